From an optimization exercise on the open Yosys and OpenROAD flow, aimed at small area, a short achievable clock period and few clock cycles per item; shortcuts taken in it are not production practice.
At most, simulation tests tie the RTL to the original design; equivalence was not proved.
Order is by start time. A run may have started before the one above it ended, and the first run may already hold edits.
The series may have gaps, and a smaller design here may also do less where the tests do not look.
For runs 3 to 5, only the layout was checked, not whether the RTL still works.

==> flow/design.v <==
module hdrs_enc (
    input  wire        clk,
    input  wire        rst,
    input  wire        cmd_valid,
    output wire        cmd_ready,
    input  wire        cmd_op,         
    input  wire        cmd_crc_init,   
    input  wire [4:0]  cmd_nsym,
    input  wire [2:0]  cmd_t4,
    input  wire [6:0]  cmd_t8,
    input  wire        sym_valid,
    output wire        sym_ready,
    input  wire [31:0] sym_data,
    output wire        out_valid,
    input  wire        out_ready,
    output wire [7:0]  out_data,
    output wire        done,
    output wire        done_err,
    output wire [4:0]  done_count,
    output wire [6:0]  done_bytes,
    output wire [31:0] done_crc
);
    localparam S_MAX = 16;
    localparam ST_IDLE = 2'd0;
    localparam ST_LOAD = 2'd1;
    localparam ST_EMIT = 2'd2;
    localparam ST_DONE = 2'd3;
    localparam PH_BITMAP = 2'd0;
    localparam PH_FIELDS = 2'd1;
    localparam PH_FLUSH  = 2'd2;
    localparam OP_REF = 1'b0;
    localparam OP_ENC = 1'b1;
    function [31:0] crc_update;
        input [31:0] st;
        input [7:0]  b;
        integer k;
        reg [31:0] c;
        begin
            c = st ^ {24'd0, b};
            for (k = 0; k < 8; k = k + 1)
                c = c[0] ? ((c >> 1) ^ 32'hEDB88320) : (c >> 1);
            crc_update = c;
        end
    endfunction
    reg [1:0]  state;
    reg [1:0]  phase;
    reg        op;
    reg [4:0]  nsym;
    reg [2:0]  t4;
    reg [6:0]  t8;
    reg [4:0]  idx;
    reg        err;
    reg [4:0]  count;
    reg [6:0]  byte_cnt;
    reg [31:0] crc;
    reg [47:0] acc;        
    reg [5:0]  acc_cnt;    
    reg [31:0] cur_buf [0:S_MAX-1];    
    reg [31:0] val_mem [0:S_MAX-1];    
    reg [S_MAX-1:0] chg;               
    reg [1:0]  tier [0:S_MAX-1];       
    wire [31:0] in_val  = val_mem[idx[3:0]];
    wire signed [32:0] in_d = $signed({sym_data[31], sym_data}) - $signed({in_val[31], in_val});
    wire signed [32:0] t4_pos = $signed({30'd0, t4});
    wire signed [32:0] t8_pos = $signed({26'd0, t8});
    wire in_tier0 = (in_d >= -t4_pos) && (in_d <= t4_pos);
    wire in_tier1 = (in_d >= -t8_pos) && (in_d <= t8_pos);
    wire [1:0] in_tier = in_tier0 ? 2'd0 : (in_tier1 ? 2'd1 : 2'd2);
    wire in_chg = (sym_data != in_val);
    wire [31:0] f_cur = cur_buf[idx[3:0]];
    wire [31:0] f_val = val_mem[idx[3:0]];
    wire [31:0] f_d   = f_cur - f_val;
    wire [1:0]  f_tier = tier[idx[3:0]];
    wire [2:0]  nbm_bytes = (nsym + 5'd7) >> 3;    
    reg [33:0] fld;        
    reg [5:0]  fld_w;      
    reg [7:0]  bm_byte;
    integer j;
    always @(*) begin
        for (j = 0; j < 8; j = j + 1)
            bm_byte[7-j] = chg[{idx[0], 3'd0} + j];
        fld   = 34'd0;
        fld_w = 6'd0;
        if (phase == PH_BITMAP) begin
            fld   = {bm_byte, 26'd0};
            fld_w = 6'd8;
        end else if (op == OP_REF) begin
            fld   = {f_cur, 2'd0};
            fld_w = 6'd32;
        end else if (chg[idx[3:0]]) begin
            case (f_tier)
                2'd0: begin fld = {2'b00, f_d[3:0], 28'd0}; fld_w = 6'd6;  end
                2'd1: begin fld = {2'b01, f_d[7:0], 24'd0}; fld_w = 6'd10; end
                default: begin fld = {2'b10, f_cur};       fld_w = 6'd34; end
            endcase
        end
    end
    wire [47:0] fld_shifted = {fld, 14'd0} >> acc_cnt;
    wire have_byte = (acc_cnt >= 6'd8) || (phase == PH_FLUSH && acc_cnt != 6'd0);
    assign cmd_ready = (state == ST_IDLE);
    assign sym_ready = (state == ST_LOAD);
    assign out_valid = (state == ST_EMIT) && have_byte;
    assign out_data  = acc[47:40];
    assign done       = (state == ST_DONE);
    assign done_err   = err;
    assign done_count = count;
    assign done_bytes = byte_cnt;
    assign done_crc   = crc ^ 32'hFFFFFFFF;
    wire cmd_fire = cmd_valid && cmd_ready;
    wire sym_fire = sym_valid && sym_ready;
    wire out_fire = out_valid && out_ready;
    wire bad_nsym = (cmd_nsym == 5'd0) || (cmd_nsym > S_MAX);
    integer s;
    always @(posedge clk) begin
        if (rst) begin
            state <= ST_IDLE;
            phase <= PH_BITMAP;
            crc   <= 32'hFFFFFFFF;
            err   <= 1'b0;
            acc_cnt <= 6'd0;
        end else begin
            case (state)
                ST_IDLE: begin
                    if (cmd_fire) begin
                        op       <= cmd_op;
                        nsym     <= cmd_nsym;
                        t4       <= cmd_t4;
                        t8       <= cmd_t8;
                        idx      <= 5'd0;
                        count    <= 5'd0;
                        byte_cnt <= 7'd0;
                        chg      <= {S_MAX{1'b0}};
                        acc      <= 48'd0;
                        acc_cnt  <= 6'd0;
                        if (bad_nsym) begin
                            err   <= 1'b1;
                            state <= ST_DONE;
                        end else begin
                            err   <= 1'b0;
                            if (cmd_crc_init)
                                crc <= 32'hFFFFFFFF;
                            state <= ST_LOAD;
                        end
                    end
                end
                ST_LOAD: begin
                    if (sym_fire) begin
                        cur_buf[idx[3:0]] <= sym_data;
                        if (op == OP_ENC) begin
                            chg[idx[3:0]]  <= in_chg;
                            tier[idx[3:0]] <= in_tier;
                            if (in_chg)
                                count <= count + 5'd1;
                        end
                        if (idx == nsym - 5'd1) begin
                            idx   <= 5'd0;
                            phase <= (op == OP_ENC) ? PH_BITMAP : PH_FIELDS;
                            state <= ST_EMIT;
                        end else begin
                            idx <= idx + 5'd1;
                        end
                    end
                end
                ST_EMIT: begin
                    if (have_byte) begin
                        if (out_fire) begin
                            acc      <= acc << 8;
                            acc_cnt  <= (acc_cnt >= 6'd8) ? acc_cnt - 6'd8 : 6'd0;
                            crc      <= crc_update(crc, acc[47:40]);
                            byte_cnt <= byte_cnt + 7'd1;
                        end
                    end else if (phase == PH_FLUSH) begin
                        state <= ST_DONE;
                    end else begin
                        acc     <= acc | fld_shifted;
                        acc_cnt <= acc_cnt + fld_w;
                        if (phase == PH_BITMAP) begin
                            if (idx == {2'd0, nbm_bytes} - 5'd1) begin
                                idx   <= 5'd0;
                                phase <= PH_FIELDS;
                            end else begin
                                idx <= idx + 5'd1;
                            end
                        end else begin
                            if (idx == nsym - 5'd1)
                                phase <= PH_FLUSH;
                            idx <= idx + 5'd1;
                        end
                    end
                end
                default: begin    
                    if (!err) begin
                        for (s = 0; s < S_MAX; s = s + 1)
                            if (s < nsym)
                                val_mem[s] <= cur_buf[s];
                    end
                    state <= ST_IDLE;
                end
            endcase
        end
    end
endmodule
==> flow/run.sh <==
#!/bin/bash
# synth_recipe.tcl (not shown) runs the flow's synth.tcl, then flattens the netlist and writes it again
# the make line also repeats each setting of config.mk as NAME=value (left out here)
make -C /OpenROAD-flow-scripts/flow DESIGN_CONFIG=/design/flow/config.mk WORK_HOME=/design/flow/orfs CLKGATE_MAP_FILE= SYNTH_SCRIPT=/design/flow/synth_recipe.tcl finish
==> flow/config.mk <==
export PLATFORM = sky130hd
export DESIGN_NAME = hdrs_enc
export DESIGN_NICKNAME = hdrs_enc
export VERILOG_FILES = /design/flow/design.v
export SDC_FILE = /design/flow/constraint.sdc
export NUM_CORES = 4
export LEC_CHECK = 0
export CAP_MARGIN = 20
export CORE_MARGIN = 2
export CORE_UTILIZATION = 40
export PLACE_DENSITY = 0.6
export SLEW_MARGIN = 20
==> flow/constraint.sdc <==
create_clock -name core_clock -period 9.0 [get_ports {clk}]
set_input_delay 1.8000 -clock core_clock [delete_from_list [all_inputs] [get_ports {clk}]]
set_output_delay 1.8000 -clock core_clock [all_outputs]
set_load 0.01 [all_outputs]
==> impl_metrics.toml, run 1 <==
[synthesis]
postSynth.asyncResetShare = 0
ys_types = 86
ys_seq_area_frac = 0.681
synthTopCellsByArea = "edfxtp_1, mux4_2, ha_1, dfxtp_1, xnor2_1"
synth_nets = 3563
ys_seq_elements = 1199
syn_inst = 3375
yosysTopAreaCellShare = 0.663
synth_edf_count = 1153
synth_top_area_cell = "edfxtp_1"
ys.flop_type = "edfxtp_1"
syn_avg_cell_area_um2 = 15.5
yosys-top-cells-count = "edfxtp_1, nand2_1, mux4_2"
synth_warnings = 2
yosysMostFrequentCell = "edfxtp_1"
synth_area_um2 = 52200

[placement]
hpwl_um = 109000
port_buffers = 110
gp_congestion = 0.936

[layout]
drive_gt1_frac = 0.155
n_fill_cell = 11200
final_nets = 3740
area.growth.synth_to_final_pct = 15.1

[grt]
grt_max_degree = 81
grt_pass1_vias = 32000
antenna_found_initial = 10
grt-ovfl-total = 0
grt_pass1_wl_um = 245000
grt.total_usage = 0.262

[cts]
clock_path_buffers = 3
cts_tree = "built"
cts-resized-gates = 0
htree_levels = 3
clkTransAtPathRegs_ns = 0.07
worstSkewPairLatency_ns = 0.75
clock_sinks = 1199
post_cts_buffers = 0
clockRootBuffer = "clkbuf_16"
numCtsBuffers = 119
cts_hold_buf = 0

[timing]
fin_crit_sh = 0.917
worst_slew_pin_slew_ns = 1.12
max_freq_ghz = 0.121
slew_headroom = 0.246
rsz0062_at_grt = "no"
fin_tns_setup_ns = 0
maxSlewViolCount = 0
finalHoldViolCount = 0
fin_crit_ns = 8.26
finClkSkew_ns = 0.0561
setup_viol = 0

[critical_path]
cp.required_ns = 9.44
critPathMostFrequentCell = "a21oi_1"
end_kind = "flop"
worstPathMaxFanout = 16
startpoint = "idx[0]"
slowest_stage = "and4bb_1"
endpoint = "tier[7][0]"
regToRegEndpoint = "tier[7][0]"
worstPathArrival_ns = 8.70
r2r_setup_slack_ns = 0.74
worst_setup_path_start_kind = "flop"
reg2reg_depth = 29
cpPeakStageDelay_ns = 0.63
r2r_start = "idx[0]"
crit_type = "flop to flop"

[detailed_routing]
dr.pass1.iters = 6
ant_nets = 0
via_per_inst = 6.14
post_drt_wl_per_cell_um = 32.7
remaining_drc_errors = 0
wirelength_um = 177000
drtIter0Drc = 4803
num_vias = 33100

[floorplanning]
start_util = 0.403
rows = 132
die_w_um = 365
pin_count = 111
die_h_um = 365
design.die.area_um2 = 133000
core_um2 = 129000

[flow_run]
drv_cap = 0

[hold_path]
hold_path.class = "flop to flop"

[status]
outcome = "finished clean"
-- area by class of cell --
cell class | instances | area (um2) | area share
Sequential cell | 1199 | 35600 | 0.591
Clock inverter | 83 | 787 | 0.0131
Multi-Input combinational cell | 1895 | 15900 | 0.265
Clock buffer | 139 | 3050 | 0.0508
Timing Repair Buffer | 253 | 2310 | 0.0384
Antenna cell | 1 | 2.50 | 0.0000416
Inverter | 84 | 315 | 0.00524
Tap cell | 1742 | 2180 | 0.0363
-- sequential cells by signal (all words and copies together) (netlist names), 7 cells and up, named ones only --
register and count:
acc 48, byte_cnt 7, chg 16, crc 32, cur_buf 512, t8 7, tier 32, val_mem 512
-- critical path: cells and delay by family, from the launching register on --
family / cells / cell delay, ns
and+or+nand+nor: 4 / 1.49
buffers and inverters: 3 / 0.44
AOI/OAI and AO/OA: 18 / 4.16
DFF: 1 / 0.43
adders and majority gates: 4 / 1.40
-- placed cells by master (no fill, tap or decap), drive strengths merged, types with 50 or more instances in the layout --
cell and n:
a22oi 96, clkinv 66, a21oi 151, ha 131, xnor2 105, inv 85, clkdlybuf4s50 110, nand3 50
nand4 58, a221oi 53, nand2 179, a22o 53, edfxtp 1153, buf 143, nor2 168, mux4 173
clkbuf 139, o21ai 157
-- routing by layer --
layer | vias to the layer above | GRT usage | wire (um)
li1 | 13800 | - | -
met1 | 16900 | 0.350 | 68000
met2 | 2025 | 0.413 | 80900
met3 | 397 | 0.0584 | 19200
met4 | 14 | 0.113 | 8440
met5 | - | 0 | 106
-- kinds of logic after synthesis --
group                    synth area share
XOR/XNOR                           0.0216
buffers and inverters              0.0213
flip-flops                          0.681
AO/OA/AOI/OAI                      0.0929
AND/OR/NAND/NOR                    0.0640
adder cells (fa/ha/maj)            0.0333
multiplexers                       0.0862
-- how the worst min path moves through the flow --
stage          depth (start not counted)  slack, ns            from              to
2_1_floorplan                          0       0.42  cur_buf[10][0]  val_mem[10][0]
3_3_place_gp                           0       0.42  cur_buf[5][27]  val_mem[5][27]
3_5_place_dp                           0       0.43   cur_buf[4][3]   val_mem[4][3]
4_1_cts                                0       0.43  cur_buf[7][31]  val_mem[7][31]
5_1_grt                                0       0.44  cur_buf[7][31]  val_mem[7][31]
6_report                               0       0.42  cur_buf[9][28]  val_mem[9][28]
-- stage by stage --
stage / setup slack, ns / hold slack, ns / instances / utilization / instance area (um2)
after CTS: 0.615 / 0.430 / 5394 / 0.464 / 60100
after floorplan: 0.688 / 0.421 / 3375 / - / 52200
after global routing: 0.0492 / 0.436 / 5395 / 0.464 / 60100
after detailed placement: 0.712 / 0.429 / 5172 / 0.435 / 56300
after global placement: 0.707 / 0.424 / 5172 / 0.435 / 56300
final: 0.745 / 0.425 / 5396 / 0.464 / 60100
Testbench counts, summed over its fixed seeds: cycles 34,757, symbols 9,235.
Power of run 1 is not shown: the default activity estimate is doubtful for this run.
==> run 2: changes to the inputs <==
==> flow/design.v (replaced) <==
module hdrs_enc (
    input  wire        clk,
    input  wire        rst,
    input  wire        cmd_valid,
    output wire        cmd_ready,
    input  wire        cmd_op,         
    input  wire        cmd_crc_init,   
    input  wire [4:0]  cmd_nsym,
    input  wire [2:0]  cmd_t4,
    input  wire [6:0]  cmd_t8,
    input  wire        sym_valid,
    output wire        sym_ready,
    input  wire [31:0] sym_data,
    output wire        out_valid,
    input  wire        out_ready,
    output wire [7:0]  out_data,
    output wire        done,
    output wire        done_err,
    output wire [4:0]  done_count,
    output wire [6:0]  done_bytes,
    output wire [31:0] done_crc
);
    localparam OP_REF = 1'b0;
    localparam OP_ENC = 1'b1;
    localparam EP_CRC = 2'd0;    
    localparam EP_BM  = 2'd1;    
    localparam EP_FLD = 2'd2;    
    localparam C_T4  = 2'd0;
    localparam C_T8  = 2'd1;
    localparam C_T32 = 2'd2;
    localparam C_UNC = 2'd3;
    function [31:0] crc_update;
        input [31:0] st;
        input [7:0]  b;
        integer k;
        reg [31:0] c;
        begin
            c = st ^ {24'd0, b};
            for (k = 0; k < 8; k = k + 1)
                c = c[0] ? ((c >> 1) ^ 32'hEDB88320) : (c >> 1);
            crc_update = c;
        end
    endfunction
    reg        p_v, p_op, p_ci;
    reg [4:0]  p_n;
    reg [2:0]  p_t4;
    reg [6:0]  p_t8;
    reg        l_v, l_op, l_ci, l_err;
    reg [4:0]  l_n, l_s, l_cnt;
    reg [2:0]  l_t4;
    reg [6:0]  l_t8;
    reg [15:0] l_bm;
    reg [41:0] ring [0:15];
    reg [4:0]  rn;
    reg        e_v, e_op, e_err, e_lk;
    reg [1:0]  e_ph;
    reg [4:0]  e_n, e_i, e_cnt;
    reg [15:0] e_bm;
    reg [9:0]  e_bits;
    reg [47:0] acc;
    reg [5:0]  acnt;
    reg [31:0] crc;
    reg        d_v, d_err;
    reg [4:0]  d_cnt;
    reg [6:0]  d_bytes;
    reg [2:0]  d_left;
    wire [3:0]  hidx  = 4'd0 - rn[3:0];
    wire [41:0] head  = ring[hidx];
    wire [31:0] hv    = head[31:0];
    wire [7:0]  hd    = head[39:32];
    wire [1:0]  hcode = head[41:40];
    wire signed [32:0] ld = $signed({sym_data[31], sym_data}) - $signed({hv[31], hv});
    wire signed [32:0] t4p = $signed({30'd0, l_t4});
    wire signed [32:0] t8p = $signed({26'd0, l_t8});
    wire l_t0  = (ld >= -t4p) && (ld <= t4p);
    wire l_t1  = (ld >= -t8p) && (ld <= t8p);
    wire l_chg = (sym_data != hv);
    wire [1:0] l_code = !l_chg ? C_UNC : l_t0 ? C_T4 : l_t1 ? C_T8 : C_T32;
    reg [33:0] fld;
    reg [5:0]  fw;
    always @(*) begin
        fld = 34'd0;
        fw  = 6'd0;
        if (e_ph == EP_BM) begin
            fld = {e_bm, 18'd0};
            fw  = (e_n > 5'd8) ? 6'd16 : 6'd8;
        end else if (e_op == OP_REF) begin
            fld = {hv, 2'b00};
            fw  = 6'd32;
        end else begin
            case (hcode)
                C_T4:  begin fld = {2'b00, hd[3:0], 28'd0}; fw = 6'd6;  end
                C_T8:  begin fld = {2'b01, hd, 24'd0};      fw = 6'd10; end
                C_T32: begin fld = {2'b10, hv};             fw = 6'd34; end
                default: begin fld = 34'd0;                 fw = 6'd0;  end
            endcase
        end
    end
    wire       room     = ({1'b0, acnt} + {1'b0, fw}) <= 7'd48;
    wire       d_free   = !d_v || (d_left == 3'd0);
    wire       e_last   = (e_i == e_n - 5'd1);
    wire       e_fld    = e_v && !e_err && (e_ph == EP_FLD);
    wire       e_can    = room && (!e_last || d_free);
    wire       l_go     = l_v && !l_err;
    wire       cand     = e_fld && (e_i == 5'd0) && l_go && (l_s == 5'd0) && (l_n >= e_n);
    wire       tog      = e_fld && (e_lk || cand);
    assign sym_ready = l_go && (tog ? e_can : !e_v);
    wire   l_step   = sym_ready && sym_valid;
    wire   e_fstep  = e_fld && e_can && (tog ? sym_valid : 1'b1);
    wire   e_bstep  = e_v && !e_err && (e_ph == EP_BM) && room;
    wire   e_app    = e_fstep || e_bstep;
    wire   e_done   = e_fstep && e_last;
    wire   e_edone  = e_v && e_err && d_free;
    wire   e_free   = !e_v || e_done || e_edone;
    wire   l_last   = (l_s == l_n - 5'd1);
    wire   l_done   = l_v && (l_err ? !e_v : (l_step && l_last));
    wire   shift    = l_step || e_fstep;
    assign out_valid = (acnt >= 6'd8);
    assign out_data  = acc[47:40];
    wire   out_fire  = out_valid && out_ready;
    wire [47:0] acc_a  = e_app ? (acc | ({fld, 14'd0} >> acnt)) : acc;
    wire [5:0]  cnt_s  = acnt + (e_app ? fw : 6'd0);
    wire [5:0]  cnt_a  = e_done ? ((cnt_s + 6'd7) & 6'b111000) : cnt_s;
    wire [5:0]  cnt_n  = out_fire ? cnt_a - 6'd8 : cnt_a;
    wire [9:0]  bits_n = e_bits + {4'd0, fw};
    wire [9:0]  bits_r = bits_n + 10'd7;
    assign cmd_ready = !p_v;
    wire cmd_fire = cmd_valid && !p_v;
    wire p_take   = p_v && (!l_v || l_done);
    assign done       = d_v && (d_left == 3'd0);
    assign done_err   = d_err;
    assign done_count = d_cnt;
    assign done_bytes = d_bytes;
    assign done_crc   = ~crc;
    integer i;
    always @(posedge clk) begin
        if (shift) begin
            for (i = 0; i < 15; i = i + 1)
                ring[i] <= ring[i + 1];
            ring[15] <= l_step ? {l_code, ld[7:0], sym_data} : head;
        end
    end
    always @(posedge clk) begin
        if (rst) begin
            p_v    <= 1'b0;
            l_v    <= 1'b0;
            e_v    <= 1'b0;
            e_lk   <= 1'b0;
            d_v    <= 1'b0;
            acc    <= 48'd0;
            acnt   <= 6'd0;
            crc    <= 32'hFFFFFFFF;
            rn     <= 5'd16;
        end else begin
            if (cmd_fire) begin
                p_v  <= 1'b1;
                p_op <= cmd_op;
                p_ci <= cmd_crc_init;
                p_n  <= cmd_nsym;
                p_t4 <= cmd_t4;
                p_t8 <= cmd_t8;
            end else if (p_take) begin
                p_v <= 1'b0;
            end
            if (l_step) begin
                l_s <= l_s + 5'd1;
                if (l_op == OP_ENC) begin
                    l_bm[~l_s[3:0]] <= l_chg;
                    if (l_chg)
                        l_cnt <= l_cnt + 5'd1;
                end
            end
            if (l_done || !l_v) begin
                l_v   <= p_v;
                l_op  <= p_op;
                l_ci  <= p_ci;
                l_n   <= p_n;
                l_t4  <= p_t4;
                l_t8  <= p_t8;
                l_err <= (p_n == 5'd0) || (p_n > 5'd16);
                l_s   <= 5'd0;
                l_cnt <= 5'd0;
                l_bm  <= 16'd0;
            end
            if (l_done && !l_err)
                rn <= l_n;
            if (e_app)
                e_bits <= bits_n;
            if (e_fstep) begin
                e_i <= e_i + 5'd1;
                if (tog)
                    e_lk <= 1'b1;
            end
            if (e_bstep)
                e_ph <= EP_FLD;
            if (e_v && !e_err && e_ph == EP_CRC && acnt == 6'd0) begin
                crc  <= 32'hFFFFFFFF;
                e_ph <= (e_op == OP_ENC) ? EP_BM : EP_FLD;
            end
            if (e_done || e_edone) begin
                e_v  <= 1'b0;
                e_lk <= 1'b0;
            end
            if (l_done) begin
                e_v    <= 1'b1;
                e_lk   <= 1'b0;
                e_op   <= l_op;
                e_err  <= l_err;
                e_n    <= l_n;
                e_i    <= 5'd0;
                e_bits <= 10'd0;
                e_cnt  <= (l_op == OP_ENC) ? l_cnt + {4'd0, l_step && l_chg} : 5'd0;
                e_bm   <= l_bm;
                if (l_step && l_op == OP_ENC)
                    e_bm[~l_s[3:0]] <= l_chg;
                e_ph   <= l_ci ? EP_CRC : (l_op == OP_ENC) ? EP_BM : EP_FLD;
            end
            acc  <= out_fire ? {acc_a[39:0], 8'd0} : acc_a;
            acnt <= cnt_n;
            if (out_fire)
                crc <= crc_update(crc, acc[47:40]);
            if (e_done || e_edone) begin
                d_v     <= 1'b1;
                d_err   <= e_err;
                d_cnt   <= e_err ? 5'd0 : e_cnt;
                d_bytes <= e_err ? 7'd0 : bits_r[9:3];
                d_left  <= e_err ? 3'd0 : cnt_n[5:3];
            end else if (done) begin
                d_v <= 1'b0;
            end else if (out_fire && d_v) begin
                d_left <= d_left - 3'd1;
            end
        end
    end
endmodule
==> run 2 against run 1 <==
Hold slack got worse by 0.015 ns. Maximum frequency down 0.20%. Register-to-register slack improved by 0.095 ns. Flip-flop and latch count is 312 lower. Setup slack worse by 0.017 ns. Via count is 0.55% lower. Critical path depth shrank 12. Still clean on timing, DRC and antenna. Non-clock buffer count fell by 13. Die area shrank 15%.
==> impl_metrics.toml, run 2 <==
[detailed_routing]
via_per_inst = 6.16
drtIter0Drc = 4162
ant_nets = 0
num_vias = 32900
dr.pass1.iters = 6
post_drt_wl_per_cell_um = 27.1
remaining_drc_errors = 0
wirelength_um = 145000

[critical_path]
cp.depth = 17
worst_setup_path_start_kind = "flop"
crit_family = "compound AO/OA/AOI/OAI gates"
endpoint = "sym_ready"
r2r_start = "rn[0]"
regToRegEndpoint = "ring[15][40]"
end_kind = "primary output"
worstPathArrival_ns = 6.47
r2r_setup_slack_ns = 0.84
slowest_stage = "dfxtp_4"
cp.required_ns = 7.20
startpoint = "rn[2]"
worst-path-buf-inv = 3
crit_type = "flop to primary output"
path_cells = "nor2b_1 -> buf_4 -> a22o_1 -> a221o_1 -> o32a_1 -> nor3_1 -> xnor2_1 -> ha_1 -> nor4_1 -> o21ai_0 -> o311ai_0 -> a221o_1 -> a211oi_4 -> buf_4 -> o31ai_2 -> and2_1 -> clkdlybuf4s50_1"
reg2reg_depth = 26
cpPeakStageDelay_ns = 0.78
worstPathMaxFanout = 56

[layout]
n_antenna_cell = 0
area.growth.synth_to_final_pct = 14.4
largest_register_ffs = 672
drive_gt1_frac = 0.108
fin_area_um2 = 50700
final_common_cell = "edfxtp_1"
top_register = "ring"
final_nets = 3980
layout_common_cells = "edfxtp_1, nand2_1, nor2_1"

[timing]
rsz0062_at_grt = "no"
slew_headroom = 0.208
fin_crit_sh = 0.919
max_freq_ghz = 0.121
setup_viol = 0
fin_crit_ns = 8.27
fin_tns_setup_ns = 0
finalHoldViolCount = 0
finClkSkew_ns = 0.0567
worst_slew_pin_slew_ns = 1.17
maxSlewViolCount = 0
worst_slack_ns = 0.728

[cts]
worstSkewPairLatency_ns = 0.72
post_cts_buffers = 0
numCtsBuffers = 95
cts_hold_buf = 0
clockRootBuffer = "clkbuf_16"
clock_path_buffers = 3
clkTransAtPathRegs_ns = 0.06
cts-resized-gates = 0
clock_sinks = 887
htree_levels = 3
cts_tree = "built"

[synthesis]
yosysMostFrequentCell = "edfxtp_1"
syn_inst = 3679
postSynth.asyncResetShare = 0
synthTopCellsByArea = "edfxtp_1, dfxtp_1, ha_1, mux2i_1, xnor2_1"
ys_types = 101
ys.flop_type = "edfxtp_1"
syn_avg_cell_area_um2 = 12.0
synth_warnings = 2
synth_nets = 3879
yosysTopAreaCellShare = 0.537
yosys-top-cells-count = "edfxtp_1, nand2_1, nor2_1"
synth_edf_count = 793
ys_seq_area_frac = 0.580
synth_top_area_cell = "edfxtp_1"
synth_area_um2 = 44300
ys_seq_elements = 887

[floorplanning]
die_h_um = 337
rows = 122
pin_count = 111
start_util = 0.402
die_w_um = 337
design.die.area_um2 = 113000
core_um2 = 110000

[placement]
port_buffers = 110
hpwl_um = 101000
gp_congestion = 0.930
pre_cts_slack_ns = 1.04
place_area_um2 = 47400

[grt]
grt.total_usage = 0.251
grt_pass1_vias = 31300
antenna_found_initial = 0
grt_max_degree = 94
grt_pass1_wl_um = 211000
grt-ovfl-total = 0

[flow_run]
drv_cap = 0

[status]
outcome = "finished clean"

[hold_path]
hold_path.class = "flop to flop"
hold_start = "p_t4[0]"
-- run 2: stage by stage --
| step | hold WS, ns | std cells | util |
|---|---|---|---|
| finish | 0.409 | 5350 | 0.460 |
| global route | 0.407 | 5350 | 0.460 |
| CTS | 0.399 | 5350 | 0.460 |
| detailed placement | 0.405 | 5171 | 0.430 |
| global placement | 0.401 | 5171 | 0.430 |
| floorplan | 0.400 | 3679 | - |
-- run 2: final cells by class --
class | count | area [um2]
clock buffer | 115 | 2470
timing repair buffer | 240 | 2210
tap | 1488 | 1860
clock inverter | 64 | 800
sequential | 887 | 25700
fill | 10100 | 59500
inverter | 139 | 522
multi-input combinational | 2417 | 17100
-- run 2: how the worst min path moves through the flow --
stage	endpoint	slack [ns]	depth (start not counted)
3_5_place_dp	l_t8[6]	0.41	0
4_1_cts	ring[0][37]	0.40	0
2_1_floorplan	l_ci	0.40	0
3_3_place_gp	l_ci	0.40	0
6_report	l_t4[0]	0.41	0
5_1_grt	l_t8[4]	0.41	0
-- run 2: metal layers --
layer / vias to the layer above / wire, um / share of wire / track usage
li1: 14500 / - / - / -
met3: 305 / 13400 / 0.092 / 0.0451
met4: 0 / 6030 / 0.042 / 0.0969
met1: 16400 / 61400 / 0.42 / 0.355
met2: 1734 / 64300 / 0.44 / 0.385
met5: - / 0 / 0 / 0
-- run 2: logic make-up (layout without fill, tap and decap cells) --
| family | count (synthesis) | after routing | share of synthesized area |
|---|---|---|---|
| AND/OR/NAND/NOR | 969 | 969 | 0.112 |
| adder cells (fa/ha/maj) | 146 | 146 | 0.0416 |
| multiplexers | 160 | 160 | 0.0403 |
| AO/OA/AOI/OAI | 1000 | 1000 | 0.161 |
| flip-flops | 887 | 887 | 0.580 |
| XOR/XNOR | 142 | 142 | 0.0281 |
| buffers and inverters | 375 | 558 | 0.0364 |
Testbench counts for the RTL of run 2, summed over its fixed seeds: cycles 14,036, symbols 9,235.
Power of run 2 is not shown: the default activity estimate is doubtful for this run.
==> run 3: changes to the inputs <==
--- a/flow/design.v
+++ b/flow/design.v
@@ -51,7 +51,6 @@
     reg [6:0]  l_t8;
     reg [15:0] l_bm;
     reg [41:0] ring [0:15];
-    reg [4:0]  rn;
     reg        e_v, e_op, e_err, e_lk;
     reg [1:0]  e_ph;
     reg [4:0]  e_n, e_i, e_cnt;
@@ -64,8 +63,7 @@
     reg [4:0]  d_cnt;
     reg [6:0]  d_bytes;
     reg [2:0]  d_left;
-    wire [3:0]  hidx  = 4'd0 - rn[3:0];
-    wire [41:0] head  = ring[hidx];
+    wire [41:0] head  = ring[0];
     wire [31:0] hv    = head[31:0];
     wire [7:0]  hd    = head[39:32];
     wire [1:0]  hcode = head[41:40];
@@ -133,11 +131,14 @@
     assign done_bytes = d_bytes;
     assign done_crc   = ~crc;
     integer i;
+    wire [4:0]  ins_n = (l_go && (tog || !e_v)) ? l_n : e_n;
+    wire [3:0]  ins   = ins_n[3:0] - 4'd1;
+    wire [41:0] tail  = l_step ? {l_code, ld[7:0], sym_data} : head;
     always @(posedge clk) begin
         if (shift) begin
             for (i = 0; i < 15; i = i + 1)
-                ring[i] <= ring[i + 1];
-            ring[15] <= l_step ? {l_code, ld[7:0], sym_data} : head;
+                ring[i] <= (ins == i) ? tail : ring[i + 1];
+            ring[15] <= tail;
         end
     end
     always @(posedge clk) begin
@@ -150,7 +151,6 @@
             acc    <= 48'd0;
             acnt   <= 6'd0;
             crc    <= 32'hFFFFFFFF;
-            rn     <= 5'd16;
         end else begin
             if (cmd_fire) begin
                 p_v  <= 1'b1;
@@ -182,8 +182,6 @@
                 l_cnt <= 5'd0;
                 l_bm  <= 16'd0;
             end
-            if (l_done && !l_err)
-                rn <= l_n;
             if (e_app)
                 e_bits <= bits_n;
             if (e_fstep) begin
--- a/flow/config.mk
+++ b/flow/config.mk
@@ -5,8 +5,10 @@
 export SDC_FILE = /design/flow/constraint.sdc
 export NUM_CORES = 4
 export LEC_CHECK = 0
+export ABC_CLOCK_PERIOD_IN_PS = 5000
 export CAP_MARGIN = 20
 export CORE_MARGIN = 2
 export CORE_UTILIZATION = 40
 export PLACE_DENSITY = 0.6
+export SETUP_SLACK_MARGIN = 4
 export SLEW_MARGIN = 20
==> run 3 against run 2 <==
Largest cell class unchanged. Cell count grew 10%. Setup slack gained 2.3 ns. First-iteration DRC count shrank 26%. Global-route usage shrank 4.6 points. Clock-buffer cell count shrank 6. Maximum frequency grew 38%. Design area grew 3.1%. Critical path depth grew 6. Via count shrank 0.97%. Flip-flop and latch count shrank 4. Sequential share of layout area shrank 1.7 points.
==> impl_metrics.toml, run 3 <==
[status]
outcome = "finished clean"

[synthesis]
synth_nets = 4463
synth_top_area_cell = "edfxtp_1"
synth_area_um2 = 45200
syn_inst = 4261
yosys-top-cells-count = "edfxtp_1, nor2_1, a21oi_1"
synth_edf_count = 793
ys_seq_area_frac = 0.567
ys_types = 97
synthTopCellsByArea = "edfxtp_1, a21oi_1, nor2_1, dfxtp_1, ha_1"
synth_warnings = 2
ys_seq_elements = 883
postSynth.asyncResetShare = 0
syn_avg_cell_area_um2 = 10.6
yosysMostFrequentCell = "edfxtp_1"
ys.flop_type = "edfxtp_1"
yosysTopAreaCellShare = 0.527

[critical_path]
slowest_stage = "or4_4"
r2r_start = "ring[0][0]"
reg2reg_depth = 21
worstPathArrival_ns = 6.44
regToRegEndpoint = "ring[10][41]"
cpPeakStageDelay_ns = 0.44
cp.required_ns = 9.43
path_cells = "buf_12 -> clkinv_8 -> ha_4 -> inv_2 -> fa_2 -> a211oi_4 -> o21a_2 -> nor3_4 -> buf_6 -> o31a_1 -> or3_4 -> and2_4 -> ha_4 -> nand4_1 -> or4_4 -> or4_4 -> a31oi_4 -> a311oi_4 -> o2bb2ai_1 -> and3_4 -> a21oi_4 -> buf_12 -> mux2_2"
crit_type = "input pin to flop"
end_kind = "flop"
r2r_setup_slack_ns = 3.65
worst_setup_path_start_kind = "input pin"
worstPathMaxFanout = 8

[cts]
numCtsBuffers = 93
clockRootBuffer = "clkbuf_16"
clkTransAtPathRegs_ns = 0.06
htree_levels = 3
worstSkewPairLatency_ns = 0.69
clock_path_buffers = 3
clock_sinks = 883
cts_tree = "built"
cts_hold_buf = 0

[layout]
drive_gt1_frac = 0.140
area.growth.synth_to_final_pct = 15.6
largest_register_ffs = 672
top_register = "ring"
final_nets = 4522
fin_area_um2 = 52200
final_common_cell = "edfxtp_1"
layout_common_cells = "edfxtp_1, nor2_1, a21oi_1"

[grt]
antenna_found_initial = 3
grt_max_degree = 95
grt-ovfl-total = 0
grt_pass1_wl_um = 185000
grt_pass1_vias = 30500
grt.total_usage = 0.205

[timing]
fin_crit_ns = 6.01
maxSlewViolCount = 0
rsz0062_at_grt = "yes"
fin_tns_setup_ns = 0
max_freq_ghz = 0.166
setup_viol = 0
finClkSkew_ns = 0.0377
worst_slew_pin_slew_ns = 1.11
hold_ws_ns = 0.422
fin_crit_sh = 0.668
slew_headroom = 0.261
finalHoldViolCount = 0

[detailed_routing]
dr.pass1.iters = 8
via_per_inst = 5.53
num_vias = 32600
ant_nets = 0
wirelength_um = 121000
drtIter0Drc = 3082
post_drt_wl_per_cell_um = 20.6
remaining_drc_errors = 0

[flow_run]
drv_cap = 0

[placement]
gp_congestion = 0.901
port_buffers = 110
place_area_um2 = 47400
hpwl_um = 77800

[floorplanning]
die_h_um = 340
die_w_um = 340
design.die.area_um2 = 116000
start_util = 0.402
rows = 123
pin_count = 111
core_um2 = 112000

[hold_path]
min_path_cells = 0
hold_start = "p_t8[6]"
min_to = "l_t8[6]"
hold_path.class = "flop to flop"
==> run 3: cell types whose count changed after synthesis, moves of 24 or more <==
cell / change
a21oi_1: +410
nor2_1: +390
o21ai_0: +154
nand2_1: +94
mux2i_1: -60
a22oi_1: -52
a22o_1: -43
a221oi_1: -41
a21oi_4: +32
mux2_2: -27
o21ai_1: -27
clkbuf_1: +26
o221ai_1: -25
inv_1: +24
==> run 3: layout make-up <==
cell class | count | area, um2
Antenna cell | 1 | 2.50
Clock buffer | 109 | 2410
Clock inverter | 65 | 557
Fill cell | 10400 | 60100
Inverter | 168 | 656
Multi-Input combinational cell | 2918 | 18700
Sequential cell | 883 | 25600
Tap cell | 1500 | 1880
Timing Repair Buffer | 256 | 2470
==> run 3: repair_timing <==
item                                   4_1_cts  5_1_grt
gates resized for setup                    216       49
endpoints found under the hold margin        0        0
cloned                                      10        0
setup endpoints to repair                 1344      258
pin swaps                                   40       20
setup buffers                               64       20
==> run 3: critical path: cells and delay by family <==
kind	cells	cell delay, ns
adder cells (fa/ha/maj)	3	0.76
AO/OA/AOI/OAI	7	1.32
AND/OR/NAND/NOR	7	1.78
buffers and inverters	5	0.48
multiplexers	1	0.26
==> run 3: worst max path at each step <==
| stage | to | depth (start not counted) | startpoint |
|---|---|---|---|
| 3_3_place_gp | ring[5][41] | 21 | sym_data[0] |
| 3_5_place_dp | ring[11][41] | 21 | sym_data[0] |
| 6_report | ring[10][41] | 23 | sym_data[0] |
| 2_1_floorplan | ring[14][41] | 21 | sym_data[0] |
| 4_1_cts | ring[10][41] | 24 | sym_data[0] |
| 5_1_grt | ring[8][41] | 23 | sym_data[0] |
==> run 3: kinds of logic (layout without fill, tap and decap cells) <==
family | count (synthesis) | after routing | share of synthesized area
compound gates | 1211 | 1212 | 0.163
xor+xnor | 151 | 151 | 0.0293
fa+ha+maj | 148 | 148 | 0.0416
buf+inv | 465 | 598 | 0.0453
flops | 883 | 883 | 0.567
mux | 89 | 89 | 0.0251
other cells | 0 | 1 | 0
simple gates | 1314 | 1318 | 0.129
==> run 3: stage by stage <==
step | setup slack [ns] | util | std cells
floorplan | 2.92 | - | 4261
global placement | 1.31 | 0.422 | 5628
detailed placement | 1.37 | 0.422 | 5629
CTS | 3.08 | 0.462 | 5877
global route | 2.91 | 0.465 | 5899
finish | 2.99 | 0.465 | 5900
==> run 3: routing by layer <==
metal | global-route usage | vias to the layer above | wire length, um
met5 | 0 | - | 13
met1 | 0.289 | 16000 | 54900
met2 | 0.327 | 933 | 55600
li1 | - | 15500 | -
met4 | 0.0558 | 2 | 3030
met3 | 0.0359 | 185 | 7860
Power of run 3 is not shown: the default activity estimate is doubtful for this run.
==> run 4: changes to the inputs <==
--- a/flow/design.v
+++ b/flow/design.v
@@ -45,6 +45,8 @@
     reg [4:0]  p_n;
     reg [2:0]  p_t4;
     reg [6:0]  p_t8;
+    reg [31:0] s0, s1;
+    reg        s_one, s_two;      
     reg        l_v, l_op, l_ci, l_err;
     reg [4:0]  l_n, l_s, l_cnt;
     reg [2:0]  l_t4;
@@ -58,8 +60,9 @@
     reg [9:0]  e_bits;
     reg [47:0] acc;
     reg [5:0]  acnt;
+    reg        ov;
     reg [31:0] crc;
-    reg        d_v, d_err;
+    reg        d_v, d_err, d_fire;
     reg [4:0]  d_cnt;
     reg [6:0]  d_bytes;
     reg [2:0]  d_left;
@@ -67,12 +70,21 @@
     wire [31:0] hv    = head[31:0];
     wire [7:0]  hd    = head[39:32];
     wire [1:0]  hcode = head[41:40];
-    wire signed [32:0] ld = $signed({sym_data[31], sym_data}) - $signed({hv[31], hv});
-    wire signed [32:0] t4p = $signed({30'd0, l_t4});
-    wire signed [32:0] t8p = $signed({26'd0, l_t8});
-    wire l_t0  = (ld >= -t4p) && (ld <= t4p);
-    wire l_t1  = (ld >= -t8p) && (ld <= t8p);
-    wire l_chg = (sym_data != hv);
+    wire [8:0]  dl8   = {1'b0, s0[7:0]} - {1'b0, hv[7:0]};
+    wire [7:0]  d8    = dl8[7:0];
+    wire        b8    = dl8[8];
+    wire [24:0] s_hi  = {s0[31], s0[31:8]};
+    wire [24:0] v_hi  = {hv[31], hv[31:8]};
+    wire        hi_eq = (s_hi == v_hi);
+    wire        hi_p1 = (s_hi == v_hi + 25'd1);
+    wire        hi_m1 = (s_hi == v_hi - 25'd1);
+    wire        dh_0  = b8 ? hi_p1 : hi_eq;     
+    wire        dh_m1 = b8 ? hi_eq : hi_m1;     
+    wire        fit8  = d8[7] ? dh_m1 : dh_0;   
+    wire signed [8:0] d8s = {d8[7], d8};
+    wire l_t0  = fit8 && (d8s >= -$signed({6'd0, l_t4})) && (d8s <= $signed({6'd0, l_t4}));
+    wire l_t1  = fit8 && (d8s >= -$signed({2'd0, l_t8})) && (d8s <= $signed({2'd0, l_t8}));
+    wire l_chg = (s0 != hv);
     wire [1:0] l_code = !l_chg ? C_UNC : l_t0 ? C_T4 : l_t1 ? C_T8 : C_T32;
     reg [33:0] fld;
     reg [5:0]  fw;
@@ -95,27 +107,25 @@
         end
     end
     wire       room     = ({1'b0, acnt} + {1'b0, fw}) <= 7'd48;
-    wire       d_free   = !d_v || (d_left == 3'd0);
+    wire       d_free   = !d_v || d_fire;
     wire       e_last   = (e_i == e_n - 5'd1);
     wire       e_fld    = e_v && !e_err && (e_ph == EP_FLD);
     wire       e_can    = room && (!e_last || d_free);
     wire       l_go     = l_v && !l_err;
     wire       cand     = e_fld && (e_i == 5'd0) && l_go && (l_s == 5'd0) && (l_n >= e_n);
     wire       tog      = e_fld && (e_lk || cand);
-    assign sym_ready = l_go && (tog ? e_can : !e_v);
-    wire   l_step   = sym_ready && sym_valid;
-    wire   e_fstep  = e_fld && e_can && (tog ? sym_valid : 1'b1);
+    wire   l_step   = s_one && l_go && (tog ? e_can : !e_v);
+    wire   e_fstep  = e_fld && e_can && (tog ? s_one : 1'b1);
     wire   e_bstep  = e_v && !e_err && (e_ph == EP_BM) && room;
     wire   e_app    = e_fstep || e_bstep;
     wire   e_done   = e_fstep && e_last;
     wire   e_edone  = e_v && e_err && d_free;
-    wire   e_free   = !e_v || e_done || e_edone;
     wire   l_last   = (l_s == l_n - 5'd1);
     wire   l_done   = l_v && (l_err ? !e_v : (l_step && l_last));
     wire   shift    = l_step || e_fstep;
-    assign out_valid = (acnt >= 6'd8);
+    assign out_valid = ov;
     assign out_data  = acc[47:40];
-    wire   out_fire  = out_valid && out_ready;
+    wire   out_fire  = ov && out_ready;
     wire [47:0] acc_a  = e_app ? (acc | ({fld, 14'd0} >> acnt)) : acc;
     wire [5:0]  cnt_s  = acnt + (e_app ? fw : 6'd0);
     wire [5:0]  cnt_a  = e_done ? ((cnt_s + 6'd7) & 6'b111000) : cnt_s;
@@ -125,7 +135,9 @@
     assign cmd_ready = !p_v;
     wire cmd_fire = cmd_valid && !p_v;
     wire p_take   = p_v && (!l_v || l_done);
-    assign done       = d_v && (d_left == 3'd0);
+    assign sym_ready = !s_two;
+    wire sym_fire = sym_valid && !s_two;
+    assign done       = d_fire;
     assign done_err   = d_err;
     assign done_count = d_cnt;
     assign done_bytes = d_bytes;
@@ -133,7 +145,7 @@
     integer i;
     wire [4:0]  ins_n = (l_go && (tog || !e_v)) ? l_n : e_n;
     wire [3:0]  ins   = ins_n[3:0] - 4'd1;
-    wire [41:0] tail  = l_step ? {l_code, ld[7:0], sym_data} : head;
+    wire [41:0] tail  = l_step ? {l_code, d8, s0} : head;
     always @(posedge clk) begin
         if (shift) begin
             for (i = 0; i < 15; i = i + 1)
@@ -142,14 +154,26 @@
         end
     end
     always @(posedge clk) begin
+        if (sym_fire && (!s_one || l_step))
+            s0 <= sym_data;
+        else if (l_step)
+            s0 <= s1;
+        if (sym_fire)
+            s1 <= sym_data;
+    end
+    always @(posedge clk) begin
         if (rst) begin
             p_v    <= 1'b0;
+            s_one  <= 1'b0;
+            s_two  <= 1'b0;
             l_v    <= 1'b0;
             e_v    <= 1'b0;
             e_lk   <= 1'b0;
             d_v    <= 1'b0;
+            d_fire <= 1'b0;
             acc    <= 48'd0;
             acnt   <= 6'd0;
+            ov     <= 1'b0;
             crc    <= 32'hFFFFFFFF;
         end else begin
             if (cmd_fire) begin
@@ -161,6 +185,13 @@
                 p_t8 <= cmd_t8;
             end else if (p_take) begin
                 p_v <= 1'b0;
+            end
+            if (sym_fire && !l_step) begin
+                s_one <= 1'b1;
+                s_two <= s_one;
+            end else if (l_step && !sym_fire) begin
+                s_one <= s_two;
+                s_two <= 1'b0;
             end
             if (l_step) begin
                 l_s <= l_s + 5'd1;
@@ -215,6 +246,7 @@
             end
             acc  <= out_fire ? {acc_a[39:0], 8'd0} : acc_a;
             acnt <= cnt_n;
+            ov   <= (cnt_n >= 6'd8);
             if (out_fire)
                 crc <= crc_update(crc, acc[47:40]);
             if (e_done || e_edone) begin
@@ -223,10 +255,13 @@
                 d_cnt   <= e_err ? 5'd0 : e_cnt;
                 d_bytes <= e_err ? 7'd0 : bits_r[9:3];
                 d_left  <= e_err ? 3'd0 : cnt_n[5:3];
-            end else if (done) begin
-                d_v <= 1'b0;
+                d_fire  <= e_err || (cnt_n[5:3] == 3'd0);
+            end else if (d_fire) begin
+                d_v    <= 1'b0;
+                d_fire <= 1'b0;
             end else if (out_fire && d_v) begin
                 d_left <= d_left - 3'd1;
+                d_fire <= (d_left == 3'd1);
             end
         end
     end
--- a/flow/config.mk
+++ b/flow/config.mk
@@ -12,3 +12,4 @@
 export PLACE_DENSITY = 0.6
 export SETUP_SLACK_MARGIN = 4
 export SLEW_MARGIN = 20
+export TNS_END_PERCENT = 20
==> run 4 against run 3 <==
Hold slack got worse by 0.0037 ns. Cell count rose by 0.83%. Via count rose by 0.64%.
==> impl_metrics.toml, run 4 <==
[synthesis]
yosysTopAreaCellShare = 0.549
synth_top_area_cell = "edfxtp_1"
yosysMostFrequentCell = "edfxtp_1"
synthTopCellsByArea = "edfxtp_1, o21ai_0, nand2_1, dfxtp_1, nor2_1"
postSynth.asyncResetShare = 0
synth_nets = 4473
ys_seq_elements = 952
ys_types = 96
ys_seq_area_frac = 0.590
syn_avg_cell_area_um2 = 10.8
ys.flop_type = "edfxtp_1"
synth_edf_count = 857
yosys-top-cells-count = "edfxtp_1, nand2_1, o21ai_0"
syn_inst = 4341
synth_warnings = 2
synth_area_um2 = 46900

[timing]
finClkSkew_ns = 0.0361
slew_headroom = 0.304
finalHoldViolCount = 0
worst_slack_ns = 3.06
worst_slew_pin_slew_ns = 1.04
fin_tns_setup_ns = 0
fin_crit_sh = 0.660
rsz0062_at_grt = "yes"
fin_crit_ns = 5.94
setup_viol = 0
max_freq_ghz = 0.168
maxSlewViolCount = 0

[placement]
port_buffers = 110
hpwl_um = 78800
pre_cts_slack_ns = 1.95
gp_congestion = 0.950

[detailed_routing]
remaining_drc_errors = 0
drtIter0Drc = 3117
via_per_inst = 5.52
wirelength_um = 119000
ant_nets = 0
post_drt_wl_per_cell_um = 20.0
num_vias = 32800
dr.pass1.iters = 5

[grt]
grt.total_usage = 0.195
grt-ovfl-total = 0
grt_max_degree = 128
antenna_found_initial = 0
grt_pass1_wl_um = 186000
grt_pass1_vias = 31200

[layout]
top_register = "ring"
n_antenna_cell = 0
final_common_cell = "edfxtp_1"
drive_gt1_frac = 0.114
final_nets = 4473
area.growth.synth_to_final_pct = 13.8
postLayoutCoreUtil = 0.459
largest_register_ffs = 672
layout_common_cells = "edfxtp_1, nand2_1, o21ai_0"

[cts]
worstSkewPairLatency_ns = 0.71
clock_sinks = 952
htree_levels = 3
numCtsBuffers = 101
clkTransAtPathRegs_ns = 0.06
clockRootBuffer = "clkbuf_16"
clock_path_buffers = 3
cts_tree = "built"

[hold_path]
hold_path.class = "flop to flop"

[critical_path]
critPathMostFrequentCell = "buf_4"
cpPeakStageDelay_ns = 0.57
worstPathMaxFanout = 4
slowest_stage = "or4_4"
worst_setup_path_start_kind = "flop"
end_kind = "flop"
crit_type = "flop to flop"
cp.required_ns = 9.44
worstPathArrival_ns = 6.38

[status]
outcome = "finished clean"

[flow_run]
drv_cap = 0

[floorplanning]
pin_count = 111
start_util = 0.403
core_um2 = 116000
rows = 125
die_w_um = 346
die_h_um = 346
design.die.area_um2 = 120000
-- run 4: metal layers --
| layer | share of wire | up-vias | global-route usage |
|---|---|---|---|
| met1 | 0.45 | 16000 | 0.267 |
| met5 | 0 | - | 0 |
| li1 | - | 15700 | - |
| met2 | 0.47 | 820 | 0.316 |
| met4 | 0.034 | 0 | 0.0736 |
| met3 | 0.049 | 207 | 0.0268 |
-- run 4: kinds of logic after synthesis --
| family | Yosys count | share of synthesized area |
|---|---|---|
| multiplexers | 182 | 0.0466 |
| flip-flops | 952 | 0.590 |
| buffers and inverters | 489 | 0.0414 |
| AND/OR/NAND/NOR | 1368 | 0.130 |
| AO/OA/AOI/OAI | 1091 | 0.137 |
| XOR/XNOR | 180 | 0.0339 |
| adder cells (fa/ha/maj) | 79 | 0.0217 |
-- run 4: stage by stage --
stage / cell area [um2] / hold slack (ns) / std cells
floorplan: 47100 / 0.400 / 4341
global placement: 49400 / 0.407 / 5717
detailed placement: 49400 / 0.405 / 5718
CTS: 53200 / 0.419 / 5944
global route: 53400 / 0.423 / 5949
finish: 53400 / 0.418 / 5949
-- run 4: critical path: cells and delay by family (launching register included) --
family                     cells  cell delay [ns]
buffers and inverters          8             0.87
and+or+nand+nor                8             1.82
adders and majority gates      5             1.25
AOI/OAI and AO/OA              6             0.59
DFF                            1             0.46
xor gates and xnor gates       4             0.68
-- run 4: repair_timing --
action	CTS	global route
setup buffers	38	3
hold buffers	0	0
gates cloned	1	0
pin swaps	22	9
endpoints found under the setup margin	817	91
gates resized for setup	33	12
-- run 4: area by class of cell --
type | instances | area [um2]
Tap cell | 1524 | 1910
Clock inverter | 66 | 649
Fill cell | 10700 | 62800
Sequential cell | 952 | 27600
Inverter | 157 | 591
Clock buffer | 121 | 2700
Timing Repair Buffer | 228 | 2040
Multi-Input combinational cell | 2901 | 17800
-- run 4: final timing paths --
path | from | endpoint | slack, ns | cells after the start
setup reg to reg | ring[0][41] | d_left[2] | 3.06 | 31
hold reg to reg | p_t8[6] | l_t8[6] | 0.42 | 0
hold / removal | p_t8[6] | l_t8[6] | 0.42 | 0
setup / recovery | ring[0][41] | d_left[2] | 3.06 | 31
Power of run 4 is not shown: the default activity estimate is doubtful for this run.
==> run 5: changes to the inputs <==
--- a/flow/design.v
+++ b/flow/design.v
@@ -49,11 +49,12 @@
     reg        s_one, s_two;      
     reg        l_v, l_op, l_ci, l_err;
     reg [4:0]  l_n, l_s, l_cnt;
+    reg        l_last;
     reg [2:0]  l_t4;
     reg [6:0]  l_t8;
     reg [15:0] l_bm;
     reg [41:0] ring [0:15];
-    reg        e_v, e_op, e_err, e_lk;
+    reg        e_v, e_op, e_err, e_lk, e_last;
     reg [1:0]  e_ph;
     reg [4:0]  e_n, e_i, e_cnt;
     reg [15:0] e_bm;
@@ -106,9 +107,20 @@
             endcase
         end
     end
-    wire       room     = ({1'b0, acnt} + {1'b0, fw}) <= 7'd48;
+    reg        room;
+    always @(*) begin
+        if (e_ph == EP_BM)
+            room = (e_n > 5'd8) ? (acnt <= 6'd32) : (acnt <= 6'd40);
+        else if (e_op == OP_REF)
+            room = (acnt <= 6'd16);
+        else case (hcode)
+            C_T4:    room = (acnt <= 6'd42);
+            C_T8:    room = (acnt <= 6'd38);
+            C_T32:   room = (acnt <= 6'd14);
+            default: room = 1'b1;
+        endcase
+    end
     wire       d_free   = !d_v || d_fire;
-    wire       e_last   = (e_i == e_n - 5'd1);
     wire       e_fld    = e_v && !e_err && (e_ph == EP_FLD);
     wire       e_can    = room && (!e_last || d_free);
     wire       l_go     = l_v && !l_err;
@@ -120,16 +132,17 @@
     wire   e_app    = e_fstep || e_bstep;
     wire   e_done   = e_fstep && e_last;
     wire   e_edone  = e_v && e_err && d_free;
-    wire   l_last   = (l_s == l_n - 5'd1);
     wire   l_done   = l_v && (l_err ? !e_v : (l_step && l_last));
     wire   shift    = l_step || e_fstep;
     assign out_valid = ov;
     assign out_data  = acc[47:40];
     wire   out_fire  = ov && out_ready;
     wire [47:0] acc_a  = e_app ? (acc | ({fld, 14'd0} >> acnt)) : acc;
-    wire [5:0]  cnt_s  = acnt + (e_app ? fw : 6'd0);
-    wire [5:0]  cnt_a  = e_done ? ((cnt_s + 6'd7) & 6'b111000) : cnt_s;
-    wire [5:0]  cnt_n  = out_fire ? cnt_a - 6'd8 : cnt_a;
+    wire [5:0]  c_app  = acnt + fw;
+    wire [5:0]  c_end  = (c_app + 6'd7) & 6'b111000;
+    wire [5:0]  cnt_a  = e_done ? c_end : e_app ? c_app : acnt;
+    wire [5:0]  cnt_n  = {cnt_a[5:3] - {2'd0, out_fire}, cnt_a[2:0]};
+    wire [2:0]  end_left = c_end[5:3] - {2'd0, out_fire};
     wire [9:0]  bits_n = e_bits + {4'd0, fw};
     wire [9:0]  bits_r = bits_n + 10'd7;
     assign cmd_ready = !p_v;
@@ -195,6 +208,7 @@
             end
             if (l_step) begin
                 l_s <= l_s + 5'd1;
+                l_last <= (l_s + 5'd2 == l_n);
                 if (l_op == OP_ENC) begin
                     l_bm[~l_s[3:0]] <= l_chg;
                     if (l_chg)
@@ -210,6 +224,7 @@
                 l_t8  <= p_t8;
                 l_err <= (p_n == 5'd0) || (p_n > 5'd16);
                 l_s   <= 5'd0;
+                l_last <= (p_n == 5'd1);
                 l_cnt <= 5'd0;
                 l_bm  <= 16'd0;
             end
@@ -217,6 +232,7 @@
                 e_bits <= bits_n;
             if (e_fstep) begin
                 e_i <= e_i + 5'd1;
+                e_last <= (e_i + 5'd2 == e_n);
                 if (tog)
                     e_lk <= 1'b1;
             end
@@ -237,6 +253,7 @@
                 e_err  <= l_err;
                 e_n    <= l_n;
                 e_i    <= 5'd0;
+                e_last <= (l_n == 5'd1);
                 e_bits <= 10'd0;
                 e_cnt  <= (l_op == OP_ENC) ? l_cnt + {4'd0, l_step && l_chg} : 5'd0;
                 e_bm   <= l_bm;
@@ -254,8 +271,8 @@
                 d_err   <= e_err;
                 d_cnt   <= e_err ? 5'd0 : e_cnt;
                 d_bytes <= e_err ? 7'd0 : bits_r[9:3];
-                d_left  <= e_err ? 3'd0 : cnt_n[5:3];
-                d_fire  <= e_err || (cnt_n[5:3] == 3'd0);
+                d_left  <= e_err ? 3'd0 : end_left;
+                d_fire  <= e_err || (end_left == 3'd0);
             end else if (d_fire) begin
                 d_v    <= 1'b0;
                 d_fire <= 1'b0;
==> flow/config.mk (replaced) <==
export PLATFORM = sky130hd
export DESIGN_NAME = hdrs_enc
export DESIGN_NICKNAME = hdrs_enc
export VERILOG_FILES = /design/flow/design.v
export SDC_FILE = /design/flow/constraint.sdc
export NUM_CORES = 4
export LEC_CHECK = 0
export ABC_CLOCK_PERIOD_IN_PS = 4500
export CAP_MARGIN = 20
export CORE_MARGIN = 2
export CORE_UTILIZATION = 40
export PLACE_DENSITY = 0.6
export SETUP_SLACK_MARGIN = 4.5
export SLEW_MARGIN = 20
export TNS_END_PERCENT = 20
==> run 5 against run 4 <==
Still clean. Clock-buffer cell count is 4 higher. Wire length is 2.0% lower. Die area is 0.56% higher. Core utilization is 0.50 points lower. Design area is 0.82% lower. Register-to-register slack better by 1.6 ns. Area after synthesis is 0.56% higher. Sequential share of layout area is 0.56 points higher. Synthesized cell count is 1.4% lower. Clock skew is 0.0074 ns lower. First-iteration DRC count is 1.3% lower. Critical path type unchanged. Critical endpoint is now ring[14][41]. Highest routed layer unchanged.
==> impl_metrics.toml, run 5 <==
[grt]
grt_max_degree = 126
antenna_found_initial = 2
grt.total_usage = 0.188
grt_pass1_vias = 30100
grt_pass1_wl_um = 180000
grt-ovfl-total = 0

[synthesis]
yosys-top-cells-count = "edfxtp_1, nor2_1, a21oi_1"
yosysTopAreaCellShare = 0.547
ys.flop_type = "edfxtp_1"
ys_types = 102
synth_fa_ha_area_frac = 0.0201
muxShareOfSynthArea = 0.0582
synth_nets = 4410
synth_warnings = 2
synth_comb_area_leader = "compound AO/OA/AOI/OAI gates"
yosysMostFrequentCell = "edfxtp_1"
ys_seq_elements = 954
postSynth.asyncResetShare = 0
ys_seq_area_frac = 0.588
synthXorXnorAreaFrac = 0.0330
synth_edf_count = 859
synthTopCellsByArea = "edfxtp_1, a21oi_1, nor2_1, dfxtp_1, mux2_2"
syn_avg_cell_area_um2 = 11.0
synth_compound_area_frac = 0.129
synth_area_um2 = 47100
synth_simple_gate_area_frac = 0.128
synth_top_area_cell = "edfxtp_1"
syn_inst = 4282

[floorplanning]
design.die.area_um2 = 121000
die_h_um = 347
core_um2 = 117000
die_w_um = 347
start_util = 0.405
pin_count = 111
rows = 125

[timing]
rsz0062_at_grt = "yes"
max_freq_ghz = 0.228
fin_crit_sh = 0.486
fin_tns_setup_ns = 0
finalHoldViolCount = 0
maxSlewViolCount = 0
slew_headroom = 0.290
setup_viol = 0
finClkSkew_ns = 0.0287
worst_slew_pin_slew_ns = 1.06
fin_crit_ns = 4.38

[cts]
clock_sinks = 954
clkTransAtPathRegs_ns = 0.06
numCtsBuffers = 100
cts_tree = "built"
clockRootBuffer = "clkbuf_16"
htree_levels = 3
clock_path_buffers = 3
worstSkewPairLatency_ns = 0.69

[critical_path]
cp.required_ns = 9.44
worstPathMaxFanout = 51
cpPeakStageDelay_ns = 0.60
worstPathArrival_ns = 4.82
slowest_stage = "edfxtp_1"
crit_type = "flop to flop"
end_kind = "flop"
worst-path-buf-inv = 4
worst_setup_path_start_kind = "flop"
path_cells = "inv_2 -> ha_1 -> nand2b_1 -> a21o_1 -> a21oi_1 -> o211ai_1 -> nand4_1 -> a21o_1 -> buf_4 -> mux2i_4 -> buf_4 -> buf_6 -> mux2_2"
crit_family = "buffers and inverters"

[detailed_routing]
ant_nets = 0
drtIter0Drc = 3076
post_drt_wl_per_cell_um = 19.9
remaining_drc_errors = 0
wirelength_um = 116000
via_per_inst = 5.55
dr.pass1.iters = 8
num_vias = 32500

[layout]
drive_gt1_frac = 0.103
top_register = "ring"
area.growth.synth_to_final_pct = 12.3
largest_register_ffs = 672
final_nets = 4369
layout_common_cells = "edfxtp_1, nor2_1, a21oi_1"
final_common_cell = "edfxtp_1"

[placement]
hpwl_um = 74200
port_buffers = 110
gp_congestion = 0.967

[flow_run]
drv_cap = 0

[status]
outcome = "finished clean"

[hold_path]
hold_path.class = "flop to flop"
==> run 5: worst paths after layout <==
path	end	cells past startpoint	from	slack, ns
max	ring[14][41]	13	l_n[0]	4.62
min	l_t8[0]	0	p_t8[0]	0.42
max reg2reg	ring[14][41]	13	l_n[0]	4.62
min reg2reg	l_t8[0]	0	p_t8[0]	0.42
==> run 5: area by class of cell <==
| class | instances | area [um2] |
|---|---|---|
| sequential | 954 | 27700 |
| clock inverter | 60 | 558 |
| antenna | 1 | 2.50 |
| tap | 1524 | 1910 |
| inverter | 161 | 609 |
| multi-input combinational | 2829 | 17600 |
| fill | 10700 | 63600 |
| timing repair buffer | 195 | 1890 |
| clock buffer | 125 | 2620 |
==> run 5: logic make-up (layout without fill, tap and decap cells) <==
group                    Yosys count  after routing
AND/OR/NAND/NOR                 1327           1329
AO/OA/AOI/OAI                   1030           1030
flip-flops                       954            954
buffers and inverters            501            541
multiplexers                     220            220
XOR/XNOR                         176            176
adder cells (fa/ha/maj)           74             74
other                              0              1
==> run 5: layer usage <==
metal | GRT usage | vias to the layer above | routed length [um]
met5 | 0 | - | 0
met4 | 0.0631 | 0 | 3490
met3 | 0.0236 | 175 | 5890
met2 | 0.306 | 863 | 54600
met1 | 0.261 | 15900 | 52500
li1 | - | 15500 | -
==> run 5: metrics by stage <==
| step | instance area (um2) | setup WS (ns) | util | std cells | hold WS (ns) |
|---|---|---|---|---|---|
| after floorplan | 47200 | 4.20 | - | 4282 | 0.400 |
| after global placement | 49400 | 3.73 | 0.424 | 5649 | 0.406 |
| after detailed placement | 49500 | 3.62 | 0.425 | 5649 | 0.407 |
| after CTS | 52700 | 4.31 | 0.453 | 5838 | 0.422 |
| after global routing | 52900 | 4.43 | 0.454 | 5848 | 0.427 |
| final | 52900 | 4.62 | 0.454 | 5849 | 0.421 |
==> run 5: repair_timing <==
action                     CTS  global route
pin swaps                    1             1
setup endpoints to repair  943           934
gates cloned                 3             0
resized for setup            6            21
hold buffers                 0             0
setup buffers                1            10
Power of run 5 is not shown: the default activity estimate is doubtful for this run.
==> run 6: changes to the inputs <==
--- a/flow/design.v
+++ b/flow/design.v
@@ -41,85 +41,137 @@
             crc_update = c;
         end
     endfunction
+    function [8:0] carries8;
+        input [7:0] g;
+        input [7:0] p;
+        input       cin;
+        reg   [7:0] gg, pp, gn, pn;
+        integer i, k;
+        begin
+            gg = g;
+            pp = p;
+            for (k = 1; k < 8; k = k * 2) begin
+                gn = gg;
+                pn = pp;
+                for (i = k; i < 8; i = i + 1) begin
+                    gn[i] = gg[i] | (pp[i] & gg[i - k]);
+                    pn[i] = pp[i] & pp[i - k];
+                end
+                gg = gn;
+                pp = pn;
+            end
+            carries8[0] = cin;
+            for (i = 0; i < 8; i = i + 1)
+                carries8[i + 1] = gg[i] | (pp[i] & cin);
+        end
+    endfunction
+    function eq_inc25;
+        input [24:0] x;
+        input [24:0] y;
+        reg   [24:0] t;
+        integer i;
+        begin
+            t[0] = 1'b1;
+            for (i = 1; i < 25; i = i + 1)
+                t[i] = t[i - 1] & y[i - 1];
+            eq_inc25 = ((x ^ y ^ t) == 25'd0);
+        end
+    endfunction
+    function [1:0] tier_of;
+        input [8:0] m;
+        input [2:0] t4;
+        input [6:0] t8;
+        reg   [7:0] d;
+        reg   [6:0] t4x;
+        reg   [8:0] c4le, c4ge, c8le, c8ge;
+        reg         in4, in8;
+        begin
+            d    = m[7:0];
+            t4x  = {4'd0, t4};
+            c4le = carries8({1'b0, t4x & ~d[6:0]}, {1'b0, t4x ^ ~d[6:0]}, 1'b1);
+            c4ge = carries8({1'b0, t4x & d[6:0]},  {1'b0, t4x ^ d[6:0]},  1'b0);
+            c8le = carries8({1'b0, t8 & ~d[6:0]},  {1'b0, t8 ^ ~d[6:0]},  1'b1);
+            c8ge = carries8({1'b0, t8 & d[6:0]},   {1'b0, t8 ^ d[6:0]},   1'b0);
+            in4  = d[7] ? c4ge[7] : c4le[7];
+            in8  = d[7] ? c8ge[7] : c8le[7];
+            if (m[8] && d == 8'd0)
+                tier_of = C_UNC;
+            else if (m[8] && in4)
+                tier_of = C_T4;
+            else if (m[8] && in8)
+                tier_of = C_T8;
+            else
+                tier_of = C_T32;
+        end
+    endfunction
     reg        p_v, p_op, p_ci;
     reg [4:0]  p_n;
     reg [2:0]  p_t4;
     reg [6:0]  p_t8;
     reg [31:0] s0, s1;
     reg        s_one, s_two;      
-    reg        l_v, l_op, l_ci, l_err;
+    reg        l_v, l_op, l_ci, l_err, l_last;
     reg [4:0]  l_n, l_s, l_cnt;
-    reg        l_last;
     reg [2:0]  l_t4;
     reg [6:0]  l_t8;
     reg [15:0] l_bm;
-    reg [41:0] ring [0:15];
-    reg        e_v, e_op, e_err, e_lk, e_last;
+    reg [40:0] ring [0:15];
+    reg [1:0]  hc;                
+    reg        e_v, e_op, e_err, e_lk, e_last, e_big;
     reg [1:0]  e_ph;
     reg [4:0]  e_n, e_i, e_cnt;
+    reg [2:0]  e_t4;
+    reg [6:0]  e_t8;
     reg [15:0] e_bm;
     reg [9:0]  e_bits;
     reg [47:0] acc;
     reg [5:0]  acnt;
     reg        ov;
+    reg [5:0]  rf;                
     reg [31:0] crc;
-    reg        d_v, d_err, d_fire;
+    reg        d_v, d_err, d_fire, d_init, d_rb;
     reg [4:0]  d_cnt;
     reg [6:0]  d_bytes;
     reg [2:0]  d_left;
-    wire [41:0] head  = ring[0];
+    wire [40:0] head  = ring[0];
     wire [31:0] hv    = head[31:0];
     wire [7:0]  hd    = head[39:32];
-    wire [1:0]  hcode = head[41:40];
-    wire [8:0]  dl8   = {1'b0, s0[7:0]} - {1'b0, hv[7:0]};
-    wire [7:0]  d8    = dl8[7:0];
-    wire        b8    = dl8[8];
+    wire [8:0]  dc8   = carries8(s0[7:0] & ~hv[7:0], ~(s0[7:0] ^ hv[7:0]), 1'b1);
+    wire [7:0]  d8    = ~(s0[7:0] ^ hv[7:0]) ^ dc8[7:0];
+    wire        b8    = ~dc8[8];
     wire [24:0] s_hi  = {s0[31], s0[31:8]};
     wire [24:0] v_hi  = {hv[31], hv[31:8]};
     wire        hi_eq = (s_hi == v_hi);
-    wire        hi_p1 = (s_hi == v_hi + 25'd1);
-    wire        hi_m1 = (s_hi == v_hi - 25'd1);
+    wire        hi_p1 = eq_inc25(s_hi, v_hi);
+    wire        hi_m1 = eq_inc25(v_hi, s_hi);
     wire        dh_0  = b8 ? hi_p1 : hi_eq;     
     wire        dh_m1 = b8 ? hi_eq : hi_m1;     
     wire        fit8  = d8[7] ? dh_m1 : dh_0;   
-    wire signed [8:0] d8s = {d8[7], d8};
-    wire l_t0  = fit8 && (d8s >= -$signed({6'd0, l_t4})) && (d8s <= $signed({6'd0, l_t4}));
-    wire l_t1  = fit8 && (d8s >= -$signed({2'd0, l_t8})) && (d8s <= $signed({2'd0, l_t8}));
-    wire l_chg = (s0 != hv);
-    wire [1:0] l_code = !l_chg ? C_UNC : l_t0 ? C_T4 : l_t1 ? C_T8 : C_T32;
+    wire        l_chg = (s0 != hv);
     reg [33:0] fld;
     reg [5:0]  fw;
+    reg        room;
     always @(*) begin
-        fld = 34'd0;
-        fw  = 6'd0;
+        fld  = 34'd0;
+        fw   = 6'd0;
+        room = 1'b1;
         if (e_ph == EP_BM) begin
             fld = {e_bm, 18'd0};
-            fw  = (e_n > 5'd8) ? 6'd16 : 6'd8;
+            if (e_big)      begin fw = 6'd16; room = rf[3]; end
+            else            begin fw = 6'd8;  room = rf[1]; end
         end else if (e_op == OP_REF) begin
-            fld = {hv, 2'b00};
-            fw  = 6'd32;
+            fld  = {hv, 2'b00};
+            fw   = 6'd32;
+            room = rf[4];
         end else begin
-            case (hcode)
-                C_T4:  begin fld = {2'b00, hd[3:0], 28'd0}; fw = 6'd6;  end
-                C_T8:  begin fld = {2'b01, hd, 24'd0};      fw = 6'd10; end
-                C_T32: begin fld = {2'b10, hv};             fw = 6'd34; end
-                default: begin fld = 34'd0;                 fw = 6'd0;  end
+            case (hc)
+                C_T4:  begin fld = {2'b00, hd[3:0], 28'd0}; fw = 6'd6;  room = rf[0]; end
+                C_T8:  begin fld = {2'b01, hd, 24'd0};      fw = 6'd10; room = rf[2]; end
+                C_T32: begin fld = {2'b10, hv};             fw = 6'd34; room = rf[5]; end
+                default: begin fld = 34'd0;                 fw = 6'd0;  room = 1'b1;  end
             endcase
         end
     end
-    reg        room;
-    always @(*) begin
-        if (e_ph == EP_BM)
-            room = (e_n > 5'd8) ? (acnt <= 6'd32) : (acnt <= 6'd40);
-        else if (e_op == OP_REF)
-            room = (acnt <= 6'd16);
-        else case (hcode)
-            C_T4:    room = (acnt <= 6'd42);
-            C_T8:    room = (acnt <= 6'd38);
-            C_T32:   room = (acnt <= 6'd14);
-            default: room = 1'b1;
-        endcase
-    end
     wire       d_free   = !d_v || d_fire;
     wire       e_fld    = e_v && !e_err && (e_ph == EP_FLD);
     wire       e_can    = room && (!e_last || d_free);
@@ -138,13 +190,30 @@
     assign out_data  = acc[47:40];
     wire   out_fire  = ov && out_ready;
     wire [47:0] acc_a  = e_app ? (acc | ({fld, 14'd0} >> acnt)) : acc;
-    wire [5:0]  c_app  = acnt + fw;
-    wire [5:0]  c_end  = (c_app + 6'd7) & 6'b111000;
-    wire [5:0]  cnt_a  = e_done ? c_end : e_app ? c_app : acnt;
-    wire [5:0]  cnt_n  = {cnt_a[5:3] - {2'd0, out_fire}, cnt_a[2:0]};
-    wire [2:0]  end_left = c_end[5:3] - {2'd0, out_fire};
+    wire [3:0]  b_sum  = {1'b0, acnt[2:0]} + {1'b0, fw[2:0]};
+    wire [2:0]  a_app  = acnt[5:3] + fw[5:3] + {2'd0, b_sum[3]};
+    wire [2:0]  a_end  = acnt[5:3] + fw[5:3] + {2'd0, b_sum[3]} + {2'd0, (b_sum[2:0] != 3'd0)};
+    wire [5:0]  k_app  = {a_app, b_sum[2:0]};
+    wire [5:0]  k_end  = {a_end, 3'd0};
+    wire [5:0]  k_sel  = e_done ? k_end : e_app ? k_app : acnt;
+    wire [5:0]  k_app8 = {a_app - 3'd1, b_sum[2:0]};
+    wire [5:0]  k_end8 = {a_end - 3'd1, 3'd0};
+    wire [5:0]  acnt8  = {acnt[5:3] - 3'd1, acnt[2:0]};
+    wire [5:0]  k_sel8 = e_done ? k_end8 : e_app ? k_app8 : acnt8;
+    wire [5:0]  cnt_n  = out_fire ? k_sel8 : k_sel;
     wire [9:0]  bits_n = e_bits + {4'd0, fw};
-    wire [9:0]  bits_r = bits_n + 10'd7;
+    function [5:0] room_flags;
+        input [5:0] k;
+        begin
+            room_flags = {k <= 6'd14, k <= 6'd16, k <= 6'd32, k <= 6'd38, k <= 6'd40, k <= 6'd42};
+        end
+    endfunction
+    wire [5:0]  rf_e0 = room_flags(k_end),  rf_e8 = room_flags(k_end8);
+    wire [5:0]  rf_a0 = room_flags(k_app),  rf_a8 = room_flags(k_app8);
+    wire [5:0]  rf_k0 = room_flags(acnt),   rf_k8 = room_flags(acnt8);
+    wire [5:0]  rf_s0 = e_done ? rf_e0 : e_app ? rf_a0 : rf_k0;
+    wire [5:0]  rf_s8 = e_done ? rf_e8 : e_app ? rf_a8 : rf_k8;
+    wire [5:0]  rf_n  = out_fire ? rf_s8 : rf_s0;
     assign cmd_ready = !p_v;
     wire cmd_fire = cmd_valid && !p_v;
     wire p_take   = p_v && (!l_v || l_done);
@@ -156,15 +225,20 @@
     assign done_bytes = d_bytes;
     assign done_crc   = ~crc;
     integer i;
-    wire [4:0]  ins_n = (l_go && (tog || !e_v)) ? l_n : e_n;
+    wire        l_act = l_go && (tog || !e_v);    
+    wire [4:0]  ins_n = l_act ? l_n : e_n;
     wire [3:0]  ins   = ins_n[3:0] - 4'd1;
-    wire [41:0] tail  = l_step ? {l_code, d8, s0} : head;
+    wire [40:0] tail  = l_act ? {fit8, d8, s0} : head;
     always @(posedge clk) begin
         if (shift) begin
             for (i = 0; i < 15; i = i + 1)
                 ring[i] <= (ins == i) ? tail : ring[i + 1];
             ring[15] <= tail;
         end
+        if (shift)
+            hc <= tier_of(ring[1][40:32], e_t4, e_t8);
+        else
+            hc <= tier_of(ring[0][40:32], e_t4, e_t8);
     end
     always @(posedge clk) begin
         if (sym_fire && (!s_one || l_step))
@@ -184,9 +258,11 @@
             e_lk   <= 1'b0;
             d_v    <= 1'b0;
             d_fire <= 1'b0;
+            d_init <= 1'b0;
             acc    <= 48'd0;
             acnt   <= 6'd0;
             ov     <= 1'b0;
+            rf     <= 6'b111111;
             crc    <= 32'hFFFFFFFF;
         end else begin
             if (cmd_fire) begin
@@ -207,7 +283,7 @@
                 s_two <= 1'b0;
             end
             if (l_step) begin
-                l_s <= l_s + 5'd1;
+                l_s    <= l_s + 5'd1;
                 l_last <= (l_s + 5'd2 == l_n);
                 if (l_op == OP_ENC) begin
                     l_bm[~l_s[3:0]] <= l_chg;
@@ -216,29 +292,29 @@
                 end
             end
             if (l_done || !l_v) begin
-                l_v   <= p_v;
-                l_op  <= p_op;
-                l_ci  <= p_ci;
-                l_n   <= p_n;
-                l_t4  <= p_t4;
-                l_t8  <= p_t8;
-                l_err <= (p_n == 5'd0) || (p_n > 5'd16);
-                l_s   <= 5'd0;
+                l_v    <= p_v;
+                l_op   <= p_op;
+                l_ci   <= p_ci;
+                l_n    <= p_n;
+                l_t4   <= p_t4;
+                l_t8   <= p_t8;
+                l_err  <= (p_n == 5'd0) || (p_n > 5'd16);
+                l_s    <= 5'd0;
                 l_last <= (p_n == 5'd1);
-                l_cnt <= 5'd0;
-                l_bm  <= 16'd0;
+                l_cnt  <= 5'd0;
+                l_bm   <= 16'd0;
             end
             if (e_app)
                 e_bits <= bits_n;
             if (e_fstep) begin
-                e_i <= e_i + 5'd1;
+                e_i    <= e_i + 5'd1;
                 e_last <= (e_i + 5'd2 == e_n);
                 if (tog)
                     e_lk <= 1'b1;
             end
             if (e_bstep)
                 e_ph <= EP_FLD;
-            if (e_v && !e_err && e_ph == EP_CRC && acnt == 6'd0) begin
+            if (e_v && !e_err && e_ph == EP_CRC && acnt == 6'd0 && d_free) begin
                 crc  <= 32'hFFFFFFFF;
                 e_ph <= (e_op == OP_ENC) ? EP_BM : EP_FLD;
             end
@@ -252,6 +328,9 @@
                 e_op   <= l_op;
                 e_err  <= l_err;
                 e_n    <= l_n;
+                e_big  <= (l_n > 5'd8);
+                e_t4   <= l_t4;
+                e_t8   <= l_t8;
                 e_i    <= 5'd0;
                 e_last <= (l_n == 5'd1);
                 e_bits <= 10'd0;
@@ -263,16 +342,23 @@
             end
             acc  <= out_fire ? {acc_a[39:0], 8'd0} : acc_a;
             acnt <= cnt_n;
-            ov   <= (cnt_n >= 6'd8);
+            ov   <= (cnt_n[5:3] != 3'd0);
+            rf   <= rf_n;
             if (out_fire)
                 crc <= crc_update(crc, acc[47:40]);
             if (e_done || e_edone) begin
                 d_v     <= 1'b1;
+                d_init  <= !e_err;
                 d_err   <= e_err;
                 d_cnt   <= e_err ? 5'd0 : e_cnt;
-                d_bytes <= e_err ? 7'd0 : bits_r[9:3];
-                d_left  <= e_err ? 3'd0 : end_left;
-                d_fire  <= e_err || (end_left == 3'd0);
+                d_bytes <= e_err ? 7'd0 : bits_n[9:3];
+                d_rb    <= !e_err && (bits_n[2:0] != 3'd0);
+                d_fire  <= e_err;
+            end else if (d_init) begin
+                d_init  <= 1'b0;
+                d_bytes <= d_bytes + {6'd0, d_rb};
+                d_left  <= acnt[5:3] - {2'd0, out_fire};
+                d_fire  <= (acnt[5:3] == {2'd0, out_fire});
             end else if (d_fire) begin
                 d_v    <= 1'b0;
                 d_fire <= 1'b0;
--- a/flow/config.mk
+++ b/flow/config.mk
@@ -8,8 +8,8 @@
 export ABC_CLOCK_PERIOD_IN_PS = 4500
 export CAP_MARGIN = 20
 export CORE_MARGIN = 2
-export CORE_UTILIZATION = 40
-export PLACE_DENSITY = 0.6
+export CORE_UTILIZATION = 65
+export PLACE_DENSITY = 0.75
 export SETUP_SLACK_MARGIN = 4.5
 export SLEW_MARGIN = 20
 export TNS_END_PERCENT = 20
==> run 6 against run 5 <==
Die area fell by 38%. Still clean. Critical path depth is 1 lower. Critical path type unchanged. Clock skew increased by 0.014 ns. Hold slack worse by 0.031 ns.
==> impl_metrics.toml, run 6 <==
[detailed_routing]
num_vias = 33700
remaining_drc_errors = 0
wirelength_um = 112000
dr.pass1.iters = 6
via_per_inst = 6.30
ant_nets = 0
post_drt_wl_per_cell_um = 21.0
drtIter0Drc = 3475

[synthesis]
syn_avg_cell_area_um2 = 10.7
ys_seq_elements = 958
synth_nets = 4517
synth_warnings = 2
ys_seq_area_frac = 0.591
syn_inst = 4369
synth_top_area_cell = "edfxtp_1"
ys_types = 87
synth_area_um2 = 46900
postSynth.asyncResetShare = 0
yosysMostFrequentCell = "edfxtp_1"
yosysTopAreaCellShare = 0.547
ys.flop_type = "edfxtp_1"
yosys-top-cells-count = "edfxtp_1, nor2_1, a21oi_1"
synth_edf_count = 855
synthTopCellsByArea = "edfxtp_1, a21oi_1, nor2_1, dfxtp_1, o21ai_0"

[grt]
grt-ovfl-total = 0
antenna_found_initial = 0
grt_pass1_vias = 32100
grt_pass1_wl_um = 178000
grt_max_degree = 153
grt.total_usage = 0.300

[hold_path]
min_to = "l_op"
min_path_cells = 0
hold_start = "p_op"
hold_path.class = "flop to flop"

[critical_path]
worst_setup_path_start_kind = "flop"
worstPathArrival_ns = 4.89
cp.depth = 12
regToRegEndpoint = "ring[13][32]"
reg2reg_depth = 12
cpPeakStageDelay_ns = 0.51
crit_type = "flop to flop"
cp.required_ns = 9.43
slowest_stage = "edfxtp_1"
startpoint = "l_s[1]"
path_cells = "inv_1 -> ha_1 -> nand4b_1 -> nor4_4 -> and3b_1 -> a21o_4 -> clkbuf_8 -> a31oi_2 -> nor2_4 -> buf_6 -> buf_6 -> mux2_2"
worst-path-buf-inv = 4
end_kind = "flop"
r2r_setup_slack_ns = 4.54
worstPathMaxFanout = 42
critPathMostFrequentCell = "buf_6"
r2r_start = "l_s[1]"
crit_family = "buffers and inverters"

[placement]
port_buffers = 110
gp_congestion = 0.971
pre_cts_slack_ns = 3.97
hpwl_um = 71100
place_area_um2 = 48600

[timing]
fin_crit_ns = 4.46
fin_tns_setup_ns = 0
setup_viol = 0
finalHoldViolCount = 0
slew_headroom = 0.236
worst_slack_ns = 4.54
maxSlewViolCount = 0
rsz0062_at_grt = "yes"
finClkSkew_ns = 0.0422
max_freq_ghz = 0.224
fin_crit_sh = 0.496
worst_slew_pin_slew_ns = 1.12

[cts]
clock_sinks = 958
worstSkewPairLatency_ns = 0.68
clockRootBuffer = "clkbuf_16"
numCtsBuffers = 99
clock_path_buffers = 3
cts_tree = "built"
htree_levels = 3
clkTransAtPathRegs_ns = 0.06

[floorplanning]
design.die.area_um2 = 74400
die_w_um = 273
core_um2 = 71500
rows = 98
die_h_um = 273
pin_count = 111
start_util = 0.656

[flow_run]
drv_cap = 0

[layout]
n_antenna_cell = 0
area.growth.synth_to_final_pct = 11.0
final_common_cell = "edfxtp_1"
final_nets = 4469
largest_register_ffs = 656
fin_area_um2 = 52100
layout_common_cells = "edfxtp_1, nor2_1, a21oi_1"
drive_gt1_frac = 0.0861
top_register = "ring"
postLayoutCoreUtil = 0.729

[status]
outcome = "finished clean"
-- run 6: kinds of logic after synthesis --
| kind of cell | after synthesis | synth area share |
|---|---|---|
| xor gates and xnor gates | 154 | 0.0290 |
| and+or+nand+nor | 1373 | 0.131 |
| adders and majority gates | 94 | 0.0257 |
| DFF | 958 | 0.591 |
| muxes | 158 | 0.0392 |
| AOI/OAI and AO/OA | 1123 | 0.139 |
| buffers and inverters | 509 | 0.0443 |
-- run 6: stage by stage --
| stage | hold WS, ns | std cells |
|---|---|---|
| after floorplan | 0.400 | 4369 |
| after global placement | 0.402 | 5159 |
| after detailed placement | 0.405 | 5159 |
| after CTS | 0.401 | 5343 |
| after global routing | 0.419 | 5353 |
| final | 0.390 | 5353 |
-- run 6: layer usage --
metal	global-route usage	part of all wire	vias to the layer above
met2	0.496	0.48	1264
met5	0	0	-
met4	0.116	0.038	0
met3	0.0414	0.064	267
met1	0.408	0.42	16400
li1	-	-	15700
-- run 6: area by class of cell --
cell class              instances  area (um2)
flip-flops and latches        958       27700
repair buffers                195        1860
fillers                      4963       19400
well taps                     950        1190
clock buffers                 117        2560
inverters                     163         612
multi-input cells            2904       17400
clock inverters                66         737
-- run 6: worst register-to-register path, cell delays in order (launching register included) --
cell	delay, ns
edfxtp_1	0.51
inv_1	0.12
ha_1	0.36
nand4b_1	0.19
nor4_4	0.24
and3b_1	0.26
a21o_4	0.36
clkbuf_8	0.48
a31oi_2	0.40
nor2_4	0.19
buf_6	0.34
buf_6	0.36
mux2_2	0.39
-- run 6: worst max path at each step --
stage                         endpoint  slack, ns
after global routing      ring[13][32]       4.30
final                     ring[13][32]       4.54
after floorplan                  hc[0]       3.90
after detailed placement         rf[1]       3.97
after global placement           rf[1]       4.06
after CTS                  ring[14][4]       4.35
-- run 6: what timing repair did --
| action | 4_1_cts | 5_1_grt |
|---|---|---|
| setup buffers | 0 | 6 |
| gates resized for setup | 10 | 22 |
| setup endpoints to repair | 232 | 824 |
| hold buffers | 0 | 0 |
| gates cloned | 1 | 1 |
Testbench counts for the RTL of run 6, summed over its fixed seeds: cycles 14,036, symbols 9,235.
Power of run 6 is not shown: the default activity estimate is doubtful for this run.
==> run 7: changes to the inputs <==
==> flow/config.mk (replaced) <==
export PLATFORM = sky130hd
export DESIGN_NAME = hdrs_enc
export DESIGN_NICKNAME = hdrs_enc
export VERILOG_FILES = /design/flow/design.v
export SDC_FILE = /design/flow/constraint.sdc
export NUM_CORES = 4
export LEC_CHECK = 0
export ABC_CLOCK_PERIOD_IN_PS = 4000
export CAP_MARGIN = 20
export CORE_MARGIN = 2
export CORE_UTILIZATION = 65
export PLACE_DENSITY = 0.75
export SETUP_SLACK_MARGIN = 5
export SLEW_MARGIN = 20
export TNS_END_PERCENT = 20
==> run 7 against run 6 <==
First-iteration DRC count increased by 13%. Clock skew is essentially flat. Critical path depth down 4. Area after synthesis unchanged. Largest cell class unchanged.
==> impl_metrics.toml, run 7 <==
[status]
outcome = "finished clean"

[critical_path]
cpPeakStageDelay_ns = 0.59
crit_type = "flop to flop"
worstPathMaxFanout = 76
crit_family = "simple AND/OR/NAND/NOR gates"
r2r_setup_slack_ns = 4.98
r2r_start = "l_s[3]"
slowest_stage = "or4_4"
regToRegEndpoint = "ring[3][22]"
endpoint = "ring[3][22]"
cp.required_ns = 9.32
worst-path-buf-inv = 2
cp.depth = 8
end_kind = "flop"
worstPathArrival_ns = 4.33
worst_setup_path_start_kind = "flop"
path_cells = "or4_4 -> nor4_4 -> and3b_1 -> a21o_4 -> o311a_2 -> inv_2 -> nand2_8 -> bufbuf_16"
startpoint = "l_s[3]"
reg2reg_depth = 8

[grt]
grt.total_usage = 0.307
antenna_found_initial = 0
grt_max_degree = 133
grt_pass1_wl_um = 181000
grt-ovfl-total = 0
grt_pass1_vias = 32600

[synthesis]
synth_nets = 4517
yosys-top-cells-count = "edfxtp_1, nor2_1, a21oi_1"
yosysMostFrequentCell = "edfxtp_1"
ys_seq_elements = 958
synth_top_area_cell = "edfxtp_1"
ys_types = 87
yosysTopAreaCellShare = 0.547
synth_area_um2 = 46900
syn_avg_cell_area_um2 = 10.7
postSynth.asyncResetShare = 0
synth_warnings = 2
synth_edf_count = 855
syn_inst = 4369
synthTopCellsByArea = "edfxtp_1, a21oi_1, nor2_1, dfxtp_1, o21ai_0"
ys.flop_type = "edfxtp_1"
ys_seq_area_frac = 0.591

[floorplanning]
rows = 98
pin_count = 111
die_h_um = 273
die_w_um = 273
core_um2 = 71500
start_util = 0.656
design.die.area_um2 = 74400

[timing]
fin_crit_sh = 0.446
max_freq_ghz = 0.249
fin_crit_ns = 4.02
rsz0062_at_grt = "yes"
setup_viol = 0
finClkSkew_ns = 0.0425
hold_ws_ns = 0.390
finalHoldViolCount = 0
slew_headroom = 0.236
fin_tns_setup_ns = 0
maxSlewViolCount = 0
worst_slew_pin_slew_ns = 1.12

[layout]
n_antenna_cell = 0
final_nets = 4495
drive_gt1_frac = 0.0948
largest_register_ffs = 656
final_common_cell = "edfxtp_1"
area.growth.synth_to_final_pct = 12.1
top_register = "ring"
fin_area_um2 = 52600
layout_common_cells = "edfxtp_1, nor2_1, a21oi_1"

[detailed_routing]
wirelength_um = 116000
post_drt_wl_per_cell_um = 21.6
via_per_inst = 6.33
ant_nets = 0
remaining_drc_errors = 0
dr.pass1.iters = 6
num_vias = 34000
drtIter0Drc = 3921

[placement]
port_buffers = 110
gp_congestion = 0.971
place_area_um2 = 48600
hpwl_um = 71100

[cts]
numCtsBuffers = 99
clkTransAtPathRegs_ns = 0.06
clockRootBuffer = "clkbuf_16"
clock_path_buffers = 3
worstSkewPairLatency_ns = 0.68
htree_levels = 3
cts_tree = "built"
clock_sinks = 958

[hold_path]
hold_path.class = "flop to flop"

[flow_run]
drv_cap = 0
==> run 7: cell counts after synthesis <==
Identical to the previous run, type by type.
==> run 7: how the worst min path moves through the flow <==
| stage | from | end | slack [ns] | depth (start not counted) |
|---|---|---|---|---|
| after floorplan | l_t4[0] | e_t4[0] | 0.40 | 0 |
| after global placement | p_ci | l_ci | 0.40 | 0 |
| after detailed placement | l_t4[2] | e_t4[2] | 0.40 | 0 |
| after CTS | p_op | l_op | 0.40 | 0 |
| after global routing | p_op | l_op | 0.42 | 0 |
| final | p_op | l_op | 0.39 | 0 |
==> run 7: logic make-up after synthesis <==
logic type	after synthesis	share of synthesized area
AND/OR/NAND/NOR	1373	0.131
AO/OA/AOI/OAI	1123	0.139
flip-flops	958	0.591
buffers and inverters	509	0.0443
multiplexers	158	0.0392
XOR/XNOR	154	0.0290
adder cells (fa/ha/maj)	94	0.0257
==> run 7: timing repair <==
item | in CTS | in global routing
pin swaps | 6 | 1
setup buffers | 13 | 8
endpoints found under the setup margin | 1197 | 1155
hold buffers | 0 | 0
gates resized for setup | 44 | 32
cloned | 12 | 3
==> run 7: through the flow <==
stage	util	std cells	setup WS, ns
5_1_grt	0.736	5379	4.85
2_1_floorplan	-	4369	3.90
3_3_place_gp	0.679	5159	4.06
4_1_cts	0.732	5367	4.81
6_report	0.736	5379	4.98
3_5_place_dp	0.679	5159	3.97
==> run 7: cell type report <==
class | instances | area, um2
Sequential cell | 958 | 27700
Timing Repair Buffer | 213 | 2170
Inverter | 163 | 612
Clock inverter | 66 | 737
Tap cell | 950 | 1190
Multi-Input combinational cell | 2912 | 17600
Fill cell | 4892 | 18900
Clock buffer | 117 | 2560
==> run 7: layer usage <==
layer	share of wire	up-vias	wire length (um)	global-route usage
li1	-	15800	-	-
met1	0.41	16600	47200	0.414
met2	0.48	1377	56200	0.508
met3	0.071	284	8210	0.0419
met4	0.040	0	4620	0.122
met5	0	-	0	0
Power of run 7 is not shown: the default activity estimate is doubtful for this run.
==> run 8: changes to the inputs <==
--- a/flow/design.v
+++ b/flow/design.v
@@ -117,7 +117,8 @@
     reg [15:0] l_bm;
     reg [40:0] ring [0:15];
     reg [1:0]  hc;                
-    reg        e_v, e_op, e_err, e_lk, e_last, e_big;
+    reg        e_v, e_op, e_err, e_lk, e_last, e_big, e_i0;
+    reg        l_s0, compat;          
     reg [1:0]  e_ph;
     reg [4:0]  e_n, e_i, e_cnt;
     reg [2:0]  e_t4;
@@ -176,7 +177,7 @@
     wire       e_fld    = e_v && !e_err && (e_ph == EP_FLD);
     wire       e_can    = room && (!e_last || d_free);
     wire       l_go     = l_v && !l_err;
-    wire       cand     = e_fld && (e_i == 5'd0) && l_go && (l_s == 5'd0) && (l_n >= e_n);
+    wire       cand     = e_fld && e_i0 && l_go && l_s0 && compat;
     wire       tog      = e_fld && (e_lk || cand);
     wire   l_step   = s_one && l_go && (tog ? e_can : !e_v);
     wire   e_fstep  = e_fld && e_can && (tog ? s_one : 1'b1);
@@ -190,14 +191,13 @@
     assign out_data  = acc[47:40];
     wire   out_fire  = ov && out_ready;
     wire [47:0] acc_a  = e_app ? (acc | ({fld, 14'd0} >> acnt)) : acc;
-    wire [3:0]  b_sum  = {1'b0, acnt[2:0]} + {1'b0, fw[2:0]};
-    wire [2:0]  a_app  = acnt[5:3] + fw[5:3] + {2'd0, b_sum[3]};
-    wire [2:0]  a_end  = acnt[5:3] + fw[5:3] + {2'd0, b_sum[3]} + {2'd0, (b_sum[2:0] != 3'd0)};
-    wire [5:0]  k_app  = {a_app, b_sum[2:0]};
-    wire [5:0]  k_end  = {a_end, 3'd0};
+    wire [6:0]  k_sum  = {1'b0, acnt} + {1'b0, fw};
+    wire        k_frac = (k_sum[2:0] != 3'd0);
+    wire [5:0]  k_app  = k_sum[5:0];
+    wire [5:0]  k_end  = {k_sum[5:3] + {2'd0, k_frac}, 3'd0};
     wire [5:0]  k_sel  = e_done ? k_end : e_app ? k_app : acnt;
-    wire [5:0]  k_app8 = {a_app - 3'd1, b_sum[2:0]};
-    wire [5:0]  k_end8 = {a_end - 3'd1, 3'd0};
+    wire [5:0]  k_app8 = {k_sum[5:3] - 3'd1, k_sum[2:0]};
+    wire [5:0]  k_end8 = {k_frac ? k_sum[5:3] : k_sum[5:3] - 3'd1, 3'd0};
     wire [5:0]  acnt8  = {acnt[5:3] - 3'd1, acnt[2:0]};
     wire [5:0]  k_sel8 = e_done ? k_end8 : e_app ? k_app8 : acnt8;
     wire [5:0]  cnt_n  = out_fire ? k_sel8 : k_sel;
@@ -208,12 +208,35 @@
             room_flags = {k <= 6'd14, k <= 6'd16, k <= 6'd32, k <= 6'd38, k <= 6'd40, k <= 6'd42};
         end
     endfunction
-    wire [5:0]  rf_e0 = room_flags(k_end),  rf_e8 = room_flags(k_end8);
-    wire [5:0]  rf_a0 = room_flags(k_app),  rf_a8 = room_flags(k_app8);
-    wire [5:0]  rf_k0 = room_flags(acnt),   rf_k8 = room_flags(acnt8);
+    function [5:0] room_flags_end;
+        input [5:0] k;
+        begin
+            room_flags_end = {k <= 6'd8, k <= 6'd16, k <= 6'd32, k <= 6'd32, k <= 6'd40, k <= 6'd40};
+        end
+    endfunction
+    function [5:0] room_flags8;
+        input [5:0] k;
+        begin
+            room_flags8 = {k <= 6'd22, k <= 6'd24, k <= 6'd40, k <= 6'd46, k <= 6'd48, k <= 6'd50};
+        end
+    endfunction
+    function [5:0] room_flags_end8;
+        input [5:0] k;
+        begin
+            room_flags_end8 = {k <= 6'd16, k <= 6'd24, k <= 6'd40, k <= 6'd40, k <= 6'd48, k <= 6'd48};
+        end
+    endfunction
+    wire [5:0]  rf_e0 = (k_sum[6] ? 6'd0 : room_flags_end(k_sum[5:0]));
+    wire [5:0]  rf_e8 = (k_sum[6] ? 6'd0 : room_flags_end8(k_sum[5:0]));
+    wire [5:0]  rf_a0 = (k_sum[6] ? 6'd0 : room_flags(k_sum[5:0]));
+    wire [5:0]  rf_a8 = (k_sum[6] ? 6'd0 : room_flags8(k_sum[5:0]));
+    wire [5:0]  rf_k0 = room_flags(acnt),   rf_k8 = room_flags8(acnt);
     wire [5:0]  rf_s0 = e_done ? rf_e0 : e_app ? rf_a0 : rf_k0;
     wire [5:0]  rf_s8 = e_done ? rf_e8 : e_app ? rf_a8 : rf_k8;
     wire [5:0]  rf_n  = out_fire ? rf_s8 : rf_s0;
+    wire        ov_s0 = e_done ? (k_sum != 7'd0) : e_app ? (k_sum >= 7'd8)  : (acnt >= 6'd8);
+    wire        ov_s8 = e_done ? (k_sum >= 7'd9) : e_app ? (k_sum >= 7'd16) : (acnt >= 6'd16);
+    wire        ov_n  = out_fire ? ov_s8 : ov_s0;
     assign cmd_ready = !p_v;
     wire cmd_fire = cmd_valid && !p_v;
     wire p_take   = p_v && (!l_v || l_done);
@@ -241,11 +264,9 @@
             hc <= tier_of(ring[0][40:32], e_t4, e_t8);
     end
     always @(posedge clk) begin
-        if (sym_fire && (!s_one || l_step))
-            s0 <= sym_data;
-        else if (l_step)
-            s0 <= s1;
-        if (sym_fire)
+        if (!s_one || l_step)
+            s0 <= s_two ? s1 : sym_data;
+        if (!s_two)
             s1 <= sym_data;
     end
     always @(posedge clk) begin
@@ -283,6 +304,7 @@
                 s_two <= 1'b0;
             end
             if (l_step) begin
+                l_s0   <= 1'b0;
                 l_s    <= l_s + 5'd1;
                 l_last <= (l_s + 5'd2 == l_n);
                 if (l_op == OP_ENC) begin
@@ -300,6 +322,8 @@
                 l_t8   <= p_t8;
                 l_err  <= (p_n == 5'd0) || (p_n > 5'd16);
                 l_s    <= 5'd0;
+                l_s0   <= 1'b1;
+                compat <= l_done ? (p_n >= l_n) : (p_n >= e_n);
                 l_last <= (p_n == 5'd1);
                 l_cnt  <= 5'd0;
                 l_bm   <= 16'd0;
@@ -307,6 +331,7 @@
             if (e_app)
                 e_bits <= bits_n;
             if (e_fstep) begin
+                e_i0   <= 1'b0;
                 e_i    <= e_i + 5'd1;
                 e_last <= (e_i + 5'd2 == e_n);
                 if (tog)
@@ -332,6 +357,7 @@
                 e_t4   <= l_t4;
                 e_t8   <= l_t8;
                 e_i    <= 5'd0;
+                e_i0   <= 1'b1;
                 e_last <= (l_n == 5'd1);
                 e_bits <= 10'd0;
                 e_cnt  <= (l_op == OP_ENC) ? l_cnt + {4'd0, l_step && l_chg} : 5'd0;
@@ -342,7 +368,7 @@
             end
             acc  <= out_fire ? {acc_a[39:0], 8'd0} : acc_a;
             acnt <= cnt_n;
-            ov   <= (cnt_n[5:3] != 3'd0);
+            ov   <= ov_n;
             rf   <= rf_n;
             if (out_fire)
                 crc <= crc_update(crc, acc[47:40]);
==> run 8 against run 7 <==
Sequential share of layout area down 0.71 points. Highest routed layer is now met5. Non-clock buffer count up 11. Via count increased by 2.7%. Clock skew is 0.0079 ns higher. Hold slack improved by 0.031 ns. Critical path type unchanged. Maximum frequency increased by 2.4%. Global-route usage barely moved. Largest cell class unchanged. Wire length grew 1.0%. First-iteration DRC count increased by 0.36%. Flip-flop and latch count up 3. Setup slack better by 0.094 ns. Design area up 0.54%.
==> impl_metrics.toml, run 8 <==
[floorplanning]
start_util = 0.655
core_um2 = 72800
die_w_um = 275
pin_count = 111
design.die.area_um2 = 75600
rows = 99
die_h_um = 275

[critical_path]
cp.required_ns = 9.30
worst_setup_path_start_kind = "flop"
reg2reg_depth = 8
crit_type = "flop to flop"
r2r_setup_slack_ns = 5.08
startpoint = "e_err"
endpoint = "ring[15][37]"
regToRegEndpoint = "ring[15][37]"
worstPathArrival_ns = 4.22
worstPathMaxFanout = 191
r2r_start = "e_err"
end_kind = "flop"

[detailed_routing]
dr.pass1.iters = 5
post_drt_wl_per_cell_um = 21.3
num_vias = 35000
via_per_inst = 6.35
drtIter0Drc = 3935
wirelength_um = 117000
remaining_drc_errors = 0
ant_nets = 0

[grt]
antenna_found_initial = 2
grt-ovfl-total = 0
grt_max_degree = 192
grt.total_usage = 0.307
grt_pass1_vias = 31500
grt_pass1_wl_um = 181000

[timing]
setup_viol = 0
max_freq_ghz = 0.255
hold_ws_ns = 0.421
worst_slew_pin_slew_ns = 1.19
fin_crit_ns = 3.92
finClkSkew_ns = 0.0503
maxSlewViolCount = 0
finalHoldViolCount = 0
worst_slack_ns = 5.08
slew_headroom = 0.200
rsz0062_at_grt = "yes"
fin_crit_sh = 0.436

[synthesis]
syn_avg_cell_area_um2 = 10.6
synth_area_um2 = 47700
ys.flop_type = "edfxtp_1"
synth_top_area_cell = "edfxtp_1"
synth_warnings = 2
yosysTopAreaCellShare = 0.520
synthTopCellsByArea = "edfxtp_1, a21oi_1, nor2_1, dfxtp_1, ha_1"
ys_seq_elements = 961
ys_types = 107
yosysMostFrequentCell = "edfxtp_1"
yosys-top-cells-count = "edfxtp_1, nor2_1, a21oi_1"
synth_edf_count = 826
postSynth.asyncResetShare = 0
syn_inst = 4485
ys_seq_area_frac = 0.577
synth_nets = 4638

[placement]
port_buffers = 110
hpwl_um = 75400
gp_congestion = 0.959
pre_cts_slack_ns = 4.20
dp_cells = 5300

[cts]
clockRootBuffer = "clkbuf_16"
htree_levels = 3
clkTransAtPathRegs_ns = 0.06
clock_path_buffers = 3
numCtsBuffers = 97
worstSkewPairLatency_ns = 0.68
cts_tree = "built"
clock_sinks = 961

[hold_path]
hold_path.class = "flop to flop"

[layout]
layout_common_cells = "edfxtp_1, nor2_1, a21oi_1"
layout.cells.non_filler = 5504
largest_register_ffs = 656
n_fill_cell = 5158
multi_input_area_um2 = 18400
drive_gt1_frac = 0.0913
area.growth.synth_to_final_pct = 10.8
final_common_cell = "edfxtp_1"
final_nets = 4619
top_register = "ring"
register_area_um2 = 27500

[status]
outcome = "finished clean"

[flow_run]
drv_cap = 0
run 8: cell types whose count changed in the layout (fill, tap and decap cells not counted), sizes merged, moves of 18 or more:
cell,delta
o21ai,-185
a21oi,+201
nand4,+19
edfxtp,-29
mux2i,-18
nand2,-183
nor3,-26
nor2,+185
a211oi,+28
dfxtp,+32
nor2b,+21
run 8: layout make-up:
| type | count | area share |
|---|---|---|
| Multi-Input combinational cell | 3017 | 0.347 |
| Sequential cell | 961 | 0.520 |
| Inverter | 165 | 0.0117 |
| Clock buffer | 127 | 0.0494 |
| Timing Repair Buffer | 224 | 0.0388 |
| Clock inverter | 50 | 0.0101 |
| Antenna cell | 1 | 0.0000473 |
| Tap cell | 959 | 0.0227 |
run 8: worst min-delay path by stage:
stage                       start  endpoint  depth (start not counted)
after floorplan           l_t4[0]   e_t4[0]                          0
after global placement       p_op      l_op                          0
after detailed placement  l_t8[4]   e_t8[4]                          0
after CTS                 p_t8[6]   l_t8[6]                          0
after global routing      p_t8[3]   l_t8[3]                          0
final                     l_t8[3]   e_t8[3]                          0
run 8: repair_timing:
item,CTS,global route
cloned,3,1
pin swaps,3,2
resized for setup,5,14
hold buffers,0,0
setup endpoints to repair,703,618
setup buffers,9,13
run 8: per-stage QoR:
step / TNS, ns / util / instance area (um2)
6_report: 0 / 0.726 / 52900
5_1_grt: 0 / 0.726 / 52900
4_1_cts: 0 / 0.724 / 52700
3_5_place_dp: 0 / 0.679 / 49400
3_3_place_gp: 0 / 0.678 / 49400
2_1_floorplan: -2150.52 / - / 47800
run 8: routing by layer:
layer  share of wire  wire length [um]  track usage
met1            0.43             50300        0.440
met2            0.47             55000        0.483
met3           0.067              7880       0.0443
met4           0.037              4290        0.108
met5         0.00011                13            0
run 8: worst max-delay path, cell delays in order, from the launching register on:
cell and delay (ns):
edfxtp_1 0.59, nand4bb_4 0.34, a21o_4 0.33, nor2_4 0.46, nand2_2 0.31, o21ai_4 0.24, buf_12 0.14, buf_4 0.23
buf_12 0.59
run 8: logic make-up after synthesis:
kind of cell             synth area share
AO/OA/AOI/OAI                       0.155
flip-flops                          0.577
multiplexers                       0.0327
adder cells (fa/ha/maj)            0.0263
buffers and inverters              0.0449
XOR/XNOR                           0.0282
AND/OR/NAND/NOR                     0.136
Testbench counts for the RTL of run 8, summed over its fixed seeds: cycles 14,036, symbols 9,235.
Power of run 8 is not shown: the default activity estimate is doubtful for this run.
==> run 9: changes to the inputs <==
==> flow/flow/run.sh (new file) <==
#!/bin/bash
# The standard layout, with adders left to ABC as plain gates instead of mapped to
# the platform's full/half adder cells (ADDER_MAP_FILE empty). Synthesis is otherwise
# the standard one, so the registers are the standard synthesis's.
set -euo pipefail
bash standard.sh ADDER_MAP_FILE= finish > standard.log 2>&1
==> flow/standard.sh (new file) <==
#!/bin/bash
# synth_recipe.tcl (not shown) runs the flow's synth.tcl, then flattens the netlist and writes it again
# the make line also repeats each setting of config.mk as NAME=value (left out here)
make -C /OpenROAD-flow-scripts/flow DESIGN_CONFIG=/design/flow/config.mk WORK_HOME=/design/flow/orfs CLKGATE_MAP_FILE= SYNTH_SCRIPT=/design/flow/synth_recipe.tcl "${@:-finish}"
removed: flow/run.sh
==> run 9 against run 8 <==
Maximum frequency fell by 2.3%. Cell count fell by 5.3%. Critical path type is now flop to primary output. First-iteration DRC count fell by 13%. Global-route usage fell by 1.3 points. Clock-buffer cell count rose by 3. Design area fell by 4.4%. Largest cell class unchanged.
==> impl_metrics.toml, run 9 <==
[synthesis]
synth_warnings = 2
ys.flop_type = "edfxtp_1"
syn_avg_cell_area_um2 = 10.7
synth_top_area_cell = "edfxtp_1"
syn_inst = 4228
ys_seq_area_frac = 0.606
yosysMostFrequentCell = "edfxtp_1"
synth_edf_count = 826
synth_area_um2 = 45400
ys_seq_elements = 961
synthTopCellsByArea = "edfxtp_1, dfxtp_1, a21oi_1, nor2_1, o21ai_0"
yosysTopAreaCellShare = 0.547
yosys-top-cells-count = "edfxtp_1, nor2_1, a21oi_1"
postSynth.asyncResetShare = 0
synth_nets = 4282
ys_types = 94

[critical_path]
cp.required_ns = 7.20
worst_setup_path_start_kind = "flop"
end_kind = "primary output"
worstPathMaxFanout = 35
worstPathArrival_ns = 2.22
crit_type = "flop to primary output"
reg2reg_depth = 11

[layout]
largest_register_ffs = 656
final_nets = 4256
layout_common_cells = "edfxtp_1, nor2_1, a21oi_1"
drive_gt1_frac = 0.0962
layout.cells.non_filler = 5215
final_common_cell = "edfxtp_1"
area.growth.synth_to_final_pct = 11.5
n_antenna_cell = 0
top_register = "ring"

[timing]
setup_viol = 0
finalHoldViolCount = 0
maxSlewViolCount = 0
fin_crit_ns = 4.02
max_freq_ghz = 0.249
finClkSkew_ns = 0.0503
fin_tns_setup_ns = 0
slew_headroom = 0.284
fin_crit_sh = 0.446
rsz0062_at_grt = "yes"
worst_slew_pin_slew_ns = 1.07
hold_ws_ns = 0.404

[cts]
htree_levels = 3
cts_tree = "built"
numCtsBuffers = 99
clkTransAtPathRegs_ns = 0.06
clock_path_buffers = 3
clockRootBuffer = "clkbuf_16"
worstSkewPairLatency_ns = 0.68
cts_hold_buf = 0
clock_sinks = 961

[detailed_routing]
drtIter0Drc = 3406
remaining_drc_errors = 0
via_per_inst = 6.20
num_vias = 32300
ant_nets = 0
wirelength_um = 107000
dr.pass1.iters = 6
post_drt_wl_per_cell_um = 20.5

[floorplanning]
core_um2 = 68800
die_w_um = 268
rows = 96
start_util = 0.659
design.die.area_um2 = 71900
die_h_um = 268
pin_count = 111

[grt]
grt_pass1_vias = 30400
antenna_found_initial = 0
grt_max_degree = 183
grt.total_usage = 0.294
grt_pass1_wl_um = 167000
grt-ovfl-total = 0

[placement]
dp_cells = 5019
gp_congestion = 0.969
hpwl_um = 68400
port_buffers = 110

[status]
outcome = "finished clean"

[hold_path]
hold_path.class = "flop to flop"
min_path_cells = 0

[flow_run]
drv_cap = 0
run 9: metal layers:
metal | track usage | part of all wire | up-vias
met5 | 0 | 0 | -
met4 | 0.116 | 0.038 | 0
met3 | 0.0429 | 0.068 | 237
met2 | 0.481 | 0.48 | 1157
met1 | 0.400 | 0.41 | 15700
li1 | - | - | 15200
run 9: cells by family after synthesis:
group | count (synthesis) | share of synthesized area
flip-flops | 961 | 0.606
XOR/XNOR | 173 | 0.0337
adder cells (fa/ha/maj) | 25 | 0.00554
AND/OR/NAND/NOR | 1345 | 0.131
AO/OA/AOI/OAI | 1076 | 0.138
buffers and inverters | 454 | 0.0389
multiplexers | 194 | 0.0466
run 9: final cells by class:
class	instances	area (um2)
clock inverter	53	477
inverter	126	473
clock buffer	130	2640
timing repair buffer	195	1870
sequential	961	27500
multi-input combinational	2819	16400
tap	931	1160
fill	4851	18200
run 9: worst paths after layout:
| kind | to | slack (ns) | from |
|---|---|---|---|
| setup / recovery | sym_ready | 4.98 | s_two |
| hold / removal | e_t8[3] | 0.40 | l_t8[3] |
| setup reg to reg | acc[9] | 5.04 | hc[0] |
| hold reg to reg | e_t8[3] | 0.40 | l_t8[3] |
run 9: metrics by stage:
stage	setup WS, ns	area, um2	util
6_report	4.98	50600	0.735
3_5_place_dp	4.62	47200	0.685
5_1_grt	4.86	50600	0.735
2_1_floorplan	4.32	45400	-
3_3_place_gp	4.74	47200	0.685
4_1_cts	4.85	50300	0.731
run 9: repair_timing:
| item | 4_1_cts | 5_1_grt |
|---|---|---|
| gates resized for setup | 4 | 38 |
| cloned | 3 | 3 |
| pin swaps | 1 | 4 |
| setup buffers | 0 | 7 |
| setup endpoints to repair | 479 | 821 |
run 9: critical path: stages (launching register included):
cell             delay, ns
dfxtp_2               0.31
buf_4                 0.50
inv_1                 0.20
clkdlybuf4s50_1       0.52
Power of run 9 is not shown: the default activity estimate is doubtful for this run.
==> run 10: changes to the inputs <==
--- a/flow/design.v
+++ b/flow/design.v
@@ -125,15 +125,15 @@
     reg [6:0]  e_t8;
     reg [15:0] e_bm;
     reg [9:0]  e_bits;
-    reg [47:0] acc;
-    reg [5:0]  acnt;
+    reg [63:0] acc;
+    reg [6:0]  acnt;
     reg        ov;
     reg [5:0]  rf;                
     reg [31:0] crc;
     reg        d_v, d_err, d_fire, d_init, d_rb;
     reg [4:0]  d_cnt;
     reg [6:0]  d_bytes;
-    reg [2:0]  d_left;
+    reg [3:0]  d_left;
     wire [40:0] head  = ring[0];
     wire [31:0] hv    = head[31:0];
     wire [7:0]  hd    = head[39:32];
@@ -188,54 +188,54 @@
     wire   l_done   = l_v && (l_err ? !e_v : (l_step && l_last));
     wire   shift    = l_step || e_fstep;
     assign out_valid = ov;
-    assign out_data  = acc[47:40];
+    assign out_data  = acc[63:56];
     wire   out_fire  = ov && out_ready;
-    wire [47:0] acc_a  = e_app ? (acc | ({fld, 14'd0} >> acnt)) : acc;
-    wire [6:0]  k_sum  = {1'b0, acnt} + {1'b0, fw};
+    wire [63:0] acc_a  = e_app ? (acc | ({fld, 30'd0} >> acnt)) : acc;
+    wire [7:0]  k_sum  = {1'b0, acnt} + {2'd0, fw};
     wire        k_frac = (k_sum[2:0] != 3'd0);
-    wire [5:0]  k_app  = k_sum[5:0];
-    wire [5:0]  k_end  = {k_sum[5:3] + {2'd0, k_frac}, 3'd0};
-    wire [5:0]  k_sel  = e_done ? k_end : e_app ? k_app : acnt;
-    wire [5:0]  k_app8 = {k_sum[5:3] - 3'd1, k_sum[2:0]};
-    wire [5:0]  k_end8 = {k_frac ? k_sum[5:3] : k_sum[5:3] - 3'd1, 3'd0};
-    wire [5:0]  acnt8  = {acnt[5:3] - 3'd1, acnt[2:0]};
-    wire [5:0]  k_sel8 = e_done ? k_end8 : e_app ? k_app8 : acnt8;
-    wire [5:0]  cnt_n  = out_fire ? k_sel8 : k_sel;
+    wire [6:0]  k_app  = k_sum[6:0];
+    wire [6:0]  k_end  = {k_sum[6:3] + {3'd0, k_frac}, 3'd0};
+    wire [6:0]  k_sel  = e_done ? k_end : e_app ? k_app : acnt;
+    wire [6:0]  k_app8 = {k_sum[6:3] - 4'd1, k_sum[2:0]};
+    wire [6:0]  k_end8 = {k_frac ? k_sum[6:3] : k_sum[6:3] - 4'd1, 3'd0};
+    wire [6:0]  acnt8  = {acnt[6:3] - 4'd1, acnt[2:0]};
+    wire [6:0]  k_sel8 = e_done ? k_end8 : e_app ? k_app8 : acnt8;
+    wire [6:0]  cnt_n  = out_fire ? k_sel8 : k_sel;
     wire [9:0]  bits_n = e_bits + {4'd0, fw};
     function [5:0] room_flags;
-        input [5:0] k;
+        input [6:0] k;
         begin
-            room_flags = {k <= 6'd14, k <= 6'd16, k <= 6'd32, k <= 6'd38, k <= 6'd40, k <= 6'd42};
+            room_flags = {k <= 7'd30, k <= 7'd32, k <= 7'd48, k <= 7'd54, k <= 7'd56, k <= 7'd58};
         end
     endfunction
     function [5:0] room_flags_end;
-        input [5:0] k;
+        input [6:0] k;
         begin
-            room_flags_end = {k <= 6'd8, k <= 6'd16, k <= 6'd32, k <= 6'd32, k <= 6'd40, k <= 6'd40};
+            room_flags_end = {k <= 7'd24, k <= 7'd32, k <= 7'd48, k <= 7'd48, k <= 7'd56, k <= 7'd56};
         end
     endfunction
     function [5:0] room_flags8;
-        input [5:0] k;
+        input [6:0] k;
         begin
-            room_flags8 = {k <= 6'd22, k <= 6'd24, k <= 6'd40, k <= 6'd46, k <= 6'd48, k <= 6'd50};
+            room_flags8 = {k <= 7'd38, k <= 7'd40, k <= 7'd56, k <= 7'd62, k <= 7'd64, k <= 7'd66};
         end
     endfunction
     function [5:0] room_flags_end8;
-        input [5:0] k;
+        input [6:0] k;
         begin
-            room_flags_end8 = {k <= 6'd16, k <= 6'd24, k <= 6'd40, k <= 6'd40, k <= 6'd48, k <= 6'd48};
+            room_flags_end8 = {k <= 7'd32, k <= 7'd40, k <= 7'd56, k <= 7'd56, k <= 7'd64, k <= 7'd64};
         end
     endfunction
-    wire [5:0]  rf_e0 = (k_sum[6] ? 6'd0 : room_flags_end(k_sum[5:0]));
-    wire [5:0]  rf_e8 = (k_sum[6] ? 6'd0 : room_flags_end8(k_sum[5:0]));
-    wire [5:0]  rf_a0 = (k_sum[6] ? 6'd0 : room_flags(k_sum[5:0]));
-    wire [5:0]  rf_a8 = (k_sum[6] ? 6'd0 : room_flags8(k_sum[5:0]));
+    wire [5:0]  rf_e0 = room_flags_end(k_sum[6:0]);
+    wire [5:0]  rf_e8 = room_flags_end8(k_sum[6:0]);
+    wire [5:0]  rf_a0 = room_flags(k_sum[6:0]);
+    wire [5:0]  rf_a8 = room_flags8(k_sum[6:0]);
     wire [5:0]  rf_k0 = room_flags(acnt),   rf_k8 = room_flags8(acnt);
     wire [5:0]  rf_s0 = e_done ? rf_e0 : e_app ? rf_a0 : rf_k0;
     wire [5:0]  rf_s8 = e_done ? rf_e8 : e_app ? rf_a8 : rf_k8;
     wire [5:0]  rf_n  = out_fire ? rf_s8 : rf_s0;
-    wire        ov_s0 = e_done ? (k_sum != 7'd0) : e_app ? (k_sum >= 7'd8)  : (acnt >= 6'd8);
-    wire        ov_s8 = e_done ? (k_sum >= 7'd9) : e_app ? (k_sum >= 7'd16) : (acnt >= 6'd16);
+    wire        ov_s0 = e_done ? (k_sum != 8'd0) : e_app ? (k_sum >= 8'd8)  : (acnt >= 7'd8);
+    wire        ov_s8 = e_done ? (k_sum >= 8'd9) : e_app ? (k_sum >= 8'd16) : (acnt >= 7'd16);
     wire        ov_n  = out_fire ? ov_s8 : ov_s0;
     assign cmd_ready = !p_v;
     wire cmd_fire = cmd_valid && !p_v;
@@ -280,8 +280,8 @@
             d_v    <= 1'b0;
             d_fire <= 1'b0;
             d_init <= 1'b0;
-            acc    <= 48'd0;
-            acnt   <= 6'd0;
+            acc    <= 64'd0;
+            acnt   <= 7'd0;
             ov     <= 1'b0;
             rf     <= 6'b111111;
             crc    <= 32'hFFFFFFFF;
@@ -339,7 +339,7 @@
             end
             if (e_bstep)
                 e_ph <= EP_FLD;
-            if (e_v && !e_err && e_ph == EP_CRC && acnt == 6'd0 && d_free) begin
+            if (e_v && !e_err && e_ph == EP_CRC && acnt == 7'd0 && d_free) begin
                 crc  <= 32'hFFFFFFFF;
                 e_ph <= (e_op == OP_ENC) ? EP_BM : EP_FLD;
             end
@@ -366,12 +366,12 @@
                     e_bm[~l_s[3:0]] <= l_chg;
                 e_ph   <= l_ci ? EP_CRC : (l_op == OP_ENC) ? EP_BM : EP_FLD;
             end
-            acc  <= out_fire ? {acc_a[39:0], 8'd0} : acc_a;
+            acc  <= out_fire ? {acc_a[55:0], 8'd0} : acc_a;
             acnt <= cnt_n;
             ov   <= ov_n;
             rf   <= rf_n;
             if (out_fire)
-                crc <= crc_update(crc, acc[47:40]);
+                crc <= crc_update(crc, acc[63:56]);
             if (e_done || e_edone) begin
                 d_v     <= 1'b1;
                 d_init  <= !e_err;
@@ -383,14 +383,14 @@
             end else if (d_init) begin
                 d_init  <= 1'b0;
                 d_bytes <= d_bytes + {6'd0, d_rb};
-                d_left  <= acnt[5:3] - {2'd0, out_fire};
-                d_fire  <= (acnt[5:3] == {2'd0, out_fire});
+                d_left  <= acnt[6:3] - {3'd0, out_fire};
+                d_fire  <= (acnt[6:3] == {3'd0, out_fire});
             end else if (d_fire) begin
                 d_v    <= 1'b0;
                 d_fire <= 1'b0;
             end else if (out_fire && d_v) begin
-                d_left <= d_left - 3'd1;
-                d_fire <= (d_left == 3'd1);
+                d_left <= d_left - 4'd1;
+                d_fire <= (d_left == 4'd1);
             end
         end
     end
==> flow/run.sh (new file) <==
#!/bin/bash
# synth_recipe.tcl (not shown) runs the flow's synth.tcl, then flattens the netlist and writes it again
# the make line also repeats each setting of config.mk as NAME=value (left out here)
make -C /OpenROAD-flow-scripts/flow DESIGN_CONFIG=/design/flow/config.mk WORK_HOME=/design/flow/orfs CLKGATE_MAP_FILE= SYNTH_SCRIPT=/design/flow/synth_recipe.tcl finish
removed: flow/flow/run.sh
removed: flow/standard.sh
==> run 10 against run 9 <==
Non-clock buffer count is 8 lower. Critical endpoint is now rf[0]. Synthesized cell count is 5.3% higher. First-iteration DRC count is 23% higher. Setup slack better by 0.031 ns. Largest cell class unchanged.
==> impl_metrics.toml, run 10 <==
[synthesis]
ys_types = 86
synth_top_area_cell = "edfxtp_1"
synthTopCellsByArea = "edfxtp_1, dfxtp_1, o21ai_0, nand2_1, nor2_1"
yosys-top-cells-count = "edfxtp_1, nand2_1, o21ai_0"
ys_seq_area_frac = 0.588
synth_simple_gate_area_frac = 0.128
synth_fa_ha_area_frac = 0.0262
yosysTopAreaCellShare = 0.524
synth_area_um2 = 47400
ys_seq_elements = 979
muxShareOfSynthArea = 0.0340
synth_nets = 4606
syn_inst = 4454
synthXorXnorAreaFrac = 0.0307
synth_compound_area_frac = 0.154
postSynth.asyncResetShare = 0
syn_avg_cell_area_um2 = 10.6
ys.flop_type = "edfxtp_1"
synth_warnings = 2
synth_edf_count = 827
yosysMostFrequentCell = "edfxtp_1"
synth_comb_area_leader = "compound AO/OA/AOI/OAI gates"

[timing]
setup_viol = 0
fin_tns_setup_ns = 0
finClkSkew_ns = 0.0508
maxSlewViolCount = 0
rsz0062_at_grt = "yes"
worst_slack_ns = 5.01
worst_slew_pin_slew_ns = 1.14
max_freq_ghz = 0.251
fin_crit_ns = 3.99
finalHoldViolCount = 0
slew_headroom = 0.239
fin_crit_sh = 0.443

[layout]
area.growth.synth_to_final_pct = 12.0
n_antenna_cell = 0
n_fill_cell = 5185
layout_common_cells = "edfxtp_1, nand2_1, o21ai_0"
final_common_cell = "edfxtp_1"
final_nets = 4591
top_register = "ring"
largest_register_ffs = 656
drive_gt1_frac = 0.0906
fin_area_um2 = 53100

[detailed_routing]
num_vias = 35400
ant_nets = 0
drtIter0Drc = 4201
wirelength_um = 125000
via_per_inst = 6.46
post_drt_wl_per_cell_um = 22.8
remaining_drc_errors = 0
dr.pass1.iters = 8

[critical_path]
worstPathArrival_ns = 4.54
slowest_stage = "inv_2"
crit_type = "input pin to flop"
regToRegEndpoint = "ring[9][5]"
path_cells = "clkdlybuf4s50_1 -> nand2_2 -> inv_2 -> buf_4 -> nand2b_2 -> a21o_1 -> o21ai_0 -> a21oi_1"
cp.required_ns = 9.56
startpoint = "out_ready"
endpoint = "rf[0]"
end_kind = "flop"
r2r_setup_slack_ns = 5.06
cpPeakStageDelay_ns = 0.50
worst_setup_path_start_kind = "input pin"
r2r_start = "e_err"
reg2reg_depth = 9
worstPathMaxFanout = 33

[floorplanning]
pin_count = 111
design.die.area_um2 = 75100
rows = 99
start_util = 0.653
core_um2 = 72600
die_w_um = 274
die_h_um = 274

[hold_path]
hold_start = "l_t8[3]"
hold_path.class = "flop to flop"

[placement]
gp_congestion = 0.950
pre_cts_slack_ns = 4.11
hpwl_um = 70500
port_buffers = 110
place_area_um2 = 49200

[grt]
antenna_found_initial = 0
grt.total_usage = 0.322
grt_pass1_vias = 32800
grt-ovfl-total = 0
grt_pass1_wl_um = 188000
grt_max_degree = 156

[cts]
worstSkewPairLatency_ns = 0.69
clockRootBuffer = "clkbuf_16"
htree_levels = 3
clock_sinks = 979
numCtsBuffers = 99
cts_tree = "built"
clock_path_buffers = 3
clkTransAtPathRegs_ns = 0.06

[flow_run]
drv_cap = 0

[status]
outcome = "finished clean"
## run 10: timing repair
item,CTS,global route
setup buffers,3,7
hold buffers,0,0
gates cloned,12,7
endpoints found under the setup margin,1174,1157
resized for setup,35,29
pin swaps,8,3
## run 10: metal layers
metal	part of all wire	wire length, um	global-route usage
met1	0.40	50400	0.441
met2	0.47	59200	0.521
met3	0.082	10300	0.0506
met4	0.043	5400	0.128
met5	0	0	0
## run 10: critical path: cells and delay by family
family | cells | cell delay, ns
buffers and inverters | 3 | 1.46
AND/OR/NAND/NOR | 2 | 0.68
AO/OA/AOI/OAI | 3 | 0.56
## run 10: per-stage QoR
stage | cells | hold slack [ns] | util
floorplan | 4454 | 0.400 | -
global placement | 5262 | 0.404 | 0.677
detailed placement | 5264 | 0.405 | 0.677
CTS | 5467 | 0.412 | 0.726
global route | 5485 | 0.419 | 0.732
finish | 5485 | 0.411 | 0.732
## run 10: area by class of cell
cell class,count,area [um2],area share
sequential,979,27900,0.525
clock inverter,38,452,0.00850
timing repair buffer,187,1800,0.0338
inverter,163,613,0.0115
multi-input combinational,3009,18400,0.346
clock buffer,150,2800,0.0527
tap,959,1200,0.0226
## run 10: cells by family (layout without fill, tap and decap cells)
logic type	count (synthesis)	count (layout)
AND/OR/NAND/NOR	1381	1400
XOR/XNOR	166	166
flip-flops	979	979
adder cells (fa/ha/maj)	98	98
AO/OA/AOI/OAI	1208	1208
multiplexers	137	137
buffers and inverters	485	538
## run 10: worst min-delay path by stage
stage / to / slack [ns] / cells past startpoint
5_1_grt: l_op / 0.42 / 0
4_1_cts: e_t8[3] / 0.41 / 0
6_report: e_t8[3] / 0.41 / 0
3_5_place_dp: e_t8[3] / 0.40 / 0
3_3_place_gp: e_t8[2] / 0.40 / 0
2_1_floorplan: e_t4[0] / 0.40 / 0
Testbench counts for the RTL of run 10, summed over its fixed seeds: cycles 13,589, symbols 9,235.
Power of run 10 is not shown: the default activity estimate is doubtful for this run.
==> run 11: changes to the inputs <==
==> flow/flow/run.sh (new file) <==
#!/bin/bash
# The standard layout, with adders left to ABC as plain gates instead of mapped to
# the platform's full/half adder cells (ADDER_MAP_FILE empty). Synthesis is otherwise
# the standard one, so the registers are the standard synthesis's.
set -euo pipefail
bash standard.sh ADDER_MAP_FILE= finish > standard.log 2>&1
==> flow/standard.sh (new file) <==
#!/bin/bash
# synth_recipe.tcl (not shown) runs the flow's synth.tcl, then flattens the netlist and writes it again
# the make line also repeats each setting of config.mk as NAME=value (left out here)
make -C /OpenROAD-flow-scripts/flow DESIGN_CONFIG=/design/flow/config.mk WORK_HOME=/design/flow/orfs CLKGATE_MAP_FILE= SYNTH_SCRIPT=/design/flow/synth_recipe.tcl "${@:-finish}"
removed: flow/run.sh
==> run 11 against run 10 <==
Still clean on timing, DRC and antenna. First-iteration DRC count shrank 6.9%. Sequential share of layout area grew 0.97 points. Register-to-register slack lost 0.10 ns. Die area shrank 1.1%. Design area shrank 1.8%. Via count shrank 3.8%. Critical path depth shrank 5. Flip-flop and latch count is the same. Critical path type is now flop to primary output. Largest cell class unchanged.
==> impl_metrics.toml, run 11 <==
[layout]
final_nets = 4459
layout.cells.non_filler = 5439
multi_input_area_um2 = 17400
n_fill_cell = 5064
top_register = "ring"
layout_common_cells = "edfxtp_1, nor2_1, a21oi_1"
fin_area_um2 = 52200
drive_gt1_frac = 0.0965
largest_register_ffs = 656
postLayoutCoreUtil = 0.730
area.growth.synth_to_final_pct = 11.2
final_common_cell = "edfxtp_1"
register_area_um2 = 27900

[detailed_routing]
drtIter0Drc = 3911
wirelength_um = 113000
via_per_inst = 6.27
post_drt_wl_per_cell_um = 20.8
num_vias = 34100
remaining_drc_errors = 0
ant_nets = 0
dr.pass1.iters = 6

[critical_path]
startpoint = "s_two"
cp.required_ns = 7.20
r2r_start = "e_ph[0]"
end_kind = "primary output"
cpPeakStageDelay_ns = 0.55
crit_type = "flop to primary output"
r2r_setup_slack_ns = 4.96
worst_setup_path_start_kind = "flop"
worstPathArrival_ns = 2.29
slowest_stage = "clkdlybuf4s50_1"
regToRegEndpoint = "ring[12][35]"
endpoint = "sym_ready"
reg2reg_depth = 10
path_cells = "buf_4 -> inv_1 -> clkdlybuf4s50_1"
worstPathMaxFanout = 34

[synthesis]
ys_seq_elements = 979
yosysTopAreaCellShare = 0.530
synth_fa_ha_area_frac = 0.00427
synth_nets = 4509
yosys-top-cells-count = "edfxtp_1, nor2_1, a21oi_1"
ys.flop_type = "edfxtp_1"
synth_top_area_cell = "edfxtp_1"
synth_comb_area_leader = "compound AO/OA/AOI/OAI gates"
syn_inst = 4455
ys_types = 92
yosysMostFrequentCell = "edfxtp_1"
postSynth.asyncResetShare = 0
syn_avg_cell_area_um2 = 10.5
synth_area_um2 = 46900
muxShareOfSynthArea = 0.0454
synthTopCellsByArea = "edfxtp_1, dfxtp_1, a21oi_1, nor2_1, o21ai_0"
ys_seq_area_frac = 0.594
synth_warnings = 2
synth_compound_area_frac = 0.146
synth_simple_gate_area_frac = 0.137
synth_edf_count = 827
synthXorXnorAreaFrac = 0.0329

[cts]
worstSkewPairLatency_ns = 0.68
cts_tree = "built"
clkTransAtPathRegs_ns = 0.06
numCtsBuffers = 98
clock_path_buffers = 3
htree_levels = 3
clockRootBuffer = "clkbuf_16"
clock_sinks = 979

[hold_path]
hold_path.class = "flop to flop"

[grt]
grt_pass1_wl_um = 177000
grt_max_degree = 189
grt-ovfl-total = 0
antenna_found_initial = 0
grt_pass1_vias = 32000
grt.total_usage = 0.301

[timing]
worst_slew_pin_slew_ns = 1.09
fin_crit_ns = 4.09
max_freq_ghz = 0.245
rsz0062_at_grt = "yes"
maxSlewViolCount = 0
finClkSkew_ns = 0.0305
fin_crit_sh = 0.454
setup_viol = 0
slew_headroom = 0.269
worst_slack_ns = 4.91
finalHoldViolCount = 0

[floorplanning]
design.die.area_um2 = 74300
rows = 98
core_um2 = 71500
die_h_um = 273
die_w_um = 273
start_util = 0.656
pin_count = 111

[placement]
dp_cells = 5242
place_area_um2 = 48600
gp_congestion = 0.964
pre_cts_slack_ns = 4.37
port_buffers = 110
hpwl_um = 70200

[flow_run]
drv_cap = 0

[status]
outcome = "finished clean"
-- run 11: changes by cell type in the layout (fill, tap and decap cells not counted), moves of 26 or more --
| cell | change |
|---|---|
| ha_1 | -96 |
| nor3_1 | +31 |
| inv_1 | -35 |
| nand2_1 | -167 |
| o21bai_1 | -29 |
| mux2_2 | +55 |
| nor2_1 | +182 |
| o21ai_0 | -144 |
| a21oi_1 | +169 |
| clkbuf_1 | -26 |
-- run 11: repair_timing --
action	in CTS	in global routing
pin swaps	1	0
cloned	4	1
setup endpoints to repair	582	647
setup buffers	4	3
hold buffers	0	0
gates resized for setup	7	9
-- run 11: cell type report --
type                       instances  share of cell area
clock inverter                    63              0.0128
tap                              950              0.0228
multi-input combinational       2997               0.334
clock buffer                     120              0.0505
timing repair buffer             202              0.0363
antenna                            1           0.0000480
timing repair inverter             1            0.000144
sequential                       979               0.535
inverter                         126             0.00914
-- run 11: per-stage QoR --
stage	hold WS, ns	setup TNS [ns]
2_1_floorplan	0.400	-6069.23
3_3_place_gp	0.401	0
3_5_place_dp	0.405	0
4_1_cts	0.417	0
5_1_grt	0.421	0
6_report	0.416	0
-- run 11: logic make-up (layout without fill, tap and decap cells) --
group	after synthesis	count (layout)
compound gates	1177	1177
buf+inv	482	512
other cells	0	1
fa+ha+maj	20	20
simple gates	1436	1439
mux	185	185
flops	979	979
xor+xnor	176	176
-- run 11: metal layers --
layer  up-vias  part of all wire  global-route usage
met4         0             0.035               0.114
li1      16000                 -                   -
met5         -                 0                   0
met2      1324              0.49               0.496
met3       265             0.067              0.0431
met1     16500              0.41               0.409
-- run 11: how the worst min path moves through the flow --
stage,cells after the start,to,start,slack [ns]
final,0,l_t4[0],p_t4[0],0.42
after global routing,0,l_t4[0],p_t4[0],0.42
after CTS,0,e_t8[1],l_t8[1],0.42
after detailed placement,0,e_t8[3],l_t8[3],0.40
after global placement,0,e_t8[0],l_t8[0],0.40
after floorplan,0,e_t4[0],l_t4[0],0.40
-- run 11: critical path: cells and delay by family (launching register included) --
family   cells  cell delay, ns
flops        1            0.32
buf+inv      3            1.29
Power of run 11 is not shown: the default activity estimate is doubtful for this run.
==> run 12: changes to the inputs <==
--- a/flow/config.mk
+++ b/flow/config.mk
@@ -5,7 +5,7 @@
 export SDC_FILE = /design/flow/constraint.sdc
 export NUM_CORES = 4
 export LEC_CHECK = 0
-export ABC_CLOCK_PERIOD_IN_PS = 4000
+export ABC_CLOCK_PERIOD_IN_PS = 2500
 export CAP_MARGIN = 20
 export CORE_MARGIN = 2
 export CORE_UTILIZATION = 65
==> run 12 against run 11 <==
Cell count is the same. Clock-buffer cell count is the same. Largest cell class unchanged. Highest routed layer unchanged. Synthesized cell count is the same. First-iteration DRC count is the same. Flip-flop and latch count is the same. Critical path type unchanged.
==> impl_metrics.toml, run 12 <==
[status]
outcome = "finished clean"

[synthesis]
synth_simple_gate_area_frac = 0.137
ys_types = 92
ys.flop_type = "edfxtp_1"
synth_area_um2 = 46900
ys_seq_elements = 979
synth_comb_area_leader = "compound AO/OA/AOI/OAI gates"
synthTopCellsByArea = "edfxtp_1, dfxtp_1, a21oi_1, nor2_1, o21ai_0"
synth_nets = 4509
yosysTopAreaCellShare = 0.530
ys_seq_area_frac = 0.594
synth_top_area_cell = "edfxtp_1"
syn_avg_cell_area_um2 = 10.5
muxShareOfSynthArea = 0.0454
yosys-top-cells-count = "edfxtp_1, nor2_1, a21oi_1"
synth_fa_ha_area_frac = 0.00427
yosysMostFrequentCell = "edfxtp_1"
synth_edf_count = 827
synth_warnings = 2
syn_inst = 4455
synth_compound_area_frac = 0.146
synthXorXnorAreaFrac = 0.0329
postSynth.asyncResetShare = 0

[timing]
setup_viol = 0
finalHoldViolCount = 0
slew_headroom = 0.269
rsz0062_at_grt = "yes"
fin_crit_ns = 4.09
fin_crit_sh = 0.454
finClkSkew_ns = 0.0305
maxSlewViolCount = 0
fin_tns_setup_ns = 0
max_freq_ghz = 0.245
worst_slew_pin_slew_ns = 1.09

[placement]
port_buffers = 110
dp_cells = 5242
hpwl_um = 70200
gp_congestion = 0.964

[critical_path]
worstPathArrival_ns = 2.29
r2r_start = "e_ph[0]"
worstPathMaxFanout = 34
cp.required_ns = 7.20
path_cells = "buf_4 -> inv_1 -> clkdlybuf4s50_1"
startpoint = "s_two"
end_kind = "primary output"
slowest_stage = "clkdlybuf4s50_1"
worst_setup_path_start_kind = "flop"
cpPeakStageDelay_ns = 0.55
crit_type = "flop to primary output"
r2r_setup_slack_ns = 4.96

[cts]
clock_sinks = 979
htree_levels = 3
clock_path_buffers = 3
cts_tree = "built"
numCtsBuffers = 98
clkTransAtPathRegs_ns = 0.06
cts_hold_buf = 0
clockRootBuffer = "clkbuf_16"
worstSkewPairLatency_ns = 0.68

[grt]
grt-ovfl-total = 0
grt_max_degree = 189
antenna_found_initial = 0
grt_pass1_vias = 32000
grt_pass1_wl_um = 177000
grt.total_usage = 0.301

[detailed_routing]
dr.pass1.iters = 6
drtIter0Drc = 3911
ant_nets = 0
via_per_inst = 6.27
post_drt_wl_per_cell_um = 20.8
num_vias = 34100
remaining_drc_errors = 0
wirelength_um = 113000

[layout]
top_register = "ring"
final_common_cell = "edfxtp_1"
final_nets = 4459
largest_register_ffs = 656
area.growth.synth_to_final_pct = 11.2
layout.cells.non_filler = 5439
layout_common_cells = "edfxtp_1, nor2_1, a21oi_1"
drive_gt1_frac = 0.0965

[floorplanning]
die_w_um = 273
start_util = 0.656
rows = 98
core_um2 = 71500
pin_count = 111
design.die.area_um2 = 74300
die_h_um = 273

[hold_path]
hold_start = "p_t4[0]"
hold_path.class = "flop to flop"

[flow_run]
drv_cap = 0
run 12: layer usage:
metal  up-vias  GRT usage  part of all wire
li1      16000          -                 -
met1     16500      0.409              0.41
met2      1324      0.496              0.49
met3       265     0.0431             0.067
met4         0      0.114             0.035
met5         -          0                 0
run 12: timing repair:
item	CTS	global route
setup buffers	4	3
gates cloned	4	1
gates resized for setup	7	9
pin swaps	1	0
endpoints found under the setup margin	582	647
run 12: area by class of cell:
cell class	count	area, um2
diodes	1	2.50
clock buffers	120	2640
clock inverters	63	669
fillers	5064	19300
inverters	126	477
multi-input cells	2997	17400
flip-flops and latches	979	27900
well taps	950	1190
repair buffers	202	1890
repair inverters	1	7.51
run 12: metrics by stage:
| step | worst slack (ns) | instance area (um2) | utilization | hold WS, ns |
|---|---|---|---|---|
| floorplan | -9.75 | 47000 | - | 0.400 |
| global placement | 4.37 | 48600 | 0.680 | 0.401 |
| detailed placement | 4.37 | 48600 | 0.680 | 0.405 |
| CTS | 4.86 | 52000 | 0.728 | 0.417 |
| global route | 4.79 | 52200 | 0.730 | 0.421 |
| finish | 4.91 | 52200 | 0.730 | 0.416 |
run 12: final timing paths:
| kind | end | depth (start not counted) |
|---|---|---|
| min | l_t4[0] | 0 |
| min reg2reg | l_t4[0] | 0 |
| max | sym_ready | 3 |
| max reg2reg | ring[12][35] | 10 |
run 12: worst max-delay path, delay by kind of cell, from the launching register on:
kind                   cells  cell delay, ns
buffers and inverters      3            1.29
DFF                        1            0.32
run 12: logic make-up (layout without fill, tap and decap cells):
kind of cell | Yosys count | in the layout
adders and majority gates | 20 | 20
other | 0 | 1
DFF | 979 | 979
buffers and inverters | 482 | 512
xor gates and xnor gates | 176 | 176
muxes | 185 | 185
AOI/OAI and AO/OA | 1177 | 1177
and+or+nand+nor | 1436 | 1439
Power of run 12 is not shown: the default activity estimate is doubtful for this run.
==> run 13: changes to the inputs <==
--- a/flow/config.mk
+++ b/flow/config.mk
@@ -5,7 +5,7 @@
 export SDC_FILE = /design/flow/constraint.sdc
 export NUM_CORES = 4
 export LEC_CHECK = 0
-export ABC_CLOCK_PERIOD_IN_PS = 2500
+export ABC_CLOCK_PERIOD_IN_PS = 3000
 export CAP_MARGIN = 20
 export CORE_MARGIN = 2
 export CORE_UTILIZATION = 65
==> run 13 against run 12 <==
Cell count unchanged. Hold slack is the same. Still clean. Wire length unchanged. Die area is the same. Critical endpoint unchanged. Clock-buffer cell count is the same.
==> impl_metrics.toml, run 13 <==
[floorplanning]
core_um2 = 71500
die_w_um = 273
die_h_um = 273
design.die.area_um2 = 74300
start_util = 0.656
pin_count = 111
rows = 98

[synthesis]
synth_nets = 4509
yosysTopAreaCellShare = 0.530
synth_top_area_cell = "edfxtp_1"
ys_types = 92
synth_warnings = 2
syn_avg_cell_area_um2 = 10.5
yosysMostFrequentCell = "edfxtp_1"
postSynth.asyncResetShare = 0
synth_area_um2 = 46900
ys_seq_elements = 979
syn_inst = 4455
synthTopCellsByArea = "edfxtp_1, dfxtp_1, a21oi_1, nor2_1, o21ai_0"
synth_edf_count = 827
ys_seq_area_frac = 0.594
ys.flop_type = "edfxtp_1"
yosys-top-cells-count = "edfxtp_1, nor2_1, a21oi_1"

[cts]
clkTransAtPathRegs_ns = 0.06
clock_sinks = 979
numCtsBuffers = 98
htree_levels = 3
clock_path_buffers = 3
cts_hold_buf = 0
clockRootBuffer = "clkbuf_16"
worstSkewPairLatency_ns = 0.68
cts_tree = "built"

[critical_path]
r2r_start = "e_ph[0]"
cp.required_ns = 7.20
end_kind = "primary output"
crit_type = "flop to primary output"
worstPathMaxFanout = 34
path_cells = "buf_4 -> inv_1 -> clkdlybuf4s50_1"
crit_family = "buffers and inverters"
cpPeakStageDelay_ns = 0.55
worstPathArrival_ns = 2.29
startpoint = "s_two"
slowest_stage = "clkdlybuf4s50_1"
r2r_setup_slack_ns = 4.96
worst-path-buf-inv = 3
worst_setup_path_start_kind = "flop"

[timing]
worst_slew_pin_slew_ns = 1.09
fin_crit_sh = 0.454
finalHoldViolCount = 0
maxSlewViolCount = 0
max_freq_ghz = 0.245
slew_headroom = 0.269
finClkSkew_ns = 0.0305
fin_crit_ns = 4.09
setup_viol = 0
rsz0062_at_grt = "yes"

[flow_run]
drv_cap = 0

[placement]
port_buffers = 110
gp_congestion = 0.964
place_area_um2 = 48600
hpwl_um = 70200
dp_cells = 5242

[detailed_routing]
top_layer = "met4"
ant_nets = 0
dr_wl_met2_um = 55100
wirelength_um = 113000
num_vias = 34100
dr_wl_met3_um = 7560
wl_met1_um = 46600
post_drt_wl_per_cell_um = 20.8
via_per_inst = 6.27
remaining_drc_errors = 0
dr.pass1.iters = 6
drtIter0Drc = 3911

[grt]
grt_max_degree = 189
grt_pass1_wl_um = 177000
grt.total_usage = 0.301
grt_pass1_vias = 32000
grt-ovfl-total = 0
antenna_found_initial = 0

[layout]
drive_gt1_frac = 0.0965
final_nets = 4459
top_register = "ring"
layout_common_cells = "edfxtp_1, nor2_1, a21oi_1"
n_fill_cell = 5064
area.growth.synth_to_final_pct = 11.2
final_common_cell = "edfxtp_1"
layout.cells.non_filler = 5439
largest_register_ffs = 656
fin_area_um2 = 52200

[status]
outcome = "finished clean"

[hold_path]
hold_start = "p_t4[0]"
hold_path.class = "flop to flop"
run 13: cell counts after synthesis:
No cell type changed its count.
run 13: through the flow:
| step | worst slack (ns) | hold WS (ns) | utilization | setup TNS [ns] |
|---|---|---|---|---|
| floorplan | -9.75 | 0.400 | - | -6069.23 |
| global placement | 4.37 | 0.401 | 0.680 | 0 |
| detailed placement | 4.37 | 0.405 | 0.680 | 0 |
| CTS | 4.86 | 0.417 | 0.728 | 0 |
| global route | 4.79 | 0.421 | 0.730 | 0 |
| finish | 4.91 | 0.416 | 0.730 | 0 |
run 13: layout make-up:
type                       count  area (um2)  area share
sequential                   979       27900       0.535
multi-input combinational   2997       17400       0.334
clock buffer                 120        2640      0.0505
timing repair buffer         202        1890      0.0363
tap                          950        1190      0.0228
clock inverter                63         669      0.0128
inverter                     126         477     0.00914
timing repair inverter         1        7.51    0.000144
antenna                        1        2.50   0.0000480
run 13: kinds of logic after synthesis:
family	share of synthesized area
xor gates and xnor gates	0.0329
adders and majority gates	0.00427
DFF	0.594
muxes	0.0454
and+or+nand+nor	0.137
AOI/OAI and AO/OA	0.146
buffers and inverters	0.0401
run 13: timing repair:
action / CTS / global route
endpoints found under the hold margin: 0 / 0
endpoints found under the setup margin: 582 / 647
pin swaps: 1 / 0
resized for setup: 7 / 9
gates cloned: 4 / 1
setup buffers: 4 / 3
run 13: routing by layer:
layer | vias up | GRT usage
li1 | 16000 | -
met1 | 16500 | 0.409
met2 | 1324 | 0.496
met3 | 265 | 0.0431
met4 | 0 | 0.114
met5 | - | 0
run 13: path summary, 6_finish.rpt:
path	end	cells after the start
worst max-delay path	sym_ready	3
worst min-delay path	l_t4[0]	0
worst max register to register	ring[12][35]	10
worst min register to register	l_t4[0]	0
Power of run 13 is not shown: the default activity estimate is doubtful for this run.
==> run 14: changes to the inputs <==
--- a/flow/design.v
+++ b/flow/design.v
@@ -110,6 +110,7 @@
     reg [6:0]  p_t8;
     reg [31:0] s0, s1;
     reg        s_one, s_two;      
+    reg        s_rdy;             
     reg        l_v, l_op, l_ci, l_err, l_last;
     reg [4:0]  l_n, l_s, l_cnt;
     reg [2:0]  l_t4;
@@ -240,7 +241,7 @@
     assign cmd_ready = !p_v;
     wire cmd_fire = cmd_valid && !p_v;
     wire p_take   = p_v && (!l_v || l_done);
-    assign sym_ready = !s_two;
+    assign sym_ready = s_rdy;
     wire sym_fire = sym_valid && !s_two;
     assign done       = d_fire;
     assign done_err   = d_err;
@@ -274,6 +275,7 @@
             p_v    <= 1'b0;
             s_one  <= 1'b0;
             s_two  <= 1'b0;
+            s_rdy  <= 1'b1;
             l_v    <= 1'b0;
             e_v    <= 1'b0;
             e_lk   <= 1'b0;
@@ -299,9 +301,11 @@
             if (sym_fire && !l_step) begin
                 s_one <= 1'b1;
                 s_two <= s_one;
+                s_rdy <= !s_one;
             end else if (l_step && !sym_fire) begin
                 s_one <= s_two;
                 s_two <= 1'b0;
+                s_rdy <= 1'b1;
             end
             if (l_step) begin
                 l_s0   <= 1'b0;
--- a/flow/config.mk
+++ b/flow/config.mk
@@ -5,7 +5,7 @@
 export SDC_FILE = /design/flow/constraint.sdc
 export NUM_CORES = 4
 export LEC_CHECK = 0
-export ABC_CLOCK_PERIOD_IN_PS = 3000
+export ABC_CLOCK_PERIOD_IN_PS = 4000
 export CAP_MARGIN = 20
 export CORE_MARGIN = 2
 export CORE_UTILIZATION = 65
==> run 14 against run 13 <==
Non-clock buffer count fell by 17. Setup slack improved by 0.13 ns. Critical path depth rose by 7. Global-route usage shrank 0.85 points. Design area grew 1.1%. Synthesized cell count rose by 1.1%. Flip-flop and latch count increased by 1. Via count is 0.23% higher. Die area up 1.4%. Area after synthesis is 1.5% higher. Wire length down 1.9%. Largest cell class unchanged.
==> impl_metrics.toml, run 14 <==
[status]
outcome = "finished clean"

[grt]
grt_pass1_wl_um = 174000
grt_pass1_vias = 31700
antenna_found_initial = 0
grt_max_degree = 182
grt-ovfl-total = 0
grt.total_usage = 0.292

[critical_path]
reg2reg_depth = 10
end_kind = "flop"
crit_type = "flop to flop"
cpPeakStageDelay_ns = 0.70
crit_family = "buffers and inverters"
worstPathArrival_ns = 4.35
regToRegEndpoint = "ring[7][40]"
critPathMostFrequentCell = "buf_4"
worst-path-buf-inv = 2
r2r_start = "e_err"
path_cells = "nor3b_1 -> nand2_1 -> o21a_2 -> nor2_4 -> buf_4 -> mux2_2 -> o21ai_4 -> buf_4 -> mux2i_1 -> a31oi_2"
cp.required_ns = 9.39
worst_setup_path_start_kind = "flop"
slowest_stage = "buf_4"
worstPathMaxFanout = 82
r2r_setup_slack_ns = 5.04

[timing]
finClkSkew_ns = 0.0357
slew_headroom = 0.225
max_freq_ghz = 0.253
finalHoldViolCount = 0
setup_viol = 0
rsz0062_at_grt = "yes"
fin_crit_ns = 3.96
fin_crit_sh = 0.440
maxSlewViolCount = 0
worst_slew_pin_slew_ns = 1.13

[layout]
drive_gt1_frac = 0.0905
final_nets = 4489
layout.cells.non_filler = 5480
area.growth.synth_to_final_pct = 10.8
layout_common_cells = "edfxtp_1, nand2_1, o21ai_0"
register_area_um2 = 27900
final_common_cell = "edfxtp_1"
n_fill_cell = 5232
largest_register_ffs = 656
fin_area_um2 = 52700
multi_input_area_um2 = 18000
n_antenna_cell = 0
top_register = "ring"

[synthesis]
syn_inst = 4503
synth_simple_gate_area_frac = 0.140
ys_seq_area_frac = 0.586
yosys-top-cells-count = "edfxtp_1, nand2_1, o21ai_0"
postSynth.asyncResetShare = 0
synthXorXnorAreaFrac = 0.0335
syn_avg_cell_area_um2 = 10.6
synth_nets = 4557
synth_top_area_cell = "edfxtp_1"
ys.flop_type = "edfxtp_1"
ys_seq_elements = 980
muxShareOfSynthArea = 0.0439
synth_warnings = 2
synth_compound_area_frac = 0.151
synth_fa_ha_area_frac = 0.00468
synth_comb_area_leader = "compound AO/OA/AOI/OAI gates"
synth_edf_count = 827
yosysMostFrequentCell = "edfxtp_1"
synthTopCellsByArea = "edfxtp_1, o21ai_0, dfxtp_1, nand2_1, nor2_1"
yosysTopAreaCellShare = 0.522
synth_area_um2 = 47600
ys_types = 103

[detailed_routing]
ant_nets = 0
remaining_drc_errors = 0
dr.pass1.iters = 6
dr_wl_met2_um = 53200
wl_met1_um = 46700
via_per_inst = 6.23
wirelength_um = 111000
num_vias = 34200
top_layer = "met4"
drtIter0Drc = 4014
dr_wl_met3_um = 6940
post_drt_wl_per_cell_um = 20.3

[placement]
dp_cells = 5270
port_buffers = 110
gp_congestion = 0.953
place_area_um2 = 49000
hpwl_um = 68500

[hold_path]
hold_start = "l_t8[0]"
min_to = "e_t8[0]"
hold_path.class = "flop to flop"
min_path_cells = 0

[floorplanning]
die_w_um = 275
die_h_um = 275
design.die.area_um2 = 75400
rows = 99
pin_count = 111
start_util = 0.654
core_um2 = 72700

[cts]
cts_hold_buf = 0
worstSkewPairLatency_ns = 0.68
clkTransAtPathRegs_ns = 0.06
numCtsBuffers = 101
clock_sinks = 980
htree_levels = 3
cts_tree = "built"
clockRootBuffer = "clkbuf_16"
clock_path_buffers = 3

[flow_run]
drv_cap = 0
## run 14: cell count changes after synthesis, moves of 12 or more
cell,previous run,this run
buf_1,42,13
mux2_1,4,16
mux2i_1,61,86
a21oi_1,486,191
o21ai_0,342,633
o22ai_1,35,16
buf_2,18,73
nor2_1,621,337
a211oi_1,46,68
nand2_1,394,688
mux2_2,109,55
clkbuf_1,283,250
## run 14: worst max path at each step
stage | from | end | slack, ns | cells after the start
finish | e_err | ring[7][40] | 5.04 | 10
global route | e_err | ring[7][40] | 4.86 | 10
CTS | e_err | ring[14][40] | 5.06 | 9
detailed placement | e_op | ring[5][16] | 4.21 | 9
global placement | e_op | ring[4][13] | 4.22 | 9
floorplan | hc[0] | ring[0][0] | -2.68 | 7
## run 14: cells by family (layout without fill, tap and decap cells)
kind of cell | count (synthesis) | after routing
AND/OR/NAND/NOR | 1470 | 1470
AO/OA/AOI/OAI | 1198 | 1198
flip-flops | 980 | 980
buffers and inverters | 476 | 494
XOR/XNOR | 181 | 181
multiplexers | 176 | 176
adder cells (fa/ha/maj) | 22 | 22
## run 14: metrics by stage
stage          utilization   TNS, ns  setup slack, ns  hold WS, ns
6_report             0.725         0             5.04        0.415
3_3_place_gp         0.673         0             4.22        0.404
5_1_grt              0.725         0             4.86        0.427
3_5_place_dp         0.674         0             4.21        0.405
2_1_floorplan            -  -1756.93            -2.68        0.400
4_1_cts              0.721         0             5.06        0.413
## run 14: timing repair
action,in CTS,in global routing
gates resized for setup,6,2
gates cloned,2,1
endpoints found under the setup margin,628,299
setup buffers,2,11
hold endpoints to repair,0,0
pin swaps,1,0
## run 14: final cells by class
type                    instances  area share
well taps                     959      0.0228
repair buffers                185      0.0350
inverters                     120     0.00861
flip-flops and latches        980       0.529
clock inverters                39     0.00854
multi-input cells            3047       0.341
clock buffers                 150      0.0549
## run 14: per-layer routing
layer / global-route usage / vias up
met1: 0.400 / 16500
met2: 0.476 / 1228
li1: - / 16200
met4: 0.121 / 0
met5: 0 / -
met3: 0.0398 / 261
## run 14: worst reg2reg max path, stage by stage (launching register included)
cell	delay, ns
edfxtp_1	0.57
nor3b_1	0.32
nand2_1	0.21
o21a_2	0.35
nor2_4	0.12
buf_4	0.48
mux2_2	0.49
o21ai_4	0.08
buf_4	0.70
mux2i_1	0.33
a31oi_2	0.05
Testbench counts for the RTL of run 14, summed over its fixed seeds: cycles 13,589, symbols 9,235.
Power of run 14 is not shown: the default activity estimate is doubtful for this run.
==> run 15: changes to the inputs <==
--- a/flow/config.mk
+++ b/flow/config.mk
@@ -8,8 +8,8 @@
 export ABC_CLOCK_PERIOD_IN_PS = 4000
 export CAP_MARGIN = 20
 export CORE_MARGIN = 2
-export CORE_UTILIZATION = 65
-export PLACE_DENSITY = 0.75
+export CORE_UTILIZATION = 75
+export PLACE_DENSITY = 0.85
 export SETUP_SLACK_MARGIN = 5
 export SLEW_MARGIN = 20
 export TNS_END_PERCENT = 20
==> run 15 against run 14 <==
Register-to-register slack lost 0.12 ns. Design area down 0.35%. Hold slack worse by 0.012 ns.
==> impl_metrics.toml, run 15 <==
[status]
outcome = "finished clean"

[synthesis]
yosysTopAreaCellShare = 0.522
ys.flop_type = "edfxtp_1"
synth_area_um2 = 47600
yosysMostFrequentCell = "edfxtp_1"
ys_seq_elements = 980
syn_avg_cell_area_um2 = 10.6
synthTopCellsByArea = "edfxtp_1, o21ai_0, dfxtp_1, nand2_1, nor2_1"
postSynth.asyncResetShare = 0
synth_top_area_cell = "edfxtp_1"
ys_seq_area_frac = 0.586
synth_nets = 4557
synth_edf_count = 827
ys_types = 103
yosys-top-cells-count = "edfxtp_1, nand2_1, o21ai_0"
syn_inst = 4503
synth_warnings = 2

[cts]
worstSkewPairLatency_ns = 0.68
cts_tree = "built"
clock_sinks = 980
cts_hold_buf = 0
clock_path_buffers = 3
numCtsBuffers = 96
clockRootBuffer = "clkbuf_16"
htree_levels = 3
clkTransAtPathRegs_ns = 0.06

[timing]
max_freq_ghz = 0.245
finClkSkew_ns = 0.0403
worst_slew_pin_slew_ns = 1.12
rsz0062_at_grt = "yes"
fin_crit_ns = 4.08
fin_crit_sh = 0.453
finalHoldViolCount = 0
setup_viol = 0
slew_headroom = 0.247
maxSlewViolCount = 0
fin_tns_setup_ns = 0

[floorplanning]
design.die.area_um2 = 65500
start_util = 0.757
core_um2 = 62900
rows = 92
die_w_um = 256
die_h_um = 256
pin_count = 111

[critical_path]
worstPathArrival_ns = 4.38
end_kind = "flop"
cp.required_ns = 9.30
worst_setup_path_start_kind = "flop"
worstPathMaxFanout = 39
crit_type = "flop to flop"

[layout]
layout_common_cells = "edfxtp_1, nand2_1, o21ai_0"
final_nets = 4484
drive_gt1_frac = 0.0936
largest_register_ffs = 656
final_common_cell = "edfxtp_1"
area.growth.synth_to_final_pct = 10.5
n_fill_cell = 3460
top_register = "ring"

[grt]
grt_pass1_vias = 33900
grt_pass1_wl_um = 183000
antenna_found_initial = 6
grt.total_usage = 0.353
grt_max_degree = 152
grt-ovfl-total = 0

[detailed_routing]
post_drt_wl_per_cell_um = 22.4
drtIter0Drc = 4943
dr.pass1.iters = 6
via_per_inst = 6.71
remaining_drc_errors = 0
ant_nets = 0
num_vias = 35900
wirelength_um = 120000

[placement]
gp_congestion = 0.974
port_buffers = 110
hpwl_um = 70400

[flow_run]
drv_cap = 0

[hold_path]
hold_path.class = "flop to flop"
[run 15: cell types whose count changed in the layout (fill, tap and decap cells not counted), sizes merged]
cell / before / now
clkbuf: 153 / 138
buf: 71 / 66
clkinv: 30 / 33
clkinvlp: 3 / 5
diode: 0 / 2
nand2: 692 / 694
bufinv: 6 / 7
nor2: 338 / 339
[run 15: cell type report]
| class | instances | area, um2 | area share |
|---|---|---|---|
| Timing Repair inverter | 2 | 10.0 | 0.000190 |
| Timing Repair Buffer | 180 | 1780 | 0.0338 |
| Tap cell | 846 | 1060 | 0.0201 |
| Clock buffer | 135 | 2760 | 0.0525 |
| Sequential cell | 980 | 27900 | 0.531 |
| Antenna cell | 2 | 5.00 | 0.0000952 |
| Clock inverter | 43 | 517 | 0.00983 |
| Multi-Input combinational cell | 3050 | 18100 | 0.344 |
| Inverter | 120 | 454 | 0.00864 |
[run 15: path summary, 6_finish.rpt]
| kind | start | endpoint | slack [ns] | cells past startpoint |
|---|---|---|---|---|
| worst max-delay path | e_ph[0] | e_i[3] | 4.92 | 11 |
| worst min-delay path | p_t4[0] | l_t4[0] | 0.40 | 0 |
| worst max register to register | e_ph[0] | e_i[3] | 4.92 | 11 |
| worst min register to register | p_t4[0] | l_t4[0] | 0.40 | 0 |
[run 15: through the flow]
step	cell area, um2	utilization	hold slack, ns	worst slack [ns]	cells
after floorplan	47600	-	0.400	-2.68	4503
after global placement	48800	0.776	0.401	4.29	5156
after detailed placement	48800	0.777	0.405	4.15	5156
after CTS	52300	0.831	0.405	4.76	5343
after global routing	52500	0.836	0.406	4.72	5356
final	52500	0.836	0.403	4.92	5358
[run 15: layer usage]
metal  up-vias  GRT usage  wire length (um)
li1      16200          -                 -
met4         6      0.177              5940
met5         -          0                36
met3       403     0.0566             10800
met1     17300      0.473             45500
met2      2060      0.567             57500
[run 15: kinds of logic after synthesis]
kind of cell               share of synthesized area
AOI/OAI and AO/OA                              0.151
xor gates and xnor gates                      0.0335
adders and majority gates                    0.00468
buffers and inverters                         0.0411
DFF                                            0.586
muxes                                         0.0439
and+or+nand+nor                                0.140
[run 15: repair_timing]
| item | 4_1_cts | 5_1_grt |
|---|---|---|
| endpoints found under the setup margin | 852 | 935 |
| gates resized for setup | 8 | 11 |
| pin swaps | 2 | 2 |
| cloned | 5 | 2 |
| setup buffers | 4 | 4 |
[run 15: critical path, cell delays in order (launching register included)]
cell	delay, ns
edfxtp_1	0.55
nor2b_2	0.22
buf_4	0.28
a2111oi_2	0.43
o22ai_2	0.25
a2111oi_4	0.36
buf_4	0.19
a21oi_1	0.08
nand2b_1	0.39
inv_2	0.40
nor2_1	0.09
nor2_1	0.45
Power of run 15 is not shown: the default activity estimate is doubtful for this run.
==> run 16: changes to the inputs <==
==> flow/config.mk (replaced) <==
export PLATFORM = sky130hd
export DESIGN_NAME = hdrs_enc
export DESIGN_NICKNAME = hdrs_enc
export VERILOG_FILES = /design/flow/design.v
export SDC_FILE = /design/flow/constraint.sdc
export NUM_CORES = 4
export LEC_CHECK = 0
export CAP_MARGIN = 20
export CORE_MARGIN = 2
export CORE_UTILIZATION = 65
export PLACE_DENSITY = 0.75
export SETUP_SLACK_MARGIN = 5
export SLEW_MARGIN = 20
export TNS_END_PERCENT = 5
==> run 16 against run 15 <==
Setup slack improved by 0.12 ns. Clock skew decreased by 0.0046 ns. Critical path depth decreased by 1. Critical endpoint is now ring[7][40]. Largest cell class unchanged.
==> impl_metrics.toml, run 16 <==
[timing]
worst_slack_ns = 5.04
maxSlewViolCount = 0
finClkSkew_ns = 0.0357
fin_tns_setup_ns = 0
setup_viol = 0
finalHoldViolCount = 0
worst_slew_pin_slew_ns = 1.13
fin_crit_ns = 3.96
slew_headroom = 0.225
hold_ws_ns = 0.415
fin_crit_sh = 0.440
max_freq_ghz = 0.253
rsz0062_at_grt = "yes"

[synthesis]
synth_area_um2 = 47600
ys_seq_area_frac = 0.586
postSynth.asyncResetShare = 0
ys.flop_type = "edfxtp_1"
ys_seq_elements = 980
synth_top_area_cell = "edfxtp_1"
synth_edf_count = 827
yosysTopAreaCellShare = 0.522
synth_nets = 4557
syn_inst = 4503
yosys-top-cells-count = "edfxtp_1, nand2_1, o21ai_0"
ys_types = 103
synthTopCellsByArea = "edfxtp_1, o21ai_0, dfxtp_1, nand2_1, nor2_1"
yosysMostFrequentCell = "edfxtp_1"
synth_warnings = 2
syn_avg_cell_area_um2 = 10.6

[placement]
place_area_um2 = 49000
hpwl_um = 68500
port_buffers = 110
gp_congestion = 0.953
pre_cts_slack_ns = 4.21

[cts]
worstSkewPairLatency_ns = 0.68
clock_sinks = 980
clock_path_buffers = 3
cts_tree = "built"
cts_hold_buf = 0
numCtsBuffers = 101
clkTransAtPathRegs_ns = 0.06
htree_levels = 3
clockRootBuffer = "clkbuf_16"

[floorplanning]
rows = 99
die_w_um = 275
start_util = 0.654
design.die.area_um2 = 75400
core_um2 = 72700
die_h_um = 275
pin_count = 111

[layout]
top_register = "ring"
n_antenna_cell = 0
drive_gt1_frac = 0.0905
area.growth.synth_to_final_pct = 10.8
layout_common_cells = "edfxtp_1, nand2_1, o21ai_0"
final_nets = 4489
fin_area_um2 = 52700
final_common_cell = "edfxtp_1"
register_area_um2 = 27900
n_fill_cell = 5232
multi_input_area_um2 = 18000
largest_register_ffs = 656

[hold_path]
hold_path.class = "flop to flop"

[detailed_routing]
drtIter0Drc = 4014
post_drt_wl_per_cell_um = 20.3
remaining_drc_errors = 0
num_vias = 34200
wirelength_um = 111000
via_per_inst = 6.23
dr.pass1.iters = 6
ant_nets = 0

[grt]
grt-ovfl-total = 0
grt_pass1_vias = 31700
grt_max_degree = 182
grt_pass1_wl_um = 174000
antenna_found_initial = 0
grt.total_usage = 0.292

[critical_path]
slowest_stage = "buf_4"
path_cells = "nor3b_1 -> nand2_1 -> o21a_2 -> nor2_4 -> buf_4 -> mux2_2 -> o21ai_4 -> buf_4 -> mux2i_1 -> a31oi_2"
critPathMostFrequentCell = "buf_4"
worst_setup_path_start_kind = "flop"
worstPathArrival_ns = 4.35
end_kind = "flop"
crit_family = "buffers and inverters"
worst-path-buf-inv = 2
cp.required_ns = 9.39
worstPathMaxFanout = 82
cpPeakStageDelay_ns = 0.70
crit_type = "flop to flop"

[flow_run]
drv_cap = 0

[status]
outcome = "finished clean"
## run 16: kinds of logic (layout without fill, tap and decap cells)
family | Yosys count | count (layout) | synth area share
xor+xnor | 181 | 181 | 0.0335
flops | 980 | 980 | 0.586
buf+inv | 476 | 494 | 0.0411
fa+ha+maj | 22 | 22 | 0.00468
compound gates | 1198 | 1198 | 0.151
mux | 176 | 176 | 0.0439
simple gates | 1470 | 1470 | 0.140
## run 16: layout make-up
type / instances / area share
sequential: 980 / 0.529
multi-input combinational: 3047 / 0.341
timing repair buffer: 185 / 0.0350
tap: 959 / 0.0228
clock buffer: 150 / 0.0549
inverter: 120 / 0.00861
clock inverter: 39 / 0.00854
## run 16: timing repair
action,in CTS,in global routing
pin swaps,1,0
setup buffers,2,11
gates resized for setup,6,2
setup endpoints to repair,628,299
cloned,2,1
## run 16: stage by stage
stage | util | std cells
2_1_floorplan | - | 4503
3_3_place_gp | 0.673 | 5269
3_5_place_dp | 0.674 | 5270
4_1_cts | 0.721 | 5463
5_1_grt | 0.725 | 5480
6_report | 0.725 | 5480
## run 16: worst paths after layout
path	start	endpoint	slack, ns	cells past startpoint
worst max-delay path	e_err	ring[7][40]	5.04	10
worst min-delay path	l_t8[0]	e_t8[0]	0.42	0
worst max register to register	e_err	ring[7][40]	5.04	10
worst min register to register	l_t8[0]	e_t8[0]	0.42	0
## run 16: metal layers
metal / wire length [um] / GRT usage / up-vias
met1: 46700 / 0.400 / 16500
met5: 0 / 0 / -
met2: 53200 / 0.476 / 1228
met4: 4310 / 0.121 / 0
li1: - / - / 16200
met3: 6940 / 0.0398 / 261
Power of run 16 is not shown: the default activity estimate is doubtful for this run.
==> run 17: changes to the inputs <==
--- a/flow/config.mk
+++ b/flow/config.mk
@@ -5,10 +5,10 @@
 export SDC_FILE = /design/flow/constraint.sdc
 export NUM_CORES = 4
 export LEC_CHECK = 0
-export CAP_MARGIN = 20
+export CAP_MARGIN = 0
 export CORE_MARGIN = 2
 export CORE_UTILIZATION = 65
 export PLACE_DENSITY = 0.75
 export SETUP_SLACK_MARGIN = 5
-export SLEW_MARGIN = 20
+export SLEW_MARGIN = 0
 export TNS_END_PERCENT = 5
==> run 17 against run 16 <==
Global-route usage shrank 0.063 points. Sequential share of layout area rose by 0.40 points. Die area unchanged. Critical path depth shrank 1. Core utilization down 0.55 points. Clock skew shrank 0.0085 ns. Via count is 0.22% lower. Wire length is 0.47% lower. Design area decreased by 0.76%.
==> impl_metrics.toml, run 17 <==
[detailed_routing]
num_vias = 34100
wirelength_um = 111000
via_per_inst = 6.23
remaining_drc_errors = 0
ant_nets = 0
post_drt_wl_per_cell_um = 20.2
drtIter0Drc = 3993
dr.pass1.iters = 6

[synthesis]
yosysTopAreaCellShare = 0.522
synth_area_um2 = 47600
synth_nets = 4557
ys_seq_elements = 980
ys.flop_type = "edfxtp_1"
postSynth.asyncResetShare = 0
synth_warnings = 2
yosys-top-cells-count = "edfxtp_1, nand2_1, o21ai_0"
synthTopCellsByArea = "edfxtp_1, o21ai_0, dfxtp_1, nand2_1, nor2_1"
syn_avg_cell_area_um2 = 10.6
yosysMostFrequentCell = "edfxtp_1"
synth_edf_count = 827
synth_top_area_cell = "edfxtp_1"
ys_seq_area_frac = 0.586
syn_inst = 4503
ys_types = 103

[critical_path]
startpoint = "e_err"
end_kind = "flop"
worstPathMaxFanout = 82
worstPathArrival_ns = 4.36
cpPeakStageDelay_ns = 0.71
cp.required_ns = 9.38
path_cells = "nor3b_1 -> nand2_1 -> o21ai_1 -> nand2_2 -> buf_4 -> o31a_1 -> nand2_4 -> mux2i_1 -> a31oi_1"
crit_family = "simple AND/OR/NAND/NOR gates"
crit_type = "flop to flop"
worst-path-buf-inv = 1
worst_setup_path_start_kind = "flop"
slowest_stage = "nand2_4"
r2r_start = "e_err"

[cts]
clock_path_buffers = 3
numCtsBuffers = 100
clkTransAtPathRegs_ns = 0.06
cts_tree = "built"
clockRootBuffer = "clkbuf_16"
worstSkewPairLatency_ns = 0.67
clock_sinks = 980
htree_levels = 3

[timing]
max_freq_ghz = 0.251
hold_ws_ns = 0.418
finalHoldViolCount = 0
fin_tns_setup_ns = 0
finClkSkew_ns = 0.0272
worst_slew_pin_slew_ns = 1.30
fin_crit_sh = 0.442
setup_viol = 0
fin_crit_ns = 3.98
slew_headroom = 0.107
maxSlewViolCount = 0
rsz0062_at_grt = "yes"

[placement]
gp_congestion = 0.953
hpwl_um = 68500
dp_cells = 5269
port_buffers = 110
place_area_um2 = 49000

[layout]
layout_common_cells = "edfxtp_1, nand2_1, o21ai_0"
top_register = "ring"
largest_register_ffs = 656
fin_area_um2 = 52300
layout.cells.non_filler = 5473
area.growth.synth_to_final_pct = 10.0
final_nets = 4483
final_common_cell = "edfxtp_1"
n_fill_cell = 5299
n_antenna_cell = 0
drive_gt1_frac = 0.0844

[floorplanning]
pin_count = 111
start_util = 0.654
die_h_um = 275
die_w_um = 275
core_um2 = 72700
design.die.area_um2 = 75400
rows = 99

[grt]
grt_pass1_wl_um = 174000
grt_max_degree = 182
grt-ovfl-total = 0
grt.total_usage = 0.292
grt_pass1_vias = 31700
antenna_found_initial = 1

[hold_path]
hold_start = "l_t8[4]"
hold_path.class = "flop to flop"

[status]
outcome = "finished clean"

[flow_run]
drv_cap = 0
## run 17: cell types whose count changed in the layout (fill, tap and decap cells not counted), sizes merged
cell,change
clkbuf,-12
inv,+3
buf,-2
clkinv,+9
bufinv,-5
## run 17: worst paths after layout
| check | end | slack [ns] | cells past startpoint |
|---|---|---|---|
| worst max-delay path | ring[12][40] | 5.02 | 9 |
| worst min-delay path | e_t8[4] | 0.42 | 0 |
| worst max register to register | ring[12][40] | 5.02 | 9 |
| worst min register to register | e_t8[4] | 0.42 | 0 |
## run 17: kinds of logic after synthesis
group                      after synthesis  share of synthesized area
adders and majority gates               22                    0.00468
AOI/OAI and AO/OA                     1198                      0.151
and+or+nand+nor                       1470                      0.140
DFF                                    980                      0.586
muxes                                  176                     0.0439
buffers and inverters                  476                     0.0411
xor gates and xnor gates               181                     0.0335
## run 17: cell type report
| cell class | count | area, um2 | share of cell area |
|---|---|---|---|
| sequential | 980 | 27900 | 0.533 |
| clock inverter | 46 | 333 | 0.00636 |
| timing repair buffer | 180 | 1740 | 0.0332 |
| clock buffer | 141 | 2840 | 0.0542 |
| tap | 959 | 1200 | 0.0229 |
| multi-input combinational | 3047 | 17900 | 0.342 |
| inverter | 120 | 454 | 0.00868 |
## run 17: worst register-to-register path: stages, from the launching register on
cell and delay (ns):
edfxtp_1 0.57, nor3b_1 0.32, nand2_1 0.20, o21ai_1 0.53
nand2_2 0.08, buf_4 0.35, o31a_1 0.53, nand2_4 0.71
mux2i_1 0.33, a31oi_1 0.06
## run 17: layer usage
layer,global-route usage,wire (um)
met5,0,13
met4,0.115,4340
met3,0.0381,6790
met2,0.477,52600
met1,0.401,46800
## run 17: timing repair
action                                  4_1_cts  5_1_grt
setup buffers                                 3       11
endpoints found under the setup margin      659      477
resized for setup                             5        2
hold buffers                                  0        0
pin swaps                                     1        0
cloned                                        2        0
## run 17: stage by stage
stage | utilization | setup slack [ns]
floorplan | - | -2.68
global placement | 0.673 | 4.22
detailed placement | 0.673 | 4.23
CTS | 0.718 | 5.04
global route | 0.720 | 4.80
finish | 0.720 | 5.02
Power of run 17 is not shown: the default activity estimate is doubtful for this run.

-- separate check: timing with driven ports --
How much do the figures lean on ideal ports? The routed layouts below were timed once more, with nothing changed but the port constraints.
Step 1 (the two cells are an assumption about what drives the block):
set clk [get_ports {clk}]
set_driving_cell -lib_cell sky130_fd_sc_hd__clkbuf_16 $clk
set_driving_cell -lib_cell sky130_fd_sc_hd__buf_2 [delete_from_list [all_inputs] $clk]
Step 2 times the ports against the registers' clock, not the clock port: input delays grow and output delays shrink by t, the midpoint of the rising clock arrivals with the driver on.
Slacks: no drivers / after step 1 / after step 2; pairs: no drivers / after step 1.
run | t, ns | setup WS [ns] | worst hold slack (ns) | worst data-port slew with drivers (ns)
run 1 | 0.799 | 0.745 / 0.745 / 0.737 | 0.425 / 0.425 / 0.425 | 0.20
run 2 | 0.768 | 0.728 / 0.654 / 0.844 | 0.409 / 0.409 / 0.409 | 0.07
run 3 | 0.746 | 2.987 / 2.994 / 2.247 | 0.422 / 0.422 / 0.422 | 0.16
run 4 | 0.759 | 3.059 / 3.059 / 3.059 | 0.418 / 0.418 / 0.418 | 0.06
run 5 | 0.754 | 4.623 / 4.623 / 4.572 | 0.421 / 0.421 / 0.421 | 0.06
run 6 | 0.729 | 4.538 / 4.538 / 4.184 | 0.390 / 0.390 / 0.390 | 0.05
run 7 | 0.732 | 4.982 / 4.982 / 4.388 | 0.390 / 0.390 / 0.390 | 0.05
run 8 | 0.726 | 5.076 / 5.076 / 4.497 | 0.421 / 0.421 / 0.421 | 0.11
run 9 | 0.724 | 4.983 / 4.913 / 4.640 | 0.404 / 0.404 / 0.404 | 0.06
run 10 | 0.740 | 5.014 / 5.058 / 4.322 | 0.411 / 0.411 / 0.411 | 0.06
run 11 | 0.733 | 4.912 / 4.844 / 4.336 | 0.416 / 0.416 / 0.416 | 0.04
run 12 | 0.733 | 4.912 / 4.844 / 4.336 | 0.416 / 0.416 / 0.416 | 0.04
run 13 | 0.733 | 4.912 / 4.844 / 4.336 | 0.416 / 0.416 / 0.416 | 0.04
run 14 | 0.734 | 5.040 / 5.040 / 4.457 | 0.415 / 0.415 / 0.415 | 0.06
run 15 | 0.728 | 4.925 / 4.925 / 4.484 | 0.403 / 0.403 / 0.403 | 0.09
run 16 | 0.734 | 5.040 / 5.040 / 4.457 | 0.415 / 0.415 / 0.415 | 0.06
run 17 | 0.724 | 5.018 / 5.018 / 4.434 | 0.418 / 0.418 / 0.418 | 0.06
After both steps every run listed still meets setup and hold. The setup slack of run 3, which loses most, moves by +0.007 ns with the drivers and by -0.740 ns with both steps.
